Background: an optimization exercise with open tools, aiming at small area, a short achievable clock period and few clock cycles per item. Do not read the settings as production practice. At most, simulation tests tie the RTL to the original design; equivalence was not proved. Order is by start time. A run may have started before the one above it ended, and the first run may already hold edits. Not every run is shown, and edits may drop behaviour that the tests do not exercise. For runs 2 and 3, only the layout was checked, not whether the RTL still works. No activity file was given, so power comes from the tool's default toggle rates.

## flow/constraint.sdc

```tcl
create_clock -name core_clock -period 15.0 [get_ports {clk}]
set_input_delay 3.0000 -clock core_clock [delete_from_list [all_inputs] [get_ports {clk}]]
set_output_delay 3.0000 -clock core_clock [all_outputs]
set_load 0.01 [all_outputs]
```

## flow/run.sh

```bash
#!/bin/bash
# synth_recipe.tcl (not shown) runs the flow's synth.tcl, then flattens the netlist and writes it again
# the make line also repeats each setting of config.mk as NAME=value (left out here)
make -C /OpenROAD-flow-scripts/flow DESIGN_CONFIG=/design/flow/config.mk WORK_HOME=/design/flow/orfs CLKGATE_MAP_FILE= SYNTH_SCRIPT=/design/flow/synth_recipe.tcl finish
```

## flow/design.v

```verilog
module medusa_dsp (
    input  wire        clk,
    input  wire        rst,
    input  wire        bus_req,
    input  wire        bus_we,
    input  wire [11:0] bus_addr,
    input  wire [31:0] bus_wdata,
    output reg         bus_ack,
    output reg  [31:0] bus_rdata
);
    (* mem2reg *) reg signed [15:0] s_reg [0:7];
    (* mem2reg *) reg        [31:0] phase   [0:7];
    (* mem2reg *) reg        [31:0] inc     [0:7];
    (* mem2reg *) reg signed [15:0] fst     [0:3];
    (* mem2reg *) reg        [11:0] fcut    [0:3];
    (* mem2reg *) reg signed [15:0] ebuf    [0:15];
    (* mem2reg *) reg signed [15:0] rbuf    [0:15];
    reg  [4:0]  echo_dly;      
    reg  [14:0] echo_fb;       
    reg         echo_hold;
    reg  [3:0]  echo_wr;
    reg  signed [2:0] rev_shift;   
    reg  [16:0] rev_mix;       
    reg         rev_dir;
    reg  [3:0]  rev_wr;
    reg  [5:0]  rev_rd;        
    reg  [16:0] env_depth;     
    reg  [15:0] env_atk;
    reg  [15:0] env_rel;
    reg  [21:0] env_t;         
    reg  [16:0] env_val;
    reg  [4:0]  cr_bits;       
    reg  [8:0]  cr_rate;       
    reg  [7:0]  cr_cnt;
    reg  signed [15:0] cr_hold;
    reg  [31:0] pt_cur;
    reg  [31:0] pt_tgt;
    reg  [16:0] pt_glide;      
    reg  [31:0] freq;
    reg         st_ill;
    reg         st_buserr;
    wire        aligned  = (bus_addr[1:0] == 2'b00);
    wire        is_cmd   = bus_we && aligned && (bus_addr == 12'h014);
    wire [31:0] w        = bus_wdata;
    wire [5:0]  op       = w[31:26];
    wire [2:0]  rd       = w[25:23];
    wire [2:0]  ra       = w[22:20];
    wire [2:0]  rb       = w[19:17];
    wire        tbit     = w[16];
    wire [4:0]  kk       = w[12:8];
    wire [2:0]  k8       = kk[2:0];
    wire [1:0]  k4       = kk[1:0];
    reg legal;
    always @(*) begin
        case (op)
            6'h00: legal = (w == 32'h0000_0000);
            6'h01: legal = ((w & 32'hFFFF_E0FF) == 32'h0400_0000) && (kk < 5'd8);
            6'h02: legal = ((w & 32'hFC7F_E0FF) == 32'h0800_0000) && (kk < 5'd8);
            6'h03: legal = ((w & 32'hFC7F_E0FF) == 32'h0C00_0000) && (kk < 5'd8);
            6'h04: legal = ((w & 32'hFC7F_E0FF) == 32'h1000_0000) && (kk < 5'd8);
            6'h05: legal = ((w & 32'hFC7F_E0FF) == 32'h1400_0000) && (kk < 5'd8);
            6'h06: legal = ((w & 32'hFFFE_E0FF) == 32'h1800_0000) && (kk < 5'd8);
            6'h07: legal = (w == 32'h1C00_0000);
            6'h08: legal = ((w & 32'hFC0F_FFFF) == 32'h2000_0000);
            6'h09: legal = ((w & 32'hFC0F_FFFF) == 32'h2400_0000);
            6'h10: legal = ((w & 32'hFC0F_E0FF) == 32'h4000_0000) && (kk < 5'd4);
            6'h11: legal = ((w & 32'hFC01_FFFF) == 32'h4400_0000);
            6'h12: legal = ((w & 32'hFC0F_FFFF) == 32'h4800_0000);
            6'h13: legal = ((w & 32'hFC0F_FFFF) == 32'h4C00_0000);
            6'h14: legal = ((w & 32'hFC0E_FFFF) == 32'h5000_0000);
            6'h20: legal = ((w & 32'hFC7F_0000) == 32'h8000_0000);
            6'h21: legal = ((w & 32'hFC0F_FFFF) == 32'h8400_0000);
            6'h22: legal = ((w & 32'hFFFF_E0FF) == 32'h8800_0000) && (kk < 5'd4);
            default: legal = 1'b0;
        endcase
    end
    wire needs_div = is_cmd && legal && (op == 6'h06 || op == 6'h14);
    wire signed [15:0] sa = s_reg[ra];
    wire signed [15:0] sb = s_reg[rb];
    wire        [31:0] ph = phase[k8];
    wire signed [15:0] saw_v = $signed({1'b0, ph[31:17]}) - 16'sd16384;
    wire signed [15:0] sqr_v = ph[31] ? -16'sd16384 : 16'sd16383;
    wire        [13:0] tri_f = ph[29:16];
    reg  signed [15:0] tri_v;
    always @(*) begin
        case (ph[31:30])
            2'd0: tri_v = $signed({2'b00, tri_f});
            2'd1: tri_v = 16'sd16383 - $signed({2'b00, tri_f});
            2'd2: tri_v = -16'sd1 - $signed({2'b00, tri_f});
            default: tri_v = $signed({2'b00, tri_f}) - 16'sd16384;
        endcase
    end
    wire [7:0] fs_u = ph[31:24] + 8'd64;
    wire signed [15:0] fsin_v = fs_u[7] ? (16'sd16383 - $signed({1'b0, fs_u[6:0], 8'b0}))
                                        : ($signed({1'b0, fs_u[6:0], 8'b0}) - 16'sd16384);
    wire [15:0] cr_low   = (16'h0001 << (5'd16 - cr_bits)) - 16'h0001;
    wire [15:0] cr_step  = 16'h0001 << (5'd16 - cr_bits);
    wire [15:0] cr_trunc = sa & ~cr_low;
    wire signed [15:0] crush_v = (sa[15] && ((sa & cr_low) != 16'h0000)) ?
                                 $signed(cr_trunc + cr_step) : $signed(cr_trunc);
    wire        srr_cap  = (cr_cnt == 8'd0);
    wire signed [15:0] srr_v = srr_cap ? sa : cr_hold;
    wire [8:0]  srr_cnt_n = ({1'b0, cr_cnt} + 9'd1) % cr_rate;
    wire signed [15:0] lpf_s    = fst[k4];
    wire signed [16:0] lpf_diff = sa - lpf_s;
    wire signed [29:0] lpf_prod = lpf_diff * $signed({1'b0, fcut[k4]});
    wire signed [16:0] lpf_sum  = lpf_s + (lpf_prod >>> 12);
    wire signed [15:0] lpf_v    = lpf_sum[15:0];
    wire signed [31:0] ring_prod = sa * sb;
    wire signed [16:0] ring_sh   = ring_prod[31:15];
    wire signed [15:0] ring_v    = (ring_sh > 17'sd32767) ? 16'sd32767 : ring_sh[15:0];
    wire [3:0]  echo_ri  = echo_wr - echo_dly[3:0];
    wire signed [15:0] echo_wet = ebuf[echo_ri];
    wire [16:0] echo_g   = echo_hold ? 17'd32768 : {2'b00, echo_fb};
    wire signed [33:0] echo_fp  = echo_wet * $signed({1'b0, echo_g});
    wire signed [18:0] echo_f   = echo_fp >>> 15;
    wire signed [18:0] echo_fg  = ((echo_f < 19'sd50) && (echo_f > -19'sd50)) ? 19'sd0 : echo_f;
    wire signed [18:0] echo_sum = sa + echo_fg;
    wire signed [15:0] echo_in  = (echo_sum > 19'sd32767) ? 16'sd32767 :
                                  (echo_sum < -19'sd32768) ? -16'sd32768 : echo_sum[15:0];
    wire signed [15:0] rev_t   = rbuf[rev_rd[5:2]];
    wire [5:0]  rev_st  = 6'd1 << (rev_shift + 3'sd2);
    wire [5:0]  rev_rd_n = rev_dir ? (rev_rd - rev_st) : (rev_rd + rev_st);
    wire signed [34:0] rev_acc = rev_t * $signed({1'b0, rev_mix})
                               + sa * $signed({1'b0, 17'd32768 - rev_mix});
    wire signed [19:0] rev_sh  = rev_acc >>> 15;
    wire signed [15:0] rev_v   = rev_sh[15:0];
    wire signed [33:0] pt_diff = $signed({2'b00, pt_tgt}) - $signed({2'b00, pt_cur});
    wire signed [51:0] pt_prod = pt_diff * $signed({1'b0, pt_glide});
    wire signed [35:0] pt_step = pt_prod >>> 16;
    wire signed [35:0] pt_nxt  = $signed({4'b0000, pt_cur}) + pt_step;
    wire signed [35:0] pt_rem  = $signed({4'b0000, pt_tgt}) - pt_nxt;
    wire        pt_snap = (pt_rem < 36'sd65536) && (pt_rem > -36'sd65536);
    wire [31:0] pt_cur_n = pt_snap ? pt_tgt : pt_nxt[31:0];
    wire [31:0] ft_src  = tbit ? freq : pt_cur;
    wire [31:0] ft_clip = (ft_src > 32'd722534400) ? 32'd722534400 : ft_src;
    wire [50:0] atk_prod = {35'd0, env_atk} * 51'd23676007572;    
    wire [50:0] rel_prod = {35'd0, env_rel} * 51'd23676007572;
    wire [25:0] atk_raw  = atk_prod[50:30];
    wire [25:0] rel_raw  = rel_prod[50:30];
    wire [21:0] env_a_c = (atk_raw == 26'd0) ? 22'd1 : atk_raw[21:0];
    wire [21:0] env_r_c = (rel_raw == 26'd0) ? 22'd1 : rel_raw[21:0];
    reg  [21:0] env_a;         
    reg  [21:0] env_r;
    wire [22:0] env_ar  = env_a + env_r;
    wire [21:0] env_tc  = tbit ? 22'd0 : env_t;
    wire        env_in_atk = (env_tc < env_a);
    wire        env_in_rel = !env_in_atk && ({1'b0, env_tc} < env_ar);
    wire [21:0] env_tr  = env_tc - env_a;
    wire [22:0] env_tn  = {1'b0, env_tc} + 23'd1;
    wire [21:0] env_t_n = (env_tn >= env_ar) ? 22'd0 : env_tn[21:0];
    wire [45:0] env_dvd_atk = env_depth * env_tc;
    wire [45:0] env_dvd_rel = env_depth * env_tr;
    wire [45:0] div_dvd_in  = (op == 6'h06) ? {ft_clip[29:0], 16'd0} :    
                              env_in_atk     ? env_dvd_atk :
                              env_in_rel     ? env_dvd_rel : 46'd0;
    wire [21:0] div_dvs_in  = (op == 6'h06) ? 22'd22050 :
                              env_in_atk     ? env_a :
                              env_in_rel     ? env_r : 22'd1;
    reg  [22:0] div_rem;
    reg  [31:0] div_q;       
    reg  [21:0] div_dvs;
    reg  [5:0]  div_cnt;
    reg         busy;
    reg         div_load;      
    wire [23:0] div_try  = {div_rem, div_q[31]} - {2'b00, div_dvs};
    wire        div_ge   = !div_try[23];
    wire [16:0] env_g = env_in_atk ? (17'd32768 - div_q[16:0]) :
                        env_in_rel ? (17'd32768 - env_depth + div_q[16:0]) :
                                     17'd32768;
    wire signed [33:0] env_prod = sa * $signed({1'b0, env_g});
    wire signed [18:0] env_sh   = env_prod >>> 15;
    wire signed [15:0] env_v    = env_sh[15:0];
    wire signed [15:0] rd_s    = s_reg[bus_addr[4:2]];
    wire        [31:0] rd_osc  = bus_addr[2] ? inc[bus_addr[5:3]] : phase[bus_addr[5:3]];
    wire signed [15:0] rd_fst  = fst[bus_addr[3:2]];
    wire        [11:0] rd_fcut = fcut[bus_addr[3:2]];
    wire        [31:0] rd_arr  = (bus_addr[11:5] == 7'b0000_001) ? {{16{rd_s[15]}}, rd_s} :      
                                 (bus_addr[11:6] == 6'b0001_00)  ? rd_osc :                      
                                 (bus_addr[11:4] == 8'h20)       ? {{16{rd_fst[15]}}, rd_fst} :  
                                 (bus_addr[11:4] == 8'h28)       ? {20'd0, rd_fcut} :            
                                                                   32'd0;
    reg [31:0] rd_reg;
    always @(*) begin
        case (bus_addr)
            12'h000: rd_reg = {30'd0, st_buserr, st_ill};
            12'h004: rd_reg = 32'h0000_0408;
            12'h008: rd_reg = 32'd16;
            12'h00C: rd_reg = 32'd16;
            12'h010: rd_reg = 32'd22050;
            12'h040: rd_reg = {27'd0, echo_dly};
            12'h044: rd_reg = {17'd0, echo_fb};
            12'h048: rd_reg = {31'd0, echo_hold};
            12'h04C: rd_reg = {28'd0, echo_wr};
            12'h050: rd_reg = {{29{rev_shift[2]}}, rev_shift};
            12'h054: rd_reg = {15'd0, rev_mix};
            12'h058: rd_reg = {31'd0, rev_dir};
            12'h05C: rd_reg = {28'd0, rev_wr};
            12'h060: rd_reg = {26'd0, rev_rd};
            12'h070: rd_reg = {15'd0, env_depth};
            12'h074: rd_reg = {16'd0, env_atk};
            12'h078: rd_reg = {16'd0, env_rel};
            12'h07C: rd_reg = {10'd0, env_t};
            12'h080: rd_reg = {15'd0, env_val};
            12'h090: rd_reg = {27'd0, cr_bits};
            12'h094: rd_reg = {23'd0, cr_rate};
            12'h098: rd_reg = {24'd0, cr_cnt};
            12'h09C: rd_reg = {{16{cr_hold[15]}}, cr_hold};
            12'h0A0: rd_reg = pt_cur;
            12'h0A4: rd_reg = pt_tgt;
            12'h0A8: rd_reg = {15'd0, pt_glide};
            12'h0AC: rd_reg = freq;
            default: rd_reg = rd_arr;
        endcase
    end
    wire [31:0] rdata = aligned ? rd_reg : 32'd0;
    integer i;
    wire        w_hi0    = (w[31:16] == 16'd0);
    wire [4:0]  wr_dly   = (w > 32'd16) ? 5'd16 : w[4:0];
    wire [14:0] wr_fb    = (w > 32'd31129) ? 15'd31129 : w[14:0];
    wire [2:0]  wr_shift = ($signed(w) > 32'sd2) ? 3'sd2 : ($signed(w) < -32'sd2) ? -3'sd2 : w[2:0];
    wire [16:0] wr_q15   = (w > 32'd32768) ? 17'd32768 : w[16:0];
    wire [15:0] wr_ms    = w_hi0 ? w[15:0] : 16'hFFFF;
    wire [4:0]  wr_bits  = (w > 32'd16) ? 5'd16 : (w == 32'd0) ? 5'd1 : w[4:0];
    wire [8:0]  wr_rate  = (w > 32'd256) ? 9'd256 : (w == 32'd0) ? 9'd1 : w[8:0];
    wire [16:0] wr_glide = (w > 32'd65536) ? 17'd65536 : w[16:0];
    wire [11:0] wr_cut   = (w > 32'd4095) ? 12'd4095 : w[11:0];
    wire start = bus_req && !bus_ack && !busy;
    always @(posedge clk) begin
        if (rst) begin
            for (i = 0; i < 8; i = i + 1) begin
                s_reg[i] <= 16'sd0;
                phase[i] <= 32'd0;
                inc[i]   <= 32'd0;
            end
            for (i = 0; i < 4; i = i + 1) begin
                fst[i]  <= 16'sd0;
                fcut[i] <= 12'd4095;
            end
            for (i = 0; i < 16; i = i + 1) begin
                ebuf[i] <= 16'sd0;
                rbuf[i] <= 16'sd0;
            end
            echo_dly  <= 5'd0;
            echo_fb   <= 15'd0;
            echo_hold <= 1'b0;
            echo_wr   <= 4'd0;
            rev_shift <= 3'sd0;
            rev_mix   <= 17'd0;
            rev_dir   <= 1'b1;
            rev_wr    <= 4'd0;
            rev_rd    <= 6'd0;
            env_depth <= 17'd0;
            env_atk   <= 16'd10;
            env_rel   <= 16'd100;
            env_t     <= 22'd0;
            env_val   <= 17'd32768;
            cr_bits   <= 5'd16;
            cr_rate   <= 9'd1;
            cr_cnt    <= 8'd0;
            cr_hold   <= 16'sd0;
            pt_cur    <= 32'd0;
            pt_tgt    <= 32'd0;
            pt_glide  <= 17'd65536;
            freq      <= 32'd0;
            st_ill    <= 1'b0;
            st_buserr <= 1'b0;
            bus_ack   <= 1'b0;
            bus_rdata <= 32'd0;
            busy      <= 1'b0;
            div_load  <= 1'b0;
            env_a     <= 22'd1;
            env_r     <= 22'd1;
            div_rem   <= 23'd0;
            div_q     <= 32'd0;
            div_dvs   <= 22'd0;
            div_cnt   <= 6'd0;
        end else begin
            bus_ack <= 1'b0;
            if (busy && div_load) begin
                div_load <= 1'b0;
                div_cnt  <= 6'd0;
                div_rem  <= {1'b0, div_dvd_in[45:32]};
                div_q    <= div_dvd_in[31:0];
                div_dvs  <= div_dvs_in;
            end else if (busy) begin
                div_rem <= div_ge ? div_try[22:0] : {div_rem[21:0], div_q[31]};
                div_q   <= {div_q[30:0], div_ge};
                div_cnt <= div_cnt + 6'd1;
                if (div_cnt == 6'd32) begin
                    busy    <= 1'b0;
                    bus_ack <= 1'b1;
                    div_rem <= div_rem;
                    div_q   <= div_q;
                    if (op == 6'h06) begin
                        inc[k8] <= div_q;
                    end else begin
                        s_reg[rd] <= env_v;
                        env_val   <= env_g;
                        env_t     <= env_t_n;
                    end
                end
            end else if (start) begin
                bus_rdata <= 32'd0;
                if (!aligned) begin
                    st_buserr <= 1'b1;
                    bus_ack   <= 1'b1;
                end else if (!bus_we) begin
                    bus_rdata <= rdata;
                    bus_ack   <= 1'b1;
                end else if (is_cmd) begin
                    if (!legal) begin
                        st_ill  <= 1'b1;
                        bus_ack <= 1'b1;
                    end else if (needs_div) begin
                        busy     <= 1'b1;
                        div_load <= 1'b1;
                        env_a    <= env_a_c;
                        env_r    <= env_r_c;
                    end else begin
                        bus_ack <= 1'b1;
                        case (op)
                            6'h01: phase[k8] <= ph + inc[k8];
                            6'h02: s_reg[rd] <= saw_v;
                            6'h03: s_reg[rd] <= sqr_v;
                            6'h04: s_reg[rd] <= tri_v;
                            6'h05: s_reg[rd] <= fsin_v;
                            6'h07: pt_cur <= pt_cur_n;
                            6'h08: s_reg[rd] <= crush_v;
                            6'h09: begin
                                if (srr_cap) cr_hold <= sa;
                                s_reg[rd] <= srr_v;
                                cr_cnt    <= srr_cnt_n[7:0];
                            end
                            6'h10: begin
                                fst[k4]   <= lpf_v;
                                s_reg[rd] <= lpf_v;
                            end
                            6'h11: s_reg[rd] <= ring_v;
                            6'h12: begin
                                if (echo_dly == 5'd0) begin
                                    s_reg[rd] <= sa;
                                end else begin
                                    ebuf[echo_wr] <= echo_in;
                                    echo_wr   <= echo_wr + 4'd1;
                                    s_reg[rd] <= echo_wet;
                                end
                            end
                            6'h13: begin
                                rbuf[rev_wr] <= sa;
                                rev_wr    <= rev_wr + 4'd1;
                                rev_rd    <= rev_rd_n;
                                s_reg[rd] <= rev_v;
                            end
                            6'h20: s_reg[rd] <= $signed(w[15:0]);
                            6'h21: s_reg[rd] <= sa;
                            6'h22: begin
                                case (k4)
                                    2'd0: begin
                                        for (i = 0; i < 16; i = i + 1) ebuf[i] <= 16'sd0;
                                        echo_wr <= 4'd0;
                                    end
                                    2'd1: begin
                                        for (i = 0; i < 16; i = i + 1) rbuf[i] <= 16'sd0;
                                        rev_wr <= 4'd0;
                                        rev_rd <= 6'd0;
                                    end
                                    2'd2: begin
                                        env_t   <= 22'd0;
                                        env_val <= 17'd32768;
                                    end
                                    default: begin
                                        cr_cnt  <= 8'd0;
                                        cr_hold <= 16'sd0;
                                    end
                                endcase
                            end
                            default: ;    
                        endcase
                    end
                end else begin
                    bus_ack <= 1'b1;
                    case (bus_addr)
                        12'h040: echo_dly  <= wr_dly;
                        12'h044: echo_fb   <= wr_fb;
                        12'h048: echo_hold <= w[0];
                        12'h050: rev_shift <= wr_shift;
                        12'h054: rev_mix   <= wr_q15;
                        12'h058: rev_dir   <= w[0];
                        12'h070: env_depth <= wr_q15;
                        12'h074: env_atk   <= wr_ms;
                        12'h078: env_rel   <= wr_ms;
                        12'h090: cr_bits   <= wr_bits;
                        12'h094: cr_rate   <= wr_rate;
                        12'h0A0: pt_cur    <= w;
                        12'h0A4: pt_tgt    <= w;
                        12'h0A8: pt_glide  <= wr_glide;
                        12'h0AC: freq      <= w;
                        default: begin
                            if (bus_addr[11:5] == 7'b0000_001)
                                s_reg[bus_addr[4:2]] <= $signed(w[15:0]);
                            else if (bus_addr[11:6] == 6'b0001_00) begin
                                if (bus_addr[2]) inc[bus_addr[5:3]]   <= w;
                                else             phase[bus_addr[5:3]] <= w;
                            end
                            else if (bus_addr[11:4] == 8'h20)
                                fst[bus_addr[3:2]] <= $signed(w[15:0]);
                            else if (bus_addr[11:4] == 8'h28)
                                fcut[bus_addr[3:2]] <= wr_cut;
                        end
                    endcase
                end
            end
        end
    end
endmodule
```

## flow/config.mk

```make
export PLATFORM = sky130hd
export DESIGN_NAME = medusa_dsp
export DESIGN_NICKNAME = medusa_dsp
export VERILOG_FILES = /design/flow/design.v
export SDC_FILE = /design/flow/constraint.sdc
export NUM_CORES = 8
export LEC_CHECK = 0
export CAP_MARGIN = 20
export CORE_MARGIN = 2
export CORE_UTILIZATION = 40
export SLEW_MARGIN = 20
```

==> flow_summary.ini, run 1 <==
[power]
combinationalPowerShare_pct = 61.0
swShare_pct = 45.5
p_int_uw = 13600
fin_total_pwr_uw = 25000
clkPwrFrac_pct = 20.7
p_leak_uw = 0.0979
power_density_nw_per_um2 = 110
vdd_drop_max_v = 0.00130
seqPwrFrac_pct = 18.2
p_switching_uw = 11400

[placement]
port_buffers = 80
hpwl_mm = 635
gp_congestion = 1.04
placed_cells = 31783

[timing]
fmax_ghz = 0.0693
fin_crit_ns = 14.43
hold_viol = 0
drv_slew = 0
skew_ns = 0.135
holdWs_ns = 0.451
worstMarginPinSlew_ns = 1.34
setup_violations = 0
relSlewSlack_pct = 10.3
finalCritPeriodShare_pct = 96.2

[critical_path]
worstPathRequired_ns = 15.82
cp_max_fo = 9
critPathMaxStageDelay_ns = 0.56
worst_path_max_delay_cell = fa_1
crit_path_end_kind = register
worstSetupPathType = reg -> reg
cp.arrival_ns = 15.25
startpoint_type = register

[yosys]
synth-edff-count = 0
synth-seq-area-share_pct = 16.4
yosysTopAreaCell = fa_1
synthTopCellsByCount = 3377 x inv_1, 3185 x nand2_1, 2717 x fa_1
syn_inst = 25497
synth-seq-cells = 1720
yosysMostFrequentCell = inv_1
synth_comb_area_leader = adder cells
yosysTopAreaCellShare_pct = 26.0
synth-xor-area-share_pct = 2.41
yosys_warnings = 1
synth_nets = 29960
synth_simple_gate_area_share_pct = 16.5
synthFlopType = dfxtp_1
synthAdderAreaFrac_pct = 36.1
synth_area_per_cell_sq_um = 8.22
ys_types = 110
synth_mux_area_share_pct = 3.38
synth_area_leaders = fa_1 26%, dfxtp_1 16%, ha_1 10%
async_reset_ff_share_pct = 0
syn_area_sq_um = 209000
synth_compound_gate_area_share_pct = 16.3

[global_route]
grt_pass1_wl_mm = 1250
grt_antenna_before_repair = 67
grt_overflow_total = 0
grt_use_total_pct = 31.4
grt_max_degree = 255
grt_pass1_vias = 185666

[drt]
drt_iter0_drc = 23871
wl_per_cell_um = 26.4
drc = 0
drtAntennaViolNets = 0
drt-pass1-iter-count = 9
via_count = 190781
via_per_inst = 5.92
wirelength_mm = 851

[finish]
multi_input_area_sq_um = 158000
syn_to_final_growth_pct = 8.85
fin_util_pct = 43.7
fin_nets = 29537
fin_cells = 32212
seq_area_sq_um = 34500
drive_above_1_share_pct = 7.47
nFillCells = 51754

[clocking]
clk_path_buf_depth = 4
cts_sinks = 1720
clk_pin_slew_worst_paths_ns = 0.07
htreeDepth = 4
ctsRootBufferMaster = clkbuf_16
cts_tree = done
clock_latency_ns = 0.96
cts_buffers = 199

[run_status]
status = timing/DRC/antenna clean

[floorplan]
die_y_um = 728
initial_core_util_pct = 40.2
die_w_um = 728
core.rowCount = 265
die-area_sq_um = 530000
ios = 81
core_area_sq_um = 521000

[flow_run]
max_cap_viol_count = 0

[hold_path]
hp-class = reg -> reg
## path summary, 6_finish.rpt
kind         cells past startpoint   startpoint  slack, ns           to
max                             68    pt_cur[1]       0.57   pt_cur[29]
min reg2reg                      2  env_val[14]       0.45  env_val[14]
min                              2  env_val[14]       0.45  env_val[14]
max reg2reg                     68    pt_cur[1]       0.57   pt_cur[29]
## layout by cell type (no fill, tap or decap), types with 74 or more instances in the layout
cell	instances
nor2_1	2667
a31oi_1	186
o21bai_1	74
xor2_1	184
mux4_2	131
a211oi_1	580
a21oi_1	1597
xnor2_1	379
clkbuf_16	199
o211ai_1	141
nand4_1	110
nand3_1	328
ha_1	1695
a22oi_1	291
or2_2	88
nor2b_1	160
and3_1	90
mux2_2	104
a21o_1	239
inv_1	3359
and2_1	535
o21ai_0	1035
mux2i_1	291
o22ai_1	124
nand2b_1	153
buf_4	834
fa_1	2716
dfxtp_1	1696
o21a_1	125
nand2_1	3177
nor3_1	309
a221oi_1	191
## layout make-up
cell class              instances  share of cell area, %
clock buffers                 271                   2.50
diodes                         45                 0.0494
multi-input cells           18822                   69.2
clock inverters                81                  0.438
repair buffers                942                   3.29
inverters                    3389                   5.58
well taps                    6942                   3.81
flip-flops and latches       1720                   15.1
## through the flow
step | setup slack (ns) | setup TNS (ns) | area [sq um]
final | 0.573 | 0 | 228000
after global routing | -0.0507 | -0.141 | 228000
after CTS | 0.00647 | 0 | 227000
after detailed placement | -0.143 | -2.02 | 221000
after global placement | -0.0568 | -0.404 | 221000
after floorplan | 0.00546 | 0 | 210000
## cell families after synthesis
family	after synthesis
compound gates	5340
xor+xnor	576
fa+ha+maj	4415
buf+inv	4956
flops	1720
mux	531
simple gates	7959
## timing repair
action / CTS / global route
resized for setup: 3 / 73
setup endpoints to repair: 35 / 280
hold buffers: 0 / 0
pin swaps: 0 / 26
hold endpoints to repair: 0 / 0
setup buffers: 3 / 25
cloned: 0 / 1
## power groups by stage
stage | sequential, uW | combinational, uW | clock [uW]
6_report | 4570 | 15300 | 5200
4_1_cts | 4570 | 15000 | 5220
3_3_place_gp | 4670 | 14800 | 0
2_1_floorplan | 4670 | 8970 | 0
5_1_grt | 4570 | 16500 | 5370
3_5_place_dp | 4670 | 14900 | 0
## metal layers
metal / track usage [%] / share of wire (%)
met5: 0 / 0.051
met4: 17.6 / 7.0
met3: 8.29 / 12
met2: 46.9 / 42
met1: 41.3 / 39
## critical path, delay by kind of cell (launching register included)
| family | cells | cell delay (ns) |
|---|---|---|
| mux | 3 | 0.78 |
| simple gates | 18 | 2.87 |
| buf+inv | 7 | 0.50 |
| compound gates | 27 | 4.86 |
| flops | 1 | 0.33 |
| xor+xnor | 3 | 0.58 |
| fa+ha+maj | 10 | 4.34 |
Testbench counts, summed over its fixed seeds: cycles 276,960, accesses 56,468.
==> inputs of run 2 (changes only) <==
==> flow/design.v (replaced) <==
module medusa_dsp (
    input  wire        clk,
    input  wire        rst,
    input  wire        bus_req,
    input  wire        bus_we,
    input  wire [11:0] bus_addr,
    input  wire [31:0] bus_wdata,
    output wire        bus_ack,
    output wire [31:0] bus_rdata
);
    reg signed [15:0] s_reg [0:7];
    reg        [31:0] phase [0:7];
    reg        [31:0] inc   [0:7];
    reg signed [15:0] fst   [0:3];
    reg        [11:0] fcut  [0:3];
    reg signed [15:0] ebuf  [0:15];
    reg signed [15:0] rbuf  [0:15];
    reg  [4:0]  echo_dly;      
    reg  [14:0] echo_fb;       
    reg         echo_hold;
    reg  [3:0]  echo_wr;
    reg  signed [2:0] rev_shift;   
    reg  [16:0] rev_mix;       
    reg         rev_dir;
    reg  [3:0]  rev_wr;
    reg  [5:0]  rev_rd;        
    reg  [16:0] env_depth;     
    reg  [15:0] env_atk;
    reg  [15:0] env_rel;
    reg  [21:0] env_t;
    reg  [16:0] env_val;
    reg  [4:0]  cr_bits;       
    reg  [8:0]  cr_rate;       
    reg  [7:0]  cr_cnt;
    reg  signed [15:0] cr_hold;
    reg  [31:0] pt_cur;
    reg  [31:0] pt_tgt;
    reg  [16:0] pt_glide;      
    reg  [31:0] freq;
    reg         st_ill;
    reg         st_buserr;
    integer i;
    wire        aligned = (bus_addr[1:0] == 2'b00);
    wire [31:0] w       = bus_wdata;
    wire [5:0]  op      = w[31:26];
    wire [4:0]  kk      = w[12:8];
    reg legal;
    always @(*) begin
        case (op)
            6'h00: legal = (w == 32'h0000_0000);
            6'h01: legal = ((w & 32'hFFFF_E0FF) == 32'h0400_0000) && (kk < 5'd8);
            6'h02: legal = ((w & 32'hFC7F_E0FF) == 32'h0800_0000) && (kk < 5'd8);
            6'h03: legal = ((w & 32'hFC7F_E0FF) == 32'h0C00_0000) && (kk < 5'd8);
            6'h04: legal = ((w & 32'hFC7F_E0FF) == 32'h1000_0000) && (kk < 5'd8);
            6'h05: legal = ((w & 32'hFC7F_E0FF) == 32'h1400_0000) && (kk < 5'd8);
            6'h06: legal = ((w & 32'hFFFE_E0FF) == 32'h1800_0000) && (kk < 5'd8);
            6'h07: legal = (w == 32'h1C00_0000);
            6'h08: legal = ((w & 32'hFC0F_FFFF) == 32'h2000_0000);
            6'h09: legal = ((w & 32'hFC0F_FFFF) == 32'h2400_0000);
            6'h10: legal = ((w & 32'hFC0F_E0FF) == 32'h4000_0000) && (kk < 5'd4);
            6'h11: legal = ((w & 32'hFC01_FFFF) == 32'h4400_0000);
            6'h12: legal = ((w & 32'hFC0F_FFFF) == 32'h4800_0000);
            6'h13: legal = ((w & 32'hFC0F_FFFF) == 32'h4C00_0000);
            6'h14: legal = ((w & 32'hFC0E_FFFF) == 32'h5000_0000);
            6'h20: legal = ((w & 32'hFC7F_0000) == 32'h8000_0000);
            6'h21: legal = ((w & 32'hFC0F_FFFF) == 32'h8400_0000);
            6'h22: legal = ((w & 32'hFFFF_E0FF) == 32'h8800_0000) && (kk < 5'd4);
            default: legal = 1'b0;
        endcase
    end
    reg         ir_valid;
    reg  [31:0] ir;
    wire        ir_wait;                   
    wire stall     = ir_valid && (ir_wait || !bus_we);
    assign bus_ack = bus_req && !stall;
    wire acc_wr    = bus_ack && aligned && bus_we;
    wire acc_cmd   = acc_wr && (bus_addr == 12'h014);
    wire cmd_issue = acc_cmd && legal && (op != 6'h00);
    wire cmd_ill   = acc_cmd && !legal;
    wire reg_wr    = acc_wr && (bus_addr != 12'h014);
    wire acc_bad   = bus_ack && !aligned;
    wire wr_ptcur  = reg_wr && (bus_addr == 12'h0A0);
    wire wr_pttgt  = reg_wr && (bus_addr == 12'h0A4);
    wire wr_ptgl   = reg_wr && (bus_addr == 12'h0A8);
    wire wr_freq   = reg_wr && (bus_addr == 12'h0AC);
    wire wr_depth  = reg_wr && (bus_addr == 12'h070);
    wire wr_atk    = reg_wr && (bus_addr == 12'h074);
    wire wr_rel    = reg_wr && (bus_addr == 12'h078);
    wire [5:0] xop = ir[31:26];
    wire [2:0] xrd = ir[25:23];
    wire [2:0] xra = ir[22:20];
    wire [2:0] xrb = ir[19:17];
    wire       xt  = ir[16];
    wire [2:0] xk8 = ir[10:8];
    wire [1:0] xk4 = ir[9:8];
    wire x_osc   = (xop == 6'h01);
    wire x_ftoi  = (xop == 6'h06);
    wire x_pstep = (xop == 6'h07);
    wire x_srr   = (xop == 6'h09);
    wire x_env   = (xop == 6'h14);
    wire x_uclr  = (xop == 6'h22);
    wire x_go    = ir_valid && !ir_wait;
    wire ex_pstep = x_go && x_pstep;
    wire ex_env   = x_go && x_env;
    wire ex_uclr2 = x_go && x_uclr && (xk4 == 2'd2);
    wire signed [15:0] sa = s_reg[xra];
    wire signed [15:0] sb = s_reg[xrb];
    wire        [31:0] ph = phase[xk8];
    wire signed [15:0] saw_v = $signed({1'b0, ph[31:17]}) - 16'sd16384;
    wire signed [15:0] sqr_v = ph[31] ? -16'sd16384 : 16'sd16383;
    wire        [13:0] tri_f = ph[29:16];
    reg  signed [15:0] tri_v;
    always @(*) begin
        case (ph[31:30])
            2'd0: tri_v = $signed({2'b00, tri_f});
            2'd1: tri_v = 16'sd16383 - $signed({2'b00, tri_f});
            2'd2: tri_v = -16'sd1 - $signed({2'b00, tri_f});
            default: tri_v = $signed({2'b00, tri_f}) - 16'sd16384;
        endcase
    end
    wire [7:0] fs_u = ph[31:24] + 8'd64;
    wire signed [15:0] fsin_v = fs_u[7] ? (16'sd16383 - $signed({1'b0, fs_u[6:0], 8'b0}))
                                        : ($signed({1'b0, fs_u[6:0], 8'b0}) - 16'sd16384);
    wire [15:0] cr_low   = (16'h0001 << (5'd16 - cr_bits)) - 16'h0001;
    wire [15:0] cr_step  = 16'h0001 << (5'd16 - cr_bits);
    wire [15:0] cr_trunc = sa & ~cr_low;
    wire signed [15:0] crush_v = (sa[15] && ((sa & cr_low) != 16'h0000)) ?
                                 $signed(cr_trunc + cr_step) : $signed(cr_trunc);
    wire        srr_cap  = (cr_cnt == 8'd0);
    wire signed [15:0] srr_v = srr_cap ? sa : cr_hold;
    wire [8:0]  srr_inc  = {1'b0, cr_cnt} + 9'd1;
    wire        srr_le   = (srr_inc <= cr_rate);
    reg         m_ok, m_run;
    reg  [3:0]  m_cnt;
    reg  [8:0]  m_rem;
    wire [7:0]  srr_cnt_n = !srr_le ? m_rem[7:0] :
                            (srr_inc == cr_rate) ? 8'd0 : srr_inc[7:0];
    wire [3:0]  echo_ri  = echo_wr - echo_dly[3:0];
    wire signed [15:0] echo_wet = ebuf[echo_ri];
    wire [16:0] echo_g   = echo_hold ? 17'd32768 : {2'b00, echo_fb};
    wire signed [15:0] rev_t   = rbuf[rev_rd[5:2]];
    wire [5:0]  rev_st  = 6'd1 << (rev_shift + 3'sd2);
    wire [5:0]  rev_rd_n = rev_dir ? (rev_rd - rev_st) : (rev_rd + rev_st);
    reg  [16:0] env_g;
    reg  [20:0] env_A, env_R;
    wire [16:0] env_gx  = xt ? 17'd32768 : env_g;
    wire [22:0] env_tn  = {1'b0, env_t} + 23'd1;
    wire [22:0] env_ar  = {2'b00, env_A} + {2'b00, env_R};
    wire [21:0] env_t_n = xt ? 22'd1 : (env_tn >= env_ar) ? 22'd0 : env_tn[21:0];
    reg signed [16:0] mx;
    reg signed [17:0] my;
    always @(*) begin
        case (xop[2:0])
            3'd1:    begin mx = sa;                             my = sb;                         end  
            3'd0:    begin mx = $signed({sa[15], sa}) - fst[xk4]; my = $signed({6'd0, fcut[xk4]}); end  
            3'd2:    begin mx = echo_wet;                       my = $signed({1'b0, echo_g});    end  
            3'd3:    begin mx = $signed({rev_t[15], rev_t}) - sa; my = $signed({1'b0, rev_mix}); end  
            default: begin mx = sa;                             my = $signed({1'b0, env_gx});    end  
        endcase
    end
    wire signed [34:0] prod = mx * my;
    wire signed [16:0] ring_sh = prod[31:15];
    wire signed [15:0] ring_v  = (ring_sh > 17'sd32767) ? 16'sd32767 : ring_sh[15:0];
    wire signed [15:0] lpf_v   = fst[xk4] + prod[27:12];
    wire signed [18:0] echo_f   = prod[33:15];
    wire signed [18:0] echo_fg  = ((echo_f < 19'sd50) && (echo_f > -19'sd50)) ? 19'sd0 : echo_f;
    wire signed [18:0] echo_sum = sa + echo_fg;
    wire signed [15:0] echo_in  = (echo_sum > 19'sd32767) ? 16'sd32767 :
                                  (echo_sum < -19'sd32768) ? -16'sd32768 : echo_sum[15:0];
    wire signed [15:0] rev_v   = sa + prod[30:15];
    wire signed [15:0] env_v   = prod[30:15];
    reg         pn_valid, pn_run;
    reg  [2:0]  pn_cnt;
    reg  signed [34:0] pn_acc;
    wire signed [33:0] pt_diff = $signed({2'b00, pt_tgt}) - $signed({2'b00, pt_cur});
    wire [1:0]  pn_gb = pt_glide[{pn_cnt, 1'b0} +: 2];
    wire signed [34:0] pn_d0 = pn_gb[0] ? {pt_diff[33], pt_diff} : 35'sd0;
    wire signed [34:0] pn_d1 = pn_gb[1] ? {pt_diff[33], pt_diff} : 35'sd0;
    wire signed [34:0] pn_s0 = pn_acc + pn_d0;
    wire signed [34:0] pn_a1 = pn_s0 >>> 1;
    wire signed [34:0] pn_s1 = pn_a1 + pn_d1;
    wire signed [34:0] pn_a2 = pn_s1 >>> 1;
    wire signed [35:0] pt_nxt  = $signed({4'b0000, pt_cur}) + pn_acc;
    wire signed [35:0] pt_rem  = pt_diff - pn_acc;
    wire        pt_snap = (pt_rem < 36'sd65536) && (pt_rem > -36'sd65536);
    wire [31:0] pnext   = pt_snap ? pt_tgt : pt_nxt[31:0];
    wire ev_pt = wr_ptcur || wr_pttgt || wr_ptgl || ex_pstep;
    always @(posedge clk) begin
        if (rst) begin
            pn_valid <= 1'b0;
            pn_run   <= 1'b0;
        end else if (ev_pt) begin
            pn_valid <= 1'b0;
            pn_run   <= 1'b0;
        end else if (pn_run) begin
            if (pt_glide[16]) begin
                pn_acc   <= {pt_diff[33], pt_diff};
                pn_run   <= 1'b0;
                pn_valid <= 1'b1;
            end else begin
                pn_acc <= pn_a2;
                pn_cnt <= pn_cnt + 3'd1;
                if (pn_cnt == 3'd7) begin
                    pn_run   <= 1'b0;
                    pn_valid <= 1'b1;
                end
            end
        end else if (!pn_valid) begin
            pn_run <= 1'b1;
            pn_cnt <= 3'd0;
            pn_acc <= 35'sd0;
        end
    end
    localparam [1:0] FS_NEXT = 2'd0, FS_CUR = 2'd1, FS_FREQ = 2'd2;
    reg         f_run, f_done;
    reg  [1:0]  f_src;
    reg  [2:0]  f_cnt;
    reg  [14:0] f_rem;
    reg  [31:0] f_q;
    wire [1:0]  f_need   = xt ? FS_FREQ : FS_CUR;
    wire [1:0]  f_want   = (ir_valid && x_ftoi) ? f_need : FS_NEXT;
    wire        f_rdy    = (f_want != FS_NEXT) || pn_valid;
    wire        ftoi_ok  = f_done && (f_src == f_need);
    wire [31:0] f_in     = (f_want == FS_FREQ) ? freq : (f_want == FS_CUR) ? pt_cur : pnext;
    wire [31:0] f_clip   = (f_in > 32'd722534400) ? 32'd722534400 : f_in;
    reg  [14:0] f_r [0:4];
    reg  [31:0] f_qq [0:4];
    reg  [15:0] f_t;
    always @(*) begin
        f_r[0]  = f_rem;
        f_qq[0] = f_q;
        for (i = 0; i < 4; i = i + 1) begin
            f_t = {f_r[i], f_qq[i][31]} - 16'd22050;
            if ({f_r[i], f_qq[i][31]} >= 16'd22050) begin
                f_r[i+1]  = f_t[14:0];
                f_qq[i+1] = {f_qq[i][30:0], 1'b1};
            end else begin
                f_r[i+1]  = {f_r[i][13:0], f_qq[i][31]};
                f_qq[i+1] = {f_qq[i][30:0], 1'b0};
            end
        end
    end
    wire f_kill = (f_src == FS_FREQ) ? wr_freq :
                  (f_src == FS_CUR)  ? (wr_ptcur || ex_pstep) :
                                       (wr_ptcur || wr_pttgt || wr_ptgl || ex_pstep);
    always @(posedge clk) begin
        if (rst) begin
            f_run  <= 1'b0;
            f_done <= 1'b0;
            f_src  <= FS_NEXT;
        end else begin
            if (f_run) begin
                f_rem <= f_r[4];
                f_q   <= f_qq[4];
                f_cnt <= f_cnt + 3'd1;
                if (f_cnt == 3'd7) begin
                    f_run  <= 1'b0;
                    f_done <= 1'b1;
                end
            end
            if (ev_pt || wr_freq) begin
                if (f_src == FS_NEXT && ex_pstep && !wr_ptcur) begin
                    f_src <= FS_CUR;        
                end else if (f_kill) begin
                    f_run  <= 1'b0;
                    f_done <= 1'b0;
                end
            end else if (f_rdy && (!(f_run || f_done) || (f_src != f_want))) begin
                f_src  <= f_want;
                f_run  <= 1'b1;
                f_done <= 1'b0;
                f_cnt  <= 3'd0;
                f_rem  <= {1'b0, f_clip[29:16]};
                f_q    <= {f_clip[15:0], 16'd0};
            end
        end
    end
    localparam [2:0] E_IDLE = 3'd0, E_D20 = 3'd1, E_D20F = 3'd2, E_MUL = 3'd3,
                     E_DIV = 3'd4, E_FIN = 3'd5;
    reg         a_ok, r_ok, e_ok, e_isr;
    reg  [2:0]  e_st;
    reg  [3:0]  e_cnt;
    reg  [39:0] e_p;
    wire        e_atk   = ({1'b0, env_t} < {2'b00, env_A});
    wire        e_rel   = !e_atk && ({1'b0, env_t} < env_ar);
    wire [21:0] e_tc    = e_atk ? env_t : (env_t - {1'b0, env_A});
    wire [20:0] e_dvs   = (e_st == E_DIV) ? (e_atk ? env_A : env_R) : 21'd20;
    wire [15:0] e_src20 = e_isr ? env_rel : env_atk;
    reg  [39:0] e_m [0:2];
    reg  [39:0] e_d [0:2];
    reg  [18:0] e_ms;
    reg  [23:0] e_y;
    reg  [24:0] e_dt;
    always @(*) begin
        e_m[0] = e_p;
        e_d[0] = e_p;
        for (i = 0; i < 2; i = i + 1) begin
            e_ms = {1'b0, e_m[i][39:22]} + (e_m[i][0] ? {2'b00, env_depth} : 19'd0);
            e_m[i+1] = {e_ms, e_m[i][21:1]};
            e_y  = {e_d[i][38:16], e_d[i][15]};
            e_dt = {1'b0, e_y} - {4'b0000, e_dvs};
            if (!e_dt[24]) e_d[i+1] = {e_dt[23:0], e_d[i][14:0], 1'b1};
            else           e_d[i+1] = {e_y, e_d[i][14:0], 1'b0};
        end
    end
    wire [21:0] e_a22 = {2'b00, e_src20, 4'b0000} + {4'b0000, e_src20, 2'b00}
                      + {5'b00000, e_src20, 1'b0} + {6'd0, e_p[15:0]};
    wire [20:0] e_anew = (e_a22 == 22'd0) ? 21'd1 : e_a22[20:0];
    wire ev_env = wr_depth || wr_atk || wr_rel || ex_env || ex_uclr2;
    always @(posedge clk) begin
        if (rst) begin
            a_ok <= 1'b0;
            r_ok <= 1'b0;
            e_ok <= 1'b0;
            e_st <= E_IDLE;
        end else begin
            case (e_st)
                E_D20: begin
                    e_p   <= e_d[2];
                    e_cnt <= e_cnt + 4'd1;
                    if (e_cnt == 4'd7) e_st <= E_D20F;
                end
                E_D20F: begin
                    if (e_isr) begin env_R <= e_anew; r_ok <= 1'b1; end
                    else       begin env_A <= e_anew; a_ok <= 1'b1; end
                    e_st <= E_IDLE;
                end
                E_MUL: begin
                    e_p   <= e_m[2];
                    e_cnt <= e_cnt + 4'd1;
                    if (e_cnt == 4'd10) begin
                        e_st  <= E_DIV;
                        e_cnt <= 4'd0;
                    end
                end
                E_DIV: begin
                    e_p   <= e_d[2];
                    e_cnt <= e_cnt + 4'd1;
                    if (e_cnt == 4'd7) e_st <= E_FIN;
                end
                E_FIN: begin
                    env_g <= e_atk ? (17'd32768 - {1'b0, e_p[15:0]})
                                   : (17'd32768 - env_depth + {1'b0, e_p[15:0]});
                    e_ok  <= 1'b1;
                    e_st  <= E_IDLE;
                end
                default: begin
                    if (!e_ok) begin
                        e_cnt <= 4'd0;
                        if (!a_ok) begin
                            e_isr <= 1'b0;
                            e_p   <= {24'd0, env_atk};
                            e_st  <= E_D20;
                        end else if (!r_ok) begin
                            e_isr <= 1'b1;
                            e_p   <= {24'd0, env_rel};
                            e_st  <= E_D20;
                        end else if (e_atk || e_rel) begin
                            e_p   <= {18'd0, e_tc};
                            e_st  <= E_MUL;
                        end else begin
                            env_g <= 17'd32768;
                            e_ok  <= 1'b1;
                        end
                    end
                end
            endcase
            if (wr_atk) a_ok <= 1'b0;
            if (wr_rel) r_ok <= 1'b0;
            if (ev_env) begin
                e_ok <= 1'b0;
                e_st <= E_IDLE;
            end
        end
    end
    wire [9:0] m_y = {m_rem, srr_inc[4'd8 - m_cnt]};
    wire [9:0] m_t = m_y - {1'b0, cr_rate};
    always @(posedge clk) begin
        if (rst) begin
            m_ok  <= 1'b0;
            m_run <= 1'b0;
        end else if (x_go) begin
            m_ok  <= 1'b0;
            m_run <= 1'b0;
        end else if (m_run) begin
            m_rem <= m_t[9] ? m_y[8:0] : m_t[8:0];
            m_cnt <= m_cnt + 4'd1;
            if (m_cnt == 4'd8) begin
                m_run <= 1'b0;
                m_ok  <= 1'b1;
            end
        end else if (ir_valid && x_srr && !srr_le && !m_ok) begin
            m_run <= 1'b1;
            m_cnt <= 4'd0;
            m_rem <= 9'd0;
        end
    end
    assign ir_wait = (x_ftoi && !ftoi_ok) ||
                     (x_pstep && !pn_valid) ||
                     (x_env && !xt && !e_ok) ||
                     (x_srr && !srr_le && !m_ok);
    wire signed [15:0] rd_s    = s_reg[bus_addr[4:2]];
    wire        [31:0] rd_osc  = bus_addr[2] ? inc[bus_addr[5:3]] : phase[bus_addr[5:3]];
    wire signed [15:0] rd_fst  = fst[bus_addr[3:2]];
    wire        [11:0] rd_fcut = fcut[bus_addr[3:2]];
    wire        [31:0] rd_arr  = (bus_addr[11:5] == 7'b0000_001) ? {{16{rd_s[15]}}, rd_s} :
                                 (bus_addr[11:6] == 6'b0001_00)  ? rd_osc :
                                 (bus_addr[11:4] == 8'h20)       ? {{16{rd_fst[15]}}, rd_fst} :
                                 (bus_addr[11:4] == 8'h28)       ? {20'd0, rd_fcut} :
                                                                   32'd0;
    reg [31:0] rd_reg;
    always @(*) begin
        case (bus_addr)
            12'h000: rd_reg = {30'd0, st_buserr, st_ill};
            12'h004: rd_reg = 32'h0000_0408;
            12'h008: rd_reg = 32'd16;
            12'h00C: rd_reg = 32'd16;
            12'h010: rd_reg = 32'd22050;
            12'h040: rd_reg = {27'd0, echo_dly};
            12'h044: rd_reg = {17'd0, echo_fb};
            12'h048: rd_reg = {31'd0, echo_hold};
            12'h04C: rd_reg = {28'd0, echo_wr};
            12'h050: rd_reg = {{29{rev_shift[2]}}, rev_shift};
            12'h054: rd_reg = {15'd0, rev_mix};
            12'h058: rd_reg = {31'd0, rev_dir};
            12'h05C: rd_reg = {28'd0, rev_wr};
            12'h060: rd_reg = {26'd0, rev_rd};
            12'h070: rd_reg = {15'd0, env_depth};
            12'h074: rd_reg = {16'd0, env_atk};
            12'h078: rd_reg = {16'd0, env_rel};
            12'h07C: rd_reg = {10'd0, env_t};
            12'h080: rd_reg = {15'd0, env_val};
            12'h090: rd_reg = {27'd0, cr_bits};
            12'h094: rd_reg = {23'd0, cr_rate};
            12'h098: rd_reg = {24'd0, cr_cnt};
            12'h09C: rd_reg = {{16{cr_hold[15]}}, cr_hold};
            12'h0A0: rd_reg = pt_cur;
            12'h0A4: rd_reg = pt_tgt;
            12'h0A8: rd_reg = {15'd0, pt_glide};
            12'h0AC: rd_reg = freq;
            default: rd_reg = rd_arr;
        endcase
    end
    assign bus_rdata = aligned ? rd_reg : 32'd0;
    wire        w_hi0    = (w[31:16] == 16'd0);
    wire [4:0]  wr_dly   = (w > 32'd16) ? 5'd16 : w[4:0];
    wire [14:0] wr_fb    = (w > 32'd31129) ? 15'd31129 : w[14:0];
    wire [2:0]  wr_shift = ($signed(w) > 32'sd2) ? 3'sd2 : ($signed(w) < -32'sd2) ? -3'sd2 : w[2:0];
    wire [16:0] wr_q15   = (w > 32'd32768) ? 17'd32768 : w[16:0];
    wire [15:0] wr_ms    = w_hi0 ? w[15:0] : 16'hFFFF;
    wire [4:0]  wr_bits  = (w > 32'd16) ? 5'd16 : (w == 32'd0) ? 5'd1 : w[4:0];
    wire [8:0]  wr_rate  = (w > 32'd256) ? 9'd256 : (w == 32'd0) ? 9'd1 : w[8:0];
    wire [16:0] wr_glide = (w > 32'd65536) ? 17'd65536 : w[16:0];
    wire [11:0] wr_cut   = (w > 32'd4095) ? 12'd4095 : w[11:0];
    always @(posedge clk) begin
        if (rst) begin
            ir_valid <= 1'b0;
        end else if (cmd_issue) begin
            ir_valid <= 1'b1;
        end else if (x_go) begin
            ir_valid <= 1'b0;
        end
    end
    always @(posedge clk) begin
        if (cmd_issue) ir <= w;
    end
    always @(posedge clk) begin
        if (rst) begin
            for (i = 0; i < 8; i = i + 1) begin
                s_reg[i] <= 16'sd0;
                phase[i] <= 32'd0;
                inc[i]   <= 32'd0;
            end
            for (i = 0; i < 4; i = i + 1) begin
                fst[i]  <= 16'sd0;
                fcut[i] <= 12'd4095;
            end
            for (i = 0; i < 16; i = i + 1) begin
                ebuf[i] <= 16'sd0;
                rbuf[i] <= 16'sd0;
            end
            echo_dly  <= 5'd0;
            echo_fb   <= 15'd0;
            echo_hold <= 1'b0;
            echo_wr   <= 4'd0;
            rev_shift <= 3'sd0;
            rev_mix   <= 17'd0;
            rev_dir   <= 1'b1;
            rev_wr    <= 4'd0;
            rev_rd    <= 6'd0;
            env_depth <= 17'd0;
            env_atk   <= 16'd10;
            env_rel   <= 16'd100;
            env_t     <= 22'd0;
            env_val   <= 17'd32768;
            cr_bits   <= 5'd16;
            cr_rate   <= 9'd1;
            cr_cnt    <= 8'd0;
            cr_hold   <= 16'sd0;
            pt_cur    <= 32'd0;
            pt_tgt    <= 32'd0;
            pt_glide  <= 17'd65536;
            freq      <= 32'd0;
            st_ill    <= 1'b0;
            st_buserr <= 1'b0;
        end else begin
            if (x_go) begin
                case (xop)
                    6'h01: phase[xk8] <= ph + inc[xk8];
                    6'h02: s_reg[xrd] <= saw_v;
                    6'h03: s_reg[xrd] <= sqr_v;
                    6'h04: s_reg[xrd] <= tri_v;
                    6'h05: s_reg[xrd] <= fsin_v;
                    6'h06: inc[xk8] <= f_q;
                    6'h07: pt_cur <= pnext;
                    6'h08: s_reg[xrd] <= crush_v;
                    6'h09: begin
                        if (srr_cap) cr_hold <= sa;
                        s_reg[xrd] <= srr_v;
                        cr_cnt     <= srr_cnt_n;
                    end
                    6'h10: begin
                        fst[xk4]   <= lpf_v;
                        s_reg[xrd] <= lpf_v;
                    end
                    6'h11: s_reg[xrd] <= ring_v;
                    6'h12: begin
                        if (echo_dly == 5'd0) begin
                            s_reg[xrd] <= sa;
                        end else begin
                            ebuf[echo_wr] <= echo_in;
                            echo_wr    <= echo_wr + 4'd1;
                            s_reg[xrd] <= echo_wet;
                        end
                    end
                    6'h13: begin
                        rbuf[rev_wr] <= sa;
                        rev_wr     <= rev_wr + 4'd1;
                        rev_rd     <= rev_rd_n;
                        s_reg[xrd] <= rev_v;
                    end
                    6'h14: begin
                        s_reg[xrd] <= env_v;
                        env_val    <= env_gx;
                        env_t      <= env_t_n;
                    end
                    6'h20: s_reg[xrd] <= $signed(ir[15:0]);
                    6'h21: s_reg[xrd] <= sa;
                    6'h22: begin
                        case (xk4)
                            2'd0: begin
                                for (i = 0; i < 16; i = i + 1) ebuf[i] <= 16'sd0;
                                echo_wr <= 4'd0;
                            end
                            2'd1: begin
                                for (i = 0; i < 16; i = i + 1) rbuf[i] <= 16'sd0;
                                rev_wr <= 4'd0;
                                rev_rd <= 6'd0;
                            end
                            2'd2: begin
                                env_t   <= 22'd0;
                                env_val <= 17'd32768;
                            end
                            default: begin
                                cr_cnt  <= 8'd0;
                                cr_hold <= 16'sd0;
                            end
                        endcase
                    end
                    default: ;
                endcase
            end
            if (cmd_ill) st_ill    <= 1'b1;
            if (acc_bad) st_buserr <= 1'b1;
            if (reg_wr) begin
                case (bus_addr)
                    12'h040: echo_dly  <= wr_dly;
                    12'h044: echo_fb   <= wr_fb;
                    12'h048: echo_hold <= w[0];
                    12'h050: rev_shift <= wr_shift;
                    12'h054: rev_mix   <= wr_q15;
                    12'h058: rev_dir   <= w[0];
                    12'h070: env_depth <= wr_q15;
                    12'h074: env_atk   <= wr_ms;
                    12'h078: env_rel   <= wr_ms;
                    12'h090: cr_bits   <= wr_bits;
                    12'h094: cr_rate   <= wr_rate;
                    12'h0A0: pt_cur    <= w;
                    12'h0A4: pt_tgt    <= w;
                    12'h0A8: pt_glide  <= wr_glide;
                    12'h0AC: freq      <= w;
                    default: begin
                        if (bus_addr[11:5] == 7'b0000_001)
                            s_reg[bus_addr[4:2]] <= $signed(w[15:0]);
                        else if (bus_addr[11:6] == 6'b0001_00) begin
                            if (bus_addr[2]) inc[bus_addr[5:3]]   <= w;
                            else             phase[bus_addr[5:3]] <= w;
                        end
                        else if (bus_addr[11:4] == 8'h20)
                            fst[bus_addr[3:2]] <= $signed(w[15:0]);
                        else if (bus_addr[11:4] == 8'h28)
                            fcut[bus_addr[3:2]] <= wr_cut;
                    end
                endcase
            end
        end
    end
endmodule
==> run 2 against run 1 <==
Compared with the run above:
- hold slack worse by 0.0062 ns
- critical path type unchanged
- final cell count is 44% lower
- global-route usage is 1.1 points lower
- via count is 40% lower
==> flow_summary.ini, run 2 <==
[clocking]
cts_sinks = 1825
ctsRootBufferMaster = clkbuf_16
clk_path_buf_depth = 4
cts_tree = done
cts_buffers = 213
htreeDepth = 4
clk_pin_slew_worst_paths_ns = 0.06
clock_latency_ns = 0.99

[global_route]
grt_pass1_wl_mm = 763
grt_max_degree = 105
grt_pass1_vias = 107970
grt_use_total_pct = 30.3
grt_antenna_before_repair = 32
grt_overflow_total = 0

[drt]
via_per_inst = 6.25
via_count = 113522
drc = 0
wl_per_cell_um = 29.2
drt_iter0_drc = 15145
drt-pass1-iter-count = 7
drtAntennaViolNets = 0
wirelength_mm = 531

[critical_path]
worstSetupPathType = reg -> reg
cp_max_fo = 23
cp.arrival_ns = 15.21
ff2ff_path_depth = 52
crit_start = echo_dly[1]
worst_path_max_delay_cell = fa_4
worstSetupEndpoint = ebuf[15][13]
critical_path.top_delay_family = adder cells
path_common_cell = fa_1
crit_path_end_kind = register
reg2reg_slack_ns = 0.58
r2r_start = echo_dly[1]
critPathMaxStageDelay_ns = 1.11
worstPathRequired_ns = 15.79
cp_num_buf_inv = 8
crit_cells = 52
startpoint_type = register
rr_endpoint = ebuf[15][13]

[timing]
worstMarginPinSlew_ns = 1.29
hold_viol = 0
setup_tns_ns = 0
setup_violations = 0
skew_ns = 0.132
fin_crit_ns = 14.42
relSlewSlack_pct = 13.1
drv_slew = 0
fmax_ghz = 0.0693
finalCritPeriodShare_pct = 96.2

[placement]
port_buffers = 80
dpl_cell_area_sq_um = 142000
gp_congestion = 1.05
hpwl_mm = 371
placed_cells = 17723

[yosys]
async_reset_ff_share_pct = 0
synth_nets = 14677
synth-seq-cells = 1825
synth_area_per_cell_sq_um = 9.90
synth_area_leaders = edfxtp_1 33%, mux4_2 9.8%, ha_1 5.9%
synthTopCellsByCount = 1687 x nand2_1, 1548 x nor2_1, 1500 x edfxtp_1
syn_area_sq_um = 135000
synth-edff-count = 1500
synthFlopType = edfxtp_1
yosysTopAreaCellShare_pct = 33.4
ys_types = 126
yosysMostFrequentCell = nand2_1
synth-seq-area-share_pct = 38.2
syn_inst = 13634
yosys_warnings = 5
yosysTopAreaCell = edfxtp_1

[power]
combinationalPowerShare_pct = 45.2
p_switching_uw = 8460
clkPwrFrac_pct = 25.1
fin_total_pwr_uw = 20900
vdd_drop_max_v = 0.00106
swShare_pct = 40.4
power_density_nw_per_um2 = 140
p_int_uw = 12500
p_leak_uw = 0.0560
seqPwrFrac_pct = 29.6

[finish]
final_common_cell = nand2_1
fin_cells = 18161
final_area_sq_um = 150000
fin_nets = 14503
syn_to_final_growth_pct = 11.0
fin_util_pct = 44.6
nFillCells = 32063
multi_input_area_sq_um = 77900
drive_above_1_share_pct = 13.5
seq_area_sq_um = 51600
final_cell_mix = 1682 x nand2_1, 1510 x nor2_1, 1500 x edfxtp_1, 793 x inv_1, 746 x a21oi_1

[run_status]
status = timing/DRC/antenna clean

[floorplan]
core.rowCount = 213
die_w_um = 585
die_y_um = 585
die-area_sq_um = 342000
ios = 81
initial_core_util_pct = 40.1
core_area_sq_um = 336000

[hold_path]
hp-class = reg -> reg

[flow_run]
max_cap_viol_count = 0
run 2: power groups by stage:
| stage | Clock [uW] | Sequential (uW) | Combinational (uW) |
|---|---|---|---|
| 6_report | 5260 | 6200 | 9460 |
| 5_1_grt | 5460 | 6230 | 10200 |
| 4_1_cts | 5270 | 6190 | 8960 |
| 3_5_place_dp | 0 | 6290 | 8900 |
| 3_3_place_gp | 0 | 6290 | 8870 |
| 2_1_floorplan | 0 | 6090 | 6560 |
run 2: timing repair:
item,in CTS,in global routing
pin swaps,0,37
resized for setup,3,82
setup buffers,0,28
gates cloned,0,5
hold buffers,0,0
setup endpoints to repair,243,256
endpoints found under the hold margin,0,0
run 2: kinds of logic after synthesis:
kind of cell | after synthesis | synth area share [%]
compound gates | 3165 | 15.6
xor+xnor | 503 | 3.26
fa+ha+maj | 996 | 11.2
buf+inv | 1761 | 4.98
mux | 889 | 12.2
simple gates | 4495 | 14.6
flops | 1825 | 38.2
run 2: area by class of cell:
type,instances,share of cell area [%]
Multi-Input combinational cell,10048,52.0
Antenna cell,12,0.0200
Timing Repair Buffer,567,3.21
Tap cell,4515,3.77
Clock buffer,294,3.95
Timing Repair inverter,1,0.00501
Clock inverter,95,0.595
Inverter,804,2.02
Sequential cell,1825,34.4
run 2: worst reg2reg max path, delay by kind of cell, from the launching register on:
| kind | cells | cell delay [ns] |
|---|---|---|
| compound gates | 21 | 4.35 |
| fa+ha+maj | 10 | 5.07 |
| simple gates | 8 | 1.58 |
| buf+inv | 8 | 1.49 |
| mux | 3 | 0.94 |
| xor+xnor | 2 | 0.35 |
| flops | 1 | 0.48 |
run 2: worst min path at each step:
stage,slack (ns),depth (start not counted),endpoint,start
finish,0.45,2,register,ir[19]
global route,0.46,2,register,ir[19]
CTS,0.44,2,register,ir[18]
detailed placement,0.42,2,register,ir[18]
global placement,0.42,2,register,ir[18]
floorplan,0.42,2,register,ir[17]
run 2: through the flow:
stage	hold slack, ns	setup slack [ns]
3_3_place_gp	0.420	-0.0345
5_1_grt	0.458	-0.0725
2_1_floorplan	0.416	0.00834
4_1_cts	0.439	0.0290
3_5_place_dp	0.425	-0.148
6_report	0.445	0.575
run 2: layer usage:
layer / vias up / wire length, um / global-route usage [%]
li1: 49366 / - / -
met4: 12 / 38000 / 18.1
met5: - / 93 / 0
met3: 1438 / 59600 / 6.30
met1: 55660 / 199000 / 39.5
met2: 7046 / 234000 / 46.5
==> inputs of run 3 (changes only) <==
--- a/flow/design.v
+++ b/flow/design.v
@@ -70,21 +70,16 @@
     end
     reg         ir_valid;
-    reg  [31:0] ir;
+    reg         ir_cmd;                    
+    reg  [9:0]  ir_a;                      
+    reg  [31:0] ir;                        
     wire        ir_wait;                   
-    wire stall     = ir_valid && (ir_wait || !bus_we);
+    reg         x2_valid;
+    wire stall     = (ir_valid && ir_wait) || (!bus_we && (ir_valid || x2_valid));
     assign bus_ack = bus_req && !stall;
     wire acc_wr    = bus_ack && aligned && bus_we;
-    wire acc_cmd   = acc_wr && (bus_addr == 12'h014);
-    wire cmd_issue = acc_cmd && legal && (op != 6'h00);
-    wire cmd_ill   = acc_cmd && !legal;
-    wire reg_wr    = acc_wr && (bus_addr != 12'h014);
+    wire acc_cmd   = (bus_addr[11:2] == 10'h005);
+    wire issue     = acc_wr && (!acc_cmd || (legal && (op != 6'h00)));
+    wire cmd_ill   = acc_wr && acc_cmd && !legal;
     wire acc_bad   = bus_ack && !aligned;
-    wire wr_ptcur  = reg_wr && (bus_addr == 12'h0A0);
-    wire wr_pttgt  = reg_wr && (bus_addr == 12'h0A4);
-    wire wr_ptgl   = reg_wr && (bus_addr == 12'h0A8);
-    wire wr_freq   = reg_wr && (bus_addr == 12'h0AC);
-    wire wr_depth  = reg_wr && (bus_addr == 12'h070);
-    wire wr_atk    = reg_wr && (bus_addr == 12'h074);
-    wire wr_rel    = reg_wr && (bus_addr == 12'h078);
     wire [5:0] xop = ir[31:26];
     wire [2:0] xrd = ir[25:23];
@@ -94,17 +89,48 @@
     wire [2:0] xk8 = ir[10:8];
     wire [1:0] xk4 = ir[9:8];
-    wire x_osc   = (xop == 6'h01);
-    wire x_ftoi  = (xop == 6'h06);
-    wire x_pstep = (xop == 6'h07);
-    wire x_srr   = (xop == 6'h09);
-    wire x_env   = (xop == 6'h14);
-    wire x_uclr  = (xop == 6'h22);
+    wire c_osc   = ir_cmd && (xop == 6'h01);
+    wire c_shp   = ir_cmd && (xop[5:3] == 3'd0) && (xop[2:0] >= 3'd2) && (xop[2:0] <= 3'd5);
+    wire c_ftoi  = ir_cmd && (xop == 6'h06);
+    wire c_pstep = ir_cmd && (xop == 6'h07);
+    wire c_crush = ir_cmd && (xop == 6'h08);
+    wire c_srr   = ir_cmd && (xop == 6'h09);
+    wire c_lpf   = ir_cmd && (xop == 6'h10);
+    wire c_ring  = ir_cmd && (xop == 6'h11);
+    wire c_echo  = ir_cmd && (xop == 6'h12);
+    wire c_rtap  = ir_cmd && (xop == 6'h13);
+    wire c_env   = ir_cmd && (xop == 6'h14);
+    wire c_ldi   = ir_cmd && (xop == 6'h20);
+    wire c_mov   = ir_cmd && (xop == 6'h21);
+    wire c_uclr  = ir_cmd && (xop == 6'h22);
     wire x_go    = ir_valid && !ir_wait;
-    wire ex_pstep = x_go && x_pstep;
-    wire ex_env   = x_go && x_env;
-    wire ex_uclr2 = x_go && x_uclr && (xk4 == 2'd2);
-    wire signed [15:0] sa = s_reg[xra];
+    wire r_wr    = x_go && !ir_cmd;
+    wire r_s     = r_wr && (ir_a[9:3] == 7'b0000_001);    
+    wire r_osc   = r_wr && (ir_a[9:4] == 6'b0001_00);     
+    wire r_fst   = r_wr && (ir_a[9:2] == 8'h20);          
+    wire r_fcut  = r_wr && (ir_a[9:2] == 8'h28);          
+    wire r_dly   = r_wr && (ir_a == 10'h010);
+    wire r_fb    = r_wr && (ir_a == 10'h011);
+    wire r_hold  = r_wr && (ir_a == 10'h012);
+    wire r_shift = r_wr && (ir_a == 10'h014);
+    wire r_mix   = r_wr && (ir_a == 10'h015);
+    wire r_dir   = r_wr && (ir_a == 10'h016);
+    wire r_depth = r_wr && (ir_a == 10'h01C);
+    wire r_atk   = r_wr && (ir_a == 10'h01D);
+    wire r_rel   = r_wr && (ir_a == 10'h01E);
+    wire r_bits  = r_wr && (ir_a == 10'h024);
+    wire r_rate  = r_wr && (ir_a == 10'h025);
+    wire r_ptcur = r_wr && (ir_a == 10'h028);
+    wire r_pttgt = r_wr && (ir_a == 10'h029);
+    wire r_ptgl  = r_wr && (ir_a == 10'h02A);
+    wire r_freq  = r_wr && (ir_a == 10'h02B);
+    wire ex_pstep = x_go && c_pstep;
+    wire ex_env   = x_go && c_env;
+    wire ex_uclr2 = x_go && c_uclr && (xk4 == 2'd2);
+    wire        [2:0]  sa_i = ir_valid ? xra : bus_addr[4:2];
+    wire        [2:0]  ph_i = ir_valid ? xk8 : bus_addr[5:3];
+    wire signed [15:0] sa = s_reg[sa_i];
     wire signed [15:0] sb = s_reg[xrb];
-    wire        [31:0] ph = phase[xk8];
+    wire        [31:0] ph = phase[ph_i];
+    wire        [31:0] ic = inc[ph_i];
     wire signed [15:0] saw_v = $signed({1'b0, ph[31:17]}) - 16'sd16384;
     wire signed [15:0] sqr_v = ph[31] ? -16'sd16384 : 16'sd16383;
@@ -139,36 +165,69 @@
     wire signed [15:0] echo_wet = ebuf[echo_ri];
     wire [16:0] echo_g   = echo_hold ? 17'd32768 : {2'b00, echo_fb};
+    wire        echo_on  = (echo_dly != 5'd0);
     wire signed [15:0] rev_t   = rbuf[rev_rd[5:2]];
     wire [5:0]  rev_st  = 6'd1 << (rev_shift + 3'sd2);
     wire [5:0]  rev_rd_n = rev_dir ? (rev_rd - rev_st) : (rev_rd + rev_st);
-    reg  [16:0] env_g;
     reg  [20:0] env_A, env_R;
+    reg  [39:0] e_p;
+    wire [22:0] env_ar  = {2'b00, env_A} + {2'b00, env_R};
+    wire        e_atk   = ({1'b0, env_t} < {2'b00, env_A});
+    wire        e_rel   = !e_atk && ({1'b0, env_t} < env_ar);
+    wire [16:0] env_g   = e_atk ? (17'd32768 - {1'b0, e_p[15:0]}) :
+                          e_rel ? (17'd32768 - env_depth + {1'b0, e_p[15:0]}) : 17'd32768;
     wire [16:0] env_gx  = xt ? 17'd32768 : env_g;
     wire [22:0] env_tn  = {1'b0, env_t} + 23'd1;
-    wire [22:0] env_ar  = {2'b00, env_A} + {2'b00, env_R};
     wire [21:0] env_t_n = xt ? 22'd1 : (env_tn >= env_ar) ? 22'd0 : env_tn[21:0];
-    reg signed [16:0] mx;
-    reg signed [17:0] my;
+    reg  signed [15:0] x1_sv;
+    always @(*) begin
+        case (xop)
+            6'h02:   x1_sv = saw_v;
+            6'h03:   x1_sv = sqr_v;
+            6'h04:   x1_sv = tri_v;
+            6'h05:   x1_sv = fsin_v;
+            6'h08:   x1_sv = crush_v;
+            6'h09:   x1_sv = srr_v;
+            6'h12:   x1_sv = echo_on ? echo_wet : sa;
+            6'h20:   x1_sv = ir[15:0];
+            default: x1_sv = sa;                                   
+        endcase
+    end
+    wire x1_sw = x_go && (c_shp || c_crush || c_srr || c_echo || c_ldi || c_mov);
+    localparam [2:0] M_LPF = 3'd0, M_RING = 3'd1, M_ECHO = 3'd2, M_RTAP = 3'd3, M_ENV = 3'd4;
+    reg         [2:0]  x2_op;
+    reg         [2:0]  x2_rd;
+    reg         [1:0]  x2_k;
+    reg         [3:0]  x2_wi;
+    reg  signed [16:0] x2_mx;
+    reg  signed [16:0] x2_my;
+    reg  signed [15:0] x2_base;
+    wire x2_go = x_go && (c_lpf || c_ring || c_rtap || c_env || (c_echo && echo_on));
+    reg signed [16:0] mx, my;
+    reg signed [15:0] mbase;
     always @(*) begin
         case (xop[2:0])
-            3'd1:    begin mx = sa;                             my = sb;                         end  
-            3'd0:    begin mx = $signed({sa[15], sa}) - fst[xk4]; my = $signed({6'd0, fcut[xk4]}); end  
-            3'd2:    begin mx = echo_wet;                       my = $signed({1'b0, echo_g});    end  
-            3'd3:    begin mx = $signed({rev_t[15], rev_t}) - sa; my = $signed({1'b0, rev_mix}); end  
-            default: begin mx = sa;                             my = $signed({1'b0, env_gx});    end  
+            3'd0:    begin mx = $signed({sa[15], sa}) - fst[xk4];       my = $signed({5'd0, fcut[xk4]}); mbase = fst[xk4]; end  
+            3'd1:    begin mx = sa;                                     my = sb;                         mbase = sa;       end  
+            3'd2:    begin mx = echo_wet;                               my = $signed(echo_g);            mbase = sa;       end  
+            3'd3:    begin mx = $signed({rev_t[15], rev_t}) - sa;       my = $signed(rev_mix);           mbase = sa;       end  
+            default: begin mx = sa;                                     my = $signed(env_gx);            mbase = 16'sd0;   end  
         endcase
     end
-    wire signed [34:0] prod = mx * my;
+    wire signed [33:0] prod = x2_mx * x2_my;
     wire signed [16:0] ring_sh = prod[31:15];
     wire signed [15:0] ring_v  = (ring_sh > 17'sd32767) ? 16'sd32767 : ring_sh[15:0];
-    wire signed [15:0] lpf_v   = fst[xk4] + prod[27:12];
-    wire signed [18:0] echo_f   = prod[33:15];
+    wire        [15:0] add_b   = (x2_op == M_LPF) ? prod[27:12] : prod[30:15];
+    wire signed [15:0] add_v   = x2_base + add_b;
+    wire signed [15:0] x2_sv   = (x2_op == M_RING) ? ring_v : add_v;
+    wire               x2_sw   = x2_valid && (x2_op != M_ECHO);
+    reg                x3_valid;
+    reg         [3:0]  x3_wi;
+    reg  signed [18:0] echo_f;
+    reg  signed [15:0] x3_base;
     wire signed [18:0] echo_fg  = ((echo_f < 19'sd50) && (echo_f > -19'sd50)) ? 19'sd0 : echo_f;
-    wire signed [18:0] echo_sum = sa + echo_fg;
+    wire signed [18:0] echo_sum = x3_base + echo_fg;
     wire signed [15:0] echo_in  = (echo_sum > 19'sd32767) ? 16'sd32767 :
                                   (echo_sum < -19'sd32768) ? -16'sd32768 : echo_sum[15:0];
-    wire signed [15:0] rev_v   = sa + prod[30:15];
-    wire signed [15:0] env_v   = prod[30:15];
-    reg         pn_valid, pn_run;
+    reg         pn_valid, pn_run, pn_fin;
     reg  [2:0]  pn_cnt;
     reg  signed [34:0] pn_acc;
@@ -185,23 +244,25 @@
     wire        pt_snap = (pt_rem < 36'sd65536) && (pt_rem > -36'sd65536);
     wire [31:0] pnext   = pt_snap ? pt_tgt : pt_nxt[31:0];
-    wire ev_pt = wr_ptcur || wr_pttgt || wr_ptgl || ex_pstep;
+    wire ev_pt = r_ptcur || r_pttgt || r_ptgl || ex_pstep;
     always @(posedge clk) begin
-        if (rst) begin
-            pn_valid <= 1'b0;
-            pn_run   <= 1'b0;
-        end else if (ev_pt) begin
+        if (rst || ev_pt) begin
             pn_valid <= 1'b0;
             pn_run   <= 1'b0;
+            pn_fin   <= 1'b0;
+        end else if (pn_fin) begin
+            pn_acc   <= {3'b000, pnext};
+            pn_fin   <= 1'b0;
+            pn_valid <= 1'b1;
         end else if (pn_run) begin
             if (pt_glide[16]) begin
-                pn_acc   <= {pt_diff[33], pt_diff};
-                pn_run   <= 1'b0;
-                pn_valid <= 1'b1;
+                pn_acc <= {pt_diff[33], pt_diff};
+                pn_run <= 1'b0;
+                pn_fin <= 1'b1;
             end else begin
                 pn_acc <= pn_a2;
                 pn_cnt <= pn_cnt + 3'd1;
                 if (pn_cnt == 3'd7) begin
-                    pn_run   <= 1'b0;
-                    pn_valid <= 1'b1;
+                    pn_run <= 1'b0;
+                    pn_fin <= 1'b1;
                 end
             end
@@ -219,8 +280,8 @@
     reg  [31:0] f_q;
     wire [1:0]  f_need   = xt ? FS_FREQ : FS_CUR;
-    wire [1:0]  f_want   = (ir_valid && x_ftoi) ? f_need : FS_NEXT;
+    wire [1:0]  f_want   = (ir_valid && c_ftoi) ? f_need : FS_NEXT;
     wire        f_rdy    = (f_want != FS_NEXT) || pn_valid;
     wire        ftoi_ok  = f_done && (f_src == f_need);
-    wire [31:0] f_in     = (f_want == FS_FREQ) ? freq : (f_want == FS_CUR) ? pt_cur : pnext;
+    wire [31:0] f_in     = (f_want == FS_FREQ) ? freq : (f_want == FS_CUR) ? pt_cur : pn_acc[31:0];
     wire [31:0] f_clip   = (f_in > 32'd722534400) ? 32'd722534400 : f_in;
     reg  [14:0] f_r [0:4];
@@ -241,7 +302,7 @@
         end
     end
-    wire f_kill = (f_src == FS_FREQ) ? wr_freq :
-                  (f_src == FS_CUR)  ? (wr_ptcur || ex_pstep) :
-                                       (wr_ptcur || wr_pttgt || wr_ptgl || ex_pstep);
+    wire f_kill = (f_src == FS_FREQ) ? r_freq :
+                  (f_src == FS_CUR)  ? (r_ptcur || ex_pstep) :
+                                       (r_ptcur || r_pttgt || r_ptgl || ex_pstep);
     always @(posedge clk) begin
         if (rst) begin
@@ -259,6 +320,6 @@
                 end
             end
-            if (ev_pt || wr_freq) begin
-                if (f_src == FS_NEXT && ex_pstep && !wr_ptcur) begin
+            if (ev_pt || r_freq) begin
+                if (f_src == FS_NEXT && ex_pstep) begin
                     f_src <= FS_CUR;        
                 end else if (f_kill) begin
@@ -276,14 +337,10 @@
         end
     end
-    localparam [2:0] E_IDLE = 3'd0, E_D20 = 3'd1, E_D20F = 3'd2, E_MUL = 3'd3,
-                     E_DIV = 3'd4, E_FIN = 3'd5;
-    reg         a_ok, r_ok, e_ok, e_isr;
+    localparam [2:0] E_IDLE = 3'd0, E_D20 = 3'd1, E_D20F = 3'd2, E_MUL = 3'd3, E_DIV = 3'd4;
+    reg         a_ok, r_ok, e_ok, e_isr, e_ia;
     reg  [2:0]  e_st;
     reg  [3:0]  e_cnt;
-    reg  [39:0] e_p;
-    wire        e_atk   = ({1'b0, env_t} < {2'b00, env_A});
-    wire        e_rel   = !e_atk && ({1'b0, env_t} < env_ar);
     wire [21:0] e_tc    = e_atk ? env_t : (env_t - {1'b0, env_A});
-    wire [20:0] e_dvs   = (e_st == E_DIV) ? (e_atk ? env_A : env_R) : 21'd20;
+    wire [20:0] e_dvs   = (e_st == E_DIV) ? (e_ia ? env_A : env_R) : 21'd20;
     wire [15:0] e_src20 = e_isr ? env_rel : env_atk;
     reg  [39:0] e_m [0:2];
@@ -307,5 +364,5 @@
                       + {5'b00000, e_src20, 1'b0} + {6'd0, e_p[15:0]};
     wire [20:0] e_anew = (e_a22 == 22'd0) ? 21'd1 : e_a22[20:0];
-    wire ev_env = wr_depth || wr_atk || wr_rel || ex_env || ex_uclr2;
+    wire ev_env = r_depth || r_atk || r_rel || ex_env || ex_uclr2;
     always @(posedge clk) begin
         if (rst) begin
@@ -337,11 +394,8 @@
                     e_p   <= e_d[2];
                     e_cnt <= e_cnt + 4'd1;
-                    if (e_cnt == 4'd7) e_st <= E_FIN;
-                end
-                E_FIN: begin
-                    env_g <= e_atk ? (17'd32768 - {1'b0, e_p[15:0]})
-                                   : (17'd32768 - env_depth + {1'b0, e_p[15:0]});
-                    e_ok  <= 1'b1;
-                    e_st  <= E_IDLE;
+                    if (e_cnt == 4'd7) begin
+                        e_ok <= 1'b1;
+                        e_st <= E_IDLE;
+                    end
                 end
                 default: begin
@@ -358,7 +412,7 @@
                         end else if (e_atk || e_rel) begin
                             e_p   <= {18'd0, e_tc};
+                            e_ia  <= e_atk;
                             e_st  <= E_MUL;
                         end else begin
-                            env_g <= 17'd32768;
                             e_ok  <= 1'b1;
                         end
@@ -366,6 +420,6 @@
                 end
             endcase
-            if (wr_atk) a_ok <= 1'b0;
-            if (wr_rel) r_ok <= 1'b0;
+            if (r_atk) a_ok <= 1'b0;
+            if (r_rel) r_ok <= 1'b0;
             if (ev_env) begin
                 e_ok <= 1'b0;
@@ -377,8 +431,5 @@
     wire [9:0] m_t = m_y - {1'b0, cr_rate};
     always @(posedge clk) begin
-        if (rst) begin
-            m_ok  <= 1'b0;
-            m_run <= 1'b0;
-        end else if (x_go) begin
+        if (rst || x_go) begin
             m_ok  <= 1'b0;
             m_run <= 1'b0;
@@ -390,5 +441,5 @@
                 m_ok  <= 1'b1;
             end
-        end else if (ir_valid && x_srr && !srr_le && !m_ok) begin
+        end else if (ir_valid && c_srr && !srr_le && !m_ok) begin
             m_run <= 1'b1;
             m_cnt <= 4'd0;
@@ -396,10 +447,18 @@
         end
     end
-    assign ir_wait = (x_ftoi && !ftoi_ok) ||
-                     (x_pstep && !pn_valid) ||
-                     (x_env && !xt && !e_ok) ||
-                     (x_srr && !srr_le && !m_ok);
-    wire signed [15:0] rd_s    = s_reg[bus_addr[4:2]];
-    wire        [31:0] rd_osc  = bus_addr[2] ? inc[bus_addr[5:3]] : phase[bus_addr[5:3]];
+    wire x2_ws   = x2_valid && (x2_op != M_ECHO);
+    wire use_ra  = c_crush || c_srr || c_lpf || c_ring || c_echo || c_rtap || c_env || c_mov;
+    wire haz     = (x2_ws && use_ra && (xra == x2_rd)) ||
+                   (x2_ws && c_ring && (xrb == x2_rd)) ||
+                   (x2_valid && (x2_op == M_LPF) && c_lpf && (xk4 == x2_k)) ||
+                   (x2_valid && (x2_op == M_ECHO) && c_echo && (echo_ri == x2_wi)) ||
+                   (x3_valid && c_echo && (echo_ri == x3_wi));
+    assign ir_wait = haz ||
+                     (c_ftoi && !ftoi_ok) ||
+                     (c_pstep && !pn_valid) ||
+                     (c_env && !xt && !e_ok) ||
+                     (c_srr && !srr_le && !m_ok);
+    wire signed [15:0] rd_s    = sa;
+    wire        [31:0] rd_osc  = bus_addr[2] ? ic : ph;
     wire signed [15:0] rd_fst  = fst[bus_addr[3:2]];
     wire        [11:0] rd_fcut = fcut[bus_addr[3:2]];
@@ -443,26 +502,51 @@
     end
     assign bus_rdata = aligned ? rd_reg : 32'd0;
-    wire        w_hi0    = (w[31:16] == 16'd0);
-    wire [4:0]  wr_dly   = (w > 32'd16) ? 5'd16 : w[4:0];
-    wire [14:0] wr_fb    = (w > 32'd31129) ? 15'd31129 : w[14:0];
-    wire [2:0]  wr_shift = ($signed(w) > 32'sd2) ? 3'sd2 : ($signed(w) < -32'sd2) ? -3'sd2 : w[2:0];
-    wire [16:0] wr_q15   = (w > 32'd32768) ? 17'd32768 : w[16:0];
-    wire [15:0] wr_ms    = w_hi0 ? w[15:0] : 16'hFFFF;
-    wire [4:0]  wr_bits  = (w > 32'd16) ? 5'd16 : (w == 32'd0) ? 5'd1 : w[4:0];
-    wire [8:0]  wr_rate  = (w > 32'd256) ? 9'd256 : (w == 32'd0) ? 9'd1 : w[8:0];
-    wire [16:0] wr_glide = (w > 32'd65536) ? 17'd65536 : w[16:0];
-    wire [11:0] wr_cut   = (w > 32'd4095) ? 12'd4095 : w[11:0];
+    wire [31:0] d        = ir;
+    wire        d_hi0    = (d[31:16] == 16'd0);
+    wire [4:0]  wr_dly   = (d > 32'd16) ? 5'd16 : d[4:0];
+    wire [14:0] wr_fb    = (d > 32'd31129) ? 15'd31129 : d[14:0];
+    wire [2:0]  wr_shift = ($signed(d) > 32'sd2) ? 3'sd2 : ($signed(d) < -32'sd2) ? -3'sd2 : d[2:0];
+    wire [16:0] wr_q15   = (d > 32'd32768) ? 17'd32768 : d[16:0];
+    wire [15:0] wr_ms    = d_hi0 ? d[15:0] : 16'hFFFF;
+    wire [4:0]  wr_bits  = (d > 32'd16) ? 5'd16 : (d == 32'd0) ? 5'd1 : d[4:0];
+    wire [8:0]  wr_rate  = (d > 32'd256) ? 9'd256 : (d == 32'd0) ? 9'd1 : d[8:0];
+    wire [16:0] wr_glide = (d > 32'd65536) ? 17'd65536 : d[16:0];
+    wire [11:0] wr_cut   = (d > 32'd4095) ? 12'd4095 : d[11:0];
     always @(posedge clk) begin
         if (rst) begin
             ir_valid <= 1'b0;
-        end else if (cmd_issue) begin
-            ir_valid <= 1'b1;
-        end else if (x_go) begin
-            ir_valid <= 1'b0;
+            x2_valid <= 1'b0;
+            x3_valid <= 1'b0;
+        end else begin
+            if (issue)     ir_valid <= 1'b1;
+            else if (x_go) ir_valid <= 1'b0;
+            x2_valid <= x2_go;
+            x3_valid <= x2_valid && (x2_op == M_ECHO) && !(x_go && c_uclr && (xk4 == 2'd0));
         end
     end
     always @(posedge clk) begin
-        if (cmd_issue) ir <= w;
+        if (issue) begin
+            ir     <= w;
+            ir_cmd <= acc_cmd;
+            ir_a   <= bus_addr[11:2];
+        end
+        if (x2_go) begin
+            x2_op   <= xop[2:0];
+            x2_rd   <= xrd;
+            x2_k    <= xk4;
+            x2_wi   <= echo_wr;
+            x2_mx   <= mx;
+            x2_my   <= my;
+            x2_base <= mbase;
+        end
+        if (x2_valid && (x2_op == M_ECHO)) begin
+            x3_wi   <= x2_wi;
+            echo_f  <= prod[33:15];
+            x3_base <= x2_base;
+        end
     end
+    wire       s_w1  = x1_sw || r_s;
+    wire [2:0] s_i1  = ir_cmd ? xrd : ir_a[2:0];
+    wire [15:0] s_v1 = ir_cmd ? x1_sv : ir[15:0];
     always @(posedge clk) begin
         if (rst) begin
@@ -505,103 +589,69 @@
             st_buserr <= 1'b0;
         end else begin
-            if (x_go) begin
-                case (xop)
-                    6'h01: phase[xk8] <= ph + inc[xk8];
-                    6'h02: s_reg[xrd] <= saw_v;
-                    6'h03: s_reg[xrd] <= sqr_v;
-                    6'h04: s_reg[xrd] <= tri_v;
-                    6'h05: s_reg[xrd] <= fsin_v;
-                    6'h06: inc[xk8] <= f_q;
-                    6'h07: pt_cur <= pnext;
-                    6'h08: s_reg[xrd] <= crush_v;
-                    6'h09: begin
-                        if (srr_cap) cr_hold <= sa;
-                        s_reg[xrd] <= srr_v;
-                        cr_cnt     <= srr_cnt_n;
+            if (x2_sw) s_reg[x2_rd] <= x2_sv;
+            if (x2_valid && (x2_op == M_LPF)) fst[x2_k] <= add_v;
+            if (x3_valid) ebuf[x3_wi] <= echo_in;
+            if (s_w1) s_reg[s_i1] <= s_v1;
+            if (x_go && c_osc) phase[xk8] <= ph + ic;
+            if (x_go && c_ftoi) inc[xk8] <= f_q;
+            if (ex_pstep) pt_cur <= pn_acc[31:0];
+            if (x_go && c_srr) begin
+                if (srr_cap) cr_hold <= sa;
+                cr_cnt <= srr_cnt_n;
+            end
+            if (x_go && c_echo && echo_on) echo_wr <= echo_wr + 4'd1;
+            if (x_go && c_rtap) begin
+                rbuf[rev_wr] <= sa;
+                rev_wr <= rev_wr + 4'd1;
+                rev_rd <= rev_rd_n;
+            end
+            if (ex_env) begin
+                env_val <= env_gx;
+                env_t   <= env_t_n;
+            end
+            if (x_go && c_uclr) begin
+                case (xk4)
+                    2'd0: begin
+                        for (i = 0; i < 16; i = i + 1) ebuf[i] <= 16'sd0;
+                        echo_wr <= 4'd0;
                     end
-                    6'h10: begin
-                        fst[xk4]   <= lpf_v;
-                        s_reg[xrd] <= lpf_v;
+                    2'd1: begin
+                        for (i = 0; i < 16; i = i + 1) rbuf[i] <= 16'sd0;
+                        rev_wr <= 4'd0;
+                        rev_rd <= 6'd0;
                     end
-                    6'h11: s_reg[xrd] <= ring_v;
-                    6'h12: begin
-                        if (echo_dly == 5'd0) begin
-                            s_reg[xrd] <= sa;
-                        end else begin
-                            ebuf[echo_wr] <= echo_in;
-                            echo_wr    <= echo_wr + 4'd1;
-                            s_reg[xrd] <= echo_wet;
-                        end
+                    2'd2: begin
+                        env_t   <= 22'd0;
+                        env_val <= 17'd32768;
                     end
-                    6'h13: begin
-                        rbuf[rev_wr] <= sa;
-                        rev_wr     <= rev_wr + 4'd1;
-                        rev_rd     <= rev_rd_n;
-                        s_reg[xrd] <= rev_v;
-                    end
-                    6'h14: begin
-                        s_reg[xrd] <= env_v;
-                        env_val    <= env_gx;
-                        env_t      <= env_t_n;
-                    end
-                    6'h20: s_reg[xrd] <= $signed(ir[15:0]);
-                    6'h21: s_reg[xrd] <= sa;
-                    6'h22: begin
-                        case (xk4)
-                            2'd0: begin
-                                for (i = 0; i < 16; i = i + 1) ebuf[i] <= 16'sd0;
-                                echo_wr <= 4'd0;
-                            end
-                            2'd1: begin
-                                for (i = 0; i < 16; i = i + 1) rbuf[i] <= 16'sd0;
-                                rev_wr <= 4'd0;
-                                rev_rd <= 6'd0;
-                            end
-                            2'd2: begin
-                                env_t   <= 22'd0;
-                                env_val <= 17'd32768;
-                            end
-                            default: begin
-                                cr_cnt  <= 8'd0;
-                                cr_hold <= 16'sd0;
-                            end
-                        endcase
+                    default: begin
+                        cr_cnt  <= 8'd0;
+                        cr_hold <= 16'sd0;
                     end
-                    default: ;
                 endcase
             end
+            if (r_osc) begin
+                if (ir_a[0]) inc[ir_a[3:1]]   <= d;
+                else         phase[ir_a[3:1]] <= d;
+            end
+            if (r_fst)   fst[ir_a[1:0]]  <= d[15:0];
+            if (r_fcut)  fcut[ir_a[1:0]] <= wr_cut;
+            if (r_dly)   echo_dly  <= wr_dly;
+            if (r_fb)    echo_fb   <= wr_fb;
+            if (r_hold)  echo_hold <= d[0];
+            if (r_shift) rev_shift <= wr_shift;
+            if (r_mix)   rev_mix   <= wr_q15;
+            if (r_dir)   rev_dir   <= d[0];
+            if (r_depth) env_depth <= wr_q15;
+            if (r_atk)   env_atk   <= wr_ms;
+            if (r_rel)   env_rel   <= wr_ms;
+            if (r_bits)  cr_bits   <= wr_bits;
+            if (r_rate)  cr_rate   <= wr_rate;
+            if (r_ptcur) pt_cur    <= d;
+            if (r_pttgt) pt_tgt    <= d;
+            if (r_ptgl)  pt_glide  <= wr_glide;
+            if (r_freq)  freq      <= d;
             if (cmd_ill) st_ill    <= 1'b1;
             if (acc_bad) st_buserr <= 1'b1;
-            if (reg_wr) begin
-                case (bus_addr)
-                    12'h040: echo_dly  <= wr_dly;
-                    12'h044: echo_fb   <= wr_fb;
-                    12'h048: echo_hold <= w[0];
-                    12'h050: rev_shift <= wr_shift;
-                    12'h054: rev_mix   <= wr_q15;
-                    12'h058: rev_dir   <= w[0];
-                    12'h070: env_depth <= wr_q15;
-                    12'h074: env_atk   <= wr_ms;
-                    12'h078: env_rel   <= wr_ms;
-                    12'h090: cr_bits   <= wr_bits;
-                    12'h094: cr_rate   <= wr_rate;
-                    12'h0A0: pt_cur    <= w;
-                    12'h0A4: pt_tgt    <= w;
-                    12'h0A8: pt_glide  <= wr_glide;
-                    12'h0AC: freq      <= w;
-                    default: begin
-                        if (bus_addr[11:5] == 7'b0000_001)
-                            s_reg[bus_addr[4:2]] <= $signed(w[15:0]);
-                        else if (bus_addr[11:6] == 6'b0001_00) begin
-                            if (bus_addr[2]) inc[bus_addr[5:3]]   <= w;
-                            else             phase[bus_addr[5:3]] <= w;
-                        end
-                        else if (bus_addr[11:4] == 8'h20)
-                            fst[bus_addr[3:2]] <= $signed(w[15:0]);
-                        else if (bus_addr[11:4] == 8'h28)
-                            fcut[bus_addr[3:2]] <= wr_cut;
-                    end
-                endcase
-            end
         end
     end
--- a/flow/config.mk
+++ b/flow/config.mk
@@ -9,3 +9,4 @@
 export CORE_MARGIN = 2
 export CORE_UTILIZATION = 40
+export SETUP_SLACK_MARGIN = 5
 export SLEW_MARGIN = 20
==> run 3 against run 2 <==
Compared with the run above:
- fmax grew 43%
- via count is 7.3% lower
- sequential cell count increased by 91
- hold slack hardly changed
- die area shrank 4.7%
- final cell count down 5.0%
- power decreased by 18%
- combinational power shrank 41%
- largest cell class unchanged
==> flow_summary.ini, run 3 <==
[clocking]
cts_sinks = 1916
clock_latency_ns = 0.99
clk_path_buf_depth = 4
cts_tree = done
htreeDepth = 4
cts_hold_buffers = 0
ctsRootBufferMaster = clkbuf_16
clk_pin_slew_worst_paths_ns = 0.06
cts_buffers = 213

[finish]
fin_util_pct = 44.8
fin_nets = 13762
drive_above_1_share_pct = 11.9
final_common_cell = nor2_1
syn_to_final_growth_pct = 11.5
final_cell_mix = 1980 x nor2_1, 1596 x edfxtp_1, 1065 x nand2_1, 815 x inv_1, 743 x a21oi_1
final_area_sq_um = 144000
nFillCells = 30244

[critical_path]
rr_endpoint = s_reg[3][11]
worstSetupPathType = in -> out
worstPathRequired_ns = 12.00
r2r_start = x2_my[5]
critPathMaxStageDelay_ns = 0.69
reg2reg_slack_ns = 5.46
cp_cell_sequence = clkdlybuf4s50_1, mux2i_4, buf_6, buf_8, mux2i_2, a21oi_1, o21ai_0, a21oi_1, o221a_2, clkdlybuf4s50_1
cp_max_fo = 33
critical_path.top_delay_family = buffers and inverters
worst_path_max_delay_cell = clkdlybuf4s50_1
ff2ff_path_depth = 36
cp_num_buf_inv = 4
startpoint_type = input port
crit_path_end_kind = output port
cp.arrival_ns = 7.11

[yosys]
synthTopCellsByCount = 1995 x nor2_1, 1596 x edfxtp_1, 1084 x nand2_1
yosysTopAreaCell = edfxtp_1
yosysMostFrequentCell = nor2_1
syn_inst = 12798
async_reset_ff_share_pct = 0
synthFlopType = edfxtp_1
yosys_warnings = 5
synth-seq-cells = 1916
synth-seq-area-share_pct = 42.2
synth_area_leaders = edfxtp_1 37%, mux4_2 6.9%, ha_1 6.1%
yosysTopAreaCellShare_pct = 37.2
ys_types = 114
synth_area_per_cell_sq_um = 10.1
synth_nets = 13813
synth-edff-count = 1596
syn_area_sq_um = 129000

[drt]
drt_iter0_drc = 14603
wl_per_cell_um = 28.8
wirelength_mm = 497
drtAntennaViolNets = 0
via_per_inst = 6.10
drc = 0
drt-pass1-iter-count = 9
via_count = 105278

[floorplan]
initial_core_util_pct = 40.1
die-area_sq_um = 326000
die_w_um = 571
ios = 81
die_y_um = 571
core_area_sq_um = 321000
core.rowCount = 208

[timing]
hold_viol = 0
fmax_ghz = 0.0989
relSlewSlack_pct = 8.34
setup_tns_ns = 0
drv_slew = 0
setup_violations = 0
fin_crit_ns = 10.11
skew_ns = 0.118
grt_setup_unrepaired = true
worstMarginPinSlew_ns = 1.36
finalCritPeriodShare_pct = 67.4

[power]
vdd_drop_max_v = 0.000569
p_leak_uw = 0.0545
power_density_nw_per_um2 = 119

[global_route]
grt_pass1_vias = 99515
grt_pass1_wl_mm = 709
grt_overflow_total = 0
grt_antenna_before_repair = 40
grt_max_degree = 71
grt_use_total_pct = 29.8

[placement]
dpl_cell_area_sq_um = 135000
port_buffers = 80
hpwl_mm = 350
gp_congestion = 1.07

[run_status]
status = timing/DRC/antenna clean

[hold_path]
holdPathStages = 0
hold_start = x2_base[13]
hp-class = reg -> reg
hold-path-endpoint = x3_base[13]

[flow_run]
max_cap_viol_count = 0
[run 3: changes by cell type after synthesis, moves of 77 or more]
cell and change:
mux2i_1 +77, clkbuf_1 -137, o21ai_0 -141, and2_1 +100, nor2_1 +447, nand2_1 -603, a22o_1 -262, mux4_2 -197
edfxtp_1 +96
[run 3: worst max-delay path by stage]
stage                       from            end  depth (start not counted)
floorplan            bus_addr[3]   phase[0][30]                         28
global placement    bus_addr[10]  bus_rdata[17]                         13
detailed placement  bus_addr[10]  bus_rdata[17]                         13
CTS                  bus_addr[1]  bus_rdata[21]                         14
global route            x2_my[2]   s_reg[4][15]                         40
finish               bus_addr[5]  bus_rdata[28]                         10
[run 3: final cells by class]
| type | instances | area, sq um | area share (%) |
|---|---|---|---|
| diodes | 33 | 82.6 | 0.0575 |
| clock buffers | 276 | 5810 | 4.05 |
| clock inverters | 111 | 1150 | 0.801 |
| inverters | 825 | 3120 | 2.17 |
| multi-input cells | 9300 | 69500 | 48.4 |
| flip-flops and latches | 1916 | 54300 | 37.9 |
| well taps | 4305 | 5390 | 3.75 |
| repair buffers | 491 | 4110 | 2.87 |
[run 3: power breakdown]
| group | switching [uW] | internal, uW | total, uW |
|---|---|---|---|
| Sequential | 195 | 6010 | 6210 |
| Clock | 2310 | 3070 | 5390 |
| Combinational | 3440 | 2100 | 5550 |
| Total | 5950 | 11200 | 17100 |
[run 3: kinds of logic after synthesis]
logic type,count (synthesis),synth area share [%]
xor+xnor,508,3.50
simple gates,4436,15.3
compound gates,2617,13.0
buf+inv,1582,4.65
flops,1916,42.2
fa+ha+maj,967,11.4
mux,772,9.94
[run 3: per-stage QoR]
step | setup WS (ns) | total power [uW] | hold slack (ns) | std cells
finish | 4.89 | 17100 | 0.445 | 17257
global route | 4.93 | 17900 | 0.440 | 17232
CTS | 4.99 | 17100 | 0.423 | 17190
global placement | 3.61 | 11700 | 0.452 | 16745
floorplan | 5.08 | 10300 | 0.406 | 12798
detailed placement | 3.65 | 11700 | 0.453 | 16746
[run 3: what timing repair did]
| action | CTS | global route |
|---|---|---|
| setup buffers | 56 | 29 |
| setup endpoints to repair | 59 | 176 |
| resized for setup | 61 | 71 |
| pin swaps | 2 | 14 |
| gates cloned | 1 | 1 |
[run 3: per-layer routing]
metal / track usage (%) / up-vias / part of all wire [%] / wire, um
met5: 0.162 / - / 0.051 / 254
met4: 20.1 / 24 / 8.3 / 41000
met3: 8.42 / 1553 / 11 / 54900
met2: 45.1 / 6213 / 43 / 216000
met1: 37.1 / 51464 / 37 / 184000
li1: - / 46024 / - / -
==> inputs of run 4 (changes only) <==
--- a/flow/design.v
+++ b/flow/design.v
@@ -75,5 +75,12 @@
     wire        ir_wait;                   
     reg         x2_valid;
-    wire stall     = (ir_valid && ir_wait) || (!bus_we && (ir_valid || x2_valid));
+    reg         fp_valid;                  
+    reg  [2:0]  fp_k;
+    wire rd_s_addr = (bus_addr[11:5] == 7'b0000_001);
+    wire rd_block  = ir_valid || x2_valid || fp_valid;
+    reg  rd_cap;                               
+    reg  [9:0]  rd_a;
+    wire stall     = (ir_valid && ir_wait) ||
+                     (!bus_we && aligned && (rd_block || (!rd_s_addr && !rd_cap)));
     assign bus_ack = bus_req && !stall;
     wire acc_wr    = bus_ack && aligned && bus_we;
@@ -127,6 +134,6 @@
     wire ex_env   = x_go && c_env;
     wire ex_uclr2 = x_go && c_uclr && (xk4 == 2'd2);
-    wire        [2:0]  sa_i = ir_valid ? xra : bus_addr[4:2];
-    wire        [2:0]  ph_i = ir_valid ? xk8 : bus_addr[5:3];
+    wire        [2:0]  sa_i = xra;
+    wire        [2:0]  ph_i = ir_valid ? xk8 : rd_a[3:1];
     wire signed [15:0] sa = s_reg[sa_i];
     wire signed [15:0] sb = s_reg[xrb];
@@ -200,24 +207,72 @@
     reg         [3:0]  x2_wi;
     reg  signed [16:0] x2_mx;
-    reg  signed [16:0] x2_my;
+    reg  signed [15:0] x2_my;
+    reg                x2_y32k;                
+    reg                x2_rsat;                
     reg  signed [15:0] x2_base;
     wire x2_go = x_go && (c_lpf || c_ring || c_rtap || c_env || (c_echo && echo_on));
-    reg signed [16:0] mx, my;
+    reg signed [16:0] mx;
+    reg signed [15:0] my;
     reg signed [15:0] mbase;
+    reg               my32k;
     always @(*) begin
         case (xop[2:0])
-            3'd0:    begin mx = $signed({sa[15], sa}) - fst[xk4];       my = $signed({5'd0, fcut[xk4]}); mbase = fst[xk4]; end  
-            3'd1:    begin mx = sa;                                     my = sb;                         mbase = sa;       end  
-            3'd2:    begin mx = echo_wet;                               my = $signed(echo_g);            mbase = sa;       end  
-            3'd3:    begin mx = $signed({rev_t[15], rev_t}) - sa;       my = $signed(rev_mix);           mbase = sa;       end  
-            default: begin mx = sa;                                     my = $signed(env_gx);            mbase = 16'sd0;   end  
+            3'd0:    begin my32k = 1'b0;
+                           mx = $signed({sa[15], sa}) - fst[xk4]; my = $signed({4'd0, fcut[xk4]}); mbase = fst[xk4]; end  
+            3'd1:    begin my32k = 1'b0;
+                           mx = sa;                                my = sb;                         mbase = sa;       end  
+            3'd2:    begin my32k = echo_hold;
+                           mx = echo_wet;                          my = {1'b0, echo_fb};            mbase = sa;       end  
+            3'd3:    begin my32k = rev_mix[15];
+                           mx = rev_mix[15] ? $signed({rev_t[15], rev_t}) : ($signed({rev_t[15], rev_t}) - sa);
+                           my = {1'b0, rev_mix[14:0]};                                              mbase = sa;       end  
+            default: begin my32k = env_gx[15];
+                           mx = sa;                                my = {1'b0, env_gx[14:0]};       mbase = 16'sd0;   end  
         endcase
     end
-    wire signed [33:0] prod = x2_mx * x2_my;
-    wire signed [16:0] ring_sh = prod[31:15];
-    wire signed [15:0] ring_v  = (ring_sh > 17'sd32767) ? 16'sd32767 : ring_sh[15:0];
-    wire        [15:0] add_b   = (x2_op == M_LPF) ? prod[27:12] : prod[30:15];
-    wire signed [15:0] add_v   = x2_base + add_b;
-    wire signed [15:0] x2_sv   = (x2_op == M_RING) ? ring_v : add_v;
+    wire m_rsat = (sa == 16'h8000) && (sb == 16'h8000);
+    reg  [16:0] b_yx;
+    reg  [33:0] b_pp [0:8];
+    reg  [17:0] b_m, b_v;
+    reg  [7:0]  b_neg;
+    reg         b_one, b_two;
+    reg  [15:0] b_rv;
+    always @(*) begin
+        b_yx = {x2_my, 1'b0};
+        for (i = 0; i < 8; i = i + 1) begin
+            b_neg[i] = b_yx[2*i+2] & ~(b_yx[2*i+1] & b_yx[2*i]);
+            b_one    = b_yx[2*i+1] ^ b_yx[2*i];
+            b_two    = (b_yx[2*i+2] & ~b_yx[2*i+1] & ~b_yx[2*i]) | (~b_yx[2*i+2] & b_yx[2*i+1] & b_yx[2*i]);
+            b_m      = b_one ? {x2_mx[16], x2_mx} : b_two ? {x2_mx, 1'b0} : 18'd0;
+            b_v      = b_m ^ {18{b_neg[i]}};
+            if (i == 0)
+                b_pp[0] = {2'b11, 12'b0101_0101_0101, ~b_v[17], b_v[17], b_v[17], b_v[16:0]};
+            else
+                b_pp[i] = {16'd0, ~b_v[17], b_v[16:0]} << (2*i);
+        end
+        for (i = 1; i < 8; i = i + 1) b_pp[i][2*i-2] = b_neg[i-1];
+        b_rv = x2_y32k ? x2_mx[15:0] : x2_base;
+        b_pp[8] = x2_y32k ? {{3{b_rv[15]}}, b_rv, 15'd0} :
+                  (x2_op == M_LPF)  ? {{6{b_rv[15]}}, b_rv, 12'd0} :
+                  (x2_op == M_RTAP) ? {{3{b_rv[15]}}, b_rv, 15'd0} : 34'd0;
+        b_pp[8][14] = b_pp[8][14] | b_neg[7];       
+    end
+    wire [33:0] c1s0 = b_pp[0] ^ b_pp[1] ^ b_pp[2];
+    wire [33:0] c1c0 = {(b_pp[0][32:0] & b_pp[1][32:0]) | (b_pp[0][32:0] & b_pp[2][32:0]) | (b_pp[1][32:0] & b_pp[2][32:0]), 1'b0};
+    wire [33:0] c1s1 = b_pp[3] ^ b_pp[4] ^ b_pp[5];
+    wire [33:0] c1c1 = {(b_pp[3][32:0] & b_pp[4][32:0]) | (b_pp[3][32:0] & b_pp[5][32:0]) | (b_pp[4][32:0] & b_pp[5][32:0]), 1'b0};
+    wire [33:0] c1s2 = b_pp[6] ^ b_pp[7] ^ b_pp[8];
+    wire [33:0] c1c2 = {(b_pp[6][32:0] & b_pp[7][32:0]) | (b_pp[6][32:0] & b_pp[8][32:0]) | (b_pp[7][32:0] & b_pp[8][32:0]), 1'b0};
+    wire [33:0] c2s0 = c1s0 ^ c1c0 ^ c1s1;
+    wire [33:0] c2c0 = {(c1s0[32:0] & c1c0[32:0]) | (c1s0[32:0] & c1s1[32:0]) | (c1c0[32:0] & c1s1[32:0]), 1'b0};
+    wire [33:0] c2s1 = c1c1 ^ c1s2 ^ c1c2;
+    wire [33:0] c2c1 = {(c1c1[32:0] & c1s2[32:0]) | (c1c1[32:0] & c1c2[32:0]) | (c1s2[32:0] & c1c2[32:0]), 1'b0};
+    wire [33:0] c3s0 = c2s0 ^ c2c0 ^ c2s1;
+    wire [33:0] c3c0 = {(c2s0[32:0] & c2c0[32:0]) | (c2s0[32:0] & c2s1[32:0]) | (c2c0[32:0] & c2s1[32:0]), 1'b0};
+    wire [33:0] c4s0 = c3s0 ^ c3c0 ^ c2c1;
+    wire [33:0] c4c0 = {(c3s0[32:0] & c3c0[32:0]) | (c3s0[32:0] & c2c1[32:0]) | (c3c0[32:0] & c2c1[32:0]), 1'b0};
+    wire [33:0] prod = c4s0 + c4c0;
+    wire signed [15:0] x2_sv   = x2_rsat ? 16'sd32767 :
+                                 (x2_op == M_LPF) ? prod[27:12] : prod[30:15];
     wire               x2_sw   = x2_valid && (x2_op != M_ECHO);
     reg                x3_valid;
@@ -232,16 +287,16 @@
     reg  [2:0]  pn_cnt;
     reg  signed [34:0] pn_acc;
-    wire signed [33:0] pt_diff = $signed({2'b00, pt_tgt}) - $signed({2'b00, pt_cur});
-    wire [1:0]  pn_gb = pt_glide[{pn_cnt, 1'b0} +: 2];
-    wire signed [34:0] pn_d0 = pn_gb[0] ? {pt_diff[33], pt_diff} : 35'sd0;
-    wire signed [34:0] pn_d1 = pn_gb[1] ? {pt_diff[33], pt_diff} : 35'sd0;
+    wire signed [33:0] pt_ndc = $signed({2'b00, pt_cur}) - $signed({2'b00, pt_tgt});
+    reg  signed [33:0] pt_nd;                             
+    wire [16:0] pt_h  = 17'd65536 - pt_glide;
+    wire [1:0]  pn_hb = pt_h[{pn_cnt, 1'b0} +: 2];
+    wire signed [34:0] pn_d0 = pn_fin ? {3'b000, pt_tgt} : pn_hb[0] ? {pt_nd[33], pt_nd} : 35'sd0;
+    wire signed [34:0] pn_d1 = pn_hb[1] ? {pt_nd[33], pt_nd} : 35'sd0;
     wire signed [34:0] pn_s0 = pn_acc + pn_d0;
     wire signed [34:0] pn_a1 = pn_s0 >>> 1;
     wire signed [34:0] pn_s1 = pn_a1 + pn_d1;
     wire signed [34:0] pn_a2 = pn_s1 >>> 1;
-    wire signed [35:0] pt_nxt  = $signed({4'b0000, pt_cur}) + pn_acc;
-    wire signed [35:0] pt_rem  = pt_diff - pn_acc;
-    wire        pt_snap = (pt_rem < 36'sd65536) && (pt_rem > -36'sd65536);
-    wire [31:0] pnext   = pt_snap ? pt_tgt : pt_nxt[31:0];
+    wire        pt_snap = (pn_acc < 35'sd65536) && (pn_acc > -35'sd65536);
+    wire [31:0] pnext   = pt_snap ? pt_tgt : pn_s0[31:0];
     wire ev_pt = r_ptcur || r_pttgt || r_ptgl || ex_pstep;
     always @(posedge clk) begin
@@ -255,6 +310,6 @@
             pn_valid <= 1'b1;
         end else if (pn_run) begin
-            if (pt_glide[16]) begin
-                pn_acc <= {pt_diff[33], pt_diff};
+            if (pt_h[16] || pt_h == 17'd0) begin
+                pn_acc <= pt_h[16] ? {pt_nd[33], pt_nd} : 35'sd0;
                 pn_run <= 1'b0;
                 pn_fin <= 1'b1;
@@ -271,4 +326,5 @@
             pn_cnt <= 3'd0;
             pn_acc <= 35'sd0;
+            pt_nd  <= pt_ndc;
         end
     end
@@ -280,8 +336,11 @@
     reg  [31:0] f_q;
     wire [1:0]  f_need   = xt ? FS_FREQ : FS_CUR;
-    wire [1:0]  f_want   = (ir_valid && c_ftoi) ? f_need : FS_NEXT;
-    wire        f_rdy    = (f_want != FS_NEXT) || pn_valid;
-    wire        ftoi_ok  = f_done && (f_src == f_need);
-    wire [31:0] f_in     = (f_want == FS_FREQ) ? freq : (f_want == FS_CUR) ? pt_cur : pn_acc[31:0];
+    wire        f_match  = (f_src == f_need);
+    wire        ftoi_ok  = f_done && f_match;
+    wire        ex_ftoi  = x_go && c_ftoi;
+    wire        f_go     = ex_ftoi && !ftoi_ok && !(f_run && f_match);    
+    wire        f_spec   = !fp_valid && pn_valid && !ev_pt &&
+                           !((f_run || f_done) && (f_src == FS_NEXT)) && !(ir_valid && c_ftoi);
+    wire [31:0] f_in     = f_go ? (xt ? freq : pt_cur) : pn_acc[31:0];
     wire [31:0] f_clip   = (f_in > 32'd722534400) ? 32'd722534400 : f_in;
     reg  [14:0] f_r [0:4];
@@ -304,10 +363,12 @@
     wire f_kill = (f_src == FS_FREQ) ? r_freq :
                   (f_src == FS_CUR)  ? (r_ptcur || ex_pstep) :
-                                       (r_ptcur || r_pttgt || r_ptgl || ex_pstep);
+                                       (r_ptcur || r_pttgt || r_ptgl);
+    wire fp_put  = fp_valid && f_done;                    
     always @(posedge clk) begin
         if (rst) begin
-            f_run  <= 1'b0;
-            f_done <= 1'b0;
-            f_src  <= FS_NEXT;
+            f_run    <= 1'b0;
+            f_done   <= 1'b0;
+            f_src    <= FS_NEXT;
+            fp_valid <= 1'b0;
         end else begin
             if (f_run) begin
@@ -320,13 +381,16 @@
                 end
             end
-            if (ev_pt || r_freq) begin
-                if (f_src == FS_NEXT && ex_pstep) begin
-                    f_src <= FS_CUR;        
-                end else if (f_kill) begin
-                    f_run  <= 1'b0;
-                    f_done <= 1'b0;
+            if (fp_valid) begin
+                if (fp_put) begin
+                    fp_valid <= 1'b0;
+                    f_run    <= 1'b0;
+                    f_done   <= 1'b0;
                 end
-            end else if (f_rdy && (!(f_run || f_done) || (f_src != f_want))) begin
-                f_src  <= f_want;
+            end else if (ex_ftoi && !ftoi_ok) begin
+                fp_valid <= 1'b1;
+                fp_k     <= xk8;
+            end
+            if (f_go) begin
+                f_src  <= f_need;
                 f_run  <= 1'b1;
                 f_done <= 1'b0;
@@ -334,31 +398,51 @@
                 f_rem  <= {1'b0, f_clip[29:16]};
                 f_q    <= {f_clip[15:0], 16'd0};
+            end else if (!fp_valid && !(ex_ftoi && !ftoi_ok)) begin
+                if (ex_pstep && f_src == FS_NEXT) begin
+                    f_src <= FS_CUR;        
+                end else if (f_kill) begin
+                    f_run  <= 1'b0;
+                    f_done <= 1'b0;
+                end else if (f_spec) begin
+                    f_src  <= FS_NEXT;
+                    f_run  <= 1'b1;
+                    f_done <= 1'b0;
+                    f_cnt  <= 3'd0;
+                    f_rem  <= {1'b0, f_clip[29:16]};
+                    f_q    <= {f_clip[15:0], 16'd0};
+                end
             end
         end
     end
-    localparam [2:0] E_IDLE = 3'd0, E_D20 = 3'd1, E_D20F = 3'd2, E_MUL = 3'd3, E_DIV = 3'd4;
+    localparam [2:0] E_IDLE = 3'd0, E_D20 = 3'd1, E_D20F = 3'd2, E_MUL = 3'd3,
+                     E_DIVS = 3'd4, E_DIV = 3'd5;
     reg         a_ok, r_ok, e_ok, e_isr, e_ia;
     reg  [2:0]  e_st;
     reg  [3:0]  e_cnt;
+    reg  [22:0] e_x3;
     wire [21:0] e_tc    = e_atk ? env_t : (env_t - {1'b0, env_A});
-    wire [20:0] e_dvs   = (e_st == E_DIV) ? (e_ia ? env_A : env_R) : 21'd20;
+    wire [20:0] e_dv    = e_ia ? env_A : env_R;
     wire [15:0] e_src20 = e_isr ? env_rel : env_atk;
-    reg  [39:0] e_m [0:2];
-    reg  [39:0] e_d [0:2];
-    reg  [18:0] e_ms;
-    reg  [23:0] e_y;
-    reg  [24:0] e_dt;
+    reg  [18:0] e_madd;
     always @(*) begin
-        e_m[0] = e_p;
-        e_d[0] = e_p;
-        for (i = 0; i < 2; i = i + 1) begin
-            e_ms = {1'b0, e_m[i][39:22]} + (e_m[i][0] ? {2'b00, env_depth} : 19'd0);
-            e_m[i+1] = {e_ms, e_m[i][21:1]};
-            e_y  = {e_d[i][38:16], e_d[i][15]};
-            e_dt = {1'b0, e_y} - {4'b0000, e_dvs};
-            if (!e_dt[24]) e_d[i+1] = {e_dt[23:0], e_d[i][14:0], 1'b1};
-            else           e_d[i+1] = {e_y, e_d[i][14:0], 1'b0};
-        end
+        case (e_p[1:0])
+            2'd0:    e_madd = 19'd0;
+            2'd1:    e_madd = {2'b00, env_depth};
+            2'd2:    e_madd = {1'b0, env_depth, 1'b0};
+            default: e_madd = e_x3[18:0];
+        endcase
     end
+    wire [18:0] e_ms  = {1'b0, e_p[39:22]} + e_madd;
+    wire [39:0] e_mn  = {1'b0, e_ms, e_p[21:2]};
+    wire [22:0] e_d1  = (e_st == E_D20) ? 23'd20 : {2'b00, e_dv};
+    wire [22:0] e_d3  = (e_st == E_D20) ? 23'd60 : e_x3;
+    wire [23:0] e_y   = {e_p[37:16], e_p[15:14]};
+    wire [24:0] e_t1  = {1'b0, e_y} - {2'b00, e_d1};
+    wire [24:0] e_t2  = {1'b0, e_y} - {1'b0, e_d1, 1'b0};
+    wire [24:0] e_t3  = {1'b0, e_y} - {2'b00, e_d3};
+    wire [39:0] e_dn  = !e_t3[24] ? {e_t3[23:0], e_p[13:0], 2'd3} :
+                        !e_t2[24] ? {e_t2[23:0], e_p[13:0], 2'd2} :
+                        !e_t1[24] ? {e_t1[23:0], e_p[13:0], 2'd1} :
+                                    {e_y,        e_p[13:0], 2'd0};
     wire [21:0] e_a22 = {2'b00, e_src20, 4'b0000} + {4'b0000, e_src20, 2'b00}
                       + {5'b00000, e_src20, 1'b0} + {6'd0, e_p[15:0]};
@@ -374,5 +458,5 @@
             case (e_st)
                 E_D20: begin
-                    e_p   <= e_d[2];
+                    e_p   <= e_dn;
                     e_cnt <= e_cnt + 4'd1;
                     if (e_cnt == 4'd7) e_st <= E_D20F;
@@ -384,13 +468,15 @@
                 end
                 E_MUL: begin
-                    e_p   <= e_m[2];
+                    e_p   <= e_mn;
                     e_cnt <= e_cnt + 4'd1;
-                    if (e_cnt == 4'd10) begin
-                        e_st  <= E_DIV;
-                        e_cnt <= 4'd0;
-                    end
+                    if (e_cnt == 4'd10) e_st <= E_DIVS;
+                end
+                E_DIVS: begin
+                    e_x3  <= {1'b0, e_dv, 1'b0} + {2'b00, e_dv};
+                    e_cnt <= 4'd0;
+                    e_st  <= E_DIV;
                 end
                 E_DIV: begin
-                    e_p   <= e_d[2];
+                    e_p   <= e_dn;
                     e_cnt <= e_cnt + 4'd1;
                     if (e_cnt == 4'd7) begin
@@ -413,4 +499,5 @@
                             e_p   <= {18'd0, e_tc};
                             e_ia  <= e_atk;
+                            e_x3  <= {4'd0, env_depth, 1'b0} + {5'd0, env_depth};
                             e_st  <= E_MUL;
                         end else begin
@@ -455,20 +542,22 @@
                    (x3_valid && c_echo && (echo_ri == x3_wi));
     assign ir_wait = haz ||
-                     (c_ftoi && !ftoi_ok) ||
+                     (c_ftoi && fp_valid) ||
+                     (c_osc && fp_valid && (xk8 == fp_k)) ||
+                     (!ir_cmd && fp_valid && (ir_a[9:4] == 6'b0001_00) && ir_a[0]) ||      
+                     (!ir_cmd && x2_valid && (x2_op == M_LPF) && (ir_a[9:2] == 8'h20)) ||  
                      (c_pstep && !pn_valid) ||
                      (c_env && !xt && !e_ok) ||
                      (c_srr && !srr_le && !m_ok);
-    wire signed [15:0] rd_s    = sa;
-    wire        [31:0] rd_osc  = bus_addr[2] ? ic : ph;
-    wire signed [15:0] rd_fst  = fst[bus_addr[3:2]];
-    wire        [11:0] rd_fcut = fcut[bus_addr[3:2]];
-    wire        [31:0] rd_arr  = (bus_addr[11:5] == 7'b0000_001) ? {{16{rd_s[15]}}, rd_s} :
-                                 (bus_addr[11:6] == 6'b0001_00)  ? rd_osc :
-                                 (bus_addr[11:4] == 8'h20)       ? {{16{rd_fst[15]}}, rd_fst} :
-                                 (bus_addr[11:4] == 8'h28)       ? {20'd0, rd_fcut} :
-                                                                   32'd0;
+    wire signed [15:0] rd_s    = s_reg[bus_addr[4:2]];
+    wire        [31:0] rd_osc  = rd_a[0] ? ic : ph;
+    wire signed [15:0] rd_fst  = fst[rd_a[1:0]];
+    wire        [11:0] rd_fcut = fcut[rd_a[1:0]];
+    wire        [31:0] rd_arr  = (rd_a[9:4] == 6'b0001_00)  ? rd_osc :
+                                 (rd_a[9:2] == 8'h20)       ? {{16{rd_fst[15]}}, rd_fst} :
+                                 (rd_a[9:2] == 8'h28)       ? {20'd0, rd_fcut} :
+                                                              32'd0;
     reg [31:0] rd_reg;
     always @(*) begin
-        case (bus_addr)
+        case ({rd_a, 2'b00})
             12'h000: rd_reg = {30'd0, st_buserr, st_ill};
             12'h004: rd_reg = 32'h0000_0408;
@@ -501,5 +590,10 @@
         endcase
     end
-    assign bus_rdata = aligned ? rd_reg : 32'd0;
+    always @(posedge clk) begin
+        rd_a <= bus_addr[11:2];
+        if (rst) rd_cap <= 1'b0;
+        else     rd_cap <= bus_req && !bus_we && aligned && !rd_s_addr && !bus_ack;
+    end
+    assign bus_rdata = !aligned ? 32'd0 : rd_s_addr ? {{16{rd_s[15]}}, rd_s} : rd_reg;
     wire [31:0] d        = ir;
     wire        d_hi0    = (d[31:16] == 16'd0);
@@ -537,5 +631,7 @@
             x2_wi   <= echo_wr;
             x2_mx   <= mx;
-            x2_my   <= my;
+            x2_my   <= my32k ? 16'sd0 : my;
+            x2_y32k <= my32k;
+            x2_rsat <= (xop[2:0] == 3'd1) && m_rsat;
             x2_base <= mbase;
         end
@@ -549,19 +645,37 @@
     wire [2:0] s_i1  = ir_cmd ? xrd : ir_a[2:0];
     wire [15:0] s_v1 = ir_cmd ? x1_sv : ir[15:0];
+    wire        [15:0] s_wd1  = rst ? 16'd0 : s_v1;
+    wire        [31:0] ph_wd  = rst ? 32'd0 : r_osc ? d : (ph + ic);
+    wire               ic_bus = r_osc && ir_a[0];
+    wire        [31:0] ic_wd  = rst ? 32'd0 : ic_bus ? d : f_q;
+    wire               ft_bus = r_fst;
+    wire        [15:0] ft_wd  = rst ? 16'd0 : ft_bus ? d[15:0] : prod[27:12];
+    wire        [11:0] fc_wd  = rst ? 12'd4095 : wr_cut;
+    wire               eb_clr = rst || (x_go && c_uclr && (xk4 == 2'd0));
+    wire        [15:0] eb_wd  = eb_clr ? 16'd0 : echo_in;
+    wire               rb_clr = rst || (x_go && c_uclr && (xk4 == 2'd1));
+    wire        [15:0] rb_wd  = rb_clr ? 16'd0 : sa;
+    always @(posedge clk) begin
+        for (i = 0; i < 8; i = i + 1) begin
+            if (rst || (s_w1 && s_i1 == i))   s_reg[i] <= s_wd1;
+            else if (x2_sw && x2_rd == i)     s_reg[i] <= x2_sv;
+            if (rst || (x_go && c_osc && xk8 == i) || (r_osc && !ir_a[0] && ir_a[3:1] == i))
+                phase[i] <= ph_wd;
+            if (rst || (fp_put && fp_k == i) || (ex_ftoi && ftoi_ok && xk8 == i) || (ic_bus && ir_a[3:1] == i))
+                inc[i] <= ic_wd;
+        end
+        for (i = 0; i < 4; i = i + 1) begin
+            if (rst || (ft_bus && ir_a[1:0] == i) || (x2_valid && x2_op == M_LPF && x2_k == i))
+                fst[i] <= ft_wd;
+            if (rst || (r_fcut && ir_a[1:0] == i))
+                fcut[i] <= fc_wd;
+        end
+        for (i = 0; i < 16; i = i + 1) begin
+            if (eb_clr || (x3_valid && x3_wi == i))              ebuf[i] <= eb_wd;
+            if (rb_clr || (x_go && c_rtap && rev_wr == i))       rbuf[i] <= rb_wd;
+        end
+    end
     always @(posedge clk) begin
         if (rst) begin
-            for (i = 0; i < 8; i = i + 1) begin
-                s_reg[i] <= 16'sd0;
-                phase[i] <= 32'd0;
-                inc[i]   <= 32'd0;
-            end
-            for (i = 0; i < 4; i = i + 1) begin
-                fst[i]  <= 16'sd0;
-                fcut[i] <= 12'd4095;
-            end
-            for (i = 0; i < 16; i = i + 1) begin
-                ebuf[i] <= 16'sd0;
-                rbuf[i] <= 16'sd0;
-            end
             echo_dly  <= 5'd0;
             echo_fb   <= 15'd0;
@@ -589,10 +703,4 @@
             st_buserr <= 1'b0;
         end else begin
-            if (x2_sw) s_reg[x2_rd] <= x2_sv;
-            if (x2_valid && (x2_op == M_LPF)) fst[x2_k] <= add_v;
-            if (x3_valid) ebuf[x3_wi] <= echo_in;
-            if (s_w1) s_reg[s_i1] <= s_v1;
-            if (x_go && c_osc) phase[xk8] <= ph + ic;
-            if (x_go && c_ftoi) inc[xk8] <= f_q;
             if (ex_pstep) pt_cur <= pn_acc[31:0];
             if (x_go && c_srr) begin
@@ -602,5 +710,4 @@
             if (x_go && c_echo && echo_on) echo_wr <= echo_wr + 4'd1;
             if (x_go && c_rtap) begin
-                rbuf[rev_wr] <= sa;
                 rev_wr <= rev_wr + 4'd1;
                 rev_rd <= rev_rd_n;
@@ -613,9 +720,7 @@
                 case (xk4)
                     2'd0: begin
-                        for (i = 0; i < 16; i = i + 1) ebuf[i] <= 16'sd0;
                         echo_wr <= 4'd0;
                     end
                     2'd1: begin
-                        for (i = 0; i < 16; i = i + 1) rbuf[i] <= 16'sd0;
                         rev_wr <= 4'd0;
                         rev_rd <= 6'd0;
@@ -631,10 +736,4 @@
                 endcase
             end
-            if (r_osc) begin
-                if (ir_a[0]) inc[ir_a[3:1]]   <= d;
-                else         phase[ir_a[3:1]] <= d;
-            end
-            if (r_fst)   fst[ir_a[1:0]]  <= d[15:0];
-            if (r_fcut)  fcut[ir_a[1:0]] <= wr_cut;
             if (r_dly)   echo_dly  <= wr_dly;
             if (r_fb)    echo_fb   <= wr_fb;
==> flow/flow/run.sh (new file) <==
#!/bin/bash
# Layout: the standard flow (standard.sh) unchanged, except that timing repair aims
# for 8 ns of setup slack beyond the constraint. Output of the flow: standard.log here,
# and each step's own log under orfs/logs/.
set -euo pipefail
bash standard.sh SETUP_SLACK_MARGIN=8 finish > standard.log 2>&1
==> flow/standard.sh (new file) <==
#!/bin/bash
# synth_recipe.tcl (not shown) runs the flow's synth.tcl, then flattens the netlist and writes it again
# the make line also repeats each setting of config.mk as NAME=value (left out here)
make -C /OpenROAD-flow-scripts/flow DESIGN_CONFIG=/design/flow/config.mk WORK_HOME=/design/flow/orfs CLKGATE_MAP_FILE= SYNTH_SCRIPT=/design/flow/synth_recipe.tcl "${@:-finish}"
--- a/flow/config.mk
+++ b/flow/config.mk
@@ -9,4 +9,4 @@
 export CORE_MARGIN = 2
 export CORE_UTILIZATION = 40
-export SETUP_SLACK_MARGIN = 5
 export SLEW_MARGIN = 20
+export TNS_END_PERCENT = 5
removed: flow/run.sh
==> run 4 against run 3 <==
Compared with the run above:
- still clean
- sequential share of layout area up 1.9 points
- critical path depth rose by 2
- first-iteration DRC count is 4.6% higher
- fmax up 23%
- area after synthesis shrank 4.1%
- critical path type unchanged
- largest power group unchanged
==> flow_summary.ini, run 4 <==
[floorplan]
die-area_sq_um = 313000
die_w_um = 560
die_y_um = 560
initial_core_util_pct = 40.1
core.rowCount = 204
core_area_sq_um = 308000
ios = 81

[hold_path]
hp-class = reg -> reg
holdPathStages = 0
hold_start = x2_base[11]

[yosys]
syn_inst = 12355
synth-seq-area-share_pct = 45.6
synthFlopType = edfxtp_1
synth_nets = 13144
synthAdderAreaFrac_pct = 8.49
synthTopCellsByCount = 1656 x edfxtp_1, 1366 x nand2_1, 1042 x nor2_1
synth-edff-count = 1656
yosys_warnings = 11
synth-xor-area-share_pct = 3.99
synth_simple_gate_area_share_pct = 14.1
async_reset_ff_share_pct = 0
synth_area_leaders = edfxtp_1 40%, ha_1 5.9%, dfxtp_1 5.3%
synth_mux_area_share_pct = 6.18
yosysTopAreaCell = edfxtp_1
synth_area_per_cell_sq_um = 9.99
ys_types = 109
synth-seq-cells = 1983
yosysTopAreaCellShare_pct = 40.3
synth_comb_area_leader = compound AO/OA/AOI/OAI gates
yosysMostFrequentCell = edfxtp_1
synth_compound_gate_area_share_pct = 17.8
syn_area_sq_um = 123000

[placement]
dpl_cell_area_sq_um = 130000
gp_congestion = 1.10
port_buffers = 80
placed_cells = 16177
hpwl_mm = 358

[global_route]
grt_pass1_wl_mm = 725
grt_use_total_pct = 31.6
grt_max_degree = 88
grt_overflow_total = 0
grt_pass1_vias = 98156
grt_antenna_before_repair = 39

[drt]
drt_iter0_drc = 15282
via_count = 106793
drt-pass1-iter-count = 9
drtAntennaViolNets = 0
via_per_inst = 6.36
wl_per_cell_um = 30.7
drc = 0
wirelength_mm = 515

[critical_path]
reg2reg_slack_ns = 7.08
crit_path_end_kind = output port
worstSetupPathType = in -> out
worst_path_max_delay_cell = a311oi_4
cp_max_fo = 3
cp.arrival_ns = 5.21
worstPathRequired_ns = 12.00
cp_cell_sequence = buf_8, nor4_4, nand2_2, buf_12, o21ai_4, buf_4, buf_6, a21oi_2, nand4_1, nor2_2, a311oi_4, buf_2
critPathMaxStageDelay_ns = 0.64
r2r_start = pt_glide[0]
cp_num_buf_inv = 5
crit_cells = 12
ff2ff_path_depth = 39
startpoint_type = input port
crit_start = bus_addr[11]
critical_path.top_delay_family = compound AO/OA/AOI/OAI gates

[finish]
final_common_cell = edfxtp_1
fin_nets = 13263
multi_input_area_sq_um = 64800
fin_cells = 16798
syn_to_final_growth_pct = 14.6
final_cell_mix = 1656 x edfxtp_1, 1352 x nand2_1, 1001 x nor2_1, 849 x a21oi_1, 645 x o21ai_0
nFillCells = 28917
seq_area_sq_um = 56300
drive_above_1_share_pct = 12.8
final_area_sq_um = 142000

[timing]
relSlewSlack_pct = 11.4
skew_ns = 0.0906
drv_slew = 0
setup_violations = 0
grt_setup_unrepaired = true
worstMarginPinSlew_ns = 1.32
fin_crit_ns = 8.21
fmax_ghz = 0.122
setup_tns_ns = 0
hold_viol = 0
finalCritPeriodShare_pct = 54.7

[run_status]
status = timing/DRC/antenna clean

[clocking]
ctsRootBufferMaster = clkbuf_16
cts_tree = done
clock_latency_ns = 0.96
cts_hold_buffers = 0
clk_pin_slew_worst_paths_ns = 0.07
cts_buffers = 221
cts_sinks = 1983
clk_path_buf_depth = 4
htreeDepth = 4

[power]
vdd_drop_max_v = 0.000366
power_density_nw_per_um2 = 137
p_leak_uw = 0.0532

[flow_run]
max_cap_viol_count = 0
==> run 4: cell types whose count changed in the layout (fill, tap and decap cells not counted), moves of 106 or more <==
cell / previous run / this run
nor2_1: 1980 / 1001
inv_1: 815 / 500
mux4_2: 392 / 86
nand2_1: 1065 / 1352
a22oi_1: 84 / 279
mux2i_1: 236 / 424
fa_1: 343 / 160
and2_1: 196 / 69
a21oi_1: 743 / 849
==> run 4: layer usage <==
layer	wire length, um	share of wire [%]	global-route usage (%)
met1	207000	40	43.2
met2	214000	41	45.9
met3	57600	11	7.49
met4	36400	7.1	17.9
met5	244	0.047	0
==> run 4: area by class of cell <==
cell class              instances  share of cell area, %
well taps                    4120                   3.64
repair inverters                1                0.00530
clock buffers                 278                   4.20
multi-input cells            9111                   45.8
repair buffers                641                   4.07
inverters                     515                   1.39
flip-flops and latches       1983                   39.8
diodes                         20                 0.0354
clock inverters               129                   1.08
==> run 4: through the flow <==
stage	total power [uW]	utilization [%]	setup slack [ns]	hold slack (ns)
final	19300	45.9	6.79	0.464
after global routing	20200	45.9	6.74	0.481
after CTS	19100	45.6	6.93	0.439
after detailed placement	13400	42.3	4.76	0.460
after global placement	13400	42.2	4.76	0.451
after floorplan	11700	-	7.12	0.424
==> run 4: path summary, 6_finish.rpt <==
path             endpoint
max          bus_rdata[2]
min           x3_base[11]
max reg2reg    pn_acc[29]
min reg2reg   x3_base[11]
==> run 4: timing repair <==
action,4_1_cts,5_1_grt
gates cloned,15,4
gates resized for setup,526,105
pin swaps,97,54
endpoints found under the setup margin,1288,1600
setup buffers,119,54
==> run 4: where the power goes <==
part	internal [uW]	switching, uW
Combinational	2470	4150
Clock	3310	2390
Sequential	6630	397
Total	12400	6940
==> run 4: kinds of logic after synthesis <==
logic type / Yosys count
compound gates: 3338
xor+xnor: 561
fa+ha+maj: 741
buf+inv: 1264
flops: 1983
mux: 639
simple gates: 3829
Testbench counts for the RTL of run 4, summed over its fixed seeds: cycles 68,608, accesses 56,468.
==> inputs of run 5 (changes only) <==
--- a/flow/design.v
+++ b/flow/design.v
@@ -290,5 +290,6 @@
     reg  signed [33:0] pt_nd;                             
     wire [16:0] pt_h  = 17'd65536 - pt_glide;
-    wire [1:0]  pn_hb = pt_h[{pn_cnt, 1'b0} +: 2];
+    reg  [15:0] pn_h;                                     
+    wire [1:0]  pn_hb = pn_h[1:0];
     wire signed [34:0] pn_d0 = pn_fin ? {3'b000, pt_tgt} : pn_hb[0] ? {pt_nd[33], pt_nd} : 35'sd0;
     wire signed [34:0] pn_d1 = pn_hb[1] ? {pt_nd[33], pt_nd} : 35'sd0;
@@ -316,4 +317,5 @@
             end else begin
                 pn_acc <= pn_a2;
+                pn_h   <= {2'b00, pn_h[15:2]};
                 pn_cnt <= pn_cnt + 3'd1;
                 if (pn_cnt == 3'd7) begin
@@ -327,4 +329,5 @@
             pn_acc <= 35'sd0;
             pt_nd  <= pt_ndc;
+            pn_h   <= pt_h[15:0];
         end
     end
@@ -595,5 +598,11 @@
         else     rd_cap <= bus_req && !bus_we && aligned && !rd_s_addr && !bus_ack;
     end
-    assign bus_rdata = !aligned ? 32'd0 : rd_s_addr ? {{16{rd_s[15]}}, rd_s} : rd_reg;
+    medusa_rdout u_rdout (
+        .aligned (aligned),
+        .sel_s   (rd_s_addr),
+        .s_val   (rd_s),
+        .r_val   (rd_reg),
+        .rdata   (bus_rdata)
+    );
     wire [31:0] d        = ir;
     wire        d_hi0    = (d[31:16] == 16'd0);
@@ -625,5 +634,5 @@
             ir_a   <= bus_addr[11:2];
         end
-        if (x2_go) begin
+        begin
             x2_op   <= xop[2:0];
             x2_rd   <= xrd;
@@ -636,5 +645,5 @@
             x2_base <= mbase;
         end
-        if (x2_valid && (x2_op == M_ECHO)) begin
+        begin
             x3_wi   <= x2_wi;
             echo_f  <= prod[33:15];
@@ -756,2 +765,11 @@
     end
 endmodule
+module medusa_rdout (
+    input  wire        aligned,
+    input  wire        sel_s,
+    input  wire [15:0] s_val,
+    input  wire [31:0] r_val,
+    output wire [31:0] rdata
+);
+    assign rdata = !aligned ? 32'd0 : sel_s ? {{16{s_val[15]}}, s_val} : r_val;
+endmodule
--- a/flow/config.mk
+++ b/flow/config.mk
@@ -10,3 +10,4 @@
 export CORE_UTILIZATION = 40
 export SLEW_MARGIN = 20
+export SYNTH_HIERARCHICAL = 1
 export TNS_END_PERCENT = 5
==> run 5 against run 4 <==
Compared with the run above:
- still clean
- synthesized cell count fell by 0.18%
- register-to-register slack better by 0.37 ns
- clock power fell by 3%
- fmax is 4.4% higher
- sequential cell count up 16
- largest power group is now combinational logic
- highest routed layer unchanged
==> flow_summary.ini, run 5 <==
[run_status]
status = timing/DRC/antenna clean

[yosys]
synth_area_per_cell_sq_um = 9.95
synth_area_leaders = edfxtp_1 38%, dfxtp_1 7.0%, ha_1 5.9%
yosys_warnings = 17
synth-edff-count = 1570
yosysMostFrequentCell = edfxtp_1
synth_nets = 13121
async_reset_ff_share_pct = 0
yosysTopAreaCell = edfxtp_1
yosysTopAreaCellShare_pct = 38.4
synthFlopType = edfxtp_1
synthTopCellsByCount = 1570 x edfxtp_1, 1375 x nand2_1, 1105 x nor2_1
synth-seq-cells = 1999
synth-seq-area-share_pct = 45.4
syn_area_sq_um = 123000
ys_types = 111
syn_inst = 12333

[placement]
hpwl_mm = 347
gp_congestion = 1.06
dpl_cell_area_sq_um = 129000
port_buffers = 80

[finish]
drive_above_1_share_pct = 12.5
final_area_sq_um = 140000
multi_input_area_sq_um = 64300
nFillCells = 28307
syn_to_final_growth_pct = 14.1
fin_nets = 13170
final_common_cell = edfxtp_1
final_cell_mix = 1570 x edfxtp_1, 1366 x nand2_1, 1054 x nor2_1, 781 x a21oi_1, 623 x o21ai_0
seq_area_sq_um = 55800

[timing]
worstMarginPinSlew_ns = 1.33
grt_setup_unrepaired = true
relSlewSlack_pct = 11.4
drv_slew = 0
fmax_ghz = 0.127
finalCritPeriodShare_pct = 52.4
setup_violations = 0
hold_viol = 0
fin_crit_ns = 7.87
setup_tns_ns = 0
skew_ns = 0.0940

[critical_path]
ff2ff_path_depth = 15
cp.arrival_ns = 4.87
startpoint_type = register
worstSetupPathType = reg -> out
cp_max_fo = 16
crit_path_end_kind = output port
worstPathRequired_ns = 12.00

[floorplan]
die_w_um = 558
core_area_sq_um = 306000
initial_core_util_pct = 40.2
ios = 81
core.rowCount = 203
die_y_um = 558
die-area_sq_um = 311000

[drt]
via_count = 105401
via_per_inst = 6.32
wirelength_mm = 498
drtAntennaViolNets = 0
drt-pass1-iter-count = 9
drc = 0
wl_per_cell_um = 29.8
drt_iter0_drc = 14763

[hold_path]
holdPathStages = 0
hp-class = reg -> reg

[clocking]
clk_pin_slew_worst_paths_ns = 0.06
htreeDepth = 4
cts_buffers = 218
cts_tree = done
clk_path_buf_depth = 4
clock_latency_ns = 0.95
ctsRootBufferMaster = clkbuf_16
cts_sinks = 1999

[power]
vdd_drop_max_v = 0.000597
power_density_nw_per_um2 = 248
p_leak_uw = 0.0518

[global_route]
grt_overflow_total = 0
grt_max_degree = 71
grt_antenna_before_repair = 26
grt_pass1_wl_mm = 706
grt_use_total_pct = 30.9
grt_pass1_vias = 99513

[flow_run]
max_cap_viol_count = 0
[run 5: per-layer routing]
layer	routed length, um	track usage [%]	vias to the layer above	part of all wire [%]
met5	259	0.293	-	0.052
met4	28000	14.8	18	5.6
met3	63500	9.19	1348	13
met2	205000	44.2	6691	41
met1	201000	42.5	51739	40
li1	-	-	45605	-
[run 5: what timing repair did]
action,4_1_cts,5_1_grt
resized for setup,433,129
setup buffers,58,73
setup endpoints to repair,484,455
pin swaps,41,51
hold buffers,0,0
hold endpoints to repair,0,0
cloned,16,3
[run 5: path summary, 6_finish.rpt]
check	startpoint	to	slack, ns
worst max-delay path	rd_a[7]	bus_rdata[3]	7.13
worst min-delay path	x2_wi[3]	x3_wi[3]	0.38
worst max register to register	ir[26]	rev_shift[0]	7.45
worst min register to register	x2_wi[3]	x3_wi[3]	0.38
[run 5: Yosys stat by module, one instance, submodules excluded]
module	copies in the design	cells
medusa_rdout	1	73
medusa_dsp	1	12260
[run 5: cell type report]
cell class,count,share of cell area (%)
Sequential cell,1999,39.8
Clock buffer,280,4.25
Multi-Input combinational cell,9021,45.9
Tap cell,4100,3.66
Clock inverter,124,0.959
Antenna cell,19,0.0340
Inverter,552,1.51
Timing Repair Buffer,590,3.82
[run 5: critical path, stage by stage (launching register included)]
cell,delay (ns)
dfxtp_1,0.48
nor3_1,0.11
nand2b_1,0.21
nor2_1,0.12
nand2_2,0.29
nor2_4,0.12
buf_4,0.29
a22oi_1,0.48
nand4_1,0.33
nor2_1,0.21
nand4_1,0.62
mux2i_2,0.42
nor2b_1,0.07
buf_2,0.14
[run 5: where the power goes]
part           total [uW]  switching [uW]  internal (uW)
sequential           9440             721           8720
combinational       19800           12600           7160
clock                5550            2390           3160
[run 5: metrics by stage]
step                      total power (uW)  hold WS, ns  worst slack (ns)  cells  utilization (%)
after detailed placement             27300        0.368              5.72  16109             42.3
after floorplan                      21200        0.343              7.57  12333                -
after CTS                            33200        0.367              7.34  16587             45.4
after global routing                 36600        0.368              7.24  16667             45.8
final                                34800        0.380              7.13  16685             45.8
after global placement               26800        0.364              5.78  16108             42.3
[run 5: cell families after synthesis]
family	share of synthesized area, %
buffers and inverters	4.10
AOI/OAI and AO/OA	17.1
adders and majority gates	8.53
muxes	6.50
and+or+nand+nor	14.2
DFF	45.4
xor gates and xnor gates	4.16
Testbench counts for the RTL of run 5, summed over its fixed seeds: cycles 68,608, accesses 56,468.
==> inputs of run 6 (changes only) <==
--- a/flow/design.v
+++ b/flow/design.v
@@ -74,9 +74,9 @@
     reg  [31:0] ir;                        
     wire        ir_wait;                   
-    reg         x2_valid;
     reg         fp_valid;                  
     reg  [2:0]  fp_k;
     wire rd_s_addr = (bus_addr[11:5] == 7'b0000_001);
-    wire rd_block  = ir_valid || x2_valid || fp_valid;
+    wire rd_block  = ir_valid || fp_valid;
+    wire acc_cmd   = (bus_addr[11:2] == 10'h005);
     reg  rd_cap;                               
     reg  [9:0]  rd_a;
@@ -85,5 +85,4 @@
     assign bus_ack = bus_req && !stall;
     wire acc_wr    = bus_ack && aligned && bus_we;
-    wire acc_cmd   = (bus_addr[11:2] == 10'h005);
     wire issue     = acc_wr && (!acc_cmd || (legal && (op != 6'h00)));
     wire cmd_ill   = acc_wr && acc_cmd && !legal;
@@ -137,5 +136,4 @@
     wire        [2:0]  ph_i = ir_valid ? xk8 : rd_a[3:1];
     wire signed [15:0] sa = s_reg[sa_i];
-    wire signed [15:0] sb = s_reg[xrb];
     wire        [31:0] ph = phase[ph_i];
     wire        [31:0] ic = inc[ph_i];
@@ -171,5 +169,4 @@
     wire [3:0]  echo_ri  = echo_wr - echo_dly[3:0];
     wire signed [15:0] echo_wet = ebuf[echo_ri];
-    wire [16:0] echo_g   = echo_hold ? 17'd32768 : {2'b00, echo_fb};
     wire        echo_on  = (echo_dly != 5'd0);
     wire signed [15:0] rev_t   = rbuf[rev_rd[5:2]];
@@ -201,9 +198,5 @@
     end
     wire x1_sw = x_go && (c_shp || c_crush || c_srr || c_echo || c_ldi || c_mov);
-    localparam [2:0] M_LPF = 3'd0, M_RING = 3'd1, M_ECHO = 3'd2, M_RTAP = 3'd3, M_ENV = 3'd4;
-    reg         [2:0]  x2_op;
-    reg         [2:0]  x2_rd;
-    reg         [1:0]  x2_k;
-    reg         [3:0]  x2_wi;
+    localparam [2:0] M_LPF = 3'd0, M_RTAP = 3'd3;
     reg  signed [16:0] x2_mx;
     reg  signed [15:0] x2_my;
@@ -211,5 +204,30 @@
     reg                x2_rsat;                
     reg  signed [15:0] x2_base;
-    wire x2_go = x_go && (c_lpf || c_ring || c_rtap || c_env || (c_echo && echo_on));
+    wire        [2:0]  x2_op = xop[2:0];
+    wire        s_w1 = x1_sw || r_s;
+    wire [2:0]  s_i1 = ir_cmd ? xrd : ir_a[2:0];
+    wire [15:0] s_v1 = ir_cmd ? x1_sv : ir[15:0];
+    reg         x_retry;
+    wire        p_ir = ir_valid && x_retry;
+    wire [5:0]  p_op = p_ir ? xop : op;
+    wire [2:0]  a_ra = p_ir ? xra : w[22:20];
+    wire [2:0]  a_rb = p_ir ? xrb : w[19:17];
+    wire [1:0]  a_k4 = p_ir ? xk4 : w[9:8];
+    wire        a_t  = p_ir ? xt  : w[16];
+    wire        a_mul = (op[5:3] == 3'b010) && (op[2:0] <= 3'd4);           
+    wire signed [15:0] a_sa = (s_w1 && s_i1 == a_ra) ? $signed(s_v1) : s_reg[a_ra];
+    wire signed [15:0] a_sb = (s_w1 && s_i1 == a_rb) ? $signed(s_v1) : s_reg[a_rb];
+    wire signed [15:0] a_fst = fst[a_k4];
+    wire        [16:0] a_g   = a_t ? 17'd32768 : env_g;
+    wire x_mulS = ir_valid && (c_lpf || c_ring || c_rtap || c_env);         
+    reg  x3_valid;
+    wire a_conf = a_mul && (
+          (x_mulS && ((w[22:20] == xrd) || ((op == 6'h11) && (w[19:17] == xrd))))
+       || (ir_valid && (!ir_cmd || c_uclr))
+       || ((op == 6'h10) && ir_valid && c_lpf && (w[9:8] == xk4))
+       || ((op == 6'h12) && ((ir_valid && c_echo) || x3_valid))
+       || ((op == 6'h13) && ir_valid && c_rtap)
+       || ((op == 6'h14) && ((ir_valid && c_env) || (!w[16] && !e_ok))));
+    wire x_rhold = (c_echo && x3_valid) || (c_env && !xt && !e_ok);
     reg signed [16:0] mx;
     reg signed [15:0] my;
@@ -217,19 +235,19 @@
     reg               my32k;
     always @(*) begin
-        case (xop[2:0])
+        case (p_op[2:0])
             3'd0:    begin my32k = 1'b0;
-                           mx = $signed({sa[15], sa}) - fst[xk4]; my = $signed({4'd0, fcut[xk4]}); mbase = fst[xk4]; end  
+                           mx = $signed({a_sa[15], a_sa}) - a_fst; my = $signed({4'd0, fcut[a_k4]}); mbase = a_fst; end  
             3'd1:    begin my32k = 1'b0;
-                           mx = sa;                                my = sb;                         mbase = sa;       end  
+                           mx = a_sa;                              my = a_sb;                         mbase = a_sa;  end  
             3'd2:    begin my32k = echo_hold;
-                           mx = echo_wet;                          my = {1'b0, echo_fb};            mbase = sa;       end  
+                           mx = echo_wet;                          my = {1'b0, echo_fb};              mbase = a_sa;  end  
             3'd3:    begin my32k = rev_mix[15];
-                           mx = rev_mix[15] ? $signed({rev_t[15], rev_t}) : ($signed({rev_t[15], rev_t}) - sa);
-                           my = {1'b0, rev_mix[14:0]};                                              mbase = sa;       end  
-            default: begin my32k = env_gx[15];
-                           mx = sa;                                my = {1'b0, env_gx[14:0]};       mbase = 16'sd0;   end  
+                           mx = rev_mix[15] ? $signed({rev_t[15], rev_t}) : ($signed({rev_t[15], rev_t}) - a_sa);
+                           my = {1'b0, rev_mix[14:0]};                                                mbase = a_sa;  end  
+            default: begin my32k = a_g[15];
+                           mx = a_sa;                              my = {1'b0, a_g[14:0]};            mbase = 16'sd0; end  
         endcase
     end
-    wire m_rsat = (sa == 16'h8000) && (sb == 16'h8000);
+    wire m_rsat = (a_sa == 16'h8000) && (a_sb == 16'h8000);
     reg  [16:0] b_yx;
     reg  [33:0] b_pp [0:8];
@@ -275,6 +293,5 @@
     wire signed [15:0] x2_sv   = x2_rsat ? 16'sd32767 :
                                  (x2_op == M_LPF) ? prod[27:12] : prod[30:15];
-    wire               x2_sw   = x2_valid && (x2_op != M_ECHO);
-    reg                x3_valid;
+    wire               x_mul   = x_go && (c_lpf || c_ring || c_rtap || c_env);
     reg         [3:0]  x3_wi;
     reg  signed [18:0] echo_f;
@@ -537,16 +554,8 @@
         end
     end
-    wire x2_ws   = x2_valid && (x2_op != M_ECHO);
-    wire use_ra  = c_crush || c_srr || c_lpf || c_ring || c_echo || c_rtap || c_env || c_mov;
-    wire haz     = (x2_ws && use_ra && (xra == x2_rd)) ||
-                   (x2_ws && c_ring && (xrb == x2_rd)) ||
-                   (x2_valid && (x2_op == M_LPF) && c_lpf && (xk4 == x2_k)) ||
-                   (x2_valid && (x2_op == M_ECHO) && c_echo && (echo_ri == x2_wi)) ||
-                   (x3_valid && c_echo && (echo_ri == x3_wi));
-    assign ir_wait = haz ||
+    assign ir_wait = x_retry ||
                      (c_ftoi && fp_valid) ||
                      (c_osc && fp_valid && (xk8 == fp_k)) ||
                      (!ir_cmd && fp_valid && (ir_a[9:4] == 6'b0001_00) && ir_a[0]) ||      
-                     (!ir_cmd && x2_valid && (x2_op == M_LPF) && (ir_a[9:2] == 8'h20)) ||  
                      (c_pstep && !pn_valid) ||
                      (c_env && !xt && !e_ok) ||
@@ -619,11 +628,12 @@
         if (rst) begin
             ir_valid <= 1'b0;
-            x2_valid <= 1'b0;
             x3_valid <= 1'b0;
+            x_retry  <= 1'b0;
         end else begin
             if (issue)     ir_valid <= 1'b1;
             else if (x_go) ir_valid <= 1'b0;
-            x2_valid <= x2_go;
-            x3_valid <= x2_valid && (x2_op == M_ECHO) && !(x_go && c_uclr && (xk4 == 2'd0));
+            if (issue)     x_retry  <= a_conf;
+            else           x_retry  <= x_retry && x_rhold;
+            x3_valid <= x_go && c_echo && echo_on;
         end
     end
@@ -634,24 +644,13 @@
             ir_a   <= bus_addr[11:2];
         end
-        begin
-            x2_op   <= xop[2:0];
-            x2_rd   <= xrd;
-            x2_k    <= xk4;
-            x2_wi   <= echo_wr;
-            x2_mx   <= mx;
-            x2_my   <= my32k ? 16'sd0 : my;
-            x2_y32k <= my32k;
-            x2_rsat <= (xop[2:0] == 3'd1) && m_rsat;
-            x2_base <= mbase;
-        end
-        begin
-            x3_wi   <= x2_wi;
-            echo_f  <= prod[33:15];
-            x3_base <= x2_base;
-        end
+        x2_mx   <= mx;
+        x2_my   <= my32k ? 16'sd0 : my;
+        x2_y32k <= my32k;
+        x2_rsat <= (p_op == 6'h11) && m_rsat;
+        x2_base <= mbase;
+        x3_wi   <= echo_wr;
+        echo_f  <= prod[33:15];
+        x3_base <= x2_base;
     end
-    wire       s_w1  = x1_sw || r_s;
-    wire [2:0] s_i1  = ir_cmd ? xrd : ir_a[2:0];
-    wire [15:0] s_v1 = ir_cmd ? x1_sv : ir[15:0];
     wire        [15:0] s_wd1  = rst ? 16'd0 : s_v1;
     wire        [31:0] ph_wd  = rst ? 32'd0 : r_osc ? d : (ph + ic);
@@ -668,5 +667,5 @@
         for (i = 0; i < 8; i = i + 1) begin
             if (rst || (s_w1 && s_i1 == i))   s_reg[i] <= s_wd1;
-            else if (x2_sw && x2_rd == i)     s_reg[i] <= x2_sv;
+            else if (x_mul && xrd == i)       s_reg[i] <= x2_sv;
             if (rst || (x_go && c_osc && xk8 == i) || (r_osc && !ir_a[0] && ir_a[3:1] == i))
                 phase[i] <= ph_wd;
@@ -675,5 +674,5 @@
         end
         for (i = 0; i < 4; i = i + 1) begin
-            if (rst || (ft_bus && ir_a[1:0] == i) || (x2_valid && x2_op == M_LPF && x2_k == i))
+            if (rst || (ft_bus && ir_a[1:0] == i) || (x_go && c_lpf && xk4 == i))
                 fst[i] <= ft_wd;
             if (rst || (r_fcut && ir_a[1:0] == i))
==> run 6 against run 5 <==
Compared with the run above:
- register-to-register slack hardly changed
- global-route usage grew 1.7 points
- setup slack worse by 0.027 ns
- sequential power is 0.8% higher
- largest power group unchanged
- still clean on timing, DRC and antenna
- critical path depth down 5
==> flow_summary.ini, run 6 <==
[run_status]
status = timing/DRC/antenna clean

[timing]
holdWs_ns = 0.391
grt_setup_unrepaired = true
finalCritPeriodShare_pct = 52.6
relSlewSlack_pct = 12.6
setup_violations = 0
fin_crit_ns = 7.89
hold_viol = 0
fmax_ghz = 0.127
worstMarginPinSlew_ns = 1.30
skew_ns = 0.0856
fin_ws_ns = 7.11
setup_tns_ns = 0
drv_slew = 0

[critical_path]
startpoint_type = register
worstSetupPathType = reg -> out
crit_path_end_kind = output port
cp.arrival_ns = 4.89
cp_max_fo = 47
worstPathRequired_ns = 12.00

[finish]
nFillCells = 29133
drive_above_1_share_pct = 13.4
fin_nets = 13605
final_cell_mix = 1570 x edfxtp_1, 1351 x nand2_1, 1149 x nor2_1, 763 x a21oi_1, 583 x o21ai_0
final_common_cell = edfxtp_1
syn_to_final_growth_pct = 15.1
final_area_sq_um = 144000

[drt]
wirelength_mm = 535
wl_per_cell_um = 31.1
drt-pass1-iter-count = 10
drt_iter0_drc = 16126
via_per_inst = 6.38
drc = 0
via_count = 109568
drtAntennaViolNets = 0

[flow_run]
max_cap_viol_count = 0

[yosys]
yosysMostFrequentCell = edfxtp_1
yosysTopAreaCellShare_pct = 37.8
synthTopCellsByCount = 1570 x edfxtp_1, 1358 x nand2_1, 1194 x nor2_1
yosys_warnings = 17
syn_area_sq_um = 125000
synth-seq-cells = 1987
yosysTopAreaCell = edfxtp_1
async_reset_ff_share_pct = 0
synth_nets = 13495
synth_area_leaders = edfxtp_1 38%, dfxtp_1 6.7%, ha_1 5.8%
synth-seq-area-share_pct = 44.4
synth-edff-count = 1570
synthFlopType = edfxtp_1
syn_inst = 12708
ys_types = 114
synth_area_per_cell_sq_um = 9.83

[clocking]
cts_buffers = 222
cts_tree = done
clk_pin_slew_worst_paths_ns = 0.06
clk_path_buf_depth = 4
htreeDepth = 4
clock_latency_ns = 0.96
cts_sinks = 1987
ctsRootBufferMaster = clkbuf_16

[floorplan]
die-area_sq_um = 317000
ios = 81
die_y_um = 563
core.rowCount = 205
die_w_um = 563
core_area_sq_um = 311000
initial_core_util_pct = 40.1

[global_route]
grt_pass1_wl_mm = 749
grt_use_total_pct = 32.6
grt_pass1_vias = 100245
grt_overflow_total = 0
grt_max_degree = 158
grt_antenna_before_repair = 43

[power]
power_density_nw_per_um2 = 246
fin_total_pwr_uw = 35300
vdd_drop_max_v = 0.000942
p_leak_uw = 0.0538

[placement]
dpl_cell_area_sq_um = 132000
pre_cts_ws_ns = 5.07
gp_congestion = 1.10
hpwl_mm = 371
port_buffers = 80

[hold_path]
hp-class = reg -> reg
==> run 6: worst max-delay path: stages (launching register included) <==
cell,delay (ns)
dfxtp_4,0.51
buf_6,0.47
buf_6,0.56
mux4_2,0.40
a221oi_1,1.01
o21ai_2,0.43
mux2i_4,0.32
nor2b_1,0.07
buf_2,0.14
==> run 6: timing repair <==
action	CTS	global route
hold buffers	0	0
pin swaps	64	22
cloned	22	2
resized for setup	509	169
setup buffers	97	55
setup endpoints to repair	603	711
==> run 6: report_power, final <==
group          switching, uW  total (uW)  internal, uW
logic                  13200       20200          7070
clock network           2450        5590          3140
registers                865        9520          8650
total                  16500       35300         18900
==> run 6: path summary, 6_finish.rpt <==
check | slack (ns) | cells past startpoint | to | startpoint
setup reg to reg | 7.46 | 22 | f_rem[5] | cr_cnt[0]
hold reg to reg | 0.39 | 0 | x3_base[9] | x2_base[9]
setup / recovery | 7.11 | 8 | bus_rdata[3] | rd_a[0]
hold / removal | 0.39 | 0 | x3_base[9] | x2_base[9]
==> run 6: layout make-up <==
type | instances | area, sq um | share of cell area (%)
clock inverter | 119 | 1160 | 0.809
timing repair inverter | 1 | 7.51 | 0.00522
clock buffer | 299 | 6160 | 4.29
multi-input combinational | 9401 | 67300 | 46.8
sequential | 1987 | 55500 | 38.6
timing repair buffer | 678 | 6330 | 4.40
inverter | 527 | 2020 | 1.40
tap | 4140 | 5180 | 3.60
antenna | 34 | 85.1 | 0.0592
==> run 6: Yosys stat by module, one instance, submodules excluded <==
module,flip-flops and latches,cells,copies in the design
medusa_rdout,0,73,1
medusa_dsp,1987,12635,1
==> run 6: per-stage QoR <==
step	std cells	utilization, %
final	17186	46.2
after global routing	17158	46.2
after CTS	17095	45.7
after detailed placement	16558	42.4
after global placement	16553	42.4
after floorplan	12708	-
==> run 6: per-layer routing <==
metal / track usage (%) / vias up / share of wire (%)
li1: - / 47615 / -
met4: 22.7 / 26 / 8.2
met3: 8.96 / 1642 / 12
met5: 0 / - / 0.028
met1: 41.7 / 53401 / 38
met2: 47.7 / 6884 / 42
==> run 6: kinds of logic (layout without fill, tap and decap cells) <==
family                     after synthesis  count (layout)  synth area share [%]
AOI/OAI and AO/OA                     3456            3456                  18.7
xor gates and xnor gates               576             576                  4.05
adders and majority gates              741             741                  8.40
buffers and inverters                 1324            1624                  4.07
DFF                                   1987            1987                  44.4
muxes                                  599             600                  5.64
other                                    0              34                     0
and+or+nand+nor                       4025            4028                  14.7
Testbench counts for the RTL of run 6, summed over its fixed seeds: cycles 66,281, accesses 56,468.
==> inputs of run 7 (changes only) <==
==> flow/flow/run.sh (replaced) <==
#!/bin/bash
# Layout: the standard flow (standard.sh) unchanged, except that timing repair aims
# for 7.5 ns of setup slack beyond the constraint. Output of the flow: standard.log here,
# and each step's own log under orfs/logs/.
set -euo pipefail
bash standard.sh SETUP_SLACK_MARGIN=7.5 finish > standard.log 2>&1
--- a/flow/config.mk
+++ b/flow/config.mk
@@ -8,5 +8,7 @@
 export CAP_MARGIN = 20
 export CORE_MARGIN = 2
-export CORE_UTILIZATION = 40
+export CORE_UTILIZATION = 60
+export CTS_CLUSTER_DIAMETER = 70
+export CTS_CLUSTER_SIZE = 24
 export SLEW_MARGIN = 20
 export SYNTH_HIERARCHICAL = 1
==> run 7 against run 6 <==
Compared with the run above:
- still clean
- cell area is 3.9% lower
- register-to-register slack gained 0.06 ns
- core utilization grew 21 points
- hold slack improved by 0.088 ns
- sequential share of layout area up 1.5 points
- final cell count decreased by 9.4%
- critical path depth grew 7
- synthesized cell count unchanged
- wire length down 4.0%
- die area fell by 33%
- largest power group unchanged
- highest routed layer unchanged
==> flow_summary.ini, run 7 <==
[floorplan]
die_w_um = 460
initial_core_util_pct = 60.3
core_area_sq_um = 207000
die_y_um = 460
die-area_sq_um = 212000
core.rowCount = 167
ios = 81

[critical_path]
path_common_cell = mux2i_4
cp_max_fo = 13
worstPathRequired_ns = 12.00
ff2ff_path_depth = 23
startpoint_type = register
critPathMaxStageDelay_ns = 0.53
r2r_start = ir[28]
worst_path_max_delay_cell = edfxtp_1
worstSetupPathType = reg -> out
rr_endpoint = s_reg[0][8]
reg2reg_slack_ns = 7.52
cp_cell_sequence = buf_12, mux2i_4, buf_16, buf_4, nor2_2, buf_4, a22oi_1, o22ai_1, o22a_1, mux2i_4, a21oi_2, a211o_1, mux2i_4, nor2b_1, dlygate4sd2_1
cp.arrival_ns = 4.79
crit_path_end_kind = output port

[drt]
via_count = 112014
via_per_inst = 7.20
drt_iter0_drc = 18037
wirelength_mm = 514
drtAntennaViolNets = 0
drt-pass1-iter-count = 14
wl_per_cell_um = 33.0
drc = 0

[run_status]
status = timing/DRC/antenna clean

[yosys]
yosysMostFrequentCell = edfxtp_1
yosysTopAreaCell = edfxtp_1
ys_types = 114
synthFlopType = edfxtp_1
async_reset_ff_share_pct = 0
yosysTopAreaCellShare_pct = 37.8
synth_area_per_cell_sq_um = 9.83
yosys_warnings = 17
syn_area_sq_um = 125000
synth-edff-count = 1570
synth-seq-area-share_pct = 44.4
synth_area_leaders = edfxtp_1 38%, dfxtp_1 6.7%, ha_1 5.8%
synth-seq-cells = 1987
synthTopCellsByCount = 1570 x edfxtp_1, 1358 x nand2_1, 1194 x nor2_1
syn_inst = 12708
synth_nets = 13495

[finish]
fin_nets = 13424
final_common_cell = edfxtp_1
multi_input_area_sq_um = 66800
nFillCells = 16120
final_cell_mix = 1570 x edfxtp_1, 1351 x nand2_1, 1148 x nor2_1, 783 x a21oi_1, 590 x o21ai_0
syn_to_final_growth_pct = 10.7
drive_above_1_share_pct = 11.5
fin_cells = 15566
seq_area_sq_um = 55500

[power]
power_density_nw_per_um2 = 242
swShare_pct = 48.2
p_switching_uw = 16100
p_int_uw = 17300
clkPwrFrac_pct = 12.5
p_leak_uw = 0.0519
combinationalPowerShare_pct = 58.2
seqPwrFrac_pct = 29.3
vdd_drop_max_v = 0.000902

[timing]
skew_ns = 0.0638
setup_violations = 0
worstMarginPinSlew_ns = 1.28
finalCritPeriodShare_pct = 51.9
drv_slew = 0
hold_viol = 0
fin_ws_ns = 7.21
fmax_ghz = 0.128
fin_crit_ns = 7.79
grt_setup_unrepaired = true
setup_tns_ns = 0
relSlewSlack_pct = 14.7

[placement]
hpwl_mm = 359
gp_congestion = 1.11
pre_cts_ws_ns = 5.53
placed_cells = 15179
port_buffers = 80

[clocking]
clk_pin_slew_worst_paths_ns = 0.09
cts_sinks = 1987
htreeDepth = 4
clk_path_buf_depth = 3
clock_latency_ns = 0.89
ctsRootBufferMaster = clkbuf_16
cts_tree = done
cts_buffers = 139

[hold_path]
hold-path-endpoint = echo_fb[1]
hold_start = echo_fb[1]
hp-class = reg -> reg
holdPathStages = 2

[global_route]
gr-usage-met1_pct = 59.5
grt_pass1_vias = 104248
grt_use_total_pct = 47.1
grtUsageMet3_pct = 18.2
grt.busiest_layer = met2
grt_overflow_total = 0
grt_antenna_before_repair = 42
grt_util_met2_pct = 67.1
grt_pass1_wl_mm = 726
grt_max_degree = 94

[flow_run]
max_cap_viol_count = 0
==> run 7: cell counts after synthesis <==
No cell type changed its count.
==> run 7: logic make-up (layout without fill, tap and decap cells) <==
kind of cell             Yosys count  after routing  synth area share (%)
AND/OR/NAND/NOR                 4025           4028                  14.7
XOR/XNOR                         576            576                  4.05
other                              0             45                     0
buffers and inverters           1324           1345                  4.07
flip-flops                      1987           1987                  44.4
AO/OA/AOI/OAI                   3456           3456                  18.7
adder cells (fa/ha/maj)          741            741                  8.40
multiplexers                     599            600                  5.64
==> run 7: power groups by stage <==
stage               combinational (uW)  clock (uW)  sequential [uW]
global route                     20600        4340             9790
floorplan                        11700           0             9120
detailed placement               17600           0             9770
global placement                 17000           0             9720
finish                           19400        4170             9780
CTS                              17900        4150             9650
==> run 7: repair_timing <==
item,CTS,global route
resized for setup,397,190
setup endpoints to repair,262,319
gates cloned,21,4
setup buffers,50,26
hold buffers,0,0
pin swaps,31,32
==> run 7: area by class of cell <==
cell class	count	area share, %
sequential	1987	40.2
antenna	45	0.0815
clock buffer	148	2.56
clock inverter	89	0.931
multi-input combinational	9401	48.4
timing repair buffer	581	3.91
inverter	527	1.45
tap	2788	2.52
==> run 7: routing by layer <==
metal / part of all wire, % / routed length [um] / vias to the layer above
li1: - / - / 47126
met5: 0.083 / 425 / -
met1: 35 / 181000 / 53764
met2: 41 / 212000 / 8953
met3: 15 / 79100 / 2139
met4: 8.2 / 42000 / 32
==> run 7: how the worst max path moves through the flow <==
stage	from	to	slack, ns
final	ir[8]	bus_rdata[2]	7.21
after global routing	ir[8]	phase[3][31]	7.32
after CTS	env_A[0]	x2_my[0]	7.30
after detailed placement	bus_addr[2]	bus_rdata[20]	5.53
after global placement	bus_addr[2]	bus_rdata[16]	5.65
after floorplan	ir[8]	phase[0][31]	7.24
==> run 7: modules after synthesis, one instance, submodules excluded <==
module / cells / copies in the design
medusa_dsp: 12635 / 1
medusa_rdout: 73 / 1
==> run 7: worst max-delay path: cells and delay by family, from the launching register on <==
family | cells | cell delay [ns]
mux | 3 | 0.40
simple gates | 2 | 0.43
flops | 1 | 0.53
compound gates | 5 | 1.34
buf+inv | 5 | 1.20
==> run 7: per-stage QoR <==
stage	hold slack [ns]	util (%)	cell area, sq um	total power [uW]
2_1_floorplan	0.344	-	125000	20800
3_3_place_gp	0.456	62.8	130000	26700
3_5_place_dp	0.463	62.8	130000	27300
4_1_cts	0.472	66.1	137000	31700
5_1_grt	0.490	66.7	138000	34800
6_report	0.479	66.7	138000	33400
==> inputs of run 8 (changes only) <==
--- a/flow/design.v
+++ b/flow/design.v
@@ -73,4 +73,5 @@
     reg  [9:0]  ir_a;                      
     reg  [31:0] ir;                        
+    reg         ir_legal;                  
     wire        ir_wait;                   
     reg         fp_valid;                  
@@ -85,6 +86,5 @@
     assign bus_ack = bus_req && !stall;
     wire acc_wr    = bus_ack && aligned && bus_we;
-    wire issue     = acc_wr && (!acc_cmd || (legal && (op != 6'h00)));
-    wire cmd_ill   = acc_wr && acc_cmd && !legal;
+    wire issue     = acc_wr;                   
     wire acc_bad   = bus_ack && !aligned;
     wire [5:0] xop = ir[31:26];
@@ -95,18 +95,18 @@
     wire [2:0] xk8 = ir[10:8];
     wire [1:0] xk4 = ir[9:8];
-    wire c_osc   = ir_cmd && (xop == 6'h01);
-    wire c_shp   = ir_cmd && (xop[5:3] == 3'd0) && (xop[2:0] >= 3'd2) && (xop[2:0] <= 3'd5);
-    wire c_ftoi  = ir_cmd && (xop == 6'h06);
-    wire c_pstep = ir_cmd && (xop == 6'h07);
-    wire c_crush = ir_cmd && (xop == 6'h08);
-    wire c_srr   = ir_cmd && (xop == 6'h09);
-    wire c_lpf   = ir_cmd && (xop == 6'h10);
-    wire c_ring  = ir_cmd && (xop == 6'h11);
-    wire c_echo  = ir_cmd && (xop == 6'h12);
-    wire c_rtap  = ir_cmd && (xop == 6'h13);
-    wire c_env   = ir_cmd && (xop == 6'h14);
-    wire c_ldi   = ir_cmd && (xop == 6'h20);
-    wire c_mov   = ir_cmd && (xop == 6'h21);
-    wire c_uclr  = ir_cmd && (xop == 6'h22);
+    wire c_osc   = ir_cmd && ir_legal && (xop == 6'h01);
+    wire c_shp   = ir_cmd && ir_legal && (xop[5:3] == 3'd0) && (xop[2:0] >= 3'd2) && (xop[2:0] <= 3'd5);
+    wire c_ftoi  = ir_cmd && ir_legal && (xop == 6'h06);
+    wire c_pstep = ir_cmd && ir_legal && (xop == 6'h07);
+    wire c_crush = ir_cmd && ir_legal && (xop == 6'h08);
+    wire c_srr   = ir_cmd && ir_legal && (xop == 6'h09);
+    wire c_lpf   = ir_cmd && ir_legal && (xop == 6'h10);
+    wire c_ring  = ir_cmd && ir_legal && (xop == 6'h11);
+    wire c_echo  = ir_cmd && ir_legal && (xop == 6'h12);
+    wire c_rtap  = ir_cmd && ir_legal && (xop == 6'h13);
+    wire c_env   = ir_cmd && ir_legal && (xop == 6'h14);
+    wire c_ldi   = ir_cmd && ir_legal && (xop == 6'h20);
+    wire c_mov   = ir_cmd && ir_legal && (xop == 6'h21);
+    wire c_uclr  = ir_cmd && ir_legal && (xop == 6'h22);
     wire x_go    = ir_valid && !ir_wait;
     wire r_wr    = x_go && !ir_cmd;
@@ -162,4 +162,6 @@
     wire [8:0]  srr_inc  = {1'b0, cr_cnt} + 9'd1;
     wire        srr_le   = (srr_inc <= cr_rate);
+    reg         srr_le_r;                  
+    reg         srr_chg;                   
     reg         m_ok, m_run;
     reg  [3:0]  m_cnt;
@@ -202,5 +204,4 @@
     reg  signed [15:0] x2_my;
     reg                x2_y32k;                
-    reg                x2_rsat;                
     reg  signed [15:0] x2_base;
     wire        [2:0]  x2_op = xop[2:0];
@@ -230,4 +231,11 @@
        || ((op == 6'h14) && ((ir_valid && c_env) || (!w[16] && !e_ok))));
     wire x_rhold = (c_echo && x3_valid) || (c_env && !xt && !e_ok);
+    wire               m_lpf  = (p_op[2:0] == 3'd0);
+    wire signed [16:0] m_diff;                 
+    medusa_sub17 u_msub (
+        .a (m_lpf ? a_sa  : rev_t),
+        .b (m_lpf ? a_fst : a_sa),
+        .d (m_diff)
+    );
     reg signed [16:0] mx;
     reg signed [15:0] my;
@@ -237,5 +245,5 @@
         case (p_op[2:0])
             3'd0:    begin my32k = 1'b0;
-                           mx = $signed({a_sa[15], a_sa}) - a_fst; my = $signed({4'd0, fcut[a_k4]}); mbase = a_fst; end  
+                           mx = m_diff;                            my = $signed({4'd0, fcut[a_k4]}); mbase = a_fst; end  
             3'd1:    begin my32k = 1'b0;
                            mx = a_sa;                              my = a_sb;                         mbase = a_sa;  end  
@@ -243,5 +251,5 @@
                            mx = echo_wet;                          my = {1'b0, echo_fb};              mbase = a_sa;  end  
             3'd3:    begin my32k = rev_mix[15];
-                           mx = rev_mix[15] ? $signed({rev_t[15], rev_t}) : ($signed({rev_t[15], rev_t}) - a_sa);
+                           mx = rev_mix[15] ? $signed({rev_t[15], rev_t}) : m_diff;
                            my = {1'b0, rev_mix[14:0]};                                                mbase = a_sa;  end  
             default: begin my32k = a_g[15];
@@ -249,5 +257,4 @@
         endcase
     end
-    wire m_rsat = (a_sa == 16'h8000) && (a_sb == 16'h8000);
     reg  [16:0] b_yx;
     reg  [33:0] b_pp [0:8];
@@ -291,4 +298,5 @@
     wire [33:0] c4c0 = {(c3s0[32:0] & c3c0[32:0]) | (c3s0[32:0] & c2c1[32:0]) | (c3c0[32:0] & c2c1[32:0]), 1'b0};
     wire [33:0] prod = c4s0 + c4c0;
+    wire               x2_rsat = c_ring && (x2_mx == -17'sd32768) && (x2_my == -16'sd32768);
     wire signed [15:0] x2_sv   = x2_rsat ? 16'sd32767 :
                                  (x2_op == M_LPF) ? prod[27:12] : prod[30:15];
@@ -538,4 +546,8 @@
     wire [9:0] m_t = m_y - {1'b0, cr_rate};
     always @(posedge clk) begin
+        srr_le_r <= srr_le;
+        srr_chg  <= rst || (x_go && (c_srr || (c_uclr && xk4 == 2'd3))) || r_rate;
+    end
+    always @(posedge clk) begin
         if (rst || x_go) begin
             m_ok  <= 1'b0;
@@ -560,5 +572,5 @@
                      (c_pstep && !pn_valid) ||
                      (c_env && !xt && !e_ok) ||
-                     (c_srr && !srr_le && !m_ok);
+                     (c_srr && (srr_chg || (!srr_le_r && !m_ok)));
     wire signed [15:0] rd_s    = s_reg[bus_addr[4:2]];
     wire        [31:0] rd_osc  = rd_a[0] ? ic : ph;
@@ -642,4 +654,5 @@
             ir     <= w;
             ir_cmd <= acc_cmd;
+            ir_legal <= legal;
             ir_a   <= bus_addr[11:2];
         end
@@ -647,5 +660,4 @@
         x2_my   <= my32k ? 16'sd0 : my;
         x2_y32k <= my32k;
-        x2_rsat <= (p_op == 6'h11) && m_rsat;
         x2_base <= mbase;
         x3_wi   <= echo_wr;
@@ -654,5 +666,7 @@
     end
     wire        [15:0] s_wd1  = rst ? 16'd0 : s_v1;
-    wire        [31:0] ph_wd  = rst ? 32'd0 : r_osc ? d : (ph + ic);
+    wire        [31:0] ph_sum;
+    medusa_add32 u_phadd (.a(ph), .b(ic), .s(ph_sum));
+    wire        [31:0] ph_wd  = rst ? 32'd0 : r_osc ? d : ph_sum;
     wire               ic_bus = r_osc && ir_a[0];
     wire        [31:0] ic_wd  = rst ? 32'd0 : ic_bus ? d : f_q;
@@ -759,5 +773,5 @@
             if (r_ptgl)  pt_glide  <= wr_glide;
             if (r_freq)  freq      <= d;
-            if (cmd_ill) st_ill    <= 1'b1;
+            if (x_go && ir_cmd && !ir_legal) st_ill <= 1'b1;
             if (acc_bad) st_buserr <= 1'b1;
         end
@@ -773,2 +787,16 @@
     assign rdata = !aligned ? 32'd0 : sel_s ? {{16{s_val[15]}}, s_val} : r_val;
 endmodule
+module medusa_add32 (
+    input  wire [31:0] a,
+    input  wire [31:0] b,
+    output wire [31:0] s
+);
+    assign s = a + b;
+endmodule
+module medusa_sub17 (
+    input  wire signed [15:0] a,
+    input  wire signed [15:0] b,
+    output wire signed [16:0] d
+);
+    assign d = $signed({a[15], a}) - $signed({b[15], b});
+endmodule
==> run 8 against run 7 <==
Compared with the run above:
- still clean
- first-iteration DRC count rose by 6.3%
- wire length down 1.9%
- register-to-register slack worse by 0.13 ns
- sequential cell count increased by 2
- synthesized cell count is 0.46% lower
- fmax decreased by 2.1%
- clock skew down 0.0011 ns
==> flow_summary.ini, run 8 <==
[critical_path]
worst_path_max_delay_cell = dfxtp_1
ff2ff_path_depth = 28
critPathMaxStageDelay_ns = 0.54
startpoint_type = register
crit_path_end_kind = output port
worstSetupPathType = reg -> out
cp_cell_sequence = nor2b_1, nand2_1, or2_2, nor2_1, buf_4, a222oi_1, and4_1, a32oi_2, mux2i_1, nor2b_1, dlygate4sd2_1
worstPathRequired_ns = 12.00
path_common_cell = nor2b_1
cp_max_fo = 10
cp.arrival_ns = 4.96

[clocking]
cts_buffers = 134
ctsRootBufferMaster = clkbuf_16
cts_hold_buffers = 0
clk_pin_slew_worst_paths_ns = 0.09
clk_path_buf_depth = 3
cts_sinks = 1989
cts_tree = done
clock_latency_ns = 0.91
htreeDepth = 4

[timing]
skew_ns = 0.0628
grt_setup_unrepaired = true
setup_violations = 0
drv_slew = 0
setup_tns_ns = 0
relSlewSlack_pct = 7.01
fin_ws_ns = 7.04
fin_crit_ns = 7.96
fmax_ghz = 0.126
finalCritPeriodShare_pct = 53.0
worstMarginPinSlew_ns = 1.38
hold_viol = 0

[finish]
drive_above_1_share_pct = 11.0
final_common_cell = edfxtp_1
fin_nets = 13337
nFillCells = 15898
syn_to_final_growth_pct = 9.95
final_cell_mix = 1571 x edfxtp_1, 1497 x nand2_1, 1079 x nor2_1, 807 x a21oi_1, 629 x o21ai_0

[yosys]
yosysTopAreaCell = edfxtp_1
yosys_warnings = 17
synth_area_per_cell_sq_um = 9.81
syn_inst = 12649
ys_types = 126
synthTopCellsByCount = 1571 x edfxtp_1, 1507 x nand2_1, 1135 x nor2_1
synth-edff-count = 1571
synth_nets = 13422
synth_area_leaders = edfxtp_1 38%, dfxtp_1 6.7%, ha_1 5.7%
yosysMostFrequentCell = edfxtp_1
syn_area_sq_um = 124000
synth-seq-cells = 1989
yosysTopAreaCellShare_pct = 38.0
synth-seq-area-share_pct = 44.8
async_reset_ff_share_pct = 0
synthFlopType = edfxtp_1

[global_route]
grt_use_total_pct = 46.3
grt_pass1_vias = 102653
grt_overflow_total = 0
grt_max_degree = 111
grt_pass1_wl_mm = 712
grt_antenna_before_repair = 42

[drt]
wl_per_cell_um = 32.8
wirelength_mm = 504
via_count = 110646
drt-pass1-iter-count = 10
drt_iter0_drc = 19175
drtAntennaViolNets = 0
via_per_inst = 7.20
drc = 0

[power]
clkPwrFrac_pct = 12.3
p_switching_uw = 15700
p_int_uw = 17300
vdd_drop_max_v = 0.000909
combinationalPowerShare_pct = 58.4
power_density_nw_per_um2 = 242
seqPwrFrac_pct = 29.3
swShare_pct = 47.4
p_leak_uw = 0.0510

[hold_path]
hp-class = reg -> reg
holdPathStages = 0

[flow_run]
max_cap_viol_count = 0

[run_status]
status = timing/DRC/antenna clean

[placement]
hpwl_mm = 352
gp_congestion = 1.07
pre_cts_ws_ns = 4.78
port_buffers = 80

[floorplan]
initial_core_util_pct = 60.5
ios = 81
core.rowCount = 166
die_y_um = 459
die-area_sq_um = 210000
core_area_sq_um = 205000
die_w_um = 459
run 8: cell count changes after synthesis, sizes merged, moves of 43 or more:
| cell | before | now |
|---|---|---|
| a22oi | 370 | 440 |
| mux2i | 430 | 321 |
| nand2 | 1359 | 1508 |
| nand3 | 303 | 380 |
| nor2 | 1196 | 1136 |
| o22ai | 148 | 105 |
run 8: final timing paths:
check | start | endpoint | slack, ns
max | rd_a[5] | bus_rdata[14] | 7.04
min | x2_base[9] | x3_base[9] | 0.38
max reg2reg | env_A[1] | x2_my[5] | 7.39
min reg2reg | x2_base[9] | x3_base[9] | 0.38
run 8: metal layers:
metal  vias up  GRT usage (%)  wire length [um]
met5         -         0.0918               285
met4        32           32.8             45600
met3      2082           14.4             69500
met2      8533           67.6            212000
met1     53278           58.4            177000
li1      46721              -                 -
run 8: timing repair:
item / in CTS / in global routing
hold endpoints to repair: 0 / 0
endpoints found under the setup margin: 343 / 443
gates cloned: 9 / 10
setup buffers: 59 / 56
pin swaps: 28 / 27
resized for setup: 358 / 192
run 8: area by class of cell:
class	count	area (sq um)	area share, %
antenna	29	72.6	0.0532
clock buffer	146	3400	2.49
clock inverter	84	1190	0.874
inverter	506	1920	1.41
multi-input combinational	9370	65900	48.3
sequential	1989	55600	40.7
tap	2688	3360	2.47
timing repair buffer	563	5020	3.68
run 8: kinds of logic after synthesis:
| family | Yosys count | synth area share, % |
|---|---|---|
| and+or+nand+nor | 4083 | 14.8 |
| AOI/OAI and AO/OA | 3469 | 18.6 |
| DFF | 1989 | 44.8 |
| buffers and inverters | 1293 | 4.03 |
| adders and majority gates | 726 | 8.29 |
| xor gates and xnor gates | 570 | 4.02 |
| muxes | 519 | 5.41 |
run 8: power groups by stage:
stage | Sequential [uW] | Clock, uW | Combinational, uW
after floorplan | 9240 | 0 | 12300
after global placement | 9670 | 0 | 17400
final | 9670 | 4070 | 19300
after CTS | 9600 | 4050 | 18400
after global routing | 9740 | 4240 | 20700
after detailed placement | 9720 | 0 | 18000
run 8: modules after synthesis, one instance, submodules excluded:
| module | cells | flops+latches |
|---|---|---|
| medusa_add32 | 275 | 0 |
| medusa_dsp | 12165 | 1989 |
| medusa_rdout | 73 | 0 |
| medusa_sub17 | 136 | 0 |
run 8: worst max-delay path: cells and delay by family, from the launching register on:
family | cells | cell delay [ns]
buffers and inverters | 2 | 0.59
AOI/OAI and AO/OA | 2 | 0.65
and+or+nand+nor | 6 | 2.13
DFF | 1 | 0.54
muxes | 1 | 0.15
run 8: stage by stage:
step / total power [uW] / cells / hold slack [ns] / cell area, sq um / utilization, %
6_report: 33000 / 15375 / 0.380 / 136000 / 66.6
5_1_grt: 34700 / 15353 / 0.378 / 136000 / 66.5
4_1_cts: 32100 / 15277 / 0.379 / 135000 / 65.8
3_5_place_dp: 27700 / 14979 / 0.366 / 129000 / 62.7
3_3_place_gp: 27000 / 14975 / 0.373 / 128000 / 62.7
2_1_floorplan: 21600 / 12649 / 0.344 / 124000 / -
Testbench counts for the RTL of run 8, summed over its fixed seeds: cycles 66,281, accesses 56,468.
==> inputs of run 9 (changes only) <==
--- a/flow/design.v
+++ b/flow/design.v
@@ -665,5 +665,6 @@
         x3_base <= x2_base;
     end
-    wire        [15:0] s_wd1  = rst ? 16'd0 : s_v1;
+    wire               s_we   = s_w1 || x_mul;
+    wire        [15:0] s_wd   = rst ? 16'd0 : x_mul ? x2_sv : s_v1;
     wire        [31:0] ph_sum;
     medusa_add32 u_phadd (.a(ph), .b(ic), .s(ph_sum));
@@ -680,6 +681,5 @@
     always @(posedge clk) begin
         for (i = 0; i < 8; i = i + 1) begin
-            if (rst || (s_w1 && s_i1 == i))   s_reg[i] <= s_wd1;
-            else if (x_mul && xrd == i)       s_reg[i] <= x2_sv;
+            if (rst || (s_we && s_i1 == i))   s_reg[i] <= s_wd;
             if (rst || (x_go && c_osc && xk8 == i) || (r_osc && !ir_a[0] && ir_a[3:1] == i))
                 phase[i] <= ph_wd;
==> run 9 against run 8 <==
Compared with the run above:
- power is 21% lower
- global-route usage is 2.5 points higher
- critical endpoint is now bus_rdata[6]
- sequential power is 14% lower
- critical path type unchanged
- highest routed layer unchanged
- clock power is 7.1% higher
- first-iteration DRC count is 9.7% higher
==> flow_summary.ini, run 9 <==
[run_status]
status = timing/DRC/antenna clean

[drt]
drt_iter0_drc = 21043
drtAntennaViolNets = 0
wirelength_mm = 525
drt-pass1-iter-count = 13
via_count = 110689
via_per_inst = 7.32
drc = 0
wl_per_cell_um = 34.7

[global_route]
grt_overflow_total = 0
grt_max_degree = 132
grt_pass1_vias = 103191
grt_antenna_before_repair = 56
grt_use_total_pct = 48.8
grt_pass1_wl_mm = 735

[timing]
setup_violations = 0
holdWs_ns = 0.422
finalCritPeriodShare_pct = 53.0
worstMarginPinSlew_ns = 1.35
relSlewSlack_pct = 8.86
skew_ns = 0.0675
setup_tns_ns = 0
drv_slew = 0
hold_viol = 0
fin_ws_ns = 7.06
fmax_ghz = 0.126
fin_crit_ns = 7.94
grt_setup_unrepaired = true

[yosys]
synth-edff-count = 1571
synthFlopType = edfxtp_1
async_reset_ff_share_pct = 0
syn_inst = 12265
yosysMostFrequentCell = edfxtp_1
syn_area_sq_um = 122000
yosysTopAreaCell = edfxtp_1
synth_nets = 13041
synth-seq-cells = 1989
synth-seq-area-share_pct = 45.4
ys_types = 119
yosysTopAreaCellShare_pct = 38.6
synth_area_per_cell_sq_um = 9.97
synth_area_leaders = edfxtp_1 39%, dfxtp_1 6.8%, ha_1 5.8%
synthTopCellsByCount = 1571 x edfxtp_1, 1476 x nand2_1, 976 x nor2_1
yosys_warnings = 17

[clocking]
cts_hold_buffers = 0
cts_buffers = 142
htreeDepth = 4
clk_pin_slew_worst_paths_ns = 0.09
ctsRootBufferMaster = clkbuf_16
cts_tree = done
cts_sinks = 1989
clock_latency_ns = 0.92
clk_path_buf_depth = 3

[floorplan]
core.rowCount = 165
die-area_sq_um = 207000
ios = 81
die_w_um = 456
core_area_sq_um = 202000
die_y_um = 456
initial_core_util_pct = 60.5

[power]
p_switching_uw = 11900
p_leak_uw = 0.0507
combinationalPowerShare_pct = 51.6
vdd_drop_max_v = 0.000662
swShare_pct = 45.6
clkPwrFrac_pct = 16.7
p_int_uw = 14200
fin_total_pwr_uw = 26100
seqPwrFrac_pct = 31.7
power_density_nw_per_um2 = 191

[finish]
syn_to_final_growth_pct = 12.0
final_common_cell = edfxtp_1
fin_nets = 13073
nFillCells = 14927
final_cell_mix = 1571 x edfxtp_1, 1446 x nand2_1, 912 x nor2_1, 880 x a21oi_1, 595 x o21ai_0
drive_above_1_share_pct = 12.6

[critical_path]
worstSetupPathType = reg -> out
path_common_cell = buf_16
cp.arrival_ns = 4.94
ff2ff_path_depth = 25
rr_endpoint = s_reg[1][11]
reg2reg_slack_ns = 7.42
startpoint_type = register
cp_cell_sequence = buf_12, clkinv_1, buf_6, o21a_4, buf_16, buf_16, mux4_2, nor2_1, nor3_4, mux2_2, nand2_1, a31oi_4, mux2i_4, nor2b_1, clkbuf_2
worst_path_max_delay_cell = a31oi_4
cp_max_fo = 21
crit_path_end_kind = output port
r2r_start = ir[27]
worstPathRequired_ns = 12.00
critPathMaxStageDelay_ns = 0.60

[placement]
pre_cts_ws_ns = 4.41
hpwl_mm = 368
gp_congestion = 1.15
port_buffers = 80

[hold_path]
hp-class = reg -> reg
hold_start = x2_base[1]
holdPathStages = 0
hold-path-endpoint = x3_base[1]

[flow_run]
max_cap_viol_count = 0
==> run 9: cell types whose count changed in the layout (fill, tap and decap cells not counted), moves of 23 or more <==
cell,delta
a211oi_1,-85
a21oi_1,+73
buf_4,+29
diode_2,+23
nand2_1,-51
nand3_1,-69
nor2_1,-167
o21a_1,+26
o21ai_0,-34
or3_1,+24
==> run 9: cell families (layout without fill, tap and decap cells) <==
kind of cell / after synthesis / in the layout / share of synthesized area (%)
adder cells (fa/ha/maj): 728 / 728 / 8.44
other: 0 / 52 / 0
XOR/XNOR: 581 / 581 / 4.16
AND/OR/NAND/NOR: 3787 / 3787 / 14.0
buffers and inverters: 1213 / 1353 / 3.82
multiplexers: 520 / 520 / 5.56
AO/OA/AOI/OAI: 3447 / 3448 / 18.6
flip-flops: 1989 / 1989 / 45.4
==> run 9: layout make-up <==
| type | instances | area [sq um] | share of cell area (%) |
|---|---|---|---|
| antenna | 52 | 130 | 0.0950 |
| clock buffer | 159 | 3670 | 2.68 |
| clock inverter | 94 | 1480 | 1.08 |
| inverter | 490 | 1900 | 1.39 |
| multi-input combinational | 9064 | 65200 | 47.6 |
| sequential | 1989 | 55600 | 40.6 |
| tap | 2672 | 3340 | 2.44 |
| timing repair buffer | 610 | 5650 | 4.12 |
==> run 9: modules after synthesis (local to each module, per instance) <==
module	flip-flops and latches	copies in the design
medusa_rdout	0	1
medusa_add32	0	1
medusa_sub17	0	1
medusa_dsp	1989	1
==> run 9: per-stage QoR <==
stage,utilization [%],instances,area [sq um]
floorplan,-,12265,122000
global placement,62.8,14658,127000
detailed placement,62.9,14660,127000
CTS,66.7,15003,135000
global route,67.6,15084,137000
finish,67.7,15130,137000
==> run 9: worst max-delay path by stage <==
stage,start,endpoint,slack [ns]
after detailed placement,x2_my[1],s_reg[1][14],4.41
after CTS,bus_addr[11],bus_rdata[29],7.18
after floorplan,x2_my[2],s_reg[0][14],7.02
after global routing,rd_a[1],bus_rdata[6],7.21
after global placement,x2_my[1],s_reg[6][14],4.33
final,rd_a[1],bus_rdata[6],7.06
==> run 9: repair_timing <==
action,CTS,global route
cloned,13,3
gates resized for setup,464,314
setup buffers,77,64
pin swaps,48,76
setup endpoints to repair,353,231
==> run 9: routing by layer <==
metal	GRT usage, %	routed length [um]	vias to the layer above
li1	-	-	45736
met3	20.9	86700	2039
met5	0.184	515	-
met1	61.7	182000	53270
met4	32.3	42200	46
met2	67.9	213000	9598
==> run 9: power by group through the flow <==
stage	sequential, uW	clock, uW	combinational (uW)
3_3_place_gp	8300	0	11900
2_1_floorplan	8050	0	8190
3_5_place_dp	8370	0	12300
5_1_grt	8360	4500	14200
4_1_cts	8260	4320	12600
6_report	8300	4360	13500
==> run 9: worst max-delay path, delay by kind of cell (launching register included) <==
family / cells / cell delay (ns)
DFF: 1 / 0.42
buffers and inverters: 6 / 0.97
AOI/OAI and AO/OA: 2 / 0.87
and+or+nand+nor: 4 / 0.94
muxes: 3 / 0.76
Testbench counts for the RTL of run 9, summed over its fixed seeds: cycles 66,281, accesses 56,468.
==> inputs of run 10 (changes only) <==
--- a/flow/design.v
+++ b/flow/design.v
@@ -74,4 +74,5 @@
     reg  [31:0] ir;                        
     reg         ir_legal;                  
+    reg         w_osc, w_ftoi, w_pstep, w_env0, w_srr, w_incw;
     wire        ir_wait;                   
     reg         fp_valid;                  
@@ -567,18 +568,18 @@
     end
     assign ir_wait = x_retry ||
-                     (c_ftoi && fp_valid) ||
-                     (c_osc && fp_valid && (xk8 == fp_k)) ||
-                     (!ir_cmd && fp_valid && (ir_a[9:4] == 6'b0001_00) && ir_a[0]) ||      
-                     (c_pstep && !pn_valid) ||
-                     (c_env && !xt && !e_ok) ||
-                     (c_srr && (srr_chg || (!srr_le_r && !m_ok)));
+                     (w_ftoi && fp_valid) ||
+                     (w_osc && fp_valid && (xk8 == fp_k)) ||
+                     (w_incw && fp_valid) ||                    
+                     (w_pstep && !pn_valid) ||
+                     (w_env0 && !e_ok) ||
+                     (w_srr && (srr_chg || (!srr_le_r && !m_ok)));
     wire signed [15:0] rd_s    = s_reg[bus_addr[4:2]];
-    wire        [31:0] rd_osc  = rd_a[0] ? ic : ph;
+    reg                rd_g_ph, rd_g_ic, rd_g_fst, rd_g_fcut;
     wire signed [15:0] rd_fst  = fst[rd_a[1:0]];
     wire        [11:0] rd_fcut = fcut[rd_a[1:0]];
-    wire        [31:0] rd_arr  = (rd_a[9:4] == 6'b0001_00)  ? rd_osc :
-                                 (rd_a[9:2] == 8'h20)       ? {{16{rd_fst[15]}}, rd_fst} :
-                                 (rd_a[9:2] == 8'h28)       ? {20'd0, rd_fcut} :
-                                                              32'd0;
+    wire        [31:0] rd_arr  = ({32{rd_g_ph}}  & ph) |
+                                 ({32{rd_g_ic}}  & ic) |
+                                 ({32{rd_g_fst}} & {{16{rd_fst[15]}}, rd_fst}) |
+                                 ({32{rd_g_fcut}} & {20'd0, rd_fcut});
     reg [31:0] rd_reg;
     always @(*) begin
@@ -615,5 +616,9 @@
     end
     always @(posedge clk) begin
-        rd_a <= bus_addr[11:2];
+        rd_a      <= bus_addr[11:2];
+        rd_g_ph   <= (bus_addr[11:6] == 6'b0001_00) && !bus_addr[2];
+        rd_g_ic   <= (bus_addr[11:6] == 6'b0001_00) &&  bus_addr[2];
+        rd_g_fst  <= (bus_addr[11:4] == 8'h20);
+        rd_g_fcut <= (bus_addr[11:4] == 8'h28);
         if (rst) rd_cap <= 1'b0;
         else     rd_cap <= bus_req && !bus_we && aligned && !rd_s_addr && !bus_ack;
@@ -655,4 +660,10 @@
             ir_cmd <= acc_cmd;
             ir_legal <= legal;
+            w_osc   <= acc_cmd && legal && (op == 6'h01);
+            w_ftoi  <= acc_cmd && legal && (op == 6'h06);
+            w_pstep <= acc_cmd && legal && (op == 6'h07);
+            w_srr   <= acc_cmd && legal && (op == 6'h09);
+            w_env0  <= acc_cmd && legal && (op == 6'h14) && !w[16];
+            w_incw  <= !acc_cmd && (bus_addr[11:6] == 6'b0001_00) && bus_addr[2];
             ir_a   <= bus_addr[11:2];
         end
==> run 10 against run 9 <==
Compared with the run above:
- via count decreased by 2.9%
- wire length decreased by 7.7%
- first-iteration DRC count decreased by 14%
- count of clock-buffer cells in the layout decreased by 1
- setup slack improved by 0.061 ns
- non-clock buffer count decreased by 107
- synthesized cell count increased by 0.73%
- critical path depth decreased by 3
- sequential power decreased by 1%
- fmax increased by 0.77%
- final cell count decreased by 0.61%
- critical endpoint is now bus_rdata[8]
- largest power group unchanged
- highest routed layer unchanged
==> flow_summary.ini, run 10 <==
[power]
power_density_nw_per_um2 = 188
vdd_drop_max_v = 0.000793
p_leak_uw = 0.0495

[run_status]
status = timing/DRC/antenna clean

[yosys]
syn_inst = 12355
yosysMostFrequentCell = nand2_1
synth-edff-count = 1577
yosysTopAreaCellShare_pct = 38.8
synth-xor-area-share_pct = 4.06
synthAdderAreaFrac_pct = 8.46
yosysTopAreaCell = edfxtp_1
syn_area_sq_um = 122000
synthTopCellsByCount = 1597 x nand2_1, 1577 x edfxtp_1, 921 x a21oi_1
synthFlopType = edfxtp_1
yosys_warnings = 17
synth_nets = 13131
ys_types = 125
synth-seq-cells = 1999
synth-seq-area-share_pct = 45.8
synth_simple_gate_area_share_pct = 14.5
async_reset_ff_share_pct = 0
synth_compound_gate_area_share_pct = 18.9
synth_area_per_cell_sq_um = 9.87
synth_area_leaders = edfxtp_1 39%, dfxtp_1 6.9%, ha_1 5.8%
synth_comb_area_leader = compound AO/OA/AOI/OAI gates
synth_mux_area_share_pct = 4.23

[placement]
hpwl_mm = 341
gp_congestion = 1.10
placed_cells = 14683
dpl_cell_area_sq_um = 126000
port_buffers = 80

[timing]
setup_tns_ns = 0
fin_crit_ns = 7.88
finalCritPeriodShare_pct = 52.6
drv_slew = 0
relSlewSlack_pct = 17.6
fmax_ghz = 0.127
hold_viol = 0
grt_setup_unrepaired = true
skew_ns = 0.0428
setup_violations = 0
worstMarginPinSlew_ns = 1.24

[global_route]
grt_antenna_before_repair = 30
grt_max_degree = 131
grt_pass1_wl_mm = 689
grt_pass1_vias = 99730
grt_use_total_pct = 45.7
grt_overflow_total = 0

[finish]
syn_to_final_growth_pct = 9.64
final_common_cell = nand2_1
final_area_sq_um = 134000
fin_cells = 15037
drive_above_1_share_pct = 10.5
final_cell_mix = 1584 x nand2_1, 1577 x edfxtp_1, 878 x a21oi_1, 841 x nor2_1, 563 x o21ai_0
fin_nets = 13022

[clocking]
cts_tree = done
cts_sinks = 1999
cts_hold_buffers = 0
clk_path_buf_depth = 3
cts_buffers = 139
clock_latency_ns = 0.85
ctsRootBufferMaster = clkbuf_16
clk_pin_slew_worst_paths_ns = 0.09
htreeDepth = 4

[drt]
wirelength_mm = 484
drt-pass1-iter-count = 11
drtAntennaViolNets = 0
drt_iter0_drc = 18140
wl_per_cell_um = 32.2
drc = 0
via_per_inst = 7.15
via_count = 107511

[critical_path]
worst_path_max_delay_cell = a222oi_1
ff2ff_path_depth = 29
r2r_start = echo_dly[2]
startpoint_type = register
rr_endpoint = x2_mx[10]
cp_num_buf_inv = 4
worstSetupEndpoint = bus_rdata[8]
path_common_cell = buf_4
worstSetupPathType = reg -> out
critPathMaxStageDelay_ns = 0.87
cp.arrival_ns = 4.88
cp_max_fo = 22
crit_path_end_kind = output port
reg2reg_slack_ns = 7.35
cp_cell_sequence = buf_4, buf_8, or2_2, nor2_1, buf_4, a222oi_1, nand3_1, nor3_1, nor2_2, mux2i_4, nor2b_1, buf_2
worstPathRequired_ns = 12.00
crit_cells = 12
crit_start = rd_a[1]
critical_path.top_delay_family = simple AND/OR/NAND/NOR gates

[flow_run]
max_cap_viol_count = 0

[floorplan]
ios = 81
die-area_sq_um = 207000
core.rowCount = 165
core_area_sq_um = 202000
die_w_um = 455
initial_core_util_pct = 60.3
die_y_um = 455

[hold_path]
hp-class = reg -> reg
-- run 10: changes by cell type in the layout (fill, tap and decap cells not counted), sizes merged, moves of 38 or more --
| cell | before | now |
|---|---|---|
| a211oi | 165 | 115 |
| a22oi | 435 | 541 |
| buf | 537 | 449 |
| mux2i | 307 | 250 |
| mux4 | 118 | 73 |
| nand2 | 1477 | 1600 |
| nand3 | 311 | 442 |
| nor2 | 979 | 886 |
| o22ai | 91 | 129 |
-- run 10: cell families after synthesis --
group	Yosys count
fa+ha+maj	728
mux	412
compound gates	3467
simple gates	3913
xor+xnor	560
flops	1999
buf+inv	1276
-- run 10: repair_timing --
item / in CTS / in global routing
setup buffers: 56 / 21
setup endpoints to repair: 413 / 477
cloned: 10 / 3
pin swaps: 20 / 11
resized for setup: 369 / 117
-- run 10: final cells by class --
cell class,count,area (sq um)
fillers,15819,68500
well taps,2672,3340
inverters,519,1960
multi-input cells,9084,63400
clock buffers,158,3640
diodes,23,57.6
flip-flops and latches,1999,55800
clock inverters,79,1040
repair buffers,503,4390
-- run 10: report_power, final --
part / switching, uW / internal (uW) / leakage (uW) / total (uW)
Combinational: 8550 / 4330 / 0.0281 / 12900
Clock: 2210 / 1880 / 0.00226 / 4100
Sequential: 557 / 7620 / 0.0192 / 8180
Total: 11300 / 13800 / 0.0495 / 25200
-- run 10: how the worst min path moves through the flow --
stage               startpoint         end  cells past startpoint
finish              x2_base[3]  x3_base[3]                      0
global route        x2_base[9]  x3_base[9]                      0
CTS                 x2_base[9]  x3_base[9]                      0
global placement    x2_base[9]  x3_base[9]                      0
detailed placement  x2_base[9]  x3_base[9]                      0
floorplan           x2_base[1]  x3_base[1]                      0
-- run 10: Yosys stat by module (local to each module, per instance) --
module	cells	flip-flops and latches	copies in the design	cell area, sq um
medusa_add32	275	0	1	2050
medusa_dsp	11878	1999	1	118000
medusa_rdout	73	0	1	564
medusa_sub17	129	0	1	910
-- run 10: through the flow --
stage | util [%] | power, uW | setup slack [ns] | hold slack (ns)
2_1_floorplan | - | 16400 | 7.43 | 0.344
3_3_place_gp | 62.5 | 20100 | 5.80 | 0.366
3_5_place_dp | 62.6 | 20400 | 5.73 | 0.381
4_1_cts | 65.7 | 24500 | 7.25 | 0.394
6_report | 66.1 | 25200 | 7.12 | 0.406
5_1_grt | 66.1 | 26300 | 7.15 | 0.402
-- run 10: per-layer routing --
| layer | global-route usage (%) | share of wire [%] |
|---|---|---|
| met1 | 58.8 | 35 |
| met2 | 66.8 | 42 |
| met3 | 14.8 | 14 |
| met4 | 28.4 | 7.8 |
| met5 | 0 | 0.073 |
Testbench counts for the RTL of run 10, summed over its fixed seeds: cycles 66,281, accesses 56,468.
==> inputs of run 11 (changes only) <==
--- a/flow/design.v
+++ b/flow/design.v
@@ -135,5 +135,5 @@
     wire ex_uclr2 = x_go && c_uclr && (xk4 == 2'd2);
     wire        [2:0]  sa_i = xra;
-    wire        [2:0]  ph_i = ir_valid ? xk8 : rd_a[3:1];
+    reg         [2:0]  ph_i;
     wire signed [15:0] sa = s_reg[sa_i];
     wire        [31:0] ph = phase[ph_i];
@@ -617,4 +617,6 @@
     always @(posedge clk) begin
         rd_a      <= bus_addr[11:2];
+        if (issue)                      ph_i <= w[10:8];
+        else if (!(ir_valid && !x_go))  ph_i <= bus_addr[5:3];
         rd_g_ph   <= (bus_addr[11:6] == 6'b0001_00) && !bus_addr[2];
         rd_g_ic   <= (bus_addr[11:6] == 6'b0001_00) &&  bus_addr[2];
==> run 11 against run 10 <==
Compared with the run above:
- still clean on timing, DRC and antenna
- final cell count decreased by 0.61%
- clock skew up 0.025 ns
- sequential power up 2%
- clock power up 1%
- critical endpoint unchanged
==> flow_summary.ini, run 11 <==
[run_status]
status = timing/DRC/antenna clean

[critical_path]
startpoint_type = register
critPathMaxStageDelay_ns = 0.90
cp_cell_sequence = or2_2, nor3_1, buf_4, and3_1, buf_4, a222oi_1, o311ai_1, a221o_1, nor3b_1, a31oi_2, mux2i_2, nor2b_2, buf_2
path_common_cell = buf_4
crit_path_end_kind = output port
cp.arrival_ns = 5.02
cp_max_fo = 18
worst_path_max_delay_cell = a222oi_1
worstSetupPathType = reg -> out
worstPathRequired_ns = 12.00

[global_route]
grt_max_degree = 124
grt_overflow_total = 0
grt_use_total_pct = 46.8
grt_antenna_before_repair = 59
grt_pass1_wl_mm = 708
grt_pass1_vias = 100749

[clocking]
clock_latency_ns = 0.88
clk_pin_slew_worst_paths_ns = 0.08
cts_buffers = 140
cts_sinks = 2002
cts_hold_buffers = 0
cts_tree = done
clk_path_buf_depth = 3
ctsRootBufferMaster = clkbuf_16
htreeDepth = 4

[yosys]
yosysTopAreaCellShare_pct = 38.8
synthFlopType = edfxtp_1
synth-seq-area-share_pct = 45.7
synth_nets = 12946
synthTopCellsByCount = 1580 x edfxtp_1, 1416 x nand2_1, 935 x a21oi_1
ys_types = 129
syn_inst = 12170
synth_area_leaders = edfxtp_1 39%, dfxtp_1 6.9%, ha_1 5.8%
async_reset_ff_share_pct = 0
yosys_warnings = 17
synth-seq-cells = 2002
synth_area_per_cell_sq_um = 10.1
synth-edff-count = 1580
syn_area_sq_um = 122000
yosysTopAreaCell = edfxtp_1
yosysMostFrequentCell = edfxtp_1

[floorplan]
die_y_um = 456
ios = 81
core.rowCount = 165
die_w_um = 456
core_area_sq_um = 203000
initial_core_util_pct = 60.4
die-area_sq_um = 208000

[drt]
routed.top_layer = met5
drtAntennaViolNets = 0
via_per_inst = 7.21
wl_met3_mm = 68.1
drt_iter0_drc = 17129
routed-wl-met2_mm = 213
wirelength_mm = 502
wl_per_cell_um = 33.6
drt-pass1-iter-count = 10
via_count = 107817
drc = 0
routedLengthMet1_mm = 174

[timing]
fmax_ghz = 0.125
finalCritPeriodShare_pct = 53.5
relSlewSlack_pct = 11.0
drv_slew = 0
hold_viol = 0
setup_tns_ns = 0
grt_setup_unrepaired = true
fin_crit_ns = 8.02
worstMarginPinSlew_ns = 1.34
skew_ns = 0.0680
setup_violations = 0

[power]
power_density_nw_per_um2 = 185
vdd_drop_max_v = 0.000695
p_leak_uw = 0.0498

[finish]
fin_nets = 12890
final_cell_mix = 1580 x edfxtp_1, 1407 x nand2_1, 912 x a21oi_1, 859 x nor2_1, 635 x o21ai_0
drive_above_1_share_pct = 10.8
final_common_cell = edfxtp_1
fin_util_pct = 66.2
syn_to_final_growth_pct = 9.56

[flow_run]
max_cap_viol_count = 0

[placement]
gp_congestion = 1.09
port_buffers = 80
hpwl_mm = 357

[hold_path]
hp-class = reg -> reg
-- run 11: cell types whose count changed in the layout (fill, tap and decap cells not counted), moves of 34 or more --
cell and change:
nand2_1 -177, nand3_1 -172, a22oi_1 -85, mux2i_1 +79, o21ai_0 +72, mux4_2 +41
a221oi_1 +36, diode_2 +35, a21oi_1 +34
-- run 11: logic make-up after synthesis --
| logic type | Yosys count | share of synthesized area, % |
|---|---|---|
| AND/OR/NAND/NOR | 3611 | 13.5 |
| AO/OA/AOI/OAI | 3497 | 18.9 |
| flip-flops | 2002 | 45.7 |
| buffers and inverters | 1236 | 3.90 |
| adder cells (fa/ha/maj) | 728 | 8.43 |
| XOR/XNOR | 564 | 4.04 |
| multiplexers | 532 | 5.61 |
-- run 11: path summary, 6_finish.rpt --
path	startpoint	cells after the start	end	slack (ns)
worst max register to register	x2_my[9]	23	s_reg[1][15]	7.27
worst max-delay path	rd_a[1]	13	bus_rdata[8]	6.98
worst min-delay path	x2_base[6]	0	x3_base[6]	0.39
worst min register to register	x2_base[6]	0	x3_base[6]	0.39
-- run 11: Yosys stat by module, one instance, submodules excluded --
module	cells	flops+latches	area, sq um	copies in the design
medusa_add32	275	0	2050	1
medusa_dsp	11693	2002	119000	1
medusa_rdout	73	0	564	1
medusa_sub17	129	0	910	1
-- run 11: per-stage QoR --
step,cells,hold WS [ns],worst slack (ns),power [uW],area [sq um]
2_1_floorplan,12170,0.344,7.15,16200,122000
4_1_cts,14838,0.384,7.11,24200,133000
3_3_place_gp,14541,0.363,5.01,19500,127000
3_5_place_dp,14547,0.371,4.90,20000,127000
6_report,14945,0.388,6.98,24800,134000
5_1_grt,14897,0.385,7.08,25800,134000
-- run 11: critical path: cells and delay by family, from the launching register on --
kind	cells	cell delay, ns
multiplexers	1	0.23
flip-flops	1	0.55
buffers and inverters	3	0.56
AND/OR/NAND/NOR	5	0.99
AO/OA/AOI/OAI	4	1.76
-- run 11: layout make-up --
class / count / area (sq um)
Sequential cell: 2002 / 55900
Clock inverter: 87 / 1190
Clock buffer: 156 / 3570
Fill cell: 15569 / 68400
Timing Repair Buffer: 526 / 4530
Antenna cell: 58 / 145
Inverter: 511 / 1930
Tap cell: 2672 / 3340
Multi-Input combinational cell: 8933 / 63500
-- run 11: layer usage --
| layer | track usage (%) | vias to the layer above |
|---|---|---|
| met5 | 0 | - |
| met4 | 35.3 | 18 |
| met3 | 14.8 | 2054 |
| met2 | 68.6 | 8553 |
| met1 | 57.9 | 51895 |
| li1 | - | 45297 |
-- run 11: report_power, final --
group	switching, uW	internal [uW]	total (uW)
clock	2250	1900	4160
sequential	600	7740	8340
combinational	8240	4100	12300
total	11100	13700	24800
-- run 11: repair_timing --
action | 4_1_cts | 5_1_grt
pin swaps | 19 | 26
resized for setup | 283 | 160
setup buffers | 43 | 37
endpoints found under the setup margin | 317 | 305
cloned | 5 | 8
Testbench counts for the RTL of run 11, summed over its fixed seeds: cycles 66,281, accesses 56,468.
==> inputs of run 12 (changes only) <==
--- a/flow/design.v
+++ b/flow/design.v
@@ -135,5 +135,5 @@
     wire ex_uclr2 = x_go && c_uclr && (xk4 == 2'd2);
     wire        [2:0]  sa_i = xra;
-    reg         [2:0]  ph_i;
+    wire        [2:0]  ph_i = ir_valid ? xk8 : rd_a[3:1];
     wire signed [15:0] sa = s_reg[sa_i];
     wire        [31:0] ph = phase[ph_i];
@@ -617,6 +617,4 @@
     always @(posedge clk) begin
         rd_a      <= bus_addr[11:2];
-        if (issue)                      ph_i <= w[10:8];
-        else if (!(ir_valid && !x_go))  ph_i <= bus_addr[5:3];
         rd_g_ph   <= (bus_addr[11:6] == 6'b0001_00) && !bus_addr[2];
         rd_g_ic   <= (bus_addr[11:6] == 6'b0001_00) &&  bus_addr[2];
--- a/flow/config.mk
+++ b/flow/config.mk
@@ -8,5 +8,5 @@
 export CAP_MARGIN = 20
 export CORE_MARGIN = 2
-export CORE_UTILIZATION = 60
+export CORE_UTILIZATION = 65
 export CTS_CLUSTER_DIAMETER = 70
 export CTS_CLUSTER_SIZE = 24
==> run 12 against run 11 <==
Compared with the run above:
- sequential share of layout area increased by 0.13 points
- critical path depth unchanged
- power increased by 6.1%
- synthesized cell count increased by 1.5%
- final cell count decreased by 0.60%
- via count increased by 1.3%
- wire length decreased by 3.6%
- hold slack improved by 0.014 ns
- register-to-register slack improved by 0.16 ns
- die area decreased by 8.0%
- largest power group unchanged
==> flow_summary.ini, run 12 <==
[yosys]
synth_nets = 13131
ys_types = 125
synthTopCellsByCount = 1597 x nand2_1, 1577 x edfxtp_1, 921 x a21oi_1
synth_area_per_cell_sq_um = 9.87
async_reset_ff_share_pct = 0
syn_inst = 12355
synth_area_leaders = edfxtp_1 39%, dfxtp_1 6.9%, ha_1 5.8%
syn_area_sq_um = 122000
yosysTopAreaCell = edfxtp_1
synth-seq-area-share_pct = 45.8
synthFlopType = edfxtp_1
synth-seq-cells = 1999
synth-edff-count = 1577
yosysTopAreaCellShare_pct = 38.8
yosysMostFrequentCell = nand2_1
yosys_warnings = 17

[global_route]
grt_pass1_vias = 101379
grt_pass1_wl_mm = 689
grt_max_degree = 180
grt_overflow_total = 0
grt_use_total_pct = 49.1
grt_antenna_before_repair = 47

[timing]
holdWs_ns = 0.403
relSlewSlack_pct = 8.24
skew_ns = 0.0654
hold_viol = 0
drv_slew = 0
fmax_ghz = 0.119
setup_violations = 0
grt_setup_unrepaired = true
worstMarginPinSlew_ns = 1.36
fin_crit_ns = 8.43
fin_ws_ns = 6.57
setup_tns_ns = 0
finalCritPeriodShare_pct = 56.2

[clocking]
cts_hold_buffers = 0
clk_pin_slew_worst_paths_ns = 0.10
cts_sinks = 1999
cts_tree = done
clk_path_buf_depth = 3
ctsRootBufferMaster = clkbuf_16
clock_latency_ns = 0.89
htreeDepth = 4
cts_buffers = 135

[critical_path]
ff2ff_path_depth = 30
worstPathRequired_ns = 12.00
worstSetupPathType = reg -> out
crit_path_end_kind = output port
startpoint_type = register
cp.arrival_ns = 5.43
cp_max_fo = 22

[drt]
drt_iter0_drc = 18910
via_per_inst = 7.35
via_count = 109244
wirelength_mm = 484
drtAntennaViolNets = 0
drc = 0
drt-pass1-iter-count = 14
wl_per_cell_um = 32.6

[placement]
dpl_cell_area_sq_um = 126000
port_buffers = 80
gp_congestion = 1.12
hpwl_mm = 336
pre_cts_ws_ns = 5.09

[floorplan]
die_y_um = 437
die-area_sq_um = 191000
core_area_sq_um = 186000
ios = 81
die_w_um = 437
initial_core_util_pct = 65.6
core.rowCount = 158

[hold_path]
holdPathStages = 0
hp-class = reg -> reg

[power]
fin_total_pwr_uw = 26300
power_density_nw_per_um2 = 197
vdd_drop_max_v = 0.000691
p_leak_uw = 0.0495

[flow_run]
max_cap_viol_count = 0

[finish]
fin_nets = 13008
final_common_cell = nand2_1
final_cell_mix = 1586 x nand2_1, 1577 x edfxtp_1, 884 x a21oi_1, 850 x nor2_1
syn_to_final_growth_pct = 9.51
drive_above_1_share_pct = 10.4
multi_input_area_sq_um = 63500
final_area_sq_um = 133000
nFillCells = 13032
seq_area_sq_um = 55800

[run_status]
status = timing/DRC/antenna clean
run 12: cell types whose count changed after synthesis, sizes merged, moves of 26 or more:
cell	before	now
nand3	274	442
a222oi	75	42
mux2i	326	250
clkbuf	639	674
and2	113	87
a22o	89	58
nand2	1418	1598
o21ai	712	639
mux4	114	73
a22oi	452	541
run 12: worst paths after layout:
check | slack (ns) | start | end
min | 0.40 | x2_base[13] | x3_base[13]
max reg2reg | 7.43 | pn_h[0] | pn_acc[31]
max | 6.57 | rd_a[6] | bus_rdata[4]
min reg2reg | 0.40 | x2_base[13] | x3_base[13]
run 12: layout make-up:
| cell class | instances | area share, % |
|---|---|---|
| well taps | 2480 | 2.32 |
| repair buffers | 493 | 3.27 |
| multi-input cells | 9084 | 47.6 |
| clock inverters | 79 | 0.783 |
| clock buffers | 162 | 2.68 |
| diodes | 39 | 0.0731 |
| flip-flops and latches | 1999 | 41.8 |
| inverters | 519 | 1.47 |
run 12: power by group:
group          total, uW  switching [uW]  internal (uW)
logic              14100            9520           4590
clock network       4050            2190           1860
registers           8180             551           7630
total              26300           12300          14100
run 12: repair_timing:
item / CTS / global route
setup buffers: 46 / 34
endpoints found under the setup margin: 326 / 459
cloned: 11 / 1
hold endpoints to repair: 0 / 0
gates resized for setup: 288 / 200
pin swaps: 9 / 12
run 12: critical path: stages (launching register included):
cell and delay (ns):
dfxtp_2 0.51, nor4_2 0.07, buf_4 0.19, and2_1 0.21, nand3_1 0.30, nor2_2 0.05, buf_4 0.28, a222oi_1 0.73
nand3_1 0.25, nor3_2 0.84, a21oi_1 0.30, mux2i_1 0.29, nor2b_1 0.08, clkdlybuf4s50_1 0.48
run 12: kinds of logic after synthesis:
kind of cell,synth area share [%]
AOI/OAI and AO/OA,18.9
xor gates and xnor gates,4.06
adders and majority gates,8.46
buffers and inverters,4.05
DFF,45.8
muxes,4.23
and+or+nand+nor,14.5
run 12: through the flow:
step	instances	utilization (%)
after global routing	14822	71.8
after CTS	14774	71.1
after floorplan	12355	-
after detailed placement	14476	67.8
final	14855	71.8
after global placement	14469	67.7
run 12: Yosys stat by module (local to each module, per instance):
module | area, sq um | flip-flops and latches
medusa_sub17 | 910 | 0
medusa_dsp | 118000 | 1999
medusa_rdout | 564 | 0
medusa_add32 | 2050 | 0
run 12: layer usage:
layer | GRT usage [%] | part of all wire [%] | vias up
met5 | 0.378 | 0.080 | -
met4 | 33.8 | 9.1 | 50
met3 | 19.1 | 16 | 2284
met2 | 70.8 | 42 | 9328
met1 | 60.7 | 34 | 51956
li1 | - | - | 45626
Testbench counts for the RTL of run 12, summed over its fixed seeds: cycles 66,281, accesses 56,468.

==> static timing again, ports no longer ideal <==
In the flow no input, the clock included, has a driving cell. The finished layouts below were timed again as built, in two steps.
Step 1 (the two cells are an assumption about what drives the block):
set clk [get_ports {clk}]
set_driving_cell -lib_cell sky130_fd_sc_hd__clkbuf_16 $clk
set_driving_cell -lib_cell sky130_fd_sc_hd__buf_2 [delete_from_list [all_inputs] $clk]
Step 2 moves the port delays by t, midway between the first and last clock arrival at a register: inputs arrive t later, outputs are due t later. That takes back most of the time a late clock gives input paths.
a / b / c = ideal / step 1 / step 2; a / b = the first two.
| run | t, ns | setup slack, ns | worst setup path after step 2 | latest minus earliest clock arrival (ns) | cell pins on the clock port's net |
|---|---|---|---|---|---|
| run 1 | 1.020 | 0.573 / 0.573 / -0.005 | input to register | 0.144 / 0.144 | 1 |
| run 2 | 1.026 | 0.575 / 0.575 / 0.575 | register to register | 0.140 / 0.140 | 1 |
| run 3 | 1.014 | 4.885 / 4.702 / 4.437 | input to register | 0.124 / 0.125 | 1 |
| run 4 | 1.022 | 6.792 / 6.749 / 6.749 | input to output | 0.097 / 0.097 | 1 |
| run 5 | 1.026 | 7.135 / 7.015 / 7.260 | input to output | 0.094 / 0.094 | 1 |
| run 6 | 1.042 | 7.108 / 6.988 / 6.680 | input to register | 0.088 / 0.087 | 1 |
| run 7 | 0.955 | 7.213 / 7.114 / 6.984 | input to register | 0.064 / 0.064 | 1 |
| run 8 | 0.964 | 7.044 / 6.751 / 6.751 | input to output | 0.078 / 0.077 | 1 |
| run 9 | 0.988 | 7.055 / 6.954 / 6.699 | input to register | 0.070 / 0.070 | 1 |
| run 10 | 0.943 | 7.116 / 7.013 / 6.469 | input to register | 0.055 / 0.055 | 1 |
| run 11 | 0.953 | 6.977 / 6.873 / 6.633 | input to register | 0.068 / 0.068 | 1 |
| run 12 | 0.960 | 6.570 / 6.464 / 6.013 | input to register | 0.065 / 0.066 | 1 |
With both steps, setup timing fails in run 1, where it was met with ideal ports. For run 10, which loses most, drivers alone change the setup slack by -0.103 ns; drivers and shift together by -0.647 ns.
